What follows belongs to an exercise in optimizing a design on an open flow for small area; a production flow would make more cautious choices. Function was checked by simulation only, so behaviour that the tests miss may differ from the original. The runs stand in the order in which they began. Some may have run side by side, so a run need not build on the results above it, and the first need not be the original design. Not every run is shown, and edits may drop behaviour that the tests do not exercise.

### flow/design.v
module tis_xport (
    input  wire        clk,
    input  wire        rst,
    input  wire        cfg_spi,
    input  wire        start,
    input  wire        wr,           
    input  wire [1:0]  kind,         
    input  wire [6:0]  len,          
    input  wire        use_const,    
    input  wire [31:0] cval,         
    input  wire [31:0] now,          
    output reg         done,         
    output reg  [2:0]  err,          
    output reg  [7:0]  err_val,
    output wire [6:0]  sc_ridx,
    input  wire [7:0]  sc_rdata,
    output reg         sc_we,
    output reg  [6:0]  sc_widx,
    output reg  [7:0]  sc_wdata,
    output reg         bus_req,
    output reg         bus_rd,
    output reg         bus_last,
    output reg  [7:0]  bus_wdata,
    input  wire        bus_ack,
    input  wire [7:0]  bus_rdata,
    input  wire        bus_err,
    input  wire [7:0]  bus_err_code,
    output reg         spi_lock,
    input  wire        spi_gnt,
    input  wire        irq
);
    localparam [31:0] T_IRQ = 32'd750;
    localparam [31:0] T_SPI = 32'd100;
    localparam [2:0] X_IDLE  = 3'd0,
                     X_LOCK  = 3'd1,
                     X_BEAT  = 3'd2,
                     X_RWAIT = 3'd3,
                     X_DONE  = 3'd4;
    localparam [2:0] P_I2CW  = 3'd0,    
                     P_I2CR  = 3'd1,    
                     P_HDR   = 3'd2,    
                     P_STALL = 3'd3,    
                     P_SPIW  = 3'd4,    
                     P_SPIR  = 3'd5;    
    reg [2:0]  st;
    reg [2:0]  ph;
    reg [6:0]  idx;
    reg        r_wr;
    reg [1:0]  r_kind;
    reg [6:0]  r_len;
    reg        r_const;
    reg [31:0] r_cval;
    reg [31:0] t1;
    reg        ready;
    wire       ready_clr;
    reg [7:0]  i2c_addr;
    reg [13:0] spi_addr;
    always @(*) begin
        case (r_kind)
            2'd0: begin i2c_addr = 8'h00; spi_addr = 14'h000; end
            2'd1: begin i2c_addr = 8'h01; spi_addr = 14'h018; end
            2'd2: begin i2c_addr = 8'h05; spi_addr = 14'h024; end
            default: begin i2c_addr = 8'h06; spi_addr = 14'hF00; end
        endcase
    end
    wire [6:0] pidx = (ph == P_I2CW) ? (idx - 7'd1) : idx;
    assign sc_ridx = pidx + 7'd1;
    reg [7:0] pbyte;
    always @(*) begin
        if (r_const) begin
            case (pidx[1:0])
                2'd0: pbyte = r_cval[7:0];
                2'd1: pbyte = r_cval[15:8];
                2'd2: pbyte = r_cval[23:16];
                default: pbyte = r_cval[31:24];
            endcase
        end else begin
            pbyte = sc_rdata;
        end
    end
    wire [6:0] len_m1 = r_len - 7'd1;
    always @(*) begin
        bus_rd    = 1'b0;
        bus_last  = 1'b0;
        bus_wdata = 8'h00;
        case (ph)
            P_I2CW: begin
                bus_wdata = (idx == 7'd0) ? i2c_addr : pbyte;
                bus_last  = r_wr ? (idx == r_len) : 1'b1;
            end
            P_I2CR, P_SPIR: begin
                bus_rd   = 1'b1;
                bus_last = (idx == len_m1);
            end
            P_HDR: begin
                case (idx[1:0])
                    2'd0: bus_wdata = {~r_wr, 1'b1, len_m1[5:0]};
                    2'd1: bus_wdata = 8'hD4;
                    2'd2: bus_wdata = {2'b00, spi_addr[13:8]};
                    default: bus_wdata = spi_addr[7:0];
                endcase
                bus_last = (idx == 7'd3);
            end
            P_STALL: begin
                bus_rd   = 1'b1;
                bus_last = 1'b1;
            end
            default: begin  
                bus_wdata = pbyte;
                bus_last  = (idx == len_m1);
            end
        endcase
    end
    always @(*) begin
        bus_req = (st == X_BEAT);
    end
    assign ready_clr = !cfg_spi && (
        (st == X_IDLE  && start && len <= 7'd64) ||
        (st == X_BEAT  && bus_ack && bus_err) ||
        (st == X_RWAIT && !ready && (now - t1 >= T_IRQ)));
    always @(posedge clk) begin
        if (rst)
            ready <= 1'b0;
        else if (ready_clr)
            ready <= 1'b0;
        else if (irq && !cfg_spi)
            ready <= 1'b1;
    end
    always @(posedge clk) begin
        if (rst) begin
            st        <= X_IDLE;
            ph        <= P_I2CW;
            idx       <= 7'd0;
            done      <= 1'b0;
            err       <= 3'd0;
            err_val   <= 8'd0;
            spi_lock  <= 1'b0;
            sc_we     <= 1'b0;
            r_wr      <= 1'b0;
            r_kind    <= 2'd0;
            r_len     <= 7'd0;
            r_const   <= 1'b0;
            r_cval    <= 32'd0;
            t1        <= 32'd0;
            sc_widx   <= 7'd0;
            sc_wdata  <= 8'd0;
        end else begin
            done      <= 1'b0;
            sc_we     <= 1'b0;
            case (st)
                X_IDLE: begin
                    if (start) begin
                        r_wr    <= wr;
                        r_kind  <= kind;
                        r_len   <= len;
                        r_const <= use_const;
                        r_cval  <= cval;
                        idx     <= 7'd0;
                        err     <= 3'd0;
                        err_val <= 8'd0;
                        if (len > 7'd64 || (cfg_spi && len == 7'd0)) begin
                            err     <= 3'd3;
                            err_val <= {1'b0, len};
                            st      <= X_DONE;
                        end else if (cfg_spi) begin
                            ph       <= P_HDR;
                            spi_lock <= 1'b1;
                            st       <= X_LOCK;
                        end else begin
                            ph <= P_I2CW;
                            st <= X_BEAT;
                        end
                    end
                end
                X_LOCK: begin
                    if (spi_gnt)
                        st <= X_BEAT;
                end
                X_BEAT: begin
                    if (bus_ack) begin
                        if (bus_rd) begin
                            sc_we    <= (ph != P_STALL);
                            sc_widx  <= idx + 7'd1;
                            sc_wdata <= bus_rdata;
                        end
                        if (bus_err) begin
                            sc_we   <= 1'b0;
                            err     <= 3'd4;
                            err_val <= bus_err_code;
                            st      <= X_DONE;
                        end else if (!bus_last) begin
                            idx <= idx + 7'd1;
                        end else begin
                            idx <= 7'd0;
                            case (ph)
                                P_I2CW: begin
                                    t1 <= now;
                                    st <= X_RWAIT;
                                end
                                P_HDR: begin
                                    t1 <= now;
                                    ph <= P_STALL;
                                end
                                P_STALL: begin
                                    if (bus_rdata[0]) begin
                                        ph <= r_wr ? P_SPIW : P_SPIR;
                                    end else if (now - t1 >= T_SPI) begin
                                        err <= 3'd2;
                                        st  <= X_DONE;
                                    end
                                end
                                default: begin  
                                    st <= X_DONE;
                                end
                            endcase
                        end
                    end
                end
                X_RWAIT: begin
                    if (ready) begin
                        if (r_wr) begin
                            st <= X_DONE;
                        end else begin
                            ph <= P_I2CR;
                            st <= X_BEAT;
                        end
                    end else if (now - t1 >= T_IRQ) begin
                        err <= 3'd1;
                        st  <= X_DONE;
                    end
                end
                default: begin  
                    spi_lock <= 1'b0;
                    done     <= 1'b1;
                    st       <= X_IDLE;
                end
            endcase
        end
    end
endmodule
module tis_engine (
    input  wire        clk,
    input  wire        rst,           
    input  wire        cfg_spi,       
    input  wire        ms_tick,       
    input  wire        cmd_valid,
    input  wire [31:0] cmd_word,
    output reg         busy,
    output reg         done,
    output reg  [3:0]  res_code,
    output reg  [2:0]  res_sub,
    output reg  [31:0] res_val,
    output reg         cmd_rd_en,
    output reg  [23:0] cmd_rd_addr,
    input  wire [7:0]  cmd_rd_data,
    output reg         rsp_wr_en,
    output reg  [23:0] rsp_wr_addr,
    output reg  [7:0]  rsp_wr_data,
    output wire        bus_req,
    output wire        bus_rd,
    output wire        bus_last,
    output wire [7:0]  bus_wdata,
    input  wire        bus_ack,
    input  wire [7:0]  bus_rdata,
    input  wire        bus_err,
    input  wire [7:0]  bus_err_code,
    output wire        spi_lock,
    input  wire        spi_gnt,
    input  wire        irq
);
    localparam [31:0] T_LONG      = 32'd2000;
    localparam [31:0] T_SHORT     = 32'd2;      
    localparam [7:0]  LOC_TRIES   = 8'd3;
    localparam [31:0] HDR_SIZE    = 32'd10;
    localparam [15:0] BURST_MAX   = 16'd63;     
    localparam [31:0] DIDVID_CR50 = 32'h00281AE0;
    localparam [31:0] DIDVID_TI50 = 32'h504A6666;
    localparam [1:0] K_ACCESS = 2'd0, K_STS = 2'd1, K_FIFO = 2'd2, K_DID = 2'd3;
    localparam [3:0] E_OK = 4'd0, E_TIMEOUT = 4'd1, E_PROTO = 4'd3, E_BUFSMALL = 4'd4,
                     E_INSUFF = 4'd5, E_UNSUPP = 4'd6, E_IO = 4'd7, E_REFUSED = 4'd8;
    localparam [7:0] OP_PROBE = 8'h01, OP_SEND = 8'h02, OP_RECV = 8'h03,
                     OP_RELEASE = 8'h04, OP_SHUTDOWN = 8'h05;
    localparam [5:0]
        S_IDLE  = 6'd0,  S_XWAIT = 6'd1,  S_SLEEP = 6'd2,
        S_RL0   = 6'd3,  S_RL1   = 6'd4,  S_RL2   = 6'd5,  S_RL3  = 6'd6,  S_RL4  = 6'd7,
        S_GB0   = 6'd8,  S_GB1   = 6'd9,  S_GB2   = 6'd10, S_GB3  = 6'd11,
        S_WC0   = 6'd12, S_WC1   = 6'd13, S_WC2   = 6'd14,
        S_WB0   = 6'd15, S_WB1   = 6'd16, S_WB2   = 6'd17, S_WB3  = 6'd18, S_WB3D = 6'd19,
        S_WB4   = 6'd20, S_WB5   = 6'd21, S_GO    = 6'd22,
        S_RB0   = 6'd23, S_RB1   = 6'd24, S_RB2   = 6'd25, S_RB3  = 6'd26, S_RB4  = 6'd27,
        S_RB5   = 6'd28, S_RB6   = 6'd29, S_RB6B  = 6'd30, S_RB7  = 6'd31, S_RB8  = 6'd32,
        S_SD9   = 6'd33, S_CP    = 6'd34,
        S_REL0  = 6'd35, S_REL1  = 6'd36,
        S_CL0   = 6'd37, S_CL1   = 6'd38, S_CL2   = 6'd39,
        S_PR0   = 6'd40, S_PR1   = 6'd41,
        S_ERR   = 6'd42, S_ERR2  = 6'd43, S_ERR3  = 6'd44,
        S_SDF   = 6'd45, S_WB3W  = 6'd46,
        S_FIN   = 6'd47;
    reg [5:0]  state;
    reg [5:0]  xret, sret, gbs_ret, rel_ret, cln_ret, rl_ret, cp_ret;
    reg [7:0]  op;
    reg        is_sd;          
    reg        started;        
    reg        rel_force;          
    reg [7:0]  mask;           
    reg [31:0] now;            
    reg [31:0] t0;             
    reg [31:0] ts;             
    reg [31:0] len;
    reg [31:0] cap;
    reg [7:0]  status;
    reg [15:0] burst;
    reg [7:0]  access;
    reg [31:0] sent;
    reg [31:0] limit;
    reg [31:0] cur;
    reg [31:0] expected;
    reg [31:0] n;
    reg [7:0]  tries;
    reg [31:0] id;
    reg [6:0]  fidx;           
    reg        sh_mismatch;
    reg [3:0]  e_code;
    reg [2:0]  e_sub;
    reg [31:0] e_val;
    reg [7:0]  scratch [1:64];
    reg        xp_start;
    reg        xp_wr;
    reg [1:0]  xp_kind;
    reg [6:0]  xp_len;
    reg        xp_const;
    reg [31:0] xp_cval;
    wire       xp_done;
    wire [2:0] xp_err;
    wire [7:0] xp_err_val;
    wire [6:0] xs_ridx;
    wire       xs_we;
    wire [6:0] xs_widx;
    wire [7:0] xs_wdata;
    tis_xport u_xport (
        .clk(clk), .rst(rst), .cfg_spi(cfg_spi),
        .start(xp_start), .wr(xp_wr), .kind(xp_kind), .len(xp_len),
        .use_const(xp_const), .cval(xp_cval), .now(now),
        .done(xp_done), .err(xp_err), .err_val(xp_err_val),
        .sc_ridx(xs_ridx), .sc_rdata(scratch[xs_ridx]),
        .sc_we(xs_we), .sc_widx(xs_widx), .sc_wdata(xs_wdata),
        .bus_req(bus_req), .bus_rd(bus_rd), .bus_last(bus_last), .bus_wdata(bus_wdata),
        .bus_ack(bus_ack), .bus_rdata(bus_rdata), .bus_err(bus_err),
        .bus_err_code(bus_err_code),
        .spi_lock(spi_lock), .spi_gnt(spi_gnt), .irq(irq)
    );
    wire xp_ok = (xp_err == 3'd0);
    wire [7:0] sc1 = scratch[1];
    wire [7:0] sc2 = scratch[2];
    wire [7:0] sc3 = scratch[3];
    wire [7:0] sc4 = scratch[4];
    wire [7:0] sc5 = scratch[5];
    wire [7:0] sc6 = scratch[6];
    wire [15:0] snap_burst = {sc3, sc2};
    wire        snap_accept = ((sc1 & mask) == mask) && (snap_burst >= 16'd1) &&
                              (snap_burst <= BURST_MAX);
    wire        loc_ok = (sc1 & 8'hA0) == 8'hA0;
    function [7:0] shutdown_cmd;
        input [3:0] i;
        case (i)
            4'd0: shutdown_cmd = 8'h80;  4'd1: shutdown_cmd = 8'h01;
            4'd2: shutdown_cmd = 8'h00;  4'd3: shutdown_cmd = 8'h00;
            4'd4: shutdown_cmd = 8'h00;  4'd5: shutdown_cmd = 8'h0C;
            4'd6: shutdown_cmd = 8'h00;  4'd7: shutdown_cmd = 8'h00;
            4'd8: shutdown_cmd = 8'h01;  4'd9: shutdown_cmd = 8'h45;
            4'd10: shutdown_cmd = 8'h00; 4'd11: shutdown_cmd = 8'h01;
            default: shutdown_cmd = 8'h00;
        endcase
    endfunction
    function [7:0] shutdown_rsp;
        input [3:0] i;
        case (i)
            4'd0: shutdown_rsp = 8'h80;  4'd1: shutdown_rsp = 8'h01;
            4'd5: shutdown_rsp = 8'h0A;
            default: shutdown_rsp = 8'h00;
        endcase
    endfunction
    wire [31:0] fill_pos = sent + {25'd0, fidx};
    wire [31:0] copy_pos = cur + {25'd0, fidx};
    always @(posedge clk) begin
        if (rst)
            now <= 32'd0;
        else if (ms_tick)
            now <= now + 32'd1;
    end
    always @(posedge clk) begin
        if (xs_we)
            scratch[xs_widx] <= xs_wdata;
        else if (state == S_WB3D)
            scratch[fidx + 7'd1] <= is_sd ? shutdown_cmd(fill_pos[3:0]) : cmd_rd_data;
    end
    task xfer;
        input        w;
        input [1:0]  k;
        input [6:0]  l;
        input        c;
        input [31:0] v;
        input [5:0]  r;
        begin
            xp_start <= 1'b1;
            xp_wr    <= w;
            xp_kind  <= k;
            xp_len   <= l;
            xp_const <= c;
            xp_cval  <= v;
            xret     <= r;
            state    <= S_XWAIT;
        end
    endtask
    task raise_xp;
        begin
            case (xp_err)
                3'd1: begin e_code <= E_TIMEOUT; e_sub <= 3'd1; e_val <= 32'd0; end
                3'd2: begin e_code <= E_TIMEOUT; e_sub <= 3'd2; e_val <= 32'd0; end
                3'd3: begin e_code <= E_INSUFF;  e_sub <= 3'd0; e_val <= {24'd0, xp_err_val}; end
                default: begin e_code <= E_IO;   e_sub <= 3'd0; e_val <= {24'd0, xp_err_val}; end
            endcase
            state <= S_ERR;
        end
    endtask
    task raise;
        input [3:0]  c;
        input [2:0]  s;
        input [31:0] v;
        begin
            e_code <= c;
            e_sub  <= s;
            e_val  <= v;
            state  <= S_ERR;
        end
    endtask
    task finish;
        input [3:0]  c;
        input [2:0]  s;
        input [31:0] v;
        begin
            e_code <= c;
            e_sub  <= s;
            e_val  <= v;
            state  <= S_FIN;
        end
    endtask
    task sleep;
        input [5:0] r;
        begin
            ts    <= now;
            sret  <= r;
            state <= S_SLEEP;
        end
    endtask
    task gbs;
        input [7:0] m;
        input [5:0] r;
        begin
            mask    <= m;
            gbs_ret <= r;
            state   <= S_GB0;
        end
    endtask
    task release_loc;
        input       f;
        input [5:0] r;
        begin
            rel_force   <= f;
            rel_ret <= r;
            state   <= S_REL0;
        end
    endtask
    always @(posedge clk) begin
        if (rst) begin
            state       <= S_IDLE;
            xret        <= S_IDLE;
            sret        <= S_IDLE;
            gbs_ret     <= S_IDLE;
            rel_ret     <= S_IDLE;
            cln_ret     <= S_IDLE;
            rl_ret      <= S_IDLE;
            cp_ret      <= S_IDLE;
            op          <= 8'd0;
            is_sd       <= 1'b0;
            started     <= 1'b0;
            rel_force       <= 1'b0;
            mask        <= 8'd0;
            t0          <= 32'd0;
            ts          <= 32'd0;
            len         <= 32'd0;
            cap         <= 32'd0;
            status      <= 8'd0;
            burst       <= 16'd0;
            access      <= 8'd0;
            sent        <= 32'd0;
            limit       <= 32'd0;
            cur         <= 32'd0;
            expected    <= 32'd0;
            n           <= 32'd0;
            tries       <= 8'd0;
            id          <= 32'd0;
            fidx        <= 7'd0;
            sh_mismatch <= 1'b0;
            e_code      <= 4'd0;
            e_sub       <= 3'd0;
            e_val       <= 32'd0;
            xp_start    <= 1'b0;
            xp_wr       <= 1'b0;
            xp_kind     <= 2'd0;
            xp_len      <= 7'd0;
            xp_const    <= 1'b0;
            xp_cval     <= 32'd0;
            busy        <= 1'b0;
            done        <= 1'b0;
            res_code    <= 4'd0;
            res_sub     <= 3'd0;
            res_val     <= 32'd0;
            cmd_rd_en   <= 1'b0;
            cmd_rd_addr <= 24'd0;
            rsp_wr_en   <= 1'b0;
            rsp_wr_addr <= 24'd0;
            rsp_wr_data <= 8'd0;
        end else begin
            xp_start  <= 1'b0;
            done      <= 1'b0;
            cmd_rd_en <= 1'b0;
            rsp_wr_en <= 1'b0;
            case (state)
                S_IDLE: begin
                    busy <= 1'b0;
                    if (cmd_valid && !busy) begin
                        busy        <= 1'b1;
                        op          <= cmd_word[31:24];
                        is_sd       <= 1'b0;
                        sh_mismatch <= 1'b0;
                        case (cmd_word[31:24])
                            OP_PROBE: begin
                                if (cmd_word[23:0] == 24'd0 && !started) begin
                                    rl_ret <= S_PR0;
                                    state  <= S_RL0;
                                end else
                                    finish(E_REFUSED, 3'd0, 32'd0);
                            end
                            OP_SEND: begin
                                if (!started) begin
                                    len    <= {8'd0, cmd_word[23:0]};
                                    rl_ret <= S_WC0;
                                    state  <= S_RL0;
                                end else
                                    finish(E_REFUSED, 3'd0, 32'd0);
                            end
                            OP_RECV: begin
                                if (started) begin
                                    cap   <= {8'd0, cmd_word[23:0]};
                                    state <= S_RB0;
                                end else
                                    finish(E_REFUSED, 3'd0, 32'd0);
                            end
                            OP_RELEASE: begin
                                if (cmd_word[23:1] == 23'd0) begin
                                    e_code <= E_OK;
                                    e_sub  <= 3'd0;
                                    e_val  <= 32'd0;
                                    release_loc(cmd_word[0], S_FIN);
                                end else
                                    finish(E_REFUSED, 3'd0, 32'd0);
                            end
                            OP_SHUTDOWN: begin
                                if (cmd_word[23:0] == 24'd0 && !started) begin
                                    is_sd  <= 1'b1;
                                    len    <= 32'd12;
                                    rl_ret <= S_WC0;
                                    state  <= S_RL0;
                                end else
                                    finish(E_REFUSED, 3'd0, 32'd0);
                            end
                            default: finish(E_REFUSED, 3'd0, 32'd0);
                        endcase
                    end
                end
                S_XWAIT: begin
                    if (xp_done)
                        state <= xret;
                end
                S_SLEEP: begin
                    if (now - ts >= T_SHORT)
                        state <= sret;
                end
                S_RL0: xfer(1'b0, K_ACCESS, 7'd1, 1'b0, 32'd0, S_RL1);
                S_RL1: begin
                    if (xp_ok) access <= sc1;
                    if (xp_ok && loc_ok)
                        state <= rl_ret;
                    else
                        xfer(1'b1, K_ACCESS, 7'd1, 1'b1, 32'h02, S_RL2);
                end
                S_RL2: begin
                    if (!xp_ok)
                        raise_xp;
                    else begin
                        tries <= 8'd1;
                        state <= S_RL3;
                    end
                end
                S_RL3: xfer(1'b0, K_ACCESS, 7'd1, 1'b0, 32'd0, S_RL4);
                S_RL4: begin
                    if (xp_ok) access <= sc1;
                    if (xp_ok && loc_ok)
                        state <= rl_ret;
                    else if (tries < LOC_TRIES) begin
                        tries <= tries + 8'd1;
                        sleep(S_RL3);
                    end else
                        raise(E_TIMEOUT, 3'd3, 32'd0);
                end
                S_GB0: begin
                    t0    <= now;
                    state <= S_GB1;
                end
                S_GB1: xfer(1'b0, K_STS, 7'd4, 1'b0, 32'd0, S_GB2);
                S_GB2: begin
                    if (xp_ok) begin
                        status <= sc1;
                        burst  <= snap_burst;
                    end
                    if (xp_ok && snap_accept)
                        state <= gbs_ret;
                    else
                        sleep(S_GB3);
                end
                S_GB3: begin
                    if (now - t0 >= T_LONG)
                        raise(E_TIMEOUT, 3'd4, 32'd0);
                    else
                        state <= S_GB1;
                end
                S_WC0: begin
                    t0    <= now;
                    state <= S_WC1;
                end
                S_WC1: xfer(1'b0, K_STS, 7'd4, 1'b0, 32'd0, S_WC2);
                S_WC2: begin
                    status <= xp_ok ? sc1 : 8'h00;
                    if (xp_ok && sc1[6])
                        state <= S_WB0;
                    else if (now - t0 >= T_LONG)
                        raise(E_TIMEOUT, 3'd5, 32'd0);
                    else
                        xfer(1'b1, K_STS, 7'd4, 1'b1, 32'h40, S_WC1);
                end
                S_WB0: begin
                    sent  <= 32'd0;
                    state <= S_WB1;
                end
                S_WB1: begin
                    if (sent < len)
                        gbs((sent == 32'd0) ? 8'h80 : 8'h88, S_WB2);
                    else
                        gbs(8'h80, S_WB5);
                end
                S_WB2: begin
                    if ({16'd0, burst} - 32'd1 < len - sent)
                        limit <= {16'd0, burst} - 32'd1;
                    else
                        limit <= len - sent;
                    fidx  <= 7'd0;
                    state <= S_WB3;
                end
                S_WB3: begin
                    if ({25'd0, fidx} == limit)
                        xfer(1'b1, K_FIFO, limit[6:0], 1'b0, 32'd0, S_WB4);
                    else begin
                        cmd_rd_en   <= !is_sd;
                        cmd_rd_addr <= fill_pos[23:0];
                        state       <= S_WB3W;
                    end
                end
                S_WB3W: state <= S_WB3D;
                S_WB3D: begin
                    fidx  <= fidx + 7'd1;
                    state <= S_WB3;
                end
                S_WB4: begin
                    if (!xp_ok)
                        raise_xp;
                    else begin
                        sent  <= sent + limit;
                        state <= S_WB1;
                    end
                end
                S_WB5: begin
                    if (status[3])
                        raise(E_PROTO, 3'd2, 32'd0);
                    else
                        xfer(1'b1, K_STS, 7'd4, 1'b1, 32'h20, S_GO);
                end
                S_GO: begin
                    if (!xp_ok)
                        raise_xp;
                    else begin
                        started <= 1'b1;
                        if (is_sd) begin
                            cap   <= 32'd10;
                            state <= S_RB0;
                        end else
                            finish(E_OK, 3'd0, 32'd0);
                    end
                end
                S_RB0: begin
                    started <= 1'b0;
                    gbs(8'h90, S_RB1);
                end
                S_RB1: begin
                    if ({16'd0, burst} < HDR_SIZE || {16'd0, burst} > cap)
                        raise(E_PROTO, 3'd1, 32'd0);
                    else
                        xfer(1'b0, K_FIFO, burst[6:0], 1'b0, 32'd0, S_RB2);
                end
                S_RB2: begin
                    if (!xp_ok)
                        raise_xp;
                    else begin
                        n      <= {16'd0, burst};
                        cur    <= 32'd0;
                        fidx   <= 7'd0;
                        cp_ret <= S_RB3;
                        state  <= S_CP;
                    end
                end
                S_RB3: begin
                    if ({sc3, sc4, sc5, sc6} > cap)
                        raise(E_BUFSMALL, 3'd0, {sc3, sc4, sc5, sc6});
                    else begin
                        expected <= {sc3, sc4, sc5, sc6};
                        cur      <= n;
                        state    <= S_RB4;
                    end
                end
                S_RB4: begin
                    if (cur < expected)
                        gbs(8'h90, S_RB5);
                    else
                        gbs(8'h80, S_RB7);
                end
                S_RB5: begin
                    if ({16'd0, burst} < expected - cur)
                        n <= {16'd0, burst};
                    else
                        n <= expected - cur;
                    state <= S_RB6;
                end
                S_RB6: xfer(1'b0, K_FIFO, n[6:0], 1'b0, 32'd0, S_RB6B);
                S_RB6B: begin
                    if (!xp_ok)
                        raise_xp;
                    else begin
                        fidx   <= 7'd0;
                        cp_ret <= S_RB8;
                        state  <= S_CP;
                    end
                end
                S_RB8: begin
                    cur   <= cur + n;
                    state <= S_RB4;
                end
                S_RB7: begin
                    if (status[4])
                        raise(E_PROTO, 3'd3, 32'd0);
                    else
                        release_loc(1'b0, S_SD9);
                end
                S_SD9: begin
                    if (is_sd)
                        release_loc(1'b1, S_SDF);
                    else
                        finish(E_OK, 3'd0, cur);
                end
                S_SDF: begin
                    if (sh_mismatch)
                        finish(E_PROTO, 3'd4, 32'd0);
                    else
                        finish(E_OK, 3'd0, 32'd0);
                end
                S_CP: begin
                    if ({25'd0, fidx} == n)
                        state <= cp_ret;
                    else begin
                        rsp_wr_en   <= 1'b1;
                        rsp_wr_addr <= copy_pos[23:0];
                        rsp_wr_data <= scratch[fidx + 7'd1];
                        if (is_sd && copy_pos < 32'd10 &&
                            scratch[fidx + 7'd1] != shutdown_rsp(copy_pos[3:0]))
                            sh_mismatch <= 1'b1;
                        fidx <= fidx + 7'd1;
                    end
                end
                S_REL0: xfer(1'b0, K_ACCESS, 7'd1, 1'b0, 32'd0, S_REL1);
                S_REL1: begin
                    if (!xp_ok)
                        state <= rel_ret;
                    else begin
                        access <= sc1;
                        if (rel_force || (sc1 & 8'h84) == 8'h84)
                            xfer(1'b1, K_ACCESS, 7'd1, 1'b1, 32'h20, rel_ret);
                        else
                            state <= rel_ret;
                    end
                end
                S_CL0: xfer(1'b0, K_STS, 7'd4, 1'b0, 32'd0, S_CL1);
                S_CL1: begin
                    status <= xp_ok ? sc1 : 8'h00;
                    if (xp_ok && sc1[6])
                        xfer(1'b1, K_STS, 7'd4, 1'b1, 32'h40, S_CL2);
                    else
                        state <= S_CL2;
                end
                S_CL2: release_loc(1'b1, cln_ret);
                S_PR0: xfer(1'b0, K_DID, 7'd4, 1'b0, 32'd0, S_PR1);
                S_PR1: begin
                    if (!xp_ok)
                        raise_xp;
                    else begin
                        id <= {sc4, sc3, sc2, sc1};
                        if ({sc4, sc3, sc2, sc1} == DIDVID_CR50)
                            finish(E_OK, 3'd0, 32'd0);
                        else if ({sc4, sc3, sc2, sc1} == DIDVID_TI50)
                            finish(E_OK, 3'd0, 32'd1);
                        else
                            raise(E_UNSUPP, 3'd0, {sc4, sc3, sc2, sc1});
                    end
                end
                S_ERR: begin
                    if (op == OP_PROBE)
                        release_loc(1'b1, S_FIN);
                    else begin
                        cln_ret <= is_sd ? S_ERR3 : S_ERR2;
                        state   <= S_CL0;
                    end
                end
                S_ERR2: begin
                    started <= 1'b0;
                    state   <= S_FIN;
                end
                S_ERR3: begin
                    started <= 1'b0;
                    release_loc(1'b1, S_FIN);
                end
                default: begin  
                    done     <= 1'b1;
                    res_code <= e_code;
                    res_sub  <= e_sub;
                    res_val  <= e_val;
                    state    <= S_IDLE;
                end
            endcase
        end
    end
endmodule
### flow/run.sh
#!/bin/bash
# synth_recipe.tcl (not shown) runs the flow's synth.tcl, then flattens the netlist and writes it again
# the make line also repeats each setting of config.mk as NAME=value (left out here)
make -C /OpenROAD-flow-scripts/flow DESIGN_CONFIG=/design/flow/config.mk WORK_HOME=/design/flow/orfs CLKGATE_MAP_FILE= SYNTH_SCRIPT=/design/flow/synth_recipe.tcl finish
### flow/config.mk
export PLATFORM = sky130hd
export DESIGN_NAME = tis_engine
export DESIGN_NICKNAME = tis_engine
export VERILOG_FILES = /design/flow/design.v
export SDC_FILE = /design/flow/constraint.sdc
export NUM_CORES = 4
export LEC_CHECK = 0
export CAP_MARGIN = 20
export CORE_MARGIN = 2
export CORE_UTILIZATION = 40
export PLACE_DENSITY = 0.6
export SLEW_MARGIN = 20
### flow/constraint.sdc
create_clock -name core_clock -period 10.0 [get_ports {clk}]
set_input_delay 2.0000 -clock core_clock [delete_from_list [all_inputs] [get_ports {clk}]]
set_output_delay 2.0000 -clock core_clock [all_outputs]
set_load 0.01 [all_outputs]
==> results of run 1 <==
## worst max-delay path by stage
stage | cells after the start | slack, ns | startpoint | endpoint
floorplan | 17 | 2.60 | u_xport.ph[1] | bus_wdata[2]
global placement | 16 | 2.57 | u_xport.idx[0] | bus_wdata[6]
detailed placement | 13 | 2.49 | u_xport.idx[0] | bus_wdata[6]
CTS | 13 | 1.60 | u_xport.idx[0] | bus_wdata[6]
global route | 16 | 1.27 | u_xport.idx[0] | bus_wdata[6]
finish | 13 | 1.60 | u_xport.idx[0] | bus_wdata[5]
## worst max-delay path, cell delays in order, from the launching register on
cell and delay, ns:
dfxtp_1 0.58, inv_1 0.22, ha_1 0.39, o21ai_0 0.36
ha_4 0.69, buf_12 0.44, mux4_2 0.39, mux2_2 0.27
o211ai_1 0.42, a21oi_1 0.14, a211oi_1 0.55, a21oi_1 0.09
a221o_1 0.33, clkdlybuf4s50_1 0.56
## layout by cell type, fill, tap and decap left out, types with 55 or more instances in the layout
master,instances
o21a_1,55
nor2_1,694
xnor2_1,169
buf_4,149
inv_1,288
edfxtp_1,576
o211ai_1,64
a22oi_1,76
nor4_1,72
nand4_1,97
nor3_1,135
a211oi_1,179
a21o_1,115
and2_1,57
o21ai_0,267
nand2_1,787
mux4_2,320
a31oi_1,62
nand3_1,197
nand2b_1,67
clkbuf_16,139
dfxtp_1,625
clkdlybuf4s50_1,174
mux2i_1,131
ha_1,323
xor2_1,90
a21oi_1,563
## per-stage QoR
| step | hold slack [ns] | area, um^2 |
|---|---|---|
| 2_1_floorplan | 0.431 | 70900 |
| 3_3_place_gp | 0.439 | 75400 |
| 3_5_place_dp | 0.444 | 75500 |
| 4_1_cts | 0.451 | 80200 |
| 5_1_grt | 0.465 | 80300 |
| 6_report | 0.449 | 80300 |
## area by class of cell
cell class              instances  area (um^2)  area share [%]
clock inverters                80         1030            1.29
multi-input cells            5280        38700            48.2
clock buffers                 170         3690            4.60
repair buffers                329         2960            3.69
flip-flops and latches       1202        29800            37.2
inverters                     291         1090            1.36
well taps                    2340         2930            3.65
diodes                          3         7.51         0.00935
## per-layer routing
metal / wire [um] / track usage [%]
met2: 116000 / 43.5
met3: 20000 / 5.21
met4: 14700 / 14.0
met5: 13 / 0
met1: 103000 / 35.7
## synthesized netlist by cell type (all sizes together), types with 37 or more instances
cell / number
nand4: 97
mux2i: 131
nor3: 138
and2: 59
o21a: 55
o211ai: 65
nand2: 787
inv: 289
o21bai: 37
a21oi: 564
or3: 52
dfxtp: 626
mux2: 45
a31oi: 63
ha: 325
nor4: 80
nor2b: 56
nor2: 717
a211oi: 182
clkbuf: 347
and3: 49
o21ai: 282
mux4: 320
xnor2: 174
nand2b: 67
nand3: 197
buf: 54
a21o: 117
a22oi: 76
xor2: 94
edfxtp: 576
## flip-flops by register name, summed over array words and instances (netlist names), 16 cells and up
name,cells
ts,32
u_xport.t1,32
scratch,576
cap,24
e_val,32
expected,32
res_val,32
len,24
burst,16
cmd_rd_addr,24
t0,32
rsp_wr_addr,24
limit,32
n,32
now,32
sent,32
cur,32
## logic make-up after synthesis
group                    count (synthesis)  share of synthesized area (%)
AND/OR/NAND/NOR                       2411                           15.7
AO/OA/AOI/OAI                         1770                           16.3
flip-flops                            1202                           42.1
buffers and inverters                  695                           3.85
multiplexers                           496                           12.7
adder cells (fa/ha/maj)                335                           6.01
XOR/XNOR                               268                           3.31
==> reports/qor.yml, run 1 <==
fillCellCount: 16500
cts_resized: 0
rr_worst_depth: 24
syn_inst: 7177
worstPathRequired_ns: 8.00
ys_seq_elements: 1202
cts.sinks: 1202
setup_slack_ns: 1.60
finalSetupViolCount: 0
detailed_place_hpwl_um: 182000
synth_fp_nets: 7576
r2r_end: "limit[31]"
grt_usage_pct: 27.5
worst_slew_pin_slew_ns: 1.24
die_w_um: 425
cts_tree: "done"
fin_cells: 9695
dp.cells: 9438
gp_congestion: 0.998
status: "complete, no violations"
cap_viol_max_count: 0
whs_endpoint: "ts[8]"
rows: 154
first_iter_violations: 6701
path_class: "reg2out"
clockBufferDepth: 3
fin_skew_ns: 0.0504
yosys-top-cells-area: "edfxtp_1, dfxtp_1, mux4_2"
post-route-util_pct: 45.6
fp.dieH_um: 425
preCtsSetupSlack_ns: 2.49
viasPerCell: 6.17
insertion_delay_ns: 0.83
num_vias: 59900
final_antenna_net_count: 0
layout_min_cycle_time_ns: 8.40
num_io_pins: 176
clockRootBuffer: "clkbuf_16"
crit_path_end_kind: "output port"
antenna_found_initial: 9
grt_pass1_wl_um: 374000
routedWlPerCell_um: 26.2
hold_start: "ts[8]"
slew_headroom_pct: 16.8
reg2reg_slack_ns: 3.96
rsz0062_at_grt: "no"
die_area_mm2: 0.181
cts_setup_buffers: 0
cts_hold_buf: 0
io_buffers: 175
cp_data_arrival_time_ns: 6.40
routed_wl_um: 254000
grt_pass1_vias: 57100
path_clk_slew_ns: 0.06
netlist-cell-type-count: 109
netlist_area_mm2: 0.0709
synth-seq-area-share_pct: 42.1
synth_edf_count: 576
ys.flop_type: "dfxtp_1"
overflow: 0
nets: 7641
hold_violations: 0
drcViolationCount: 0
synth_top_cell_by_area: "edfxtp_1"
dr.pass1.iters: 10
grt_max_degree: 104
min_delay_path_depth: 2
async_flop_share_pct: 0
htreeDepth: 4
drive_gt1_share_pct: 11.5
cts_buffers: 138
clock.fmax_mhz: 119
yosys.area.top_type_share_pct: 24.4
finalCritPeriodShare_pct: 84.0
r2r-start: "sent[6]"
start_util_pct: 40.2
finalSetupTns_ns: 0
hold_class: "reg2reg"
syn_avg_cell_area_um2: 9.87
area_growth_pct: 13.3
critPathMaxFanout: 82
core_mm2: 0.176
start_kind: "register"
synth_warnings: 2
drv_slew: 0
Power of run 1 is not shown: the default activity estimate is doubtful for this run.
==> run 2, diff against run 1 <==
==> flow/design.v (replaced) <==
module tis_xport (
    input  wire        clk,
    input  wire        rst,
    input  wire        cfg_spi,
    input  wire        ms_tick,
    input  wire        go,           
    input  wire        wr,           
    input  wire [1:0]  kind,         
    input  wire [5:0]  plen,         
    input  wire [7:0]  pbyte,        
    input  wire        tclr,         
    output wire        done,         
    output reg         xerr,         
    output wire        ev_err,       
    output wire [1:0]  ev_ty,        
    output wire        rd_ack,       
    output wire        wr_ack,       
    output wire        wr_pend,      
    output wire [5:0]  pidx,         
    output wire        t_sleep,      
    output wire        bus_req,
    output reg         bus_rd,
    output reg         bus_last,
    output reg  [7:0]  bus_wdata,
    input  wire        bus_ack,
    input  wire [7:0]  bus_rdata,
    input  wire        bus_err,
    output wire        spi_lock,
    input  wire        spi_gnt,
    input  wire        irq
);
    localparam [2:0] X_IDLE = 3'd0, X_LOCK = 3'd1, X_PRE = 3'd2,
                     X_BEAT = 3'd3, X_RWAIT = 3'd4, X_DONE = 3'd5;
    localparam [2:0] P_I2CW = 3'd0, P_I2CR = 3'd1, P_HDR = 3'd2,
                     P_STALL = 3'd3, P_SPIW = 3'd4, P_SPIR = 3'd5;
    reg [2:0] xs;
    reg [2:0] ph;
    reg [5:0] idx;
    reg       ready;
    reg [9:0] tms;
    wire t_irq = (tms >= 10'd750);
    wire t_spi = (tms >= 10'd100);
    assign t_sleep = (tms >= 10'd2);
    wire [5:0] plen_k = (kind == 2'd2) ? plen : (kind == 2'd0) ? 6'd1 : 6'd4;
    wire [5:0] len_m1 = plen_k - 6'd1;
    assign pidx = (ph == P_I2CW) ? (idx - 6'd1) : idx;
    wire   pay_w = (ph == P_SPIW) || (ph == P_I2CW && idx != 6'd0);
    wire   pay_r = (ph == P_SPIR) || (ph == P_I2CR);
    assign bus_req  = (xs == X_BEAT);
    assign spi_lock = cfg_spi && (xs == X_LOCK || xs == X_PRE || xs == X_BEAT);
    assign done     = (xs == X_DONE);
    wire ack = bus_req && bus_ack;
    assign rd_ack  = ack && pay_r;
    assign wr_ack  = ack && pay_w;
    assign wr_pend = (xs == X_PRE || xs == X_BEAT) && pay_w;
    always @(*) begin
        bus_rd    = 1'b0;
        bus_last  = 1'b0;
        bus_wdata = pbyte;
        case (ph)
            P_I2CW: begin
                if (idx == 6'd0)
                    bus_wdata = {5'd0, kind[1], kind == 2'd3, kind[1] ^ kind[0]};
                bus_last = wr ? (idx == plen_k) : 1'b1;
            end
            P_HDR: begin
                case (idx[1:0])
                    2'd0: bus_wdata = {~wr, 1'b1, len_m1};
                    2'd1: bus_wdata = 8'hD4;
                    2'd2: bus_wdata = {4'd0, {4{kind == 2'd3}}};
                    default: bus_wdata = {2'b00, kind == 2'd2, kind == 2'd1, kind == 2'd1, kind == 2'd2, 2'b00};
                endcase
                bus_last = (idx[1:0] == 2'd3);
            end
            P_STALL: begin
                bus_rd   = 1'b1;
                bus_last = 1'b1;
            end
            P_SPIW: bus_last = (idx == len_m1);
            default: begin  
                bus_rd   = 1'b1;
                bus_last = (idx == len_m1);
            end
        endcase
    end
    wire start   = (xs == X_IDLE) && go;
    wire e_insuf = start && cfg_spi && (plen_k == 6'd0);
    wire e_io    = ack && bus_err;
    wire e_spi   = ack && !bus_err && (ph == P_STALL) && !bus_rdata[0] && t_spi;
    wire e_irq   = (xs == X_RWAIT) && !ready && t_irq;
    assign ev_err = e_insuf || e_io || e_spi || e_irq;
    assign ev_ty  = e_io ? 2'd3 : e_insuf ? 2'd2 : e_spi ? 2'd1 : 2'd0;
    always @(posedge clk) begin
        if (!cfg_spi && (start || e_io || e_irq))
            ready <= 1'b0;
        else if (irq && !cfg_spi)
            ready <= 1'b1;
    end
    wire hdr_end = ack && !bus_err && bus_last && (ph == P_I2CW || ph == P_HDR);
    always @(posedge clk) begin
        if (tclr || hdr_end)
            tms <= 10'd0;
        else if (ms_tick && !t_irq)
            tms <= tms + 10'd1;
    end
    always @(posedge clk) begin
        if (rst) begin
            xs <= X_IDLE;
        end else begin
            case (xs)
                X_IDLE: begin
                    idx <= 6'd0;
                    if (go) begin
                        xerr <= e_insuf;
                        if (e_insuf) begin
                            xs <= X_DONE;
                        end else if (cfg_spi) begin
                            ph <= P_HDR;
                            xs <= X_LOCK;
                        end else begin
                            ph <= P_I2CW;
                            xs <= X_PRE;
                        end
                    end
                end
                X_LOCK: begin
                    if (spi_gnt)
                        xs <= X_BEAT;
                end
                X_PRE: xs <= X_BEAT;
                X_BEAT: begin
                    if (bus_ack) begin
                        xs <= X_PRE;
                        if (bus_err) begin
                            xerr <= 1'b1;
                            xs   <= X_DONE;
                        end else if (!bus_last) begin
                            idx <= idx + 6'd1;
                        end else begin
                            idx <= 6'd0;
                            case (ph)
                                P_I2CW: xs <= X_RWAIT;
                                P_HDR:  ph <= P_STALL;
                                P_STALL: begin
                                    if (bus_rdata[0])
                                        ph <= wr ? P_SPIW : P_SPIR;
                                    else if (t_spi) begin
                                        xerr <= 1'b1;
                                        xs   <= X_DONE;
                                    end
                                end
                                default: xs <= X_DONE;
                            endcase
                        end
                    end
                end
                X_RWAIT: begin
                    if (ready) begin
                        if (wr) begin
                            xs <= X_DONE;
                        end else begin
                            ph <= P_I2CR;
                            xs <= X_PRE;
                        end
                    end else if (t_irq) begin
                        xerr <= 1'b1;
                        xs   <= X_DONE;
                    end
                end
                default: xs <= X_IDLE;  
            endcase
        end
    end
endmodule
module tis_engine (
    input  wire        clk,
    input  wire        rst,           
    input  wire        cfg_spi,       
    input  wire        ms_tick,       
    input  wire        cmd_valid,
    input  wire [31:0] cmd_word,
    output wire        busy,
    output wire        done,
    output reg  [3:0]  res_code,
    output reg  [2:0]  res_sub,
    output reg  [31:0] res_val,
    output wire        cmd_rd_en,
    output wire [23:0] cmd_rd_addr,
    input  wire [7:0]  cmd_rd_data,
    output wire        rsp_wr_en,
    output wire [23:0] rsp_wr_addr,
    output wire [7:0]  rsp_wr_data,
    output wire        bus_req,
    output wire        bus_rd,
    output wire        bus_last,
    output wire [7:0]  bus_wdata,
    input  wire        bus_ack,
    input  wire [7:0]  bus_rdata,
    input  wire        bus_err,
    input  wire [7:0]  bus_err_code,
    output wire        spi_lock,
    input  wire        spi_gnt,
    input  wire        irq
);
    localparam [4:0]
        S_IDLE   = 5'd0,  S_FIN    = 5'd1,
        S_RL_RD0 = 5'd2,  S_RL_WR  = 5'd3,  S_RL_RD  = 5'd4,  S_RL_SLP = 5'd5,
        S_PR_RD  = 5'd6,  S_WC_RD  = 5'd7,  S_WC_WR  = 5'd8,
        S_GB_RD  = 5'd9,  S_GB_SLP = 5'd10,
        S_WB_WR  = 5'd11, S_GO_WR  = 5'd12,
        S_RB_RD1 = 5'd13, S_RB_RD  = 5'd14,
        S_CL_RD  = 5'd15, S_CL_WR  = 5'd16,
        S_REL_RD = 5'd17, S_REL_WR = 5'd18;
    localparam [1:0] K_ACCESS = 2'd0, K_STS = 2'd1, K_FIFO = 2'd2, K_DID = 2'd3;
    reg [4:0]  st;
    reg        started;        
    reg        c_probe, c_sd, c_rel, rx;
    reg        rel_force, rel2, errp, sh_mis;
    reg [1:0]  tries;
    reg [10:0] tlong;          
    reg [23:0] arg;            
    reg [23:0] ptr;            
    reg [5:0]  bst;            
    reg        f1, f2, fx;     
    assign busy = (st != S_IDLE);
    assign done = (st == S_FIN);
    reg        x_go, x_wr;
    reg [1:0]  x_kind;
    reg [7:0]  x_const;
    always @(*) begin
        x_go = 1'b1; x_wr = 1'b0; x_kind = K_ACCESS; x_const = 8'h00;
        case (st)
            S_RL_RD0, S_RL_RD, S_REL_RD: ;
            S_RL_WR:  begin x_wr = 1'b1; x_const = 8'h02; end
            S_REL_WR: begin x_wr = 1'b1; x_const = 8'h20; end
            S_WC_RD, S_GB_RD, S_CL_RD: x_kind = K_STS;
            S_WC_WR, S_CL_WR: begin x_wr = 1'b1; x_kind = K_STS; x_const = 8'h40; end
            S_GO_WR:  begin x_wr = 1'b1; x_kind = K_STS; x_const = 8'h20; end
            S_PR_RD:  x_kind = K_DID;
            S_WB_WR:  begin x_wr = 1'b1; x_kind = K_FIFO; end
            S_RB_RD1, S_RB_RD: x_kind = K_FIFO;
            default:  x_go = 1'b0;
        endcase
    end
    wire       x_done, x_err, ev_err, rd_ack, wr_ack, wr_pend, t_sleep;
    wire [1:0] ev_ty;
    wire [5:0] pidx;
    reg  [7:0] pbyte;
    wire       sleep_go;
    tis_xport u_xport (
        .clk(clk), .rst(rst), .cfg_spi(cfg_spi), .ms_tick(ms_tick),
        .go(x_go), .wr(x_wr), .kind(x_kind), .plen(bst), .pbyte(pbyte), .tclr(sleep_go),
        .done(x_done), .xerr(x_err), .ev_err(ev_err), .ev_ty(ev_ty),
        .rd_ack(rd_ack), .wr_ack(wr_ack), .wr_pend(wr_pend), .pidx(pidx), .t_sleep(t_sleep),
        .bus_req(bus_req), .bus_rd(bus_rd), .bus_last(bus_last), .bus_wdata(bus_wdata),
        .bus_ack(bus_ack), .bus_rdata(bus_rdata), .bus_err(bus_err),
        .spi_lock(spi_lock), .spi_gnt(spi_gnt), .irq(irq)
    );
    wire x_ok = x_done && !x_err;
    wire fifo = (x_kind == K_FIFO);
    function [7:0] shutdown_cmd;
        input [3:0] i;
        case (i)
            4'd0: shutdown_cmd = 8'h80;  4'd1: shutdown_cmd = 8'h01;
            4'd5: shutdown_cmd = 8'h0C;  4'd8: shutdown_cmd = 8'h01;
            4'd9: shutdown_cmd = 8'h45;  4'd11: shutdown_cmd = 8'h01;
            default: shutdown_cmd = 8'h00;
        endcase
    endfunction
    function [7:0] shutdown_rsp;
        input [3:0] i;
        case (i)
            4'd0: shutdown_rsp = 8'h80;  4'd1: shutdown_rsp = 8'h01;
            4'd5: shutdown_rsp = 8'h0A;
            default: shutdown_rsp = 8'h00;
        endcase
    endfunction
    always @(*) begin
        if (fifo)
            pbyte = c_sd ? shutdown_cmd(ptr[3:0]) : cmd_rd_data;
        else
            pbyte = (pidx == 6'd0) ? x_const : 8'h00;
    end
    assign cmd_rd_en   = wr_pend && fifo && !c_sd;
    assign cmd_rd_addr = ptr;
    assign rsp_wr_en   = rd_ack && fifo && !bus_err;
    assign rsp_wr_addr = ptr;
    assign rsp_wr_data = bus_rdata;
    wire [24:0] df    = {1'b0, arg} - {1'b0, ptr};
    wire        more  = !df[24] && (df[23:0] != 24'd0);      
    wire [5:0]  bm1   = bst - 6'd1;
    wire        big   = (df[23:6] != 18'd0);
    wire [5:0]  wchunk = (big || bm1 < df[5:0]) ? bm1 : df[5:0];
    wire [5:0]  rchunk = (big || bst < df[5:0]) ? bst : df[5:0];
    wire        ptr0  = (ptr == 24'd0);
    wire        m4 = rx && (ptr0 || more);
    wire        m3 = !rx && more && !ptr0;
    wire        t_long = (tlong >= 11'd2000);
    wire        bad_first = (bst < 6'd10) || ((arg[23:6] == 18'd0) && (bst > arg[5:0]));
    wire        too_long  = (res_val[31:24] != 8'd0) || (res_val[23:0] > arg);
    localparam [31:0] DIDVID_CR50 = 32'h00281AE0;
    localparam [31:0] DIDVID_TI50 = 32'h504A6666;
    wire [4:0]  after_rl = c_probe ? S_PR_RD : S_WC_RD;
    wire [4:0]  err_st = c_probe ? S_REL_RD : S_CL_RD;
    assign sleep_go = x_done && (
        (st == S_GB_RD && !(x_ok && f1)) ||
        (st == S_RL_RD && !(x_ok && f1) && tries != 2'd3));
    always @(posedge clk) begin
        if (ms_tick && !t_long)
            tlong <= tlong + 11'd1;
        if (rd_ack) begin
            case (x_kind)
                K_ACCESS: begin
                    f1 <= bus_rdata[7] & bus_rdata[5];
                    f2 <= bus_rdata[7] & bus_rdata[2];
                end
                K_STS: begin
                    case (pidx[1:0])
                        2'd0: begin
                            f1 <= bus_rdata[7] && (!m4 || bus_rdata[4]) && (!m3 || bus_rdata[3]);
                            f2 <= bus_rdata[6];
                            fx <= rx ? bus_rdata[4] : bus_rdata[3];
                        end
                        2'd1: begin
                            bst <= bus_rdata[5:0];
                            if (bus_rdata[7:6] != 2'd0 || bus_rdata[5:0] == 6'd0)
                                f1 <= 1'b0;
                        end
                        2'd2: if (bus_rdata != 8'd0) f1 <= 1'b0;
                        default: ;
                    endcase
                end
                K_DID: res_val[8*pidx[1:0] +: 8] <= bus_rdata;
                default: begin  
                    if (st == S_RB_RD1 && pidx[5:3] == 3'd0 && pidx[2:1] != 2'd0 && pidx[2:1] != 2'd3)
                        res_val[8*(3'd5 - pidx[2:0]) +: 8] <= bus_rdata;
                    if (c_sd && ptr[23:4] == 20'd0 && ptr[3:0] < 4'd10 &&
                        bus_rdata != shutdown_rsp(ptr[3:0]))
                        sh_mis <= 1'b1;
                end
            endcase
        end
        if (rd_ack || wr_ack) begin
            if (fifo)
                ptr <= ptr + 24'd1;
        end
        if (ev_err && !errp) begin
            case (ev_ty)
                2'd0: begin res_code <= 4'd1; res_sub <= 3'd1; res_val <= 32'd0; end
                2'd1: begin res_code <= 4'd1; res_sub <= 3'd2; res_val <= 32'd0; end
                2'd2: begin res_code <= 4'd5; res_sub <= 3'd0; res_val <= 32'd0; end
                default: begin res_code <= 4'd7; res_sub <= 3'd0; res_val <= {24'd0, bus_err_code}; end
            endcase
        end
        if (rst) begin
            st      <= S_IDLE;
            started <= 1'b0;
        end else begin
            case (st)
                S_IDLE: begin
                    if (cmd_valid) begin
                        arg     <= cmd_word[23:0];
                        c_probe <= 1'b0;
                        c_sd    <= 1'b0;
                        c_rel   <= 1'b0;
                        rx      <= 1'b0;
                        errp    <= 1'b0;
                        rel2    <= 1'b0;
                        sh_mis  <= 1'b0;
                        st      <= S_RL_RD0;
                        case (cmd_word[31:24])
                            8'h01: begin
                                c_probe <= 1'b1;
                                if (cmd_word[23:0] != 24'd0 || started) st <= S_FIN;
                            end
                            8'h02: begin
                                if (started) st <= S_FIN;
                            end
                            8'h03: begin
                                rx    <= 1'b1;
                                ptr   <= 24'd0;
                                tlong <= 11'd0;
                                if (started) begin
                                    started <= 1'b0;
                                    st      <= S_GB_RD;
                                end else
                                    st <= S_FIN;
                            end
                            8'h04: begin
                                c_rel     <= 1'b1;
                                rel_force <= cmd_word[0];
                                if (cmd_word[23:1] != 23'd0) st <= S_FIN;
                                else                         st <= S_REL_RD;
                            end
                            8'h05: begin
                                c_sd <= 1'b1;
                                arg  <= 24'd12;
                                if (cmd_word[23:0] != 24'd0 || started) st <= S_FIN;
                            end
                            default: st <= S_FIN;
                        endcase
                        res_code <= 4'd8;
                        res_sub  <= 3'd0;
                        res_val  <= 32'd0;
                    end
                end
                S_RL_RD0: if (x_done) begin
                    if (x_ok && f1) begin
                        tlong <= 11'd0;
                        st    <= after_rl;
                    end else
                        st <= S_RL_WR;
                end
                S_RL_WR: if (x_done) begin
                    tries <= 2'd1;
                    if (x_err) begin
                        errp <= 1'b1; rel_force <= 1'b1;
                        st <= err_st;
                    end else
                        st <= S_RL_RD;
                end
                S_RL_RD: if (x_done) begin
                    if (x_ok && f1) begin
                        tlong <= 11'd0;
                        st    <= after_rl;
                    end else if (tries != 2'd3) begin
                        tries <= tries + 2'd1;
                        st    <= S_RL_SLP;
                    end else begin
                        errp     <= 1'b1; rel_force <= 1'b1;
                        res_code <= 4'd1;
                        res_sub  <= 3'd3;
                        res_val  <= 32'd0;
                        st <= err_st;
                    end
                end
                S_RL_SLP: if (t_sleep) st <= S_RL_RD;
                S_PR_RD: if (x_done) begin
                    if (x_err) begin
                        errp <= 1'b1; rel_force <= 1'b1;
                        st <= err_st;
                    end else if (res_val == DIDVID_CR50 || res_val == DIDVID_TI50) begin
                        res_code <= 4'd0;
                        res_sub  <= 3'd0;
                        res_val  <= {31'd0, res_val != DIDVID_CR50};
                        st       <= S_FIN;
                    end else begin
                        errp     <= 1'b1; rel_force <= 1'b1;
                        res_code <= 4'd6;
                        res_sub  <= 3'd0;
                        st <= err_st;
                    end
                end
                S_WC_RD: if (x_done) begin
                    if (x_ok && f2) begin
                        ptr   <= 24'd0;
                        tlong <= 11'd0;
                        st    <= S_GB_RD;
                    end else if (t_long) begin
                        errp     <= 1'b1; rel_force <= 1'b1;
                        res_code <= 4'd1;
                        res_sub  <= 3'd5;
                        res_val  <= 32'd0;
                        st <= err_st;
                    end else
                        st <= S_WC_WR;
                end
                S_WC_WR: if (x_done) st <= S_WC_RD;
                S_GB_RD: if (x_done) begin
                    if (x_ok && f1) begin
                        if (!rx) begin
                            if (more) begin
                                bst <= wchunk;
                                st  <= S_WB_WR;
                            end else if (fx) begin
                                errp     <= 1'b1; rel_force <= 1'b1;
                                res_code <= 4'd3;
                                res_sub  <= 3'd2;
                                res_val  <= 32'd0;
                                st <= err_st;
                            end else
                                st <= S_GO_WR;
                        end else if (ptr0) begin
                            if (bad_first) begin
                                errp     <= 1'b1; rel_force <= 1'b1;
                                res_code <= 4'd3;
                                res_sub  <= 3'd1;
                                res_val  <= 32'd0;
                                st <= err_st;
                            end else
                                st <= S_RB_RD1;
                        end else if (more) begin
                            bst <= rchunk;
                            st  <= S_RB_RD;
                        end else if (fx) begin
                            errp     <= 1'b1; rel_force <= 1'b1;
                            res_code <= 4'd3;
                            res_sub  <= 3'd3;
                            res_val  <= 32'd0;
                            st <= err_st;
                        end else begin
                            rel_force <= 1'b0;
                            st        <= S_REL_RD;
                        end
                    end else
                        st <= S_GB_SLP;
                end
                S_GB_SLP: if (t_sleep) begin
                    if (t_long) begin
                        errp     <= 1'b1; rel_force <= 1'b1;
                        res_code <= 4'd1;
                        res_sub  <= 3'd4;
                        res_val  <= 32'd0;
                        st <= err_st;
                    end else
                        st <= S_GB_RD;
                end
                S_WB_WR: if (x_done) begin
                    tlong <= 11'd0;
                    if (x_err) begin
                        errp <= 1'b1; rel_force <= 1'b1;
                        st <= err_st;
                    end else
                        st <= S_GB_RD;
                end
                S_GO_WR: if (x_done) begin
                    tlong <= 11'd0;
                    ptr   <= 24'd0;
                    arg   <= 24'd10;
                    if (x_err) begin
                        errp <= 1'b1; rel_force <= 1'b1;
                        st <= err_st;
                    end else if (c_sd) begin
                        rx <= 1'b1;
                        st <= S_GB_RD;
                    end else begin
                        started  <= 1'b1;
                        res_code <= 4'd0;
                        res_sub  <= 3'd0;
                        res_val  <= 32'd0;
                        st       <= S_FIN;
                    end
                end
                S_RB_RD1: if (x_done) begin
                    tlong <= 11'd0;
                    if (x_err) begin
                        errp <= 1'b1; rel_force <= 1'b1;
                        st <= err_st;
                    end else if (too_long) begin
                        errp     <= 1'b1; rel_force <= 1'b1;
                        res_code <= 4'd4;
                        res_sub  <= 3'd0;
                        st <= err_st;
                    end else begin
                        arg <= res_val[23:0];
                        st  <= S_GB_RD;
                    end
                end
                S_RB_RD: if (x_done) begin
                    tlong <= 11'd0;
                    if (x_err) begin
                        errp <= 1'b1; rel_force <= 1'b1;
                        st <= err_st;
                    end else
                        st <= S_GB_RD;
                end
                S_CL_RD: if (x_done) begin
                    rel_force <= 1'b1;
                    if (x_ok && f2)
                        st <= S_CL_WR;
                    else
                        st <= S_REL_RD;
                end
                S_CL_WR: if (x_done) st <= S_REL_RD;
                S_REL_RD, S_REL_WR: if (x_done) begin
                    if (st == S_REL_RD && x_ok && (rel_force || f2))
                        st <= S_REL_WR;
                    else if (c_sd && !rel2) begin
                        rel2      <= 1'b1;
                        rel_force <= 1'b1;
                        st        <= S_REL_RD;
                    end else begin
                        st <= S_FIN;
                        if (!errp) begin
                            res_code <= 4'd0;
                            res_sub  <= 3'd0;
                            res_val  <= (c_sd || c_rel) ? 32'd0 : {8'd0, ptr};
                            if (c_sd && sh_mis) begin
                                res_code <= 4'd3;
                                res_sub  <= 3'd4;
                            end
                        end
                    end
                end
                default: st <= S_IDLE;  
            endcase
        end
    end
endmodule
==> run 2 against run 1 <==
Effect of this change: still clean on timing, DRC and antenna; final area down 79%; cell count down 74%; critical path depth down 5; hold slack better by 0.034 ns; non-clock buffer count down 127; utilization up 1.9 points; wire length down 77%; setup slack better by 2.4 ns; clock skew down 0.040 ns; critical endpoint is now bus_wdata[1]; largest cell class unchanged; highest routed layer is now met4.
==> reports/qor.yml, run 2 <==
slew_headroom_pct: 30.6  # was 16.8%
clockRootBuffer: "clkbuf_16"  # unchanged
r2r-start: "ptr[12]"  # was sent[6]
layout_common_cells: "nand2_1, nor2_1, clkdlybuf4s50_1"  # was nand2_1, nor2_1, dfxtp_1
finalSetupTns_ns: 0  # unchanged
cts_buffers: 17  # was 138
htreeDepth: 4  # unchanged
cp_data_arrival_time_ns: 4.02  # was 6.40 ns
async_flop_share_pct: 0  # unchanged
nets: 2168  # was 7641
grt_usage_pct: 30.2  # was 27.5%
crit_path_end_kind: "output port"  # unchanged
worst_slew_pin_slew_ns: 1.03  # was 1.24 ns
syn_avg_cell_area_um2: 7.49  # was 9.87 um^2
hold_violations: 0  # unchanged
setup_slack_ns: 3.98  # was 1.60 ns
netlist_top_cells_count: "nand2_1, nor2_1, a21oi_1, o21ai_0, inv_1"  # was nand2_1, nor2_1, dfxtp_1, edfxtp_1, a21oi_1
fillCellCount: 3553  # was 16500
cts_resized: 0  # unchanged
dp.cells: 2448  # was 9438
die_area_mm2: 0.0375  # was 0.181 mm^2
path_clk_slew_ns: 0.07  # was 0.06 ns
holdWs_ns: 0.482  # was 0.449 ns
ys_seq_elements: 154  # was 1202
yosys.area.top_type_share_pct: 14.2  # was 24.4%
cts_setup_buffers: 0  # unchanged
first_iter_violations: 1873  # was 6701
layout_commonest_cell: "nand2_1"  # unchanged
num_io_pins: 176  # unchanged
syn_inst: 1922  # was 7177
synth_fp_nets: 2084  # was 7576
fin_skew_ns: 0.00991  # was 0.0504 ns
preCtsSetupSlack_ns: 4.22  # was 2.49 ns
synth_top_cell_by_area: "dfxtp_1"  # was edfxtp_1
status: "complete, no violations"  # unchanged
finalCritPeriodShare_pct: 60.2  # was 84.0%
start_util_pct: 40.6  # was 40.2%
reg2reg_slack_ns: 4.68  # was 3.96 ns
grt_pass1_wl_um: 88400  # was 374000 um
core_mm2: 0.0355  # was 0.176 mm^2
clockBufferDepth: 2  # was 3
netlist_area_mm2: 0.0144  # was 0.0709 mm^2
viasPerCell: 6.34  # was 6.17
top_regs: "res_val: 32 flops, arg: 24 flops, ptr: 24 flops"
num_vias: 15700  # was 59900
routed_wl_um: 58400  # was 254000 um
drive_gt1_share_pct: 5.40  # was 11.5%
cts.sinks: 154  # was 1202
synth-seq-area-share_pct: 25.0  # was 42.1%
synth_warnings: 2  # unchanged
insertion_delay_ns: 0.46  # was 0.83 ns
detailed_place_hpwl_um: 44300  # was 182000 um
path_class: "reg2out"  # unchanged
rr_worst_depth: 19  # was 24
cts_tree: "done"  # unchanged
critPathMaxFanout: 14  # was 82
io_buffers: 175  # unchanged
rows: 69  # was 154
die_w_um: 194  # was 425 um
fp.dieH_um: 194  # was 425 um
drcViolationCount: 0  # unchanged
grt_pass1_vias: 14700  # was 57100
ys.flop_type: "dfxtp_1"  # unchanged
clock.fmax_mhz: 166  # was 119 MHz
finalSetupViolCount: 0  # unchanged
routedWlPerCell_um: 23.5  # was 26.2 um
cts_hold_buf: 0  # unchanged
layout_min_cycle_time_ns: 6.02  # was 8.40 ns
largest_register_ffs: 32  # was 576
area_growth_pct: 17.1  # was 13.3%
overflow: 0  # unchanged
hold_class: "reg2reg"  # unchanged
dr.pass1.iters: 6  # was 10
regMostFlops: "res_val"  # was scratch
fin_cells: 2481  # was 9695
yosysMostFrequentCell: "nand2_1"  # unchanged
rsz0062_at_grt: "no"  # unchanged
netlist-cell-type-count: 93  # was 109
endpoint: "bus_wdata[1]"  # was bus_wdata[5]
r2r_end: "u_xport.kind[0]"  # was limit[31]
grt_max_degree: 40  # was 104
worstPathRequired_ns: 8.00  # about the same
antenna_found_initial: 0  # was 9
drv_slew: 0  # unchanged
yosys-top-cells-area: "dfxtp_1, edfxtp_1, ha_1"  # was edfxtp_1, dfxtp_1, mux4_2
synth_edf_count: 52  # was 576
final_antenna_net_count: 0  # unchanged
start_kind: "register"  # unchanged
cap_viol_max_count: 0  # unchanged
worstSetupStartpoint: "u_xport.ph[0]"  # was u_xport.idx[0]
gp_congestion: 0.963  # was 0.998
## run 2: changes by cell type in the layout (fill, tap and decap cells not counted), moves of 161 or more
cell,delta
a211oi_1,-161
a21oi_1,-429
ha_1,-228
dfxtp_1,-523
nor2_1,-501
mux4_2,-320
nand2_1,-586
inv_1,-183
edfxtp_1,-524
## run 2: stage by stage
| step | area [um^2] | utilization (%) |
|---|---|---|
| after floorplan | 14400 | - |
| after global placement | 16300 | 45.9 |
| after detailed placement | 16300 | 45.9 |
| after CTS | 16800 | 47.5 |
| after global routing | 16900 | 47.5 |
| final | 16900 | 47.5 |
## run 2: logic make-up after synthesis
| logic type | share of synthesized area (%) |
|---|---|
| multiplexers | 1.84 |
| XOR/XNOR | 4.80 |
| AO/OA/AOI/OAI | 26.3 |
| AND/OR/NAND/NOR | 26.0 |
| flip-flops | 25.0 |
| adder cells (fa/ha/maj) | 8.53 |
| buffers and inverters | 7.52 |
## run 2: routing by layer
layer  global-route usage (%)  up-vias  routed length [um]
met4                     13.4        0                2380
met2                     47.3      870               26100
li1                         -     7220                   -
met3                     6.64      164                5360
met1                     39.8     7481               24500
met5                        0        -                   0
## run 2: worst min-delay path by stage
stage,cells after the start,slack [ns],start,end
2_1_floorplan,2,0.43,tlong[10],tlong[10]
3_3_place_gp,2,0.45,tlong[10],tlong[10]
3_5_place_dp,2,0.46,tlong[10],tlong[10]
4_1_cts,2,0.48,tlong[10],tlong[10]
5_1_grt,2,0.53,tlong[10],tlong[10]
6_report,2,0.48,tlong[10],tlong[10]
## run 2: layout make-up
| class | count | area (um^2) | area share (%) |
|---|---|---|---|
| antenna | 1 | 2.50 | 0.0148 |
| clock buffer | 27 | 537 | 3.18 |
| clock inverter | 5 | 30.0 | 0.178 |
| inverter | 107 | 402 | 2.38 |
| multi-input combinational | 1524 | 9760 | 57.9 |
| sequential | 154 | 3600 | 21.4 |
| tap | 461 | 577 | 3.42 |
| timing repair buffer | 202 | 1950 | 11.6 |
## run 2: worst max-delay path, cell delays in order (launching register included)
cell and delay (ns):
edfxtp_1 0.55, nor3_1 0.71, a21oi_1 0.34, inv_1 0.29, nand2_1 0.16, nor4_1 0.53
a22oi_1 0.19, o221ai_1 0.22, clkdlybuf4s50_1 0.57
Power of run 2 is not shown: the default activity estimate is doubtful for this run.
==> run 3, diff against run 2 <==
==> flow/design.v (replaced) <==
module tis_xport (
    input  wire        clk,
    input  wire        rst,
    input  wire        cfg_spi,
    input  wire        ms_tick,
    input  wire        go,           
    input  wire        wr,           
    input  wire [1:0]  kind,         
    input  wire [5:0]  plen,         
    input  wire [7:0]  pbyte,        
    input  wire        tclr,         
    output wire        done,         
    output reg         xerr,         
    output wire        ev_err,       
    output wire [1:0]  ev_ty,        
    output wire        rd_ack,       
    output wire        wr_ack,       
    output wire        wr_pend,      
    output wire [5:0]  pidx,         
    output wire        t_sleep,      
    output wire        bus_req,
    output reg         bus_rd,
    output reg         bus_last,
    output reg  [7:0]  bus_wdata,
    input  wire        bus_ack,
    input  wire [7:0]  bus_rdata,
    input  wire        bus_err,
    output wire        spi_lock,
    input  wire        spi_gnt,
    input  wire        irq
);
    localparam [2:0] X_IDLE = 3'd0, X_LOCK = 3'd1, X_PRE = 3'd2,
                     X_BEAT = 3'd3, X_RWAIT = 3'd4, X_DONE = 3'd5;
    localparam [2:0] P_I2CA = 3'd0,    
                     P_I2CW = 3'd1,    
                     P_I2CR = 3'd2,    
                     P_HDR  = 3'd3,    
                     P_STALL = 3'd4,   
                     P_SPIW = 3'd5,    
                     P_SPIR = 3'd6;    
    reg [2:0] xs;
    reg [2:0] ph;
    reg [5:0] idx;
    reg       ready;
    localparam [9:0] TM_2 = 10'h003, TM_100 = 10'h1f3, TM_750 = 10'h2e7;
    reg  [9:0] tms;
    wire t_spi = (tms == TM_100);
    wire t_irq = (tms == TM_750);
    assign t_sleep = (tms == TM_2);
    wire t_stop = cfg_spi ? t_spi : t_irq;
    wire [5:0] plen_k = (kind == 2'd2) ? plen : (kind == 2'd0) ? 6'd1 : 6'd4;
    wire [5:0] len_m1 = plen_k - 6'd1;
    wire       pend   = (idx == len_m1);
    assign pidx = idx;
    wire   pay_w = (ph == P_SPIW) || (ph == P_I2CW);
    wire   pay_r = (ph == P_SPIR) || (ph == P_I2CR);
    assign bus_req  = (xs == X_BEAT);
    assign spi_lock = cfg_spi && (xs == X_LOCK || xs == X_PRE || xs == X_BEAT);
    assign done     = (xs == X_DONE);
    wire ack = bus_req && bus_ack;
    assign rd_ack  = ack && pay_r;
    assign wr_ack  = ack && pay_w;
    assign wr_pend = (xs == X_PRE || xs == X_BEAT) && pay_w;
    always @(*) begin
        bus_rd    = 1'b0;
        bus_last  = pend;
        bus_wdata = pbyte;
        case (ph)
            P_I2CA: begin
                bus_wdata = {5'd0, kind[1], kind == 2'd3, kind[1] ^ kind[0]};
                bus_last  = !wr || (plen_k == 6'd0);
            end
            P_HDR: begin
                case (idx[1:0])
                    2'd0: bus_wdata = {~wr, 1'b1, len_m1};
                    2'd1: bus_wdata = 8'hD4;
                    2'd2: bus_wdata = {4'd0, {4{kind == 2'd3}}};
                    default: bus_wdata = {2'b00, kind == 2'd2, kind == 2'd1, kind == 2'd1, kind == 2'd2, 2'b00};
                endcase
                bus_last = (idx[1:0] == 2'd3);
            end
            P_STALL: begin
                bus_rd   = 1'b1;
                bus_last = 1'b1;
            end
            P_I2CR, P_SPIR: bus_rd = 1'b1;
            default: ;
        endcase
    end
    wire start   = (xs == X_IDLE) && go;
    wire e_insuf = start && cfg_spi && (plen_k == 6'd0);
    wire e_io    = ack && bus_err;
    wire e_spi   = ack && !bus_err && (ph == P_STALL) && !bus_rdata[0] && t_spi;
    wire e_irq   = (xs == X_RWAIT) && !ready && t_irq;
    assign ev_err = e_insuf || e_io || e_spi || e_irq;
    assign ev_ty  = e_io ? 2'd3 : e_insuf ? 2'd2 : e_spi ? 2'd1 : 2'd0;
    always @(posedge clk) begin
        if (!cfg_spi && (start || e_io || e_irq))
            ready <= 1'b0;
        else if (irq && !cfg_spi)
            ready <= 1'b1;
    end
    wire hdr_end = ack && !bus_err && bus_last && (ph == P_I2CA || ph == P_I2CW || ph == P_HDR);
    always @(posedge clk) begin
        if (tclr || hdr_end)
            tms <= 10'd0;
        else if (ms_tick && !t_stop)
            tms <= {tms[8:0], ~(tms[9] ^ tms[6])};
    end
    always @(posedge clk) begin
        if (rst) begin
            xs <= X_IDLE;
        end else begin
            case (xs)
                X_IDLE: begin
                    idx <= 6'd0;
                    if (go) begin
                        xerr <= e_insuf;
                        if (e_insuf) begin
                            xs <= X_DONE;
                        end else if (cfg_spi) begin
                            ph <= P_HDR;
                            xs <= X_LOCK;
                        end else begin
                            ph <= P_I2CA;
                            xs <= X_PRE;
                        end
                    end
                end
                X_LOCK: begin
                    if (spi_gnt)
                        xs <= X_BEAT;
                end
                X_PRE: xs <= X_BEAT;
                X_BEAT: begin
                    if (bus_ack) begin
                        xs <= X_PRE;
                        if (bus_err) begin
                            xerr <= 1'b1;
                            xs   <= X_DONE;
                        end else if (!bus_last) begin
                            if (ph == P_I2CA)
                                ph <= P_I2CW;
                            else
                                idx <= idx + 6'd1;
                        end else begin
                            idx <= 6'd0;
                            case (ph)
                                P_I2CA, P_I2CW: xs <= X_RWAIT;
                                P_HDR:  ph <= P_STALL;
                                P_STALL: begin
                                    if (bus_rdata[0])
                                        ph <= wr ? P_SPIW : P_SPIR;
                                    else if (t_spi) begin
                                        xerr <= 1'b1;
                                        xs   <= X_DONE;
                                    end
                                end
                                default: xs <= X_DONE;
                            endcase
                        end
                    end
                end
                X_RWAIT: begin
                    if (ready) begin
                        if (wr) begin
                            xs <= X_DONE;
                        end else begin
                            ph <= P_I2CR;
                            xs <= X_PRE;
                        end
                    end else if (t_irq) begin
                        xerr <= 1'b1;
                        xs   <= X_DONE;
                    end
                end
                default: xs <= X_IDLE;  
            endcase
        end
    end
endmodule
module tis_engine (
    input  wire        clk,
    input  wire        rst,           
    input  wire        cfg_spi,       
    input  wire        ms_tick,       
    input  wire        cmd_valid,
    input  wire [31:0] cmd_word,
    output wire        busy,
    output wire        done,
    output reg  [3:0]  res_code,
    output reg  [2:0]  res_sub,
    output reg  [31:0] res_val,
    output wire        cmd_rd_en,
    output wire [23:0] cmd_rd_addr,
    input  wire [7:0]  cmd_rd_data,
    output wire        rsp_wr_en,
    output wire [23:0] rsp_wr_addr,
    output wire [7:0]  rsp_wr_data,
    output wire        bus_req,
    output wire        bus_rd,
    output wire        bus_last,
    output wire [7:0]  bus_wdata,
    input  wire        bus_ack,
    input  wire [7:0]  bus_rdata,
    input  wire        bus_err,
    input  wire [7:0]  bus_err_code,
    output wire        spi_lock,
    input  wire        spi_gnt,
    input  wire        irq
);
    localparam [4:0]
        S_IDLE   = 5'd0,  S_FIN    = 5'd1,
        S_RL_RD0 = 5'd2,  S_RL_WR  = 5'd3,  S_RL_RD  = 5'd4,  S_RL_SLP = 5'd5,
        S_PR_RD  = 5'd6,  S_WC_RD  = 5'd7,  S_WC_WR  = 5'd8,
        S_GB_RD  = 5'd9,  S_GB_SLP = 5'd10,
        S_WB_WR  = 5'd11, S_GO_WR  = 5'd12,
        S_RB_RD1 = 5'd13, S_RB_RD  = 5'd14,
        S_CL_RD  = 5'd15, S_CL_WR  = 5'd16,
        S_REL_RD = 5'd17, S_REL_WR = 5'd18;
    localparam [1:0] K_ACCESS = 2'd0, K_STS = 2'd1, K_FIFO = 2'd2, K_DID = 2'd3;
    reg [4:0]  st;
    reg        started;        
    reg        c_probe, c_sd, c_rel, rx;
    reg        rel_force, rel2, errp, sh_mis;
    reg [1:0]  tries;
    reg [10:0] tlong;          
    reg [23:0] arg;            
    reg [23:0] ptr;            
    reg [5:0]  bst;            
    reg        f1, f2, fx;     
    assign busy = (st != S_IDLE);
    assign done = (st == S_FIN);
    reg        x_go, x_wr;
    reg [1:0]  x_kind;
    reg [7:0]  x_const;
    always @(*) begin
        x_go = 1'b1; x_wr = 1'b0; x_kind = K_ACCESS; x_const = 8'h00;
        case (st)
            S_RL_RD0, S_RL_RD, S_REL_RD: ;
            S_RL_WR:  begin x_wr = 1'b1; x_const = 8'h02; end
            S_REL_WR: begin x_wr = 1'b1; x_const = 8'h20; end
            S_WC_RD, S_GB_RD, S_CL_RD: x_kind = K_STS;
            S_WC_WR, S_CL_WR: begin x_wr = 1'b1; x_kind = K_STS; x_const = 8'h40; end
            S_GO_WR:  begin x_wr = 1'b1; x_kind = K_STS; x_const = 8'h20; end
            S_PR_RD:  x_kind = K_DID;
            S_WB_WR:  begin x_wr = 1'b1; x_kind = K_FIFO; end
            S_RB_RD1, S_RB_RD: x_kind = K_FIFO;
            default:  x_go = 1'b0;
        endcase
    end
    wire       x_done, x_err, ev_err, rd_ack, wr_ack, wr_pend, t_sleep;
    wire [1:0] ev_ty;
    wire [5:0] pidx;
    reg  [7:0] pbyte;
    reg        sleep_go;
    tis_xport u_xport (
        .clk(clk), .rst(rst), .cfg_spi(cfg_spi), .ms_tick(ms_tick),
        .go(x_go), .wr(x_wr), .kind(x_kind), .plen(bst), .pbyte(pbyte), .tclr(sleep_go),
        .done(x_done), .xerr(x_err), .ev_err(ev_err), .ev_ty(ev_ty),
        .rd_ack(rd_ack), .wr_ack(wr_ack), .wr_pend(wr_pend), .pidx(pidx), .t_sleep(t_sleep),
        .bus_req(bus_req), .bus_rd(bus_rd), .bus_last(bus_last), .bus_wdata(bus_wdata),
        .bus_ack(bus_ack), .bus_rdata(bus_rdata), .bus_err(bus_err),
        .spi_lock(spi_lock), .spi_gnt(spi_gnt), .irq(irq)
    );
    wire x_ok = !x_err;
    wire fifo = (x_kind == K_FIFO);
    reg [7:0] sd_cmd, sd_rsp;
    always @(*) begin
        case (ptr[3:0])
            4'd0: sd_cmd = 8'h80;  4'd1: sd_cmd = 8'h01;
            4'd5: sd_cmd = 8'h0C;  4'd8: sd_cmd = 8'h01;
            4'd9: sd_cmd = 8'h45;  4'd11: sd_cmd = 8'h01;
            default: sd_cmd = 8'h00;
        endcase
        case (ptr[3:0])
            4'd0: sd_rsp = 8'h80;  4'd1: sd_rsp = 8'h01;
            4'd5: sd_rsp = 8'h0A;
            default: sd_rsp = 8'h00;
        endcase
    end
    always @(*) begin
        if (fifo)
            pbyte = c_sd ? sd_cmd : cmd_rd_data;
        else
            pbyte = (pidx == 6'd0) ? x_const : 8'h00;
    end
    assign cmd_rd_en   = wr_pend && fifo && !c_sd;
    assign cmd_rd_addr = ptr;
    assign rsp_wr_en   = rd_ack && fifo && !bus_err;
    assign rsp_wr_addr = ptr;
    assign rsp_wr_data = bus_rdata;
    wire [24:0] df    = {1'b0, arg} - {1'b0, ptr};
    wire        more  = !df[24] && (df[23:0] != 24'd0);      
    wire [5:0]  bsz   = rx ? bst : (bst - 6'd1);              
    wire        le    = (df[23:6] != 18'd0) || (bsz <= df[5:0]);
    wire [5:0]  chunk = le ? bsz : df[5:0];
    wire        ptr0  = (ptr == 24'd0);
    wire        m4 = rx && (ptr0 || more);
    wire        m3 = !rx && more && !ptr0;
    localparam [10:0] TL_2000 = 11'h3a7;
    wire        t_long = (tlong == TL_2000);
    wire        bad_first = (bst < 6'd10) || !le;
    reg         cg, ce;
    wire        too_long  = cg;
    wire        is_cr50 = (res_val == 32'h00281AE0);
    wire        is_ti50 = (res_val == 32'h504A6666);
    reg  [4:0] nst;
    reg        raise;           
    reg        res_we;          
    reg  [3:0] n_code;
    reg  [2:0] n_sub;
    reg        rv_ld;           
    reg        rv_ptr;          
    reg  [7:0] rv_lo;
    reg        tl_clr, ptr_clr, arg_cmd, arg_10, arg_rv, bst_ld;
    reg        tries_ld, rf_ld, rf_n, rel2_set, start_set, cmd_acc;
    wire       e_go = c_probe ? 1'b0 : 1'b1;   
    wire [4:0] err_st   = c_probe ? S_REL_RD : S_CL_RD;
    wire [4:0] after_rl = c_probe ? S_PR_RD : S_WC_RD;
    always @(*) begin
        nst = st;
        raise = 1'b0; res_we = 1'b0; n_code = 4'd0; n_sub = 3'd0;
        rv_ld = 1'b0; rv_ptr = 1'b0; rv_lo = 8'd0;
        tl_clr = 1'b0; ptr_clr = 1'b0; arg_cmd = 1'b0; arg_10 = 1'b0; arg_rv = 1'b0;
        bst_ld = 1'b0; tries_ld = 1'b0; rf_ld = 1'b0; rf_n = 1'b1; rel2_set = 1'b0;
        start_set = 1'b0; cmd_acc = 1'b0; sleep_go = 1'b0;
        if (ev_err && !errp) begin
            res_we = 1'b1;
            rv_ld  = 1'b1;
            case (ev_ty)
                2'd0: begin n_code = 4'd1; n_sub = 3'd1; end
                2'd1: begin n_code = 4'd1; n_sub = 3'd2; end
                2'd2: n_code = 4'd5;
                default: begin n_code = 4'd7; rv_lo = bus_err_code; end
            endcase
        end
        case (st)
            S_IDLE: if (cmd_valid) begin
                cmd_acc = 1'b1;
                arg_cmd = 1'b1;
                ptr_clr = 1'b1;
                tl_clr  = 1'b1;
                rf_ld   = 1'b1;
                rf_n    = cmd_word[0];
                res_we  = 1'b1; n_code = 4'd8; rv_ld = 1'b1;
                nst     = S_FIN;
                case (cmd_word[31:24])
                    8'h01, 8'h05: if (cmd_word[23:0] == 24'd0 && !started) nst = S_RL_RD0;
                    8'h02: if (!started) nst = S_RL_RD0;
                    8'h03: if (started) nst = S_GB_RD;
                    8'h04: if (cmd_word[23:1] == 23'd0) nst = S_REL_RD;
                    default: ;
                endcase
            end
            S_RL_RD0: if (x_done) begin
                tl_clr = 1'b1;
                if (x_ok && f1) nst = after_rl;
                else            nst = S_RL_WR;
            end
            S_RL_WR: if (x_done) begin
                tries_ld = 1'b1;
                if (x_err) raise = 1'b1;
                else       nst = S_RL_RD;
            end
            S_RL_RD: if (x_done) begin
                tl_clr = 1'b1;
                if (x_ok && f1) nst = after_rl;
                else if (tries != 2'd3) begin
                    sleep_go = 1'b1;
                    nst = S_RL_SLP;
                end else begin
                    raise = 1'b1; res_we = 1'b1; n_code = 4'd1; n_sub = 3'd3; rv_ld = 1'b1;
                end
            end
            S_RL_SLP: if (t_sleep) nst = S_RL_RD;
            S_PR_RD: if (x_done) begin
                if (x_err) raise = 1'b1;
                else if (is_cr50 || is_ti50) begin
                    res_we = 1'b1; rv_ld = 1'b1; rv_lo = {7'd0, is_ti50};
                    nst = S_FIN;
                end else begin
                    raise = 1'b1; res_we = 1'b1; n_code = 4'd6;
                end
            end
            S_WC_RD: if (x_done) begin
                ptr_clr = 1'b1;
                tl_clr  = x_ok && f2;
                if (x_ok && f2) nst = S_GB_RD;
                else if (t_long) begin
                    raise = 1'b1; res_we = 1'b1; n_code = 4'd1; n_sub = 3'd5; rv_ld = 1'b1;
                end else nst = S_WC_WR;
            end
            S_WC_WR: if (x_done) nst = S_WC_RD;
            S_GB_RD: if (x_done) begin
                bst_ld = 1'b1;
                if (!(x_ok && f1)) begin
                    sleep_go = 1'b1;
                    nst = S_GB_SLP;
                end else if (rx && ptr0) begin
                    if (bad_first) begin
                        raise = 1'b1; res_we = 1'b1; n_code = 4'd3; n_sub = 3'd1; rv_ld = 1'b1;
                    end else nst = S_RB_RD1;
                end else if (more) begin
                    nst = rx ? S_RB_RD : S_WB_WR;
                end else if (fx) begin
                    raise = 1'b1; res_we = 1'b1; n_code = 4'd3; n_sub = rx ? 3'd3 : 3'd2; rv_ld = 1'b1;
                end else if (rx) begin
                    rf_ld = 1'b1; rf_n = 1'b0;
                    nst = S_REL_RD;
                end else nst = S_GO_WR;
            end
            S_GB_SLP: if (t_sleep) begin
                if (t_long) begin
                    raise = 1'b1; res_we = 1'b1; n_code = 4'd1; n_sub = 3'd4; rv_ld = 1'b1;
                end else nst = S_GB_RD;
            end
            S_WB_WR, S_RB_RD: if (x_done) begin
                tl_clr = 1'b1;
                if (x_err) raise = 1'b1;
                else       nst = S_GB_RD;
            end
            S_GO_WR: if (x_done) begin
                tl_clr  = 1'b1;
                ptr_clr = 1'b1;
                arg_10  = 1'b1;
                if (x_err) raise = 1'b1;
                else if (c_sd) nst = S_GB_RD;
                else begin
                    start_set = 1'b1;
                    res_we = 1'b1; rv_ld = 1'b1;
                    nst = S_FIN;
                end
            end
            S_RB_RD1: if (x_done) begin
                tl_clr = 1'b1;
                if (x_err) raise = 1'b1;
                else if (too_long) begin
                    raise = 1'b1; res_we = 1'b1; n_code = 4'd4;
                end else begin
                    arg_rv = 1'b1;
                    nst = S_GB_RD;
                end
            end
            S_CL_RD: if (x_done) begin
                if (x_ok && f2) nst = S_CL_WR;
                else            nst = S_REL_RD;
            end
            S_CL_WR: if (x_done) nst = S_REL_RD;
            S_REL_RD, S_REL_WR: if (x_done) begin
                if (st == S_REL_RD && x_ok && (rel_force || f2))
                    nst = S_REL_WR;
                else if (c_sd && !rel2) begin
                    rel2_set = 1'b1;
                    rf_ld = 1'b1;
                    nst = S_REL_RD;
                end else begin
                    nst = S_FIN;
                    if (!errp) begin
                        res_we = 1'b1; rv_ld = 1'b1;
                        rv_ptr = !(c_sd || c_rel);
                        if (c_sd && sh_mis) begin
                            n_code = 4'd3; n_sub = 3'd4;
                        end
                    end
                end
            end
            default: nst = S_IDLE;  
        endcase
        if (raise) begin
            nst   = err_st;
            rf_ld = 1'b1;
            rf_n  = 1'b1;
        end
    end
    wire rd_fifo1 = rd_ack && fifo && (st == S_RB_RD1);
    wire       hdr_byte = (pidx[5:3] == 3'd0) && (pidx[2:1] != 2'd0) && (pidx[2:1] != 2'd3);
    wire [7:0] cap_byte = (pidx[2:0] == 3'd3) ? arg[23:16] :
                          (pidx[2:0] == 3'd4) ? arg[15:8] :
                          (pidx[2:0] == 3'd5) ? arg[7:0] : 8'd0;
    always @(posedge clk) begin
        if (rst) begin
            st      <= S_IDLE;
            started <= 1'b0;
        end else begin
            st <= nst;
            if (start_set)
                started <= 1'b1;
            else if (cmd_acc && cmd_word[31:24] == 8'h03)
                started <= 1'b0;
        end
        if (cmd_acc) begin
            c_probe <= (cmd_word[31:24] == 8'h01);
            c_sd    <= (cmd_word[31:24] == 8'h05);
            c_rel   <= (cmd_word[31:24] == 8'h04);
            rx      <= (cmd_word[31:24] == 8'h03);
            rel2    <= 1'b0;
        end else begin
            if (arg_10) rx <= 1'b1;
            if (rel2_set) rel2 <= 1'b1;
        end
        if (cmd_acc)       errp <= 1'b0;
        else if (raise)    errp <= 1'b1;
        if (rf_ld) rel_force <= rf_n;
        if (tries_ld)      tries <= 2'd1;
        else if (sleep_go) tries <= tries + 2'd1;
        if (tl_clr)                 tlong <= 11'd0;
        else if (ms_tick && !t_long) tlong <= {tlong[9:0], ~(tlong[10] ^ tlong[8])};
        if (ptr_clr)                        ptr <= 24'd0;
        else if ((rd_ack || wr_ack) && fifo) ptr <= ptr + 24'd1;
        if (arg_cmd)     arg <= {cmd_word[23:4], cmd_word[3:2] | {2{cmd_word[26] & ~cmd_word[25]}}, cmd_word[1:0]};
        else if (arg_10) arg <= 24'd10;
        else if (arg_rv) arg <= res_val[23:0];
        if (bst_ld)      bst <= chunk;
        else if (rd_ack && x_kind == K_STS && pidx[1:0] == 2'd1) bst <= bus_rdata[5:0];
        if (rd_ack) begin
            if (x_kind == K_ACCESS) begin
                f1 <= bus_rdata[7] & bus_rdata[5];
                f2 <= bus_rdata[7] & bus_rdata[2];
            end else if (pidx[1:0] == 2'd0) begin
                f1 <= bus_rdata[7] && (!m4 || bus_rdata[4]) && (!m3 || bus_rdata[3]);
                f2 <= bus_rdata[6];
                fx <= rx ? bus_rdata[4] : bus_rdata[3];
            end else if (pidx[1:0] == 2'd1) begin
                if (bus_rdata[7:6] != 2'd0 || bus_rdata[5:0] == 6'd0) f1 <= 1'b0;
            end else if (pidx[1:0] == 2'd2) begin
                if (bus_rdata != 8'd0) f1 <= 1'b0;
            end
        end
        if (rd_fifo1 && (pidx == 6'd2 || (ce && hdr_byte))) begin
            cg <= (bus_rdata > cap_byte);
            ce <= (bus_rdata == cap_byte);
        end
        if (cmd_acc)
            sh_mis <= 1'b0;
        else if (rd_ack && fifo && c_sd && ptr[23:4] == 20'd0 && ptr[3:0] < 4'd10 &&
                 bus_rdata != sd_rsp)
            sh_mis <= 1'b1;
        if (res_we) begin
            res_code <= n_code;
            res_sub  <= n_sub;
        end
    end
    wire did_rd = rd_ack && (x_kind == K_DID);
    wire [31:0] rv_n = rv_ptr ? {8'd0, ptr} : {24'd0, rv_lo};
    genvar gk;
    generate
        for (gk = 0; gk < 4; gk = gk + 1) begin : g_rv
            wire be = (did_rd && pidx[1:0] == gk) ||
                      (rd_fifo1 && pidx == (6'd5 - gk));
            always @(posedge clk) begin
                if (rv_ld)
                    res_val[8*gk +: 8] <= rv_n[8*gk +: 8];
                else if (be)
                    res_val[8*gk +: 8] <= bus_rdata;
            end
        end
    endgenerate
endmodule
==> run 3 against run 2 <==
Effect of this change: critical path depth up 13; synthesized cell count down 23%; via count down 22%; hold slack worse by 0.013 ns; non-clock buffer count down 14; global-route usage down 1.3 points; register-to-register slack worse by 0.58 ns; die area down 15%; final area down 14%; area after synthesis down 15%; clock-buffer cell count down 9; utilization up 1.3 points; highest routed layer unchanged.
==> reports/qor.yml, run 3 <==
status: "complete, no violations"  # unchanged
hold_class: "reg2reg"  # unchanged
holdWs_ns: 0.469  # was 0.482 ns
cts_tree: "done"  # unchanged
crit_path_end_kind: "register"  # was output port
synthMuxAreaShare_pct: 2.61  # was 1.84%
whs_endpoint: "u_xport.tms[4]"  # was tlong[10]
slew_headroom_pct: 25.0  # was 30.6%
drive_gt1_share_pct: 4.66  # was 5.40%
finalSetupViolCount: 0  # unchanged
die_w_um: 179  # was 194 um
ys_seq_elements: 156  # was 154
layout_common_cells: "clkdlybuf4s50_1, nor2_1, nand2_1"  # was nand2_1, nor2_1, clkdlybuf4s50_1
cts_buffers: 17  # unchanged
num_io_pins: 176  # unchanged
rsz0062_at_grt: "no"  # unchanged
hold_violations: 0  # unchanged
htreeDepth: 4  # unchanged
fin_area_mm2: 0.0145  # was 0.0169 mm^2
regMostFlops: "res_val"  # unchanged
clock.fmax_mhz: 169  # was 166 MHz
area_growth_pct: 19.3  # was 17.1%
grt_pass1_vias: 11200  # was 14700
post-route-util_pct: 48.8  # was 47.5%
netlist-cell-type-count: 89  # was 93
drcViolationCount: 0  # unchanged
yosysMostFrequentCell: "nor2_1"  # was nand2_1
ys.flop_type: "edfxtp_1"  # was dfxtp_1
num_antenna_cells: 0  # was 1
rows: 63  # was 69
synth_edf_count: 89  # was 52
overflow: 0  # unchanged
gp_congestion: 0.987  # was 0.963
largest_register_ffs: 32  # unchanged
cap_viol_max_count: 0  # unchanged
routed_wl_um: 46100  # was 58400 um
met1_usage_pct: 40.6  # was 39.8%
multi_input_area_mm2: 0.00738  # was 0.00976 mm^2
start_kind: "register"  # unchanged
cp_data_arrival_time_ns: 6.17  # was 4.02 ns
reg2reg_slack_ns: 4.10  # was 4.68 ns
worst_slew_pin_slew_ns: 1.11  # was 1.03 ns
synth_warnings: 2  # unchanged
first_iter_violations: 1310  # was 1873
netlist_area_mm2: 0.0122  # was 0.0144 mm^2
r2r_end: "u_xport.kind[1]"  # was u_xport.kind[0]
cts_setup_buffers: 0  # unchanged
fillCellCount: 2920  # was 3553
yosys.area.top_type_share_pct: 21.9  # was 14.2%
io_buffers: 175  # unchanged
fp.dieH_um: 179  # was 194 um
grt_max_degree: 37  # was 40
async_flop_share_pct: 0  # unchanged
clockRootBuffer: "clkbuf_16"  # unchanged
clockBufferDepth: 2  # unchanged
synth-simple-area-share_pct: 24.3  # was 26.0%
finalSetupTns_ns: 0  # unchanged
synth_top_cell_by_area: "edfxtp_1"  # was dfxtp_1
top_usage_layer: "met2"  # unchanged
path_clk_slew_ns: 0.08  # was 0.07 ns
use_met3_pct: 3.54  # was 6.64%
layout_commonest_cell: "clkdlybuf4s50_1"  # was nand2_1
nets: 1701  # was 2168
ff_latch_area_mm2: 0.00401  # was 0.00360 mm^2
grt_pass1_wl_um: 69300  # was 88400 um
core_mm2: 0.0298  # was 0.0355 mm^2
insertion_delay_ns: 0.44  # was 0.46 ns
yosys-top-cells-area: "edfxtp_1, dfxtp_1, ha_1"  # was dfxtp_1, edfxtp_1, ha_1
rr_worst_depth: 21  # was 19
dr.pass1.iters: 5  # was 6
min_delay_path_depth: 2  # unchanged
synth_fa_ha_area_share_pct: 6.32  # was 8.53%
viasPerCell: 6.18  # was 6.34
layout_min_cycle_time_ns: 5.90  # was 6.02 ns
cts_hold_buf: 0  # unchanged
die_area_mm2: 0.0319  # was 0.0375 mm^2
antenna_found_initial: 0  # unchanged
placed_area_mm2: 0.0140  # was 0.0163 mm^2
synth_fp_nets: 1606  # was 2084
cts_resized: 0  # unchanged
synth_xor_area_share_pct: 3.88  # was 4.80%
cts.sinks: 156  # was 154
routedWlPerCell_um: 23.3  # was 23.5 um
start_util_pct: 40.9  # was 40.6%
detailed_place_hpwl_um: 35600  # was 44300 um
grt_util_met2_pct: 45.4  # was 47.3%
netlist_top_cells_count: "nor2_1, nand2_1, a21oi_1, edfxtp_1, o21ai_0"  # was nand2_1, nor2_1, a21oi_1, o21ai_0, inv_1
finalCritPeriodShare_pct: 59.0  # was 60.2%
synth_compound_area_share_pct: 23.2  # was 26.3%
synth_comb_area_leader: "simple AND/OR/NAND/NOR gates"  # was compound AO/OA/AOI/OAI gates
final_antenna_net_count: 0  # unchanged
synth-seq-area-share_pct: 32.9  # was 25.0%
syn_avg_cell_area_um2: 8.24  # was 7.49 um^2
path_class: "reg2reg"  # was reg2out
critPathMaxFanout: 9  # was 14
syn_inst: 1480  # was 1922
drv_slew: 0  # unchanged
r2r-start: "ptr[6]"  # was ptr[12]
top_regs: "res_val: 32 flops, arg: 24 flops, ptr: 24 flops"  # unchanged
grt_usage_pct: 28.8  # was 30.2%
fin_skew_ns: 0.0216  # was 0.00991 ns
num_vias: 12200  # was 15700
worstPathRequired_ns: 10.27  # was 8.00 ns
hold_start: "u_xport.tms[3]"  # was tlong[10]
## run 3: cell types whose count changed after synthesis, sizes merged, moves of 35 or more
cell	delta
nand2	-63
o21ai	-60
nor2	-47
a21oi	-40
inv	-39
edfxtp	+37
dfxtp	-35
ha	-35
## run 3: critical path, stage by stage (launching register included)
cell,delay (ns)
dfxtp_1,0.54
inv_1,0.11
ha_1,0.37
a21oi_1,0.25
o22ai_1,0.21
a311oi_1,0.46
a21oi_1,0.12
a2111oi_0,0.45
nand4_1,0.20
or4_4,0.65
o31ai_4,0.25
inv_1,0.07
ha_1,0.30
o21ai_0,0.10
a22o_1,0.26
a21o_1,0.17
a21oi_1,0.14
mux2i_1,0.10
a211o_1,0.47
inv_1,0.20
mux2i_1,0.21
o32ai_1,0.10
## run 3: kinds of logic after synthesis
| family | after synthesis |
|---|---|
| flip-flops | 156 |
| multiplexers | 31 |
| buffers and inverters | 180 |
| adder cells (fa/ha/maj) | 61 |
| AND/OR/NAND/NOR | 585 |
| XOR/XNOR | 54 |
| AO/OA/AOI/OAI | 413 |
## run 3: final cells by class
class,instances,share of cell area (%)
multi-input cells,1144,50.7
flip-flops and latches,156,27.6
repair buffers,188,12.7
well taps,390,3.35
clock buffers,18,2.95
inverters,68,1.75
clock inverters,14,0.937
## run 3: metrics by stage
stage          instances  setup slack (ns)
3_3_place_gp        1946              3.79
4_1_cts             1978              4.12
2_1_floorplan       1480              4.76
5_1_grt             1978              3.68
6_report            1978              4.10
3_5_place_dp        1946              3.66
## run 3: layer usage
metal	vias up	wire, um
met5	-	0
li1	5641	-
met2	582	20500
met3	86	3430
met1	5907	20700
met4	0	1480
## run 3: worst max path at each step
stage	slack [ns]	startpoint	cells after the start	end
6_report	4.10	ptr[6]	21	u_xport.kind[1]
5_1_grt	3.68	ptr[6]	21	u_xport.kind[1]
4_1_cts	4.12	bus_rdata[0]	9	res_val[30]
3_5_place_dp	3.66	bus_rdata[0]	9	res_val[13]
3_3_place_gp	3.79	bus_rdata[0]	9	res_val[14]
2_1_floorplan	4.76	ptr[3]	23	u_xport.kind[1]
Power of run 3 is not shown: the default activity estimate is doubtful for this run.
==> run 4, diff against run 3 <==
==> flow/flow/run.sh (new file) <==
#!/bin/bash
# Layout flow: the standard synthesis, its combinational gates re-mapped for
# area (flip-flops kept as they are), then the standard layout with the
# smallest buffer on the ports.
set -euo pipefail
W=$PWD
R=$W/orfs/results/$FLOW_PLATFORM/tis_engine/base
L=$W/orfs/logs/$FLOW_PLATFORM/tis_engine/base
LIB=$FLOW_HOME/platforms/$FLOW_PLATFORM/lib/sky130_fd_sc_hd__tt_025C_1v80.lib

# 1. standard synthesis
bash standard.sh synth > $W/synth.log 2>&1
cp $R/1_2_yosys.v $W/std_synth.v

# 2. re-map the combinational gates
DU=$(grep -m1 '^abc -script' $L/1_2_yosys.log | grep -oE -- '-dont_use [^ ]+' | awk '{print $2}' | tr '\n' ' ')
ok=0
if bash flow/resyn.sh $W/std_synth.v $W/resyn.v $FLOW_TOP $LIB $W/flow/area.abc $W/resyn.log $DU > $W/resyn_run.log 2>&1; then
  ffs() { grep -oE 'sky130_fd_sc_hd__(df|edf|sdf|dl|sdl)[a-z0-9_]* +[^ ]+ *\(' "$1" | tr -s ' ' | sort; }
  if [[ -s $W/resyn.v ]] && diff <(ffs $W/std_synth.v) <(ffs $W/resyn.v) > $W/ff_diff.log 2>&1; then
    ok=1
  fi
fi
echo "resynthesis used: $ok" | tee $W/resyn_used.log
if [[ $ok == 1 ]]; then
  cp $W/resyn.v $R/1_2_yosys.v
  touch $R/1_2_yosys.v
fi

# 3. standard layout
export BUFFER_PORTS_ARGS="-buffer_cell sky130_fd_sc_hd__buf_1"
bash standard.sh finish > $W/layout.log 2>&1
==> flow/flow/area.abc (new file) <==
strash
dch -f
amap
topo
==> flow/flow/resyn.sh (new file) <==
#!/bin/bash
# Re-map the combinational gates of a synthesized netlist with an area-oriented
# ABC run. Flip-flop and tie-cell instances are kept as they are (same names,
# same cell types); only the gates between them are re-mapped.
# usage: resyn.sh IN.v OUT.v TOP LIB ABC_SCRIPT LOG [dont_use cells...]
set -euo pipefail
IN=$1; OUT=$2; TOP=$3; LIB=$4; ABCS=$5; LOG=$6; shift 6
DU=""
for c in "$@"; do DU="$DU -dont_use $c"; done
KEEP=$(grep -oE 'sky130_fd_sc_hd__(df|edf|sdf|dl|sdl|conb)[a-z0-9_]*' "$IN" | sort -u | tr '\n' ' ')
D=$(dirname "$OUT")
cat > "$D/resyn1.ys" <<EOY
read_liberty -ignore_miss_func $LIB
read_verilog $IN
hierarchy -top $TOP
blackbox $KEEP
flatten
opt -purge
abc -liberty $LIB -script $ABCS $DU
opt_clean -purge
hilomap -singleton -hicell sky130_fd_sc_hd__conb_1 HI -locell sky130_fd_sc_hd__conb_1 LO
insbuf -buf sky130_fd_sc_hd__buf_1 A X
splitnets
opt_clean -purge
select $TOP
write_verilog -noattr -nohex -nodec -selected $OUT.tmp
EOY
cat > "$D/resyn2.ys" <<EOY
read_liberty -lib $LIB
read_verilog $OUT.tmp
hierarchy -top $TOP
opt_clean -purge
check -assert
stat -liberty $LIB
write_verilog -noattr -nohex -nodec $OUT
EOY
yosys -s "$D/resyn1.ys" > "$LOG" 2>&1 || { tail -30 "$LOG"; exit 1; }
yosys -s "$D/resyn2.ys" >> "$LOG" 2>&1 || { tail -30 "$LOG"; exit 1; }
==> flow/standard.sh (new file) <==
#!/bin/bash
# synth_recipe.tcl (not shown) runs the flow's synth.tcl, then flattens the netlist and writes it again
# the make line also repeats each setting of config.mk as NAME=value (left out here)
make -C /OpenROAD-flow-scripts/flow DESIGN_CONFIG=/design/flow/config.mk WORK_HOME=/design/flow/orfs CLKGATE_MAP_FILE= SYNTH_SCRIPT=/design/flow/synth_recipe.tcl "${@:-finish}"
removed: flow/run.sh
==> run 4 against run 3 <==
Effect of this change: via count down 4.1%; clock-buffer cell count down 1; wire length down 7.3%; setup slack worse by 0.98 ns; global-route usage up 0.91 points; sequential share of layout area up 5.7 points; area after synthesis down 13%; maximum frequency down 14%; final area down 17%; cell count down 2.5%; clock skew down 0.0068 ns; critical path type unchanged; largest cell class unchanged; highest routed layer unchanged.
==> reports/qor.yml, run 4 <==
drive_gt1_share_pct: 2.45  # was 4.66%
syn_inst: 1470  # was 1480
met1_usage_pct: 39.8  # was 40.6%
slew_headroom_pct: 27.2  # was 25.0%
cts_tree: "done"  # unchanged
top_regs: "res_val: 32 flops, arg: 24 flops, ptr: 24 flops"  # unchanged
core_mm2: 0.0261  # was 0.0298 mm^2
finalCritPeriodShare_pct: 68.8  # was 59.0%
rr_worst_depth: 25  # was 21
path_clk_slew_ns: 0.08  # about the same
antenna_found_initial: 1  # was 0
final_antenna_net_count: 0  # unchanged
min_delay_path_depth: 2  # unchanged
cts_resized: 0  # unchanged
viasPerCell: 6.08  # was 6.18
num_io_pins: 176  # unchanged
clockRootBuffer: "clkbuf_16"  # unchanged
fp.dieH_um: 167  # was 179 um
rsz0062_at_grt: "no"  # unchanged
overflow: 0  # unchanged
insertion_delay_ns: 0.44  # about the same
status: "complete, no violations"  # unchanged
cts_setup_buffers: 0  # unchanged
die_w_um: 167  # was 179 um
worstPathRequired_ns: 10.02  # was 10.27 ns
finalSetupTns_ns: 0  # unchanged
top_usage_layer: "met2"  # unchanged
regMostFlops: "res_val"  # unchanged
drcViolationCount: 0  # unchanged
dr.pass1.iters: 6  # was 5
layout_common_cells: "nor2_1, clkinv_1, buf_1"  # was clkdlybuf4s50_1, nor2_1, nand2_1
grt_max_degree: 41  # was 37
cts_buffers: 17  # unchanged
finalSetupViolCount: 0  # unchanged
cap_viol_max_count: 0  # unchanged
num_vias: 11700  # was 12200
routed_wl_um: 42800  # was 46100 um
first_iter_violations: 1463  # was 1310
area_growth_pct: 13.7  # was 19.3%
start_util_pct: 40.7  # was 40.9%
grt_pass1_vias: 10700  # was 11200
grt_pass1_wl_um: 63900  # was 69300 um
synth_warnings: 2  # unchanged
critPathSlowestCell: "or4_1"  # was or4_4
start_kind: "register"  # unchanged
cts_hold_buf: 0  # unchanged
htreeDepth: 4  # unchanged
fin_skew_ns: 0.0148  # was 0.0216 ns
drv_slew: 0  # unchanged
largest_register_ffs: 32  # unchanged
die_area_mm2: 0.0279  # was 0.0319 mm^2
num_antenna_cells: 0  # unchanged
worst_slew_pin_slew_ns: 1.08  # was 1.11 ns
slowest_delay_ns: 0.53  # was 0.65 ns
io_buffers: 175  # unchanged
netlist_area_mm2: 0.0106  # was 0.0122 mm^2
clockBufferDepth: 2  # unchanged
cts.sinks: 156  # unchanged
clock.fmax_mhz: 145  # was 169 MHz
syn_avg_cell_area_um2: 7.22  # was 8.24 um^2
grt_util_met2_pct: 48.1  # was 45.4%
crit_path_end_kind: "register"  # unchanged
hold_class: "reg2reg"  # unchanged
gp_congestion: 1.02  # was 0.987
post-route-util_pct: 46.3  # was 48.8%
use_met3_pct: 4.54  # was 3.54%
grt_usage_pct: 29.7  # was 28.8%
layout_min_cycle_time_ns: 6.88  # was 5.90 ns
cp_data_arrival_time_ns: 6.90  # was 6.17 ns
critPathMaxFanout: 9  # unchanged
routedWlPerCell_um: 22.2  # was 23.3 um
detailed_place_hpwl_um: 34400  # was 35600 um
rows: 59  # was 63
hold_violations: 0  # unchanged
synth_fp_nets: 1535  # was 1606
layout_commonest_cell: "nor2_1"  # was clkdlybuf4s50_1
nets: 1646  # was 1701
path_class: "reg2reg"  # unchanged
-- run 4: routing by layer --
metal / vias to the layer above / routed length [um]
met5: - / 0
met4: 0 / 1890
met3: 105 / 3070
met2: 574 / 19500
met1: 5521 / 18300
li1: 5519 / -
-- run 4: layout make-up --
cell class | count | area (um^2)
fill | 2698 | 14000
multi-input combinational | 1014 | 5500
sequential | 156 | 4010
inverter | 212 | 796
timing repair buffer | 180 | 694
clock buffer | 17 | 425
tap | 335 | 419
clock inverter | 15 | 221
-- run 4: worst paths after layout --
check / start / end / slack, ns
hold / removal: sh_mis / sh_mis / 0.46
setup reg to reg: ptr[1] / res_val[18] / 3.12
hold reg to reg: sh_mis / sh_mis / 0.46
setup / recovery: ptr[1] / res_val[18] / 3.12
-- run 4: metrics by stage --
step / worst slack [ns] / cells / hold slack, ns / area [um^2]
2_1_floorplan: 4.41 / 1470 / 0.421 / 10600
6_report: 3.12 / 1929 / 0.455 / 12100
5_1_grt: 2.55 / 1929 / 0.481 / 12100
3_5_place_dp: 3.29 / 1897 / 0.444 / 11400
4_1_cts: 3.27 / 1929 / 0.454 / 12100
3_3_place_gp: 3.42 / 1897 / 0.431 / 11400
-- run 4: worst max-delay path: cells and delay by family (launching register included) --
| family | cells | cell delay (ns) |
|---|---|---|
| flops | 1 | 0.49 |
| buf+inv | 4 | 0.98 |
| compound gates | 9 | 2.56 |
| simple gates | 12 | 2.41 |
Power of run 4 is not shown: the default activity estimate is doubtful for this run.
==> run 5, diff against run 4 <==
--- a/flow/design.v
+++ b/flow/design.v
@@ -17,5 +17,5 @@
     output wire        wr_ack,       
     output wire        wr_pend,      
-    output wire [5:0]  pidx,         
+    output wire [1:0]  pidx,         
     output wire        t_sleep,      
     output wire        bus_req,
@@ -41,5 +41,5 @@
     reg [2:0] xs;
     reg [2:0] ph;
-    reg [5:0] idx;
+    reg [1:0] idx;
     reg       ready;
     localparam [9:0] TM_2 = 10'h003, TM_100 = 10'h1f3, TM_750 = 10'h2e7;
@@ -51,5 +51,6 @@
     wire [5:0] plen_k = (kind == 2'd2) ? plen : (kind == 2'd0) ? 6'd1 : 6'd4;
     wire [5:0] len_m1 = plen_k - 6'd1;
-    wire       pend   = (idx == len_m1);
+    wire       pend   = (kind == 2'd2) ? (plen == 6'd1) :
+                        (kind == 2'd0) ? (idx == 2'd0) : (idx == 2'd3);
     assign pidx = idx;
     wire   pay_w = (ph == P_SPIW) || (ph == P_I2CW);
@@ -114,5 +115,5 @@
             case (xs)
                 X_IDLE: begin
-                    idx <= 6'd0;
+                    idx <= 2'd0;
                     if (go) begin
                         xerr <= e_insuf;
@@ -143,7 +144,7 @@
                                 ph <= P_I2CW;
                             else
-                                idx <= idx + 6'd1;
+                                idx <= idx + 2'd1;
                         end else begin
-                            idx <= 6'd0;
+                            idx <= 2'd0;
                             case (ph)
                                 P_I2CA, P_I2CW: xs <= X_RWAIT;
@@ -216,7 +217,7 @@
         S_GB_RD  = 5'd9,  S_GB_SLP = 5'd10,
         S_WB_WR  = 5'd11, S_GO_WR  = 5'd12,
-        S_RB_RD1 = 5'd13, S_RB_RD  = 5'd14,
-        S_CL_RD  = 5'd15, S_CL_WR  = 5'd16,
-        S_REL_RD = 5'd17, S_REL_WR = 5'd18;
+        S_RB_RD1 = 5'd13, S_RB_RD  = 5'd14, S_DRAIN  = 5'd15,
+        S_CL_RD  = 5'd16, S_CL_WR  = 5'd17,
+        S_REL_RD = 5'd18, S_REL_WR = 5'd19;
     localparam [1:0] K_ACCESS = 2'd0, K_STS = 2'd1, K_FIFO = 2'd2, K_DID = 2'd3;
     reg [4:0]  st;
@@ -227,7 +228,8 @@
     reg [10:0] tlong;          
     reg [23:0] arg;            
-    reg [23:0] ptr;            
     reg [5:0]  bst;            
     reg        f1, f2, fx;     
+    reg        cg, ce;         
+    wire [23:0] ptr = res_val[23:0];    
     assign busy = (st != S_IDLE);
     assign done = (st == S_FIN);
@@ -252,5 +254,5 @@
     wire       x_done, x_err, ev_err, rd_ack, wr_ack, wr_pend, t_sleep;
     wire [1:0] ev_ty;
-    wire [5:0] pidx;
+    wire [1:0] pidx;
     reg  [7:0] pbyte;
     reg        sleep_go;
@@ -284,5 +286,5 @@
             pbyte = c_sd ? sd_cmd : cmd_rd_data;
         else
-            pbyte = (pidx == 6'd0) ? x_const : 8'h00;
+            pbyte = (pidx == 2'd0) ? x_const : 8'h00;
     end
     assign cmd_rd_en   = wr_pend && fifo && !c_sd;
@@ -291,9 +293,8 @@
     assign rsp_wr_addr = ptr;
     assign rsp_wr_data = bus_rdata;
-    wire [24:0] df    = {1'b0, arg} - {1'b0, ptr};
-    wire        more  = !df[24] && (df[23:0] != 24'd0);      
+    wire        more  = (arg != 24'd0);
     wire [5:0]  bsz   = rx ? bst : (bst - 6'd1);              
-    wire        le    = (df[23:6] != 18'd0) || (bsz <= df[5:0]);
-    wire [5:0]  chunk = le ? bsz : df[5:0];
+    wire        le    = (arg[23:6] != 18'd0) || (bsz <= arg[5:0]);
+    wire [5:0]  chunk = le ? bsz : arg[5:0];
     wire        ptr0  = (ptr == 24'd0);
     wire        m4 = rx && (ptr0 || more);
@@ -302,36 +303,34 @@
     wire        t_long = (tlong == TL_2000);
     wire        bad_first = (bst < 6'd10) || !le;
-    reg         cg, ce;
-    wire        too_long  = cg;
     wire        is_cr50 = (res_val == 32'h00281AE0);
     wire        is_ti50 = (res_val == 32'h504A6666);
     reg  [4:0] nst;
     reg        raise;           
+    reg        raise_x;         
     reg        res_we;          
     reg  [3:0] n_code;
     reg  [2:0] n_sub;
-    reg        rv_ld;           
-    reg        rv_ptr;          
-    reg  [7:0] rv_lo;
-    reg        tl_clr, ptr_clr, arg_cmd, arg_10, arg_rv, bst_ld;
+    reg        lo_ld;           
+    reg        lo_arg;
+    reg  [7:0] lo_val;
+    reg        hi_clr;          
+    reg        tl_clr, arg_cmd, arg_10, bst_ld, bst_6;
     reg        tries_ld, rf_ld, rf_n, rel2_set, start_set, cmd_acc;
-    wire       e_go = c_probe ? 1'b0 : 1'b1;   
     wire [4:0] err_st   = c_probe ? S_REL_RD : S_CL_RD;
     wire [4:0] after_rl = c_probe ? S_PR_RD : S_WC_RD;
     always @(*) begin
         nst = st;
-        raise = 1'b0; res_we = 1'b0; n_code = 4'd0; n_sub = 3'd0;
-        rv_ld = 1'b0; rv_ptr = 1'b0; rv_lo = 8'd0;
-        tl_clr = 1'b0; ptr_clr = 1'b0; arg_cmd = 1'b0; arg_10 = 1'b0; arg_rv = 1'b0;
-        bst_ld = 1'b0; tries_ld = 1'b0; rf_ld = 1'b0; rf_n = 1'b1; rel2_set = 1'b0;
+        raise = 1'b0; raise_x = 1'b0; res_we = 1'b0; n_code = 4'd0; n_sub = 3'd0;
+        lo_ld = 1'b0; lo_arg = 1'b0; lo_val = 8'd0; hi_clr = 1'b0;
+        tl_clr = 1'b0; arg_cmd = 1'b0; arg_10 = 1'b0; bst_ld = 1'b0; bst_6 = 1'b0;
+        tries_ld = 1'b0; rf_ld = 1'b0; rf_n = 1'b1; rel2_set = 1'b0;
         start_set = 1'b0; cmd_acc = 1'b0; sleep_go = 1'b0;
         if (ev_err && !errp) begin
             res_we = 1'b1;
-            rv_ld  = 1'b1;
             case (ev_ty)
                 2'd0: begin n_code = 4'd1; n_sub = 3'd1; end
                 2'd1: begin n_code = 4'd1; n_sub = 3'd2; end
                 2'd2: n_code = 4'd5;
-                default: begin n_code = 4'd7; rv_lo = bus_err_code; end
+                default: n_code = 4'd7;
             endcase
         end
@@ -340,9 +339,8 @@
                 cmd_acc = 1'b1;
                 arg_cmd = 1'b1;
-                ptr_clr = 1'b1;
                 tl_clr  = 1'b1;
                 rf_ld   = 1'b1;
                 rf_n    = cmd_word[0];
-                res_we  = 1'b1; n_code = 4'd8; rv_ld = 1'b1;
+                res_we  = 1'b1; n_code = 4'd8; lo_ld = 1'b1; hi_clr = 1'b1;
                 nst     = S_FIN;
                 case (cmd_word[31:24])
@@ -361,5 +359,5 @@
             S_RL_WR: if (x_done) begin
                 tries_ld = 1'b1;
-                if (x_err) raise = 1'b1;
+                if (x_err) raise_x = 1'b1;
                 else       nst = S_RL_RD;
             end
@@ -371,12 +369,13 @@
                     nst = S_RL_SLP;
                 end else begin
-                    raise = 1'b1; res_we = 1'b1; n_code = 4'd1; n_sub = 3'd3; rv_ld = 1'b1;
+                    raise = 1'b1; res_we = 1'b1; n_code = 4'd1; n_sub = 3'd3;
+                    lo_ld = 1'b1; hi_clr = 1'b1;
                 end
             end
             S_RL_SLP: if (t_sleep) nst = S_RL_RD;
             S_PR_RD: if (x_done) begin
-                if (x_err) raise = 1'b1;
+                if (x_err) raise_x = 1'b1;
                 else if (is_cr50 || is_ti50) begin
-                    res_we = 1'b1; rv_ld = 1'b1; rv_lo = {7'd0, is_ti50};
+                    res_we = 1'b1; lo_ld = 1'b1; lo_val = {7'd0, is_ti50}; hi_clr = 1'b1;
                     nst = S_FIN;
                 end else begin
@@ -385,9 +384,9 @@
             end
             S_WC_RD: if (x_done) begin
-                ptr_clr = 1'b1;
-                tl_clr  = x_ok && f2;
+                lo_ld  = 1'b1;
+                tl_clr = x_ok && f2;
                 if (x_ok && f2) nst = S_GB_RD;
                 else if (t_long) begin
-                    raise = 1'b1; res_we = 1'b1; n_code = 4'd1; n_sub = 3'd5; rv_ld = 1'b1;
+                    raise = 1'b1; res_we = 1'b1; n_code = 4'd1; n_sub = 3'd5; hi_clr = 1'b1;
                 end else nst = S_WC_WR;
             end
@@ -400,10 +399,12 @@
                 end else if (rx && ptr0) begin
                     if (bad_first) begin
-                        raise = 1'b1; res_we = 1'b1; n_code = 4'd3; n_sub = 3'd1; rv_ld = 1'b1;
+                        raise = 1'b1; res_we = 1'b1; n_code = 4'd3; n_sub = 3'd1;
+                        lo_ld = 1'b1; hi_clr = 1'b1;
                     end else nst = S_RB_RD1;
                 end else if (more) begin
                     nst = rx ? S_RB_RD : S_WB_WR;
                 end else if (fx) begin
-                    raise = 1'b1; res_we = 1'b1; n_code = 4'd3; n_sub = rx ? 3'd3 : 3'd2; rv_ld = 1'b1;
+                    raise = 1'b1; res_we = 1'b1; n_code = 4'd3; n_sub = rx ? 3'd3 : 3'd2;
+                    lo_ld = 1'b1; hi_clr = 1'b1;
                 end else if (rx) begin
                     rf_ld = 1'b1; rf_n = 1'b0;
@@ -413,33 +414,39 @@
             S_GB_SLP: if (t_sleep) begin
                 if (t_long) begin
-                    raise = 1'b1; res_we = 1'b1; n_code = 4'd1; n_sub = 3'd4; rv_ld = 1'b1;
+                    raise = 1'b1; res_we = 1'b1; n_code = 4'd1; n_sub = 3'd4;
+                    lo_ld = 1'b1; hi_clr = 1'b1;
                 end else nst = S_GB_RD;
             end
             S_WB_WR, S_RB_RD: if (x_done) begin
                 tl_clr = 1'b1;
-                if (x_err) raise = 1'b1;
+                if (x_err) raise_x = 1'b1;
                 else       nst = S_GB_RD;
             end
             S_GO_WR: if (x_done) begin
-                tl_clr  = 1'b1;
-                ptr_clr = 1'b1;
-                arg_10  = 1'b1;
-                if (x_err) raise = 1'b1;
-                else if (c_sd) nst = S_GB_RD;
+                tl_clr = 1'b1;
+                arg_10 = 1'b1;
+                if (x_err) raise_x = 1'b1;
                 else begin
-                    start_set = 1'b1;
-                    res_we = 1'b1; rv_ld = 1'b1;
-                    nst = S_FIN;
+                    lo_ld = 1'b1; hi_clr = 1'b1;
+                    if (c_sd) nst = S_GB_RD;
+                    else begin
+                        start_set = 1'b1;
+                        res_we = 1'b1;
+                        nst = S_FIN;
+                    end
                 end
             end
             S_RB_RD1: if (x_done) begin
-                tl_clr = 1'b1;
-                if (x_err) raise = 1'b1;
-                else if (too_long) begin
+                bst_6 = 1'b1;
+                if (x_err) raise_x = 1'b1;
+                else if (cg) begin
                     raise = 1'b1; res_we = 1'b1; n_code = 4'd4;
-                end else begin
-                    arg_rv = 1'b1;
-                    nst = S_GB_RD;
-                end
+                    lo_ld = 1'b1; lo_arg = 1'b1;
+                end else
+                    nst = S_DRAIN;
+            end
+            S_DRAIN: begin
+                tl_clr = 1'b1;
+                if (bst == 6'd0 || !more) nst = S_GB_RD;
             end
             S_CL_RD: if (x_done) begin
@@ -458,6 +465,6 @@
                     nst = S_FIN;
                     if (!errp) begin
-                        res_we = 1'b1; rv_ld = 1'b1;
-                        rv_ptr = !(c_sd || c_rel);
+                        res_we = 1'b1; hi_clr = 1'b1;
+                        lo_ld  = c_sd || c_rel;       
                         if (c_sd && sh_mis) begin
                             n_code = 4'd3; n_sub = 3'd4;
@@ -468,4 +475,10 @@
             default: nst = S_IDLE;  
         endcase
+        if (raise_x) begin
+            raise  = 1'b1;
+            lo_ld  = 1'b1;
+            lo_val = (res_code == 4'd7) ? res_val[31:24] : 8'd0;
+            hi_clr = 1'b1;
+        end
         if (raise) begin
             nst   = err_st;
@@ -474,9 +487,14 @@
         end
     end
+    wire fifo_ack = (rd_ack || wr_ack) && fifo;
     wire rd_fifo1 = rd_ack && fifo && (st == S_RB_RD1);
-    wire       hdr_byte = (pidx[5:3] == 3'd0) && (pidx[2:1] != 2'd0) && (pidx[2:1] != 2'd3);
-    wire [7:0] cap_byte = (pidx[2:0] == 3'd3) ? arg[23:16] :
-                          (pidx[2:0] == 3'd4) ? arg[15:8] :
-                          (pidx[2:0] == 3'd5) ? arg[7:0] : 8'd0;
+    wire drain    = (st == S_DRAIN) && (bst != 6'd0) && more;
+    wire hdr_2    = (ptr == 24'd2);
+    wire hdr_345  = (ptr[23:3] == 21'd0) && (ptr[2:0] >= 3'd3) && (ptr[2:0] <= 3'd5);
+    wire past_hdr = (ptr[23:3] != 21'd0) || (ptr[2:1] == 2'd3);
+    wire [7:0] cap_byte = (ptr[1:0] == 2'd3) ? arg[23:16] :
+                          (ptr[1:0] == 2'd0) ? arg[15:8] : arg[7:0];
+    wire arg_dec  = drain || (fifo_ack && more &&
+                              (st != S_RB_RD1 || (past_hdr && !cg)));
     always @(posedge clk) begin
         if (rst) begin
@@ -505,31 +523,35 @@
         if (tries_ld)      tries <= 2'd1;
         else if (sleep_go) tries <= tries + 2'd1;
-        if (tl_clr)                 tlong <= 11'd0;
+        if (tl_clr)                  tlong <= 11'd0;
         else if (ms_tick && !t_long) tlong <= {tlong[9:0], ~(tlong[10] ^ tlong[8])};
-        if (ptr_clr)                        ptr <= 24'd0;
-        else if ((rd_ack || wr_ack) && fifo) ptr <= ptr + 24'd1;
         if (arg_cmd)     arg <= {cmd_word[23:4], cmd_word[3:2] | {2{cmd_word[26] & ~cmd_word[25]}}, cmd_word[1:0]};
         else if (arg_10) arg <= 24'd10;
-        else if (arg_rv) arg <= res_val[23:0];
+        else if (rd_fifo1 && hdr_345) begin
+            if (ptr[1:0] == 2'd3) arg[23:16] <= bus_rdata;
+            if (ptr[1:0] == 2'd0) arg[15:8]  <= bus_rdata;
+            if (ptr[1:0] == 2'd1) arg[7:0]   <= bus_rdata;
+        end else if (arg_dec) arg <= arg - 24'd1;
         if (bst_ld)      bst <= chunk;
-        else if (rd_ack && x_kind == K_STS && pidx[1:0] == 2'd1) bst <= bus_rdata[5:0];
+        else if (bst_6)  bst <= 6'd6;
+        else if (rd_ack && x_kind == K_STS && pidx == 2'd1) bst <= bus_rdata[5:0];
+        else if (fifo_ack || drain) bst <= bst - 6'd1;
+        if (rd_fifo1 && (hdr_2 || (ce && hdr_345))) begin
+            cg <= (bus_rdata > (hdr_2 ? 8'd0 : cap_byte));
+            ce <= (bus_rdata == (hdr_2 ? 8'd0 : cap_byte));
+        end
         if (rd_ack) begin
             if (x_kind == K_ACCESS) begin
                 f1 <= bus_rdata[7] & bus_rdata[5];
                 f2 <= bus_rdata[7] & bus_rdata[2];
-            end else if (pidx[1:0] == 2'd0) begin
+            end else if (pidx == 2'd0) begin
                 f1 <= bus_rdata[7] && (!m4 || bus_rdata[4]) && (!m3 || bus_rdata[3]);
                 f2 <= bus_rdata[6];
                 fx <= rx ? bus_rdata[4] : bus_rdata[3];
-            end else if (pidx[1:0] == 2'd1) begin
+            end else if (pidx == 2'd1) begin
                 if (bus_rdata[7:6] != 2'd0 || bus_rdata[5:0] == 6'd0) f1 <= 1'b0;
-            end else if (pidx[1:0] == 2'd2) begin
+            end else if (pidx == 2'd2) begin
                 if (bus_rdata != 8'd0) f1 <= 1'b0;
             end
         end
-        if (rd_fifo1 && (pidx == 6'd2 || (ce && hdr_byte))) begin
-            cg <= (bus_rdata > cap_byte);
-            ce <= (bus_rdata == cap_byte);
-        end
         if (cmd_acc)
             sh_mis <= 1'b0;
@@ -541,19 +563,19 @@
             res_sub  <= n_sub;
         end
-    end
-    wire did_rd = rd_ack && (x_kind == K_DID);
-    wire [31:0] rv_n = rv_ptr ? {8'd0, ptr} : {24'd0, rv_lo};
-    genvar gk;
-    generate
-        for (gk = 0; gk < 4; gk = gk + 1) begin : g_rv
-            wire be = (did_rd && pidx[1:0] == gk) ||
-                      (rd_fifo1 && pidx == (6'd5 - gk));
-            always @(posedge clk) begin
-                if (rv_ld)
-                    res_val[8*gk +: 8] <= rv_n[8*gk +: 8];
-                else if (be)
-                    res_val[8*gk +: 8] <= bus_rdata;
-            end
+        if (ev_err && !errp && ev_ty == 2'd3)
+            res_val[31:24] <= bus_err_code;
+        else if (hi_clr)
+            res_val[31:24] <= 8'd0;
+        else if ((rd_ack && x_kind == K_DID && pidx == 2'd3) || (rd_fifo1 && hdr_2))
+            res_val[31:24] <= bus_rdata;
+        if (lo_ld)
+            res_val[23:0] <= lo_arg ? arg : {16'd0, lo_val};
+        else if (fifo_ack)
+            res_val[23:0] <= res_val[23:0] + 24'd1;
+        else if (rd_ack && x_kind == K_DID) begin
+            if (pidx == 2'd0) res_val[7:0]   <= bus_rdata;
+            if (pidx == 2'd1) res_val[15:8]  <= bus_rdata;
+            if (pidx == 2'd2) res_val[23:16] <= bus_rdata;
         end
-    endgenerate
+    end
 endmodule
==> run 5 against run 4 <==
Effect of this change: cell count fell by 11%; critical path depth is 15 higher; flip-flop and latch count fell by 28; utilization increased by 0.33 points; sequential share of layout area shrank 0.74 points; clock skew fell by 0.0032 ns; clock-buffer cell count up 1; wire length is 17% lower; register-to-register slack got worse by 0.50 ns; area after synthesis is 14% lower; first-iteration DRC count down 5.5%; global-route usage is 0.36 points lower.
==> reports/qor.yml, run 5 <==
status: "complete, no violations"  # unchanged
clockBufferDepth: 2  # unchanged
first_iter_violations: 1382  # was 1463
top_regs: "res_val: 32 flops, arg: 24 flops, tlong: 11 flops"  # was res_val: 32 flops, arg: 24 flops, ptr: 24 flops
synth_fp_nets: 1363  # was 1535
layout_commonest_cell: "nor2_1"  # unchanged
dr.pass1.iters: 6  # unchanged
cts_setup_buffers: 0  # unchanged
start_kind: "register"  # unchanged
die_w_um: 155  # was 167 um
slew_headroom_pct: 22.8  # was 27.2%
cts_buffers: 17  # unchanged
final_antenna_net_count: 0  # unchanged
area_growth_pct: 15.0  # was 13.7%
regMostFlops: "res_val"  # unchanged
post-route-util_pct: 46.7  # was 46.3%
largest_register_ffs: 32  # unchanged
critPathMostFrequentCell: "nand2_1"
critPathMaxFanout: 6  # was 9
worst_slew_pin_slew_ns: 1.15  # was 1.08 ns
netlist_area_mm2: 0.00913  # was 0.0106 mm^2
layout_min_cycle_time_ns: 7.37  # was 6.88 ns
die_area_mm2: 0.0240  # was 0.0279 mm^2
drv_slew: 0  # unchanged
crit_path_end_kind: "register"  # unchanged
wirelength_met1_um: 15500  # was 18300 um
syn_inst: 1298  # was 1470
num_vias: 10300  # was 11700
hold_violations: 0  # unchanged
route.met2.wl_um: 14800  # was 19500 um
min_delay_path_depth: 2  # unchanged
finalSetupTns_ns: 0  # unchanged
io_buffers: 175  # unchanged
rr_worst_depth: 40  # was 25
routedWlPerCell_um: 20.9  # was 22.2 um
detailed_place_hpwl_um: 28100  # was 34400 um
finalSetupViolCount: 0  # unchanged
placed_area_mm2: 0.00988  # was 0.0114 mm^2
dr.max_layer_used: "met4"  # unchanged
worstPathRequired_ns: 10.36  # was 10.02 ns
grt_pass1_wl_um: 54100  # was 63900 um
fillCellCount: 2305  # was 2698
htreeDepth: 4  # unchanged
fin_skew_ns: 0.0116  # was 0.0148 ns
rows: 55  # was 59
antenna_found_initial: 0  # was 1
drive_gt1_share_pct: 3.09  # was 2.45%
cap_viol_max_count: 0  # unchanged
overflow: 0  # unchanged
routed_wl_um: 35700  # was 42800 um
finalCritPeriodShare_pct: 73.7  # was 68.8%
hold_class: "reg2reg"  # unchanged
slowest_delay_ns: 0.70  # was 0.53 ns
core_mm2: 0.0225  # was 0.0261 mm^2
cp_data_arrival_time_ns: 7.73  # was 6.90 ns
insertion_delay_ns: 0.42  # was 0.44 ns
cts_hold_buf: 0  # unchanged
holdWs_ns: 0.490  # was 0.455 ns
synth_warnings: 2  # unchanged
drcViolationCount: 0  # unchanged
syn_avg_cell_area_um2: 7.03  # was 7.22 um^2
rsz0062_at_grt: "no"  # unchanged
cts_tree: "done"  # unchanged
num_io_pins: 176  # unchanged
gp_congestion: 1.00  # was 1.02
fin_area_mm2: 0.0105  # was 0.0121 mm^2
cts_resized: 0  # unchanged
grt_max_degree: 38  # was 41
nets: 1477  # was 1646
wl_met3_um: 4270  # was 3070 um
path_class: "reg2reg"  # unchanged
clock.fmax_mhz: 136  # was 145 MHz
clockRootBuffer: "clkbuf_16"  # unchanged
start_util_pct: 40.6  # was 40.7%
fp.dieH_um: 155  # was 167 um
path_clk_slew_ns: 0.06  # was 0.08 ns
num_antenna_cells: 0  # unchanged
critPathSlowestCell: "nor4_1"  # was or4_1
grt_usage_pct: 29.4  # was 29.7%
grt_pass1_vias: 9416  # was 10700
cts.sinks: 128  # was 156
layout_common_cells: "nor2_1, clkinv_1, buf_1"  # unchanged
viasPerCell: 6.05  # was 6.08
==> run 5: cell types whose count changed in the layout (fill, tap and decap cells not counted), sizes merged, moves of 20 or more <==
cell | before | now
o221ai | 31 | 11
clkinv | 217 | 181
o21ai | 86 | 133
nor2 | 295 | 236
nor3 | 76 | 46
dfxtp | 67 | 43
==> run 5: cell type report <==
cell class / instances / area (um^2) / area share [%]
Timing Repair Buffer: 187 / 744 / 7.09
Clock buffer: 18 / 429 / 4.09
Tap cell: 285 / 357 / 3.40
Clock inverter: 14 / 179 / 1.70
Multi-Input combinational cell: 900 / 4710 / 44.8
Sequential cell: 128 / 3410 / 32.5
Inverter: 178 / 668 / 6.36
==> run 5: final timing paths <==
path / start / endpoint / slack [ns]
hold / removal: tlong[9] / tlong[9] / 0.49
hold reg to reg: tlong[9] / tlong[9] / 0.49
setup / recovery: arg[1] / u_xport.wr / 2.63
setup reg to reg: arg[1] / u_xport.wr / 2.63
==> run 5: worst max-delay path, delay by kind of cell (launching register included) <==
family	cells	cell delay (ns)
flops	1	0.45
simple gates	31	5.63
compound gates	1	0.15
buf+inv	8	1.12
==> run 5: layer usage <==
layer	up-vias	GRT usage [%]
li1	4869	-
met3	68	7.27
met2	684	44.1
met5	-	0
met4	0	10.8
met1	4720	41.1
==> run 5: stage by stage <==
step / worst slack [ns] / std cells
floorplan: 4.16 / 1298
global placement: 3.37 / 1676
detailed placement: 2.97 / 1676
CTS: 2.87 / 1708
global route: 1.81 / 1710
finish: 2.63 / 1710
Power of run 5 is not shown: the default activity estimate is doubtful for this run.
==> run 6, diff against run 5 <==
--- a/flow/design.v
+++ b/flow/design.v
@@ -223,7 +223,6 @@
     reg [4:0]  st;
     reg        started;        
-    reg        c_probe, c_sd, c_rel, rx;
+    reg        c_probe, c_sd, rx;
     reg        rel_force, rel2, errp, sh_mis;
-    reg [1:0]  tries;
     reg [10:0] tlong;          
     reg [23:0] arg;            
@@ -234,22 +233,14 @@
     assign busy = (st != S_IDLE);
     assign done = (st == S_FIN);
-    reg        x_go, x_wr;
-    reg [1:0]  x_kind;
-    reg [7:0]  x_const;
-    always @(*) begin
-        x_go = 1'b1; x_wr = 1'b0; x_kind = K_ACCESS; x_const = 8'h00;
-        case (st)
-            S_RL_RD0, S_RL_RD, S_REL_RD: ;
-            S_RL_WR:  begin x_wr = 1'b1; x_const = 8'h02; end
-            S_REL_WR: begin x_wr = 1'b1; x_const = 8'h20; end
-            S_WC_RD, S_GB_RD, S_CL_RD: x_kind = K_STS;
-            S_WC_WR, S_CL_WR: begin x_wr = 1'b1; x_kind = K_STS; x_const = 8'h40; end
-            S_GO_WR:  begin x_wr = 1'b1; x_kind = K_STS; x_const = 8'h20; end
-            S_PR_RD:  x_kind = K_DID;
-            S_WB_WR:  begin x_wr = 1'b1; x_kind = K_FIFO; end
-            S_RB_RD1, S_RB_RD: x_kind = K_FIFO;
-            default:  x_go = 1'b0;
-        endcase
-    end
+    wire s_acc_rd = (st == S_RL_RD0) || (st == S_RL_RD) || (st == S_REL_RD);
+    wire s_sts_rd = (st == S_WC_RD) || (st == S_GB_RD) || (st == S_CL_RD);
+    wire s_40     = (st == S_WC_WR) || (st == S_CL_WR);
+    wire s_20     = (st == S_REL_WR) || (st == S_GO_WR);
+    wire s_fifo   = (st == S_WB_WR) || (st == S_RB_RD1) || (st == S_RB_RD);
+    wire       x_wr    = (st == S_RL_WR) || s_40 || s_20 || (st == S_WB_WR);
+    wire       x_go    = s_acc_rd || s_sts_rd || x_wr || s_fifo || (st == S_PR_RD);
+    wire [1:0] x_kind  = {s_fifo || (st == S_PR_RD),
+                          s_sts_rd || s_40 || (st == S_GO_WR) || (st == S_PR_RD)};
+    wire [7:0] x_const = {1'b0, s_40, s_20, 3'b000, (st == S_RL_WR), 1'b0};
     wire       x_done, x_err, ev_err, rd_ack, wr_ack, wr_pend, t_sleep;
     wire [1:0] ev_ty;
@@ -365,5 +356,5 @@
                 tl_clr = 1'b1;
                 if (x_ok && f1) nst = after_rl;
-                else if (tries != 2'd3) begin
+                else if (bst[1:0] != 2'd3) begin
                     sleep_go = 1'b1;
                     nst = S_RL_SLP;
@@ -466,5 +457,5 @@
                     if (!errp) begin
                         res_we = 1'b1; hi_clr = 1'b1;
-                        lo_ld  = c_sd || c_rel;       
+                        lo_ld  = !rx || c_sd;         
                         if (c_sd && sh_mis) begin
                             n_code = 4'd3; n_sub = 3'd4;
@@ -511,5 +502,4 @@
             c_probe <= (cmd_word[31:24] == 8'h01);
             c_sd    <= (cmd_word[31:24] == 8'h05);
-            c_rel   <= (cmd_word[31:24] == 8'h04);
             rx      <= (cmd_word[31:24] == 8'h03);
             rel2    <= 1'b0;
@@ -521,6 +511,4 @@
         else if (raise)    errp <= 1'b1;
         if (rf_ld) rel_force <= rf_n;
-        if (tries_ld)      tries <= 2'd1;
-        else if (sleep_go) tries <= tries + 2'd1;
         if (tl_clr)                  tlong <= 11'd0;
         else if (ms_tick && !t_long) tlong <= {tlong[9:0], ~(tlong[10] ^ tlong[8])};
@@ -532,5 +520,7 @@
             if (ptr[1:0] == 2'd1) arg[7:0]   <= bus_rdata;
         end else if (arg_dec) arg <= arg - 24'd1;
-        if (bst_ld)      bst <= chunk;
+        if (tries_ld)    bst[1:0] <= 2'd1;
+        else if (sleep_go && st == S_RL_RD) bst[1:0] <= bst[1:0] + 2'd1;
+        else if (bst_ld) bst <= chunk;
         else if (bst_6)  bst <= 6'd6;
         else if (rd_ack && x_kind == K_STS && pidx == 2'd1) bst <= bus_rdata[5:0];
--- a/flow/flow/run.sh
+++ b/flow/flow/run.sh
@@ -15,13 +15,18 @@
 # 2. re-map the combinational gates
 DU=$(grep -m1 '^abc -script' $L/1_2_yosys.log | grep -oE -- '-dont_use [^ ]+' | awk '{print $2}' | tr '\n' ' ')
+ffs() { grep -oE 'sky130_fd_sc_hd__(df|edf|sdf|dl|sdl)[a-z0-9_]* +[^ ]+ *\(' "$1" | tr -s ' ' | sort; }
 ok=0
-if bash flow/resyn.sh $W/std_synth.v $W/resyn.v $FLOW_TOP $LIB $W/flow/area.abc $W/resyn.log $DU > $W/resyn_run.log 2>&1; then
-  ffs() { grep -oE 'sky130_fd_sc_hd__(df|edf|sdf|dl|sdl)[a-z0-9_]* +[^ ]+ *\(' "$1" | tr -s ' ' | sort; }
-  if [[ -s $W/resyn.v ]] && diff <(ffs $W/std_synth.v) <(ffs $W/resyn.v) > $W/ff_diff.log 2>&1; then
-    ok=1
+# the deep ABC script first, the plain one if it fails
+for s in deep area; do
+  mkdir -p $W/resyn_$s
+  if bash flow/resyn.sh $W/std_synth.v $W/resyn_$s/resyn.v $FLOW_TOP $LIB $W/flow/$s.abc $W/resyn_$s.log $DU > $W/resyn_${s}_run.log 2>&1 &&
+     [[ -s $W/resyn_$s/resyn.v ]] && diff <(ffs $W/std_synth.v) <(ffs $W/resyn_$s/resyn.v) > $W/ff_diff_$s.log 2>&1; then
+    cp $W/resyn_$s/resyn.v $W/resyn.v
+    ok=$s
+    break
   fi
-fi
+done
 echo "resynthesis used: $ok" | tee $W/resyn_used.log
-if [[ $ok == 1 ]]; then
+if [[ $ok != 0 ]]; then
   cp $W/resyn.v $R/1_2_yosys.v
   touch $R/1_2_yosys.v
@@ -30,3 +35,4 @@
 # 3. standard layout
 export BUFFER_PORTS_ARGS="-buffer_cell sky130_fd_sc_hd__buf_1"
+export CTS_ARGS="-sink_clustering_enable -repair_clock_nets -buf_list sky130_fd_sc_hd__clkbuf_8 -root_buf sky130_fd_sc_hd__clkbuf_8 -dont_use_dummy_load"
 bash standard.sh finish > $W/layout.log 2>&1
==> flow/flow/deep.abc (new file) <==
strash
&get -n
&deepsyn -T 60
&put
dch -f
amap
strash
&get -n
&deepsyn -T 60
&put
dch -f
amap
topo
==> run 6 against run 5 <==
Effect of this change: flip-flop and latch count decreased by 10; still clean; critical path depth is 2 higher; via count is 12% lower; die area is 11% lower; wire length decreased by 11%; non-clock buffer count shrank 4; synthesized cell count is 13% lower; final area shrank 13%.
==> reports/qor.yml, run 6 <==
grt_pass1_wl_um: 47400  # was 54100 um
finalSetupTns_ns: 0  # unchanged
dr.pass1.iters: 6  # unchanged
htreeDepth: 4  # unchanged
num_io_pins: 176  # unchanged
gp_congestion: 1.01  # was 1.00
area_growth_pct: 11.6  # was 15.0%
cts_hold_buf: 0  # unchanged
hold_violations: 0  # unchanged
finalCritPeriodShare_pct: 76.4  # was 73.7%
antenna_found_initial: 0  # unchanged
die_w_um: 147  # was 155 um
start_kind: "register"  # unchanged
syn_avg_cell_area_um2: 7.20  # was 7.03 um^2
cts_buffers: 17  # unchanged
syn_inst: 1131  # was 1298
core_mm2: 0.0201  # was 0.0225 mm^2
grt_usage_pct: 29.0  # was 29.4%
synth_warnings: 2  # unchanged
synth_fp_nets: 1196  # was 1363
path_class: "reg2reg"  # unchanged
holdWs_ns: 0.461  # was 0.490 ns
slowest_delay_ns: 0.82  # was 0.70 ns
first_iter_violations: 1099  # was 1382
rows: 52  # was 55
path_clk_slew_ns: 0.08  # was 0.06 ns
layout_commonest_cell: "nor2_1"  # unchanged
overflow: 0  # unchanged
hold_class: "reg2reg"  # unchanged
cts_resized: 0  # unchanged
drive_gt1_share_pct: 2.18  # was 3.09%
fillCellCount: 2087  # was 2305
placed_area_mm2: 0.00884  # was 0.00988 mm^2
finalSetupViolCount: 0  # unchanged
cp_data_arrival_time_ns: 7.73  # about the same
post-route-util_pct: 45.2  # was 46.7%
grt_max_degree: 36  # was 38
fin_area_mm2: 0.00909  # was 0.0105 mm^2
cts.sinks: 118  # was 128
fin_skew_ns: 0.0240  # was 0.0116 ns
viasPerCell: 6.06  # was 6.05
drv_slew: 0  # unchanged
clockRootBuffer: "clkbuf_8"  # was clkbuf_16
top_regs: "res_val: 32 flops, arg: 24 flops, tlong: 11 flops"  # unchanged
slew_headroom_pct: 31.3  # was 22.8%
critPathMaxFanout: 11  # was 6
regMostFlops: "res_val"  # unchanged
num_vias: 9147  # was 10300
nets: 1306  # was 1477
detailed_place_hpwl_um: 25500  # was 28100 um
insertion_delay_ns: 0.46  # was 0.42 ns
layout_min_cycle_time_ns: 7.64  # was 7.37 ns
layout_common_cells: "nor2_1, buf_1, clkinv_1"  # was nor2_1, clkinv_1, buf_1
cts_setup_buffers: 0  # unchanged
cap_viol_max_count: 0  # unchanged
clockBufferDepth: 2  # unchanged
routed_wl_um: 31900  # was 35700 um
rsz0062_at_grt: "no"  # unchanged
largest_register_ffs: 32  # unchanged
worstPathRequired_ns: 10.08  # was 10.36 ns
routedWlPerCell_um: 21.2  # was 20.9 um
worst_slew_pin_slew_ns: 1.02  # was 1.15 ns
final_antenna_net_count: 0  # unchanged
clock.fmax_mhz: 131  # was 136 MHz
grt_pass1_vias: 7958  # was 9416
io_buffers: 175  # unchanged
fp.dieH_um: 147  # was 155 um
status: "complete, no violations"  # unchanged
critPathMostFrequentCell: "nor2_1"  # was nand2_1
critPathSlowestCell: "a2111oi_0"  # was nor4_1
cts_tree: "done"  # unchanged
num_antenna_cells: 0  # unchanged
drcViolationCount: 0  # unchanged
netlist_area_mm2: 0.00814  # was 0.00913 mm^2
die_area_mm2: 0.0215  # was 0.0240 mm^2
start_util_pct: 40.5  # was 40.6%
crit_path_end_kind: "register"  # unchanged
run 6: cell types whose count changed in the layout (fill, tap and decap cells not counted), sizes merged, moves of 6 or more:
cell / previous run / this run
o21ai: 133 / 86
or3: 21 / 6
o21a: 9 / 16
clkinv: 181 / 167
a21oi: 81 / 75
dfxtp: 43 / 36
a221oi: 20 / 14
or2: 11 / 4
nor2: 236 / 210
nand2: 113 / 77
run 6: worst max-delay path: cells and delay by family, from the launching register on:
kind	cells	cell delay, ns
AND/OR/NAND/NOR	24	3.51
flip-flops	1	0.52
buffers and inverters	16	1.95
AO/OA/AOI/OAI	2	1.27
run 6: through the flow:
stage	setup WS (ns)	std cells
floorplan	3.80	1131
global placement	2.87	1490
detailed placement	2.61	1490
CTS	2.57	1507
global route	1.58	1509
finish	2.36	1509
run 6: area by class of cell:
type / count / area (um^2) / share of cell area (%)
repair buffers: 183 / 712 / 7.84
well taps: 270 / 338 / 3.72
clock buffers: 17 / 234 / 2.58
multi-input cells: 754 / 3990 / 43.9
flip-flops and latches: 118 / 3180 / 35.0
inverters: 167 / 627 / 6.90
run 6: layer usage:
metal | vias up | GRT usage (%) | wire length, um
met2 | 642 | 43.2 | 13700
met4 | 0 | 9.85 | 1000
met3 | 80 | 6.53 | 3640
met5 | - | 0 | 0
li1 | 4224 | - | -
met1 | 4201 | 41.4 | 13600
run 6: worst paths after layout:
check / slack, ns / start / to / depth (start not counted)
setup / recovery: 2.36 / arg[0] / res_val[8] / 42
setup reg to reg: 2.36 / arg[0] / res_val[8] / 42
hold / removal: 0.46 / tlong[0] / tlong[1] / 2
hold reg to reg: 0.46 / tlong[0] / tlong[1] / 2
Power of run 6 is not shown: the default activity estimate is doubtful for this run.
==> run 7, diff against run 6 <==
--- a/flow/flow/run.sh
+++ b/flow/flow/run.sh
@@ -35,4 +35,4 @@
 # 3. standard layout
 export BUFFER_PORTS_ARGS="-buffer_cell sky130_fd_sc_hd__buf_1"
-export CTS_ARGS="-sink_clustering_enable -repair_clock_nets -buf_list sky130_fd_sc_hd__clkbuf_8 -root_buf sky130_fd_sc_hd__clkbuf_8 -dont_use_dummy_load"
+export CTS_ARGS="-sink_clustering_enable -repair_clock_nets -buf_list sky130_fd_sc_hd__clkbuf_4 -root_buf sky130_fd_sc_hd__clkbuf_4 -dont_use_dummy_load"
 bash standard.sh finish > $W/layout.log 2>&1
--- a/flow/config.mk
+++ b/flow/config.mk
@@ -8,5 +8,5 @@
 export CAP_MARGIN = 20
 export CORE_MARGIN = 2
-export CORE_UTILIZATION = 40
-export PLACE_DENSITY = 0.6
+export CORE_UTILIZATION = 65
+export PLACE_DENSITY = 0.75
 export SLEW_MARGIN = 20
==> run 7 against run 6 <==
Effect of this change: first-iteration DRC count grew 25%; setup slack worse by 0.055 ns; synthesized cell count rose by 1.1%; critical path type unchanged; critical endpoint is now st[1]; largest cell class unchanged; highest routed layer unchanged.
==> reports/qor.yml, run 7 <==
status: "complete, no violations"  # unchanged
cts_resized: 0  # unchanged
worstPathRequired_ns: 10.43  # was 10.08 ns
cts_buffers: 17  # unchanged
cts_setup_buffers: 0  # unchanged
gp_congestion: 1.04  # was 1.01
cp_data_arrival_time_ns: 8.13  # was 7.73 ns
setup_slack_ns: 2.30  # was 2.36 ns
start_kind: "register"  # unchanged
area_growth_pct: 8.86  # was 11.6%
crit_path_end_kind: "register"  # unchanged
insertion_delay_ns: 0.56  # was 0.46 ns
die_w_um: 116  # was 147 um
fp.dieH_um: 116  # was 147 um
io_buffers: 175  # unchanged
grt_max_degree: 33  # was 36
first_iter_violations: 1373  # was 1099
syn_inst: 1143  # was 1131
synth_warnings: 2  # unchanged
final_antenna_net_count: 0  # unchanged
start_util_pct: 67.3  # was 40.5%
critPathSlowestCell: "a2111oi_0"  # unchanged
netlist_area_mm2: 0.00815  # was 0.00814 mm^2
clock.fmax_mhz: 130  # was 131 MHz
finalSetupViolCount: 0  # unchanged
clockRootBuffer: "clkbuf_4"  # was clkbuf_8
layout_min_cycle_time_ns: 7.70  # was 7.64 ns
rows: 40  # was 52
routed_wl_um: 29900  # was 31900 um
layout_common_cells: "nor2_1, buf_1, clkinv_1"  # unchanged
hold_violations: 0  # unchanged
cts.sinks: 118  # unchanged
finalCritPeriodShare_pct: 77.0  # was 76.4%
htreeDepth: 4  # unchanged
num_io_pins: 176  # unchanged
core_mm2: 0.0121  # was 0.0201 mm^2
slew_headroom_pct: 25.3  # was 31.3%
antenna_found_initial: 1  # was 0
hold_class: "reg2reg"  # unchanged
num_vias: 9551  # was 9147
rr_worst_depth: 46  # was 42
cts_hold_buf: 0  # unchanged
synth_fp_nets: 1208  # was 1196
dr.pass1.iters: 6  # unchanged
syn_avg_cell_area_um2: 7.13  # was 7.20 um^2
slowest_delay_ns: 0.56  # was 0.82 ns
largest_register_ffs: 32  # unchanged
cap_viol_max_count: 0  # unchanged
die_area_mm2: 0.0134  # was 0.0215 mm^2
rsz0062_at_grt: "no"  # unchanged
drcViolationCount: 0  # unchanged
fin_skew_ns: 0.0324  # was 0.0240 ns
grt_pass1_vias: 8354  # was 7958
path_clk_slew_ns: 0.10  # was 0.08 ns
path_class: "reg2reg"  # unchanged
worst_slew_pin_slew_ns: 1.11  # was 1.02 ns
viasPerCell: 6.73  # was 6.06
routedWlPerCell_um: 21.1  # was 21.2 um
clockBufferDepth: 2  # unchanged
critPathMaxFanout: 10  # was 11
grt_usage_pct: 44.2  # was 29.0%
overflow: 0  # unchanged
regMostFlops: "res_val"  # unchanged
critPathMostFrequentCell: "nor2_1"  # unchanged
drive_gt1_share_pct: 2.16  # was 2.18%
layout_commonest_cell: "nor2_1"  # unchanged
drv_slew: 0  # unchanged
top_regs: "res_val: 32 flops, arg: 24 flops, tlong: 11 flops"  # unchanged
grt_pass1_wl_um: 44400  # was 47400 um
nets: 1318  # was 1306
finalSetupTns_ns: 0  # unchanged
preCtsSetupSlack_ns: 2.62  # was 2.61 ns
cts_tree: "done"  # unchanged
dp.cells: 1402  # was 1490
fin_cells: 1420  # was 1509
detailed_place_hpwl_um: 23700  # was 25500 um
min_delay_path_depth: 2  # unchanged
-- run 7: critical path, delay by kind of cell, from the launching register on --
family / cells / cell delay, ns
and+or+nand+nor: 25 / 4.18
buffers and inverters: 16 / 1.72
AOI/OAI and AO/OA: 5 / 1.14
DFF: 1 / 0.53
-- run 7: path summary, 6_finish.rpt --
check,start,endpoint,slack [ns]
setup reg to reg,arg[0],st[1],2.30
setup / recovery,arg[0],st[1],2.30
hold / removal,u_xport.tms[1],u_xport.tms[2],0.48
hold reg to reg,u_xport.tms[1],u_xport.tms[2],0.48
-- run 7: routing by layer --
| layer | global-route usage (%) | share of wire, % | vias up |
|---|---|---|---|
| met1 | 59.1 | 37 | 4259 |
| met2 | 65.7 | 43 | 905 |
| met3 | 14.7 | 16 | 138 |
| li1 | - | - | 4249 |
| met5 | 0 | 0 | - |
| met4 | 20.0 | 4.4 | 0 |
-- run 7: final cells by class --
type                            count  area [um^2]
Tap cell                          168          210
Inverter                          168          631
Antenna cell                        1         2.50
Fill cell                        1017         3240
Clock buffer                       17          128
Timing Repair Buffer              183          717
Multi-Input combinational cell    765         4000
Sequential cell                   118         3180
-- run 7: stage by stage --
| stage | utilization [%] | area [um^2] | hold slack (ns) |
|---|---|---|---|
| after floorplan | - | 8150 | 0.432 |
| after global placement | 72.1 | 8730 | 0.459 |
| after detailed placement | 72.1 | 8730 | 0.470 |
| after CTS | 73.2 | 8860 | 0.486 |
| after global routing | 73.2 | 8870 | 0.510 |
| final | 73.2 | 8870 | 0.483 |
Power of run 7 is not shown: the default activity estimate is doubtful for this run.
==> run 8, diff against run 7 <==
--- a/flow/design.v
+++ b/flow/design.v
@@ -224,10 +224,9 @@
     reg        started;        
     reg        c_probe, c_sd, rx;
-    reg        rel_force, rel2, errp, sh_mis;
+    reg        rel2, errp, sh_mis;
     reg [10:0] tlong;          
     reg [23:0] arg;            
     reg [5:0]  bst;            
-    reg        f1, f2, fx;     
-    reg        cg, ce;         
+    reg        f1, f2;
     wire [23:0] ptr = res_val[23:0];    
     assign busy = (st != S_IDLE);
@@ -307,6 +306,7 @@
     reg        hi_clr;          
     reg        tl_clr, arg_cmd, arg_10, bst_ld, bst_6;
-    reg        tries_ld, rf_ld, rf_n, rel2_set, start_set, cmd_acc;
+    reg        tries_ld, rel2_set, start_set, cmd_acc;
     wire [4:0] err_st   = c_probe ? S_REL_RD : S_CL_RD;
+    wire       rel_force = errp || rel2 || (!rx && arg[0]);
     wire [4:0] after_rl = c_probe ? S_PR_RD : S_WC_RD;
     always @(*) begin
@@ -315,5 +315,5 @@
         lo_ld = 1'b0; lo_arg = 1'b0; lo_val = 8'd0; hi_clr = 1'b0;
         tl_clr = 1'b0; arg_cmd = 1'b0; arg_10 = 1'b0; bst_ld = 1'b0; bst_6 = 1'b0;
-        tries_ld = 1'b0; rf_ld = 1'b0; rf_n = 1'b1; rel2_set = 1'b0;
+        tries_ld = 1'b0; rel2_set = 1'b0;
         start_set = 1'b0; cmd_acc = 1'b0; sleep_go = 1'b0;
         if (ev_err && !errp) begin
@@ -331,6 +331,4 @@
                 arg_cmd = 1'b1;
                 tl_clr  = 1'b1;
-                rf_ld   = 1'b1;
-                rf_n    = cmd_word[0];
                 res_we  = 1'b1; n_code = 4'd8; lo_ld = 1'b1; hi_clr = 1'b1;
                 nst     = S_FIN;
@@ -395,9 +393,8 @@
                 end else if (more) begin
                     nst = rx ? S_RB_RD : S_WB_WR;
-                end else if (fx) begin
+                end else if (f2) begin
                     raise = 1'b1; res_we = 1'b1; n_code = 4'd3; n_sub = rx ? 3'd3 : 3'd2;
                     lo_ld = 1'b1; hi_clr = 1'b1;
                 end else if (rx) begin
-                    rf_ld = 1'b1; rf_n = 1'b0;
                     nst = S_REL_RD;
                 end else nst = S_GO_WR;
@@ -431,5 +428,5 @@
                 bst_6 = 1'b1;
                 if (x_err) raise_x = 1'b1;
-                else if (cg) begin
+                else if (f1) begin
                     raise = 1'b1; res_we = 1'b1; n_code = 4'd4;
                     lo_ld = 1'b1; lo_arg = 1'b1;
@@ -451,5 +448,4 @@
                 else if (c_sd && !rel2) begin
                     rel2_set = 1'b1;
-                    rf_ld = 1'b1;
                     nst = S_REL_RD;
                 end else begin
@@ -472,9 +468,6 @@
             hi_clr = 1'b1;
         end
-        if (raise) begin
-            nst   = err_st;
-            rf_ld = 1'b1;
-            rf_n  = 1'b1;
-        end
+        if (raise)
+            nst = err_st;
     end
     wire fifo_ack = (rd_ack || wr_ack) && fifo;
@@ -487,5 +480,5 @@
                           (ptr[1:0] == 2'd0) ? arg[15:8] : arg[7:0];
     wire arg_dec  = drain || (fifo_ack && more &&
-                              (st != S_RB_RD1 || (past_hdr && !cg)));
+                              (st != S_RB_RD1 || (past_hdr && !f1)));
     always @(posedge clk) begin
         if (rst) begin
@@ -510,5 +503,4 @@
         if (cmd_acc)       errp <= 1'b0;
         else if (raise)    errp <= 1'b1;
-        if (rf_ld) rel_force <= rf_n;
         if (tl_clr)                  tlong <= 11'd0;
         else if (ms_tick && !t_long) tlong <= {tlong[9:0], ~(tlong[10] ^ tlong[8])};
@@ -526,9 +518,10 @@
         else if (rd_ack && x_kind == K_STS && pidx == 2'd1) bst <= bus_rdata[5:0];
         else if (fifo_ack || drain) bst <= bst - 6'd1;
-        if (rd_fifo1 && (hdr_2 || (ce && hdr_345))) begin
-            cg <= (bus_rdata > (hdr_2 ? 8'd0 : cap_byte));
-            ce <= (bus_rdata == (hdr_2 ? 8'd0 : cap_byte));
-        end
-        if (rd_ack) begin
+        if (rd_fifo1) begin
+            if (hdr_2 || (f2 && hdr_345)) begin
+                f1 <= (bus_rdata > (hdr_2 ? 8'd0 : cap_byte));
+                f2 <= (bus_rdata == (hdr_2 ? 8'd0 : cap_byte));
+            end
+        end else if (rd_ack && !fifo) begin
             if (x_kind == K_ACCESS) begin
                 f1 <= bus_rdata[7] & bus_rdata[5];
@@ -536,6 +529,5 @@
             end else if (pidx == 2'd0) begin
                 f1 <= bus_rdata[7] && (!m4 || bus_rdata[4]) && (!m3 || bus_rdata[3]);
-                f2 <= bus_rdata[6];
-                fx <= rx ? bus_rdata[4] : bus_rdata[3];
+                f2 <= (st == S_GB_RD) ? (rx ? bus_rdata[4] : bus_rdata[3]) : bus_rdata[6];
             end else if (pidx == 2'd1) begin
                 if (bus_rdata[7:6] != 2'd0 || bus_rdata[5:0] == 6'd0) f1 <= 1'b0;
==> run 8 against run 7 <==
Effect of this change: global-route usage shrank 0.51 points; area after synthesis shrank 1.8%; setup slack lost 0.27 ns; non-clock buffer count shrank 3; final area shrank 2.3%; register-to-register slack lost 0.27 ns; cell count shrank 2.2%.
==> reports/qor.yml, run 8 <==
status: "complete, no violations"  # unchanged
drive_gt1_share_pct: 1.85  # was 2.16%
cts_setup_buffers: 0  # unchanged
cts_tree: "done"  # unchanged
slowest_delay_ns: 0.50  # was 0.56 ns
die_w_um: 115  # was 116 um
finalSetupViolCount: 0  # unchanged
wirelength_met1_um: 10900  # was 11000 um
die_area_mm2: 0.0132  # was 0.0134 mm^2
layout_commonest_cell: "nor2_1"  # unchanged
synth_warnings: 2  # unchanged
cap_viol_max_count: 0  # unchanged
r2r-start: "arg[0]"  # unchanged
cts.sinks: 114  # was 118
path_clk_slew_ns: 0.12  # was 0.10 ns
grt_max_degree: 33  # unchanged
insertion_delay_ns: 0.56  # about the same
cts_hold_buf: 0  # unchanged
first_iter_violations: 1583  # was 1373
path_class: "reg2reg"  # unchanged
routedWlPerCell_um: 20.8  # was 21.1 um
htreeDepth: 4  # unchanged
dr.pass1.iters: 11  # was 6
antenna_found_initial: 1  # unchanged
worstPathRequired_ns: 10.17  # was 10.43 ns
num_vias: 9471  # was 9551
routed_wl_um: 28900  # was 29900 um
ff_latch_area_mm2: 0.00306  # was 0.00318 mm^2
cp_data_arrival_time_ns: 8.13  # about the same
drv_slew: 0  # unchanged
regMostFlops: "res_val"  # unchanged
hold_start: "tlong[7]"  # was u_xport.tms[1]
syn_avg_cell_area_um2: 7.04  # was 7.13 um^2
grt_pass1_wl_um: 43900  # was 44400 um
gp_congestion: 1.10  # was 1.04
multi_input_area_mm2: 0.00398  # was 0.00400 mm^2
rr_worst_depth: 49  # was 46
fin_skew_ns: 0.0377  # was 0.0324 ns
crit_path_end_kind: "register"  # unchanged
whs_endpoint: "tlong[8]"  # was u_xport.tms[2]
clockRootBuffer: "clkbuf_4"  # unchanged
clockBufferDepth: 2  # unchanged
syn_inst: 1136  # was 1143
min_delay_path_depth: 2  # unchanged
area_growth_pct: 8.32  # was 8.86%
drcViolationCount: 0  # unchanged
reg2reg_slack_ns: 2.03  # was 2.30 ns
nets: 1308  # was 1318
netlist_area_mm2: 0.00800  # was 0.00815 mm^2
route.met2.wl_um: 12000  # was 12800 um
grt_pass1_vias: 8380  # was 8354
clock.fmax_mhz: 126  # was 130 MHz
synth_fp_nets: 1201  # was 1208
worstSetupStartpoint: "arg[0]"  # unchanged
hold_violations: 0  # unchanged
hold_class: "reg2reg"  # unchanged
top_regs: "res_val: 32 flops, arg: 24 flops, tlong: 11 flops"  # unchanged
critPathMaxFanout: 9  # was 10
final_antenna_net_count: 0  # unchanged
viasPerCell: 6.82  # was 6.73
io_buffers: 175  # unchanged
rows: 40  # unchanged
core_mm2: 0.0120  # was 0.0121 mm^2
layout_common_cells: "nor2_1, buf_1, clkinv_1"  # unchanged
fillCellCount: 1027  # was 1017
overflow: 0  # unchanged
start_kind: "register"  # unchanged
worst_slew_pin_slew_ns: 1.04  # was 1.11 ns
critPathMostFrequentCell: "nor2_1"  # unchanged
finalCritPeriodShare_pct: 79.7  # was 77.0%
grt_usage_pct: 43.7  # was 44.2%
slew_headroom_pct: 30.3  # was 25.3%
cts_resized: 0  # unchanged
cts_buffers: 17  # unchanged
preCtsSetupSlack_ns: 2.29  # was 2.62 ns
critPathSlowestCell: "edfxtp_1"  # was a2111oi_0
dr.max_layer_used: "met4"  # unchanged
finalSetupTns_ns: 0  # unchanged
largest_register_ffs: 32  # unchanged
detailed_place_hpwl_um: 22900  # was 23700 um
wl_met3_um: 4740  # was 4870 um
fp.dieH_um: 115  # was 116 um
fin_area_mm2: 0.00866  # was 0.00887 mm^2
start_util_pct: 66.6  # was 67.3%
rsz0062_at_grt: "no"  # unchanged
num_io_pins: 176  # unchanged
setup_slack_ns: 2.03  # was 2.30 ns
layout_min_cycle_time_ns: 7.97  # was 7.70 ns
r2r_end: "res_val[23]"  # was st[1]
placed_area_mm2: 0.00852  # was 0.00873 mm^2
run 8: metal layers:
metal / up-vias / track usage [%]
met5: - / 0
met4: 0 / 17.3
met3: 147 / 15.1
met2: 929 / 63.5
met1: 4205 / 60.3
li1: 4190 / -
run 8: how the worst max path moves through the flow:
| stage | to | slack, ns |
|---|---|---|
| detailed placement | res_val[17] | 2.29 |
| CTS | res_val[21] | 2.24 |
| global placement | res_val[16] | 2.71 |
| global route | res_val[21] | 1.08 |
| finish | res_val[23] | 2.03 |
| floorplan | res_val[10] | 3.47 |
run 8: area by class of cell:
class / count / area share (%)
flip-flops and latches: 114 / 35.4
clock buffers: 17 / 1.47
well taps: 147 / 2.12
inverters: 164 / 7.11
multi-input cells: 766 / 45.9
repair buffers: 180 / 7.99
diodes: 1 / 0.0289
run 8: per-stage QoR:
stage,instances,hold slack [ns],util (%)
after floorplan,1136,0.441,-
after global placement,1370,0.462,71.0
after detailed placement,1370,0.467,71.0
after CTS,1387,0.460,72.0
after global routing,1389,0.490,72.1
final,1389,0.473,72.1
run 8: worst max-delay path: cells and delay by family, from the launching register on:
family	cells	cell delay [ns]
AO/OA/AOI/OAI	3	0.89
flip-flops	1	0.50
AND/OR/NAND/NOR	28	4.38
buffers and inverters	18	1.85
Power of run 8 is not shown: the default activity estimate is doubtful for this run.
==> run 9, diff against run 8 <==
--- a/flow/design.v
+++ b/flow/design.v
@@ -35,6 +35,6 @@
                      P_I2CW = 3'd1,    
                      P_I2CR = 3'd2,    
-                     P_HDR  = 3'd3,    
-                     P_STALL = 3'd4,   
+                     P_STALL = 3'd3,   
+                     P_HDR  = 3'd4,    
                      P_SPIW = 3'd5,    
                      P_SPIR = 3'd6;    
@@ -54,6 +54,6 @@
                         (kind == 2'd0) ? (idx == 2'd0) : (idx == 2'd3);
     assign pidx = idx;
-    wire   pay_w = (ph == P_SPIW) || (ph == P_I2CW);
-    wire   pay_r = (ph == P_SPIR) || (ph == P_I2CR);
+    wire   pay_w = (ph[1:0] == 2'b01);
+    wire   pay_r = (ph[1:0] == 2'b10);
     assign bus_req  = (xs == X_BEAT);
     assign spi_lock = cfg_spi && (xs == X_LOCK || xs == X_PRE || xs == X_BEAT);
@@ -64,5 +64,5 @@
     assign wr_pend = (xs == X_PRE || xs == X_BEAT) && pay_w;
     always @(*) begin
-        bus_rd    = 1'b0;
+        bus_rd    = ph[1];
         bus_last  = pend;
         bus_wdata = pbyte;
@@ -81,9 +81,5 @@
                 bus_last = (idx[1:0] == 2'd3);
             end
-            P_STALL: begin
-                bus_rd   = 1'b1;
-                bus_last = 1'b1;
-            end
-            P_I2CR, P_SPIR: bus_rd = 1'b1;
+            P_STALL: bus_last = 1'b1;
             default: ;
         endcase
@@ -212,12 +208,13 @@
 );
     localparam [4:0]
-        S_IDLE   = 5'd0,  S_FIN    = 5'd1,
-        S_RL_RD0 = 5'd2,  S_RL_WR  = 5'd3,  S_RL_RD  = 5'd4,  S_RL_SLP = 5'd5,
-        S_PR_RD  = 5'd6,  S_WC_RD  = 5'd7,  S_WC_WR  = 5'd8,
-        S_GB_RD  = 5'd9,  S_GB_SLP = 5'd10,
-        S_WB_WR  = 5'd11, S_GO_WR  = 5'd12,
-        S_RB_RD1 = 5'd13, S_RB_RD  = 5'd14, S_DRAIN  = 5'd15,
-        S_CL_RD  = 5'd16, S_CL_WR  = 5'd17,
-        S_REL_RD = 5'd18, S_REL_WR = 5'd19;
+        S_RL_RD0 = 5'b00_000, S_RL_RD  = 5'b00_001, S_REL_RD = 5'b00_010,
+        S_RL_WR  = 5'b00_100, S_REL_WR = 5'b00_101,
+        S_WC_RD  = 5'b01_000, S_GB_RD  = 5'b01_001, S_CL_RD  = 5'b01_010,
+        S_WC_WR  = 5'b01_100, S_CL_WR  = 5'b01_101, S_GO_WR  = 5'b01_110,
+        S_RB_RD1 = 5'b10_000, S_RB_RD  = 5'b10_001, S_WB_WR  = 5'b10_100,
+        S_PR_RD  = 5'b11_000,
+        S_DRAIN  = 5'b11_010,
+        S_IDLE   = 5'b11_100, S_FIN    = 5'b11_101,
+        S_RL_SLP = 5'b11_110, S_GB_SLP = 5'b11_111;
     localparam [1:0] K_ACCESS = 2'd0, K_STS = 2'd1, K_FIFO = 2'd2, K_DID = 2'd3;
     reg [4:0]  st;
@@ -232,14 +229,9 @@
     assign busy = (st != S_IDLE);
     assign done = (st == S_FIN);
-    wire s_acc_rd = (st == S_RL_RD0) || (st == S_RL_RD) || (st == S_REL_RD);
-    wire s_sts_rd = (st == S_WC_RD) || (st == S_GB_RD) || (st == S_CL_RD);
-    wire s_40     = (st == S_WC_WR) || (st == S_CL_WR);
-    wire s_20     = (st == S_REL_WR) || (st == S_GO_WR);
-    wire s_fifo   = (st == S_WB_WR) || (st == S_RB_RD1) || (st == S_RB_RD);
-    wire       x_wr    = (st == S_RL_WR) || s_40 || s_20 || (st == S_WB_WR);
-    wire       x_go    = s_acc_rd || s_sts_rd || x_wr || s_fifo || (st == S_PR_RD);
-    wire [1:0] x_kind  = {s_fifo || (st == S_PR_RD),
-                          s_sts_rd || s_40 || (st == S_GO_WR) || (st == S_PR_RD)};
-    wire [7:0] x_const = {1'b0, s_40, s_20, 3'b000, (st == S_RL_WR), 1'b0};
+    wire [1:0] x_kind  = st[4:3];
+    wire       x_wr    = st[2];
+    wire       x_go    = (st[4:3] != 2'd3) || (st[2:0] == 3'd0);
+    wire       c_20    = st[3] ? st[1] : st[0];
+    wire [7:0] x_const = {1'b0, st[3] & ~c_20, c_20, 3'b000, ~st[3] & ~c_20, 1'b0};
     wire       x_done, x_err, ev_err, rd_ack, wr_ack, wr_pend, t_sleep;
     wire [1:0] ev_ty;
==> run 9 against run 8 <==
Effect of this change: clock-buffer cell count stayed put; wire length is 1.9% higher; clock skew is 0.017 ns higher; maximum frequency is 3.4% higher; area after synthesis is 0.17% lower; setup slack better by 0.26 ns; critical endpoint is now res_val[26]; hold slack worse by 0.014 ns; utilization is 0.10 points lower; final area is 0.14% lower; register-to-register slack better by 0.26 ns.
==> reports/qor.yml, run 9 <==
worstPathRequired_ns: 10.19  # was 10.17 ns
grt_max_degree: 31  # was 33
multi_input_area_mm2: 0.00398  # about the same
worst_slew_pin_slew_ns: 1.02  # was 1.04 ns
io_buffers: 175  # unchanged
cts_tree: "done"  # unchanged
clockBufferDepth: 2  # unchanged
cts_hold_buf: 0  # unchanged
regMostFlops: "res_val"  # unchanged
area_growth_pct: 8.35  # was 8.32%
cap_viol_max_count: 0  # unchanged
fin_skew_ns: 0.0543  # was 0.0377 ns
dr.pass1.iters: 10  # was 11
rr_worst_depth: 39  # was 49
status: "complete, no violations"  # unchanged
nets: 1271  # was 1308
cts.sinks: 114  # unchanged
layout_common_cells: "nor2_1, buf_1, clkinv_1"  # unchanged
drive_gt1_share_pct: 1.91  # was 1.85%
path_class: "reg2reg"  # unchanged
insertion_delay_ns: 0.57  # was 0.56 ns
worstSetupStartpoint: "arg[0]"  # unchanged
cts_buffers: 17  # unchanged
r2r-start: "arg[0]"  # unchanged
hold_violations: 0  # unchanged
routedWlPerCell_um: 21.8  # was 20.8 um
top_regs: "res_val: 32 flops, arg: 24 flops, tlong: 11 flops"  # unchanged
crit_family: "simple AND/OR/NAND/NOR gates"  # unchanged
antenna_found_initial: 0  # was 1
clockRootBuffer: "clkbuf_4"  # unchanged
rsz0062_at_grt: "no"  # unchanged
layout_min_cycle_time_ns: 7.70  # was 7.97 ns
clock.fmax_mhz: 130  # was 126 MHz
num_vias: 9380  # was 9471
overflow: 0  # unchanged
final_antenna_net_count: 0  # unchanged
start_util_pct: 66.5  # was 66.6%
rows: 40  # unchanged
cts_resized: 0  # unchanged
path_buf_inv: 12  # was 18
syn_inst: 1100  # was 1136
largest_register_ffs: 32  # unchanged
start_kind: "register"  # unchanged
num_io_pins: 176  # unchanged
drv_slew: 0  # unchanged
fin_cells: 1352  # was 1389
crit_cells: 39  # was 49
path_clk_slew_ns: 0.13  # was 0.12 ns
reg2reg_slack_ns: 2.30  # was 2.03 ns
cp_data_arrival_time_ns: 7.89  # was 8.13 ns
finalCritPeriodShare_pct: 77.0  # was 79.7%
slew_headroom_pct: 31.6  # was 30.3%
grt_usage_pct: 44.5  # was 43.7%
fp.dieH_um: 115  # about the same
cts_setup_buffers: 0  # unchanged
die_w_um: 115  # about the same
hold_start: "tlong[7]"  # unchanged
setup_slack_ns: 2.30  # was 2.03 ns
synth_fp_nets: 1165  # was 1201
met1_usage_pct: 57.9  # was 60.3%
r2r_end: "res_val[26]"  # was res_val[23]
top_usage_layer: "met2"  # unchanged
grt_pass1_wl_um: 44700  # was 43900 um
critPathMostFrequentCell: "nor2_1"  # unchanged
synth_warnings: 2  # unchanged
gp_congestion: 1.04  # was 1.10
ff_latch_area_mm2: 0.00306  # unchanged
viasPerCell: 6.94  # was 6.82
finalSetupTns_ns: 0  # unchanged
whs_endpoint: "tlong[8]"  # unchanged
fillCellCount: 998  # was 1027
die_area_mm2: 0.0132  # about the same
crit_path_end_kind: "register"  # unchanged
slowest_delay_ns: 0.56  # was 0.50 ns
core_mm2: 0.0120  # unchanged
syn_avg_cell_area_um2: 7.26  # was 7.04 um^2
grt_util_met2_pct: 68.7  # was 63.5%
finalSetupViolCount: 0  # unchanged
layout_commonest_cell: "nor2_1"  # unchanged
detailed_place_hpwl_um: 23100  # was 22900 um
dp.cells: 1334  # was 1370
routed_wl_um: 29500  # was 28900 um
drcViolationCount: 0  # unchanged
use_met3_pct: 11.6  # was 15.1%
grt_pass1_vias: 8375  # was 8380
first_iter_violations: 1370  # was 1583
preCtsSetupSlack_ns: 2.73  # was 2.29 ns
min_delay_path_depth: 2  # unchanged
critPathMaxFanout: 9  # unchanged
critPathSlowestCell: "edfxtp_1"  # unchanged
htreeDepth: 4  # unchanged
netlist_area_mm2: 0.00798  # was 0.00800 mm^2
hold_class: "reg2reg"  # unchanged
==> run 9: worst min-delay path, cell delays in order (launching register included) <==
cell and delay (ns):
dfxtp_1 0.33, clkinv_1 0.06, o22ai_1 0.06
==> run 9: worst max-delay path by stage <==
stage | slack (ns) | endpoint
CTS | 2.66 | res_val[26]
floorplan | 4.13 | res_val[24]
finish | 2.30 | res_val[26]
global route | 1.68 | res_val[27]
detailed placement | 2.73 | res_val[29]
global placement | 3.26 | res_val[24]
==> run 9: cell type report <==
class,instances,share of cell area (%)
inverters,163,7.07
flip-flops and latches,114,35.4
repair buffers,179,7.94
multi-input cells,731,46.0
diodes,1,0.0289
clock buffers,17,1.48
well taps,147,2.13
==> run 9: metrics by stage <==
step,util (%),instance area (um^2),hold slack (ns)
after floorplan,-,7980,0.450
after detailed placement,70.8,8510,0.470
after global routing,72.0,8650,0.463
after global placement,70.8,8510,0.462
after CTS,71.9,8640,0.450
final,72.0,8650,0.460
==> run 9: layer usage <==
metal	vias up	part of all wire, %
met3	186	16
met2	897	43
li1	4128	-
met4	0	5.3
met1	4169	36
met5	-	0
Power of run 9 is not shown: the default activity estimate is doubtful for this run.
==> run 10, diff against run 9 <==
--- a/flow/design.v
+++ b/flow/design.v
@@ -221,5 +221,5 @@
     reg        started;        
     reg        c_probe, c_sd, rx;
-    reg        rel2, errp, sh_mis;
+    reg        errp, sh_mis;
     reg [10:0] tlong;          
     reg [23:0] arg;            
@@ -298,7 +298,7 @@
     reg        hi_clr;          
     reg        tl_clr, arg_cmd, arg_10, bst_ld, bst_6;
-    reg        tries_ld, rel2_set, start_set, cmd_acc;
+    reg        tries_ld, sd2, start_set, cmd_acc;
     wire [4:0] err_st   = c_probe ? S_REL_RD : S_CL_RD;
-    wire       rel_force = errp || rel2 || (!rx && arg[0]);
+    wire       rel_force = errp || (!rx && arg[0]);
     wire [4:0] after_rl = c_probe ? S_PR_RD : S_WC_RD;
     always @(*) begin
@@ -307,5 +307,5 @@
         lo_ld = 1'b0; lo_arg = 1'b0; lo_val = 8'd0; hi_clr = 1'b0;
         tl_clr = 1'b0; arg_cmd = 1'b0; arg_10 = 1'b0; bst_ld = 1'b0; bst_6 = 1'b0;
-        tries_ld = 1'b0; rel2_set = 1'b0;
+        tries_ld = 1'b0; sd2 = 1'b0;
         start_set = 1'b0; cmd_acc = 1'b0; sleep_go = 1'b0;
         if (ev_err && !errp) begin
@@ -438,15 +438,18 @@
                 if (st == S_REL_RD && x_ok && (rel_force || f2))
                     nst = S_REL_WR;
-                else if (c_sd && !rel2) begin
-                    rel2_set = 1'b1;
+                else if (c_sd) begin
+                    sd2 = 1'b1;
                     nst = S_REL_RD;
+                    if (!errp) begin
+                        res_we = 1'b1; hi_clr = 1'b1; lo_ld = 1'b1;
+                        if (sh_mis) begin
+                            n_code = 4'd3; n_sub = 3'd4;
+                        end
+                    end
                 end else begin
                     nst = S_FIN;
                     if (!errp) begin
                         res_we = 1'b1; hi_clr = 1'b1;
-                        lo_ld  = !rx || c_sd;         
-                        if (c_sd && sh_mis) begin
-                            n_code = 4'd3; n_sub = 3'd4;
-                        end
+                        lo_ld  = !rx;                 
                     end
                 end
@@ -488,11 +491,10 @@
             c_sd    <= (cmd_word[31:24] == 8'h05);
             rx      <= (cmd_word[31:24] == 8'h03);
-            rel2    <= 1'b0;
         end else begin
             if (arg_10) rx <= 1'b1;
-            if (rel2_set) rel2 <= 1'b1;
+            if (sd2) c_sd <= 1'b0;
         end
-        if (cmd_acc)       errp <= 1'b0;
-        else if (raise)    errp <= 1'b1;
+        if (cmd_acc)            errp <= 1'b0;
+        else if (raise || sd2)  errp <= 1'b1;
         if (tl_clr)                  tlong <= 11'd0;
         else if (ms_tick && !t_long) tlong <= {tlong[9:0], ~(tlong[10] ^ tlong[8])};
--- a/flow/flow/run.sh
+++ b/flow/flow/run.sh
@@ -35,4 +35,4 @@
 # 3. standard layout
 export BUFFER_PORTS_ARGS="-buffer_cell sky130_fd_sc_hd__buf_1"
-export CTS_ARGS="-sink_clustering_enable -repair_clock_nets -buf_list sky130_fd_sc_hd__clkbuf_4 -root_buf sky130_fd_sc_hd__clkbuf_4 -dont_use_dummy_load"
+export CTS_ARGS="-sink_clustering_enable -repair_clock_nets -buf_list sky130_fd_sc_hd__clkbuf_4 -root_buf sky130_fd_sc_hd__clkbuf_8 -dont_use_dummy_load"
 bash standard.sh finish > $W/layout.log 2>&1
==> run 10 against run 9 <==
Effect of this change: first-iteration DRC count up 40%; flip-flop and latch count shrank 1; maximum frequency fell by 10%; cell count up 1.1%; still clean on timing, DRC and antenna; final area is 0.91% higher; die area increased by 0.40%; largest cell class unchanged; global-route usage is 1.5 points higher.
==> reports/qor.yml, run 10 <==
drv_slew: 0  # unchanged
io_buffers: 175  # unchanged
cts.sinks: 113  # was 114
slowest_delay_ns: 0.50  # was 0.56 ns
syn_avg_cell_area_um2: 7.22  # was 7.26 um^2
viasPerCell: 7.03  # was 6.94
path_clk_slew_ns: 0.10  # was 0.13 ns
overflow: 0  # unchanged
start_util_pct: 66.8  # was 66.5%
num_antenna_cells: 0  # was 1
layout_common_cells: "clkinv_1, nor2_1, buf_1"  # was nor2_1, buf_1, clkinv_1
num_io_pins: 176  # unchanged
die_w_um: 115  # about the same
clockRootBuffer: "clkbuf_8"  # was clkbuf_4
first_iter_violations: 1916  # was 1370
routedWlPerCell_um: 22.3  # was 21.8 um
hold_violations: 0  # unchanged
detailed_place_hpwl_um: 23600  # was 23100 um
finalCritPeriodShare_pct: 85.8  # was 77.0%
worstPathRequired_ns: 10.06  # was 10.19 ns
regMostFlops: "res_val"  # unchanged
gp_congestion: 1.08  # was 1.04
syn_inst: 1110  # was 1100
grt_max_degree: 24  # was 31
path_class: "reg2reg"  # unchanged
clock.fmax_mhz: 117  # was 130 MHz
clockBufferDepth: 2  # unchanged
cts_setup_buffers: 0  # unchanged
critPathSlowestCell: "edfxtp_1"  # unchanged
crit_path_end_kind: "register"  # unchanged
slew_headroom_pct: 32.9  # was 31.6%
nets: 1287  # was 1271
synth_warnings: 2  # unchanged
die_area_mm2: 0.0132  # about the same
largest_register_ffs: 32  # unchanged
grt_pass1_wl_um: 45900  # was 44700 um
fin_skew_ns: 0.0240  # was 0.0543 ns
dr.pass1.iters: 13  # was 10
worst_slew_pin_slew_ns: 1.00  # was 1.02 ns
top_usage_layer: "met2"  # unchanged
grt_util_met2_pct: 65.2  # was 68.7%
cts_resized: 0  # unchanged
layout_min_cycle_time_ns: 8.58  # was 7.70 ns
rows: 40  # unchanged
cts_tree: "done"  # unchanged
post-route-util_pct: 72.7  # was 72.0%
critPathMostFrequentCell: "nor2_1"  # unchanged
insertion_delay_ns: 0.44  # was 0.57 ns
antenna_found_initial: 0  # unchanged
finalSetupTns_ns: 0  # unchanged
htreeDepth: 4  # unchanged
top_regs: "res_val: 32 flops, arg: 24 flops, tlong: 11 flops"  # unchanged
finalSetupViolCount: 0  # unchanged
status: "complete, no violations"  # unchanged
routed_wl_um: 30400  # was 29500 um
rsz0062_at_grt: "no"  # unchanged
drcViolationCount: 0  # unchanged
hold_class: "reg2reg"  # unchanged
start_kind: "register"  # unchanged
netlist_area_mm2: 0.00802  # was 0.00798 mm^2
cts_hold_buf: 0  # unchanged
cap_viol_max_count: 0  # unchanged
drive_gt1_share_pct: 2.38  # was 1.91%
use_met3_pct: 18.1  # was 11.6%
critPathMaxFanout: 10  # was 9
num_vias: 9616  # was 9380
fp.dieH_um: 115  # about the same
grt_pass1_vias: 8518  # was 8375
final_antenna_net_count: 0  # unchanged
core_mm2: 0.0120  # unchanged
cts_buffers: 17  # unchanged
met1_usage_pct: 62.7  # was 57.9%
area_growth_pct: 8.88  # was 8.35%
grt_usage_pct: 46.0  # was 44.5%
cp_data_arrival_time_ns: 8.63  # was 7.89 ns
synth_fp_nets: 1175  # was 1165
==> run 10: metrics by stage <==
stage | cell area, um^2 | hold WS, ns | setup WS [ns] | instances
finish | 8730 | 0.477 | 1.42 | 1367
global placement | 8580 | 0.462 | 2.17 | 1349
CTS | 8720 | 0.480 | 1.56 | 1366
detailed placement | 8590 | 0.468 | 1.65 | 1349
floorplan | 8020 | 0.432 | 2.86 | 1110
global route | 8730 | 0.494 | 0.327 | 1367
==> run 10: area by class of cell <==
cell class | count | area [um^2]
clock buffers | 17 | 134
multi-input cells | 719 | 3940
inverters | 186 | 698
flip-flops and latches | 113 | 3040
repair buffers | 185 | 729
fillers | 1002 | 3280
well taps | 147 | 184
==> run 10: final timing paths <==
path	startpoint	end	slack [ns]	cells past startpoint
max	arg[0]	res_val[2]	1.42	53
min	tlong[6]	tlong[7]	0.48	2
max reg2reg	arg[0]	res_val[2]	1.42	53
min reg2reg	tlong[6]	tlong[7]	0.48	2
==> run 10: layer usage <==
| metal | up-vias | wire (um) |
|---|---|---|
| met5 | - | 0 |
| met4 | 0 | 1540 |
| met3 | 183 | 5840 |
| met2 | 1008 | 12300 |
| met1 | 4267 | 10800 |
| li1 | 4158 | - |
==> run 10: worst max-delay path: cells and delay by family, from the launching register on <==
kind            cells  cell delay [ns]
compound gates      2             0.64
buf+inv            23             2.37
flops               1             0.50
simple gates       28             4.71
Power of run 10 is not shown: the default activity estimate is doubtful for this run.

## what the ideal ports hide
No port has a modelled driver above. Below, the same layouts with a new extraction and two added sets of constraints.
Step 1: set_driving_cell puts a clkbuf_16 on clk and a buf_2 on each other input, an assumption about the parent block.
Step 2 moves the port delays by t, midway between the first and last clock arrival at a register: inputs arrive t later, outputs are due t later. That takes back most of the time a late clock gives input paths.
Slacks: ideal / step 1 / step 2; pairs: ideal / step 1.
| run | t (ns) | slack for setup (ns) | hold WS [ns] | worst data-port slew with drivers (ns) | cell pins on the clock port's net |
|---|---|---|---|---|---|
| run 1 | 0.884 | 1.599 / 1.522 / 2.406 | 0.449 / 0.449 / 0.449 | 0.25 | 1 |
| run 2 | 0.510 | 3.979 / 3.923 / 4.191 | 0.482 / 0.482 / 0.482 | 0.05 | 1 |
| run 3 | 0.478 | 4.100 / 4.100 / 3.764 | 0.469 / 0.469 / 0.469 | 0.05 | 1 |
| run 4 | 0.483 | 3.123 / 3.123 / 3.123 | 0.455 / 0.455 / 0.455 | 0.04 | 1 |
| run 5 | 0.460 | 2.627 / 2.627 / 2.627 | 0.490 / 0.490 / 0.490 | 0.04 | 1 |
| run 6 | 0.491 | 2.356 / 2.356 / 2.356 | 0.461 / 0.461 / 0.461 | 0.04 | 1 |
| run 7 | 0.579 | 2.301 / 2.301 / 2.301 | 0.483 / 0.483 / 0.483 | 0.04 | 1 |
| run 8 | 0.589 | 2.034 / 2.034 / 2.034 | 0.473 / 0.473 / 0.473 | 0.04 | 1 |
| run 9 | 0.580 | 2.298 / 2.298 / 2.298 | 0.460 / 0.460 / 0.460 | 0.04 | 1 |
| run 10 | 0.461 | 1.423 / 1.423 / 1.423 | 0.477 / 0.477 / 0.477 | 0.05 | 1 |
After both steps every run listed still meets setup and hold. For run 3, which loses most, drivers alone change the setup slack by 0.000 ns; drivers and shift together by -0.336 ns.
